Context: an optimization exercise on an open-source flow, tuned for a short achievable clock period. The choices shown serve that exercise and are no tape-out recipe. At most, simulation tests tie the RTL to the original design; equivalence was not proved. The runs stand in the order in which they began. Some may have run side by side, so a run need not build on the results above it, and the first need not be the original design. Not every run is shown, and edits may drop behaviour that the tests do not exercise. Function not checked in runs 2 and 3: the RTL went through the layout flow alone. Power and IR drop assume default switching activity.

## design/flow/design.v

```verilog
module crcfr (
    input  wire        clk,
    input  wire        rst_n,     
    input  wire        sel,       
    input  wire        we,        
    input  wire [1:0]  size,      
    input  wire [5:0]  addr,      
    input  wire [31:0] wdata,
    output reg  [31:0] rdata,
    output wire        buserr,
    output wire        irq
);
    localparam [3:0] ST_IDLE = 4'd0, ST_RAW = 4'd1, ST_ENC = 4'd2, ST_DEC = 4'd3,
                     ST_SIGGEN = 4'd4, ST_SIGCHK = 4'd5, ST_ERROR = 4'd15;
    localparam [2:0] PH_NONE = 3'd0, PH_LEN = 3'd1, PH_TAG = 3'd2, PH_PAYLOAD = 3'd3,
                     PH_CRC = 3'd4, PH_SIG = 3'd5, PH_END = 3'd6;
    localparam [3:0] E_MALFORMED_TAG = 4'd1, E_TRUNCATED = 4'd2, E_CHECKSUM = 4'd3,
                     E_SIGNATURE = 4'd4, E_ILLEGAL_CMD = 4'd5, E_NOT_ALLOWED = 4'd6,
                     E_UNEXPECTED = 4'd7, E_OVERRUN = 4'd8, E_CONFIG = 4'd9;
    localparam [1:0] SRC_CMD = 2'd0, SRC_DIN = 2'd1, SRC_CONFIG = 2'd2;
    localparam [3:0] R_ID = 4'd0, R_CMD = 4'd1, R_STATUS = 4'd2, R_ERRINFO = 4'd3,
                     R_CRC_STATE = 4'd4, R_CRC_RESULT = 4'd5, R_LEN = 4'd6, R_TAG = 4'd7,
                     R_AVAIL = 4'd8, R_PCOUNT = 4'd9, R_STORED = 4'd10, R_TAGFLAGS = 4'd11,
                     R_DIN = 4'd12, R_DOUT = 4'd13, R_INTEN = 4'd14, R_INTSTAT = 4'd15;
    localparam [31:0] ID_VALUE = 32'h43524331;
    function [31:0] crc_byte;
        input [31:0] c;
        input [7:0]  b;
        integer k;
        reg [31:0] v;
        begin
            v = c ^ {24'd0, b};
            for (k = 0; k < 8; k = k + 1)
                v = v[0] ? ((v >> 1) ^ 32'hEDB88320) : (v >> 1);
            crc_byte = v;
        end
    endfunction
    function is_letter;
        input [7:0] b;
        begin
            is_letter = (b >= 8'h41 && b <= 8'h5A) || (b >= 8'h61 && b <= 8'h7A);
        end
    endfunction
    function all_letters;
        input [31:0] t;
        begin
            all_letters = is_letter(t[31:24]) && is_letter(t[23:16]) &&
                          is_letter(t[15:8])  && is_letter(t[7:0]);
        end
    endfunction
    function [7:0] be_byte;
        input [31:0] v;
        input [1:0]  i;
        begin
            case (i)
                2'd0: be_byte = v[31:24];
                2'd1: be_byte = v[23:16];
                2'd2: be_byte = v[15:8];
                default: be_byte = v[7:0];
            endcase
        end
    endfunction
    function [7:0] sig_byte;
        input [2:0] i;
        begin
            case (i)
                3'd0: sig_byte = 8'h89;
                3'd1: sig_byte = 8'h50;
                3'd2: sig_byte = 8'h4E;
                3'd3: sig_byte = 8'h47;
                3'd4: sig_byte = 8'h0D;
                3'd5: sig_byte = 8'h0A;
                3'd6: sig_byte = 8'h1A;
                default: sig_byte = 8'h0A;
            endcase
        end
    endfunction
    reg [3:0]  state;
    reg [2:0]  phase;
    reg [2:0]  idx;
    reg [3:0]  err;
    reg        done;
    reg        outv;
    reg [7:0]  outbuf;
    reg        pass;
    reg [3:0]  ei_state;
    reg [2:0]  ei_phase;
    reg [2:0]  ei_idx;
    reg [1:0]  ei_src;
    reg [31:0] crc;
    reg [31:0] len;
    reg [31:0] tag;
    reg [31:0] avail;
    reg [31:0] pcount;
    reg [31:0] stored;
    reg [1:0]  inten;
    reg [1:0]  intstat;
    reg [3:0]  n_state;
    reg [2:0]  n_phase;
    reg [2:0]  n_idx;
    reg [3:0]  n_err;
    reg        n_done;
    reg        n_outv;
    reg [7:0]  n_outbuf;
    reg        n_pass;
    reg [3:0]  n_ei_state;
    reg [2:0]  n_ei_phase;
    reg [2:0]  n_ei_idx;
    reg [1:0]  n_ei_src;
    reg [31:0] n_crc;
    reg [31:0] n_len;
    reg [31:0] n_tag;
    reg [31:0] n_avail;
    reg [31:0] n_pcount;
    reg [31:0] n_stored;
    reg [1:0]  n_inten;
    reg [1:0]  n_intstat;
    wire legal_acc = (size == 2'd2) && (addr[1:0] == 2'b00);
    wire [3:0] reg_sel = addr[5:2];
    assign buserr = sel && !legal_acc;
    wire do_write = sel && legal_acc && we;
    wire do_read  = sel && legal_acc && !we;
    wire [7:0] din = wdata[7:0];
    wire [3:0] cmd_op     = wdata[3:0];
    wire       cmd_nopass = wdata[8];
    wire       cmd_legal  = (wdata[31:9] == 23'd0) && (wdata[7:4] == 4'd0) &&
                            (cmd_op <= 4'd8) && (!cmd_nopass || cmd_op == 4'd6);
    wire [3:0] letter = {is_letter(tag[7:0]), is_letter(tag[15:8]),
                         is_letter(tag[23:16]), is_letter(tag[31:24])};
    wire all_let        = &letter;
    wire critical       = ~tag[29];
    wire public_f       = ~tag[21];
    wire reserved_valid = ~tag[13];
    wire safe_to_copy   = tag[5];
    wire [31:0] tagflags = {22'd0, all_let & reserved_valid, safe_to_copy, reserved_valid,
                            public_f, critical, all_let, letter};
    assign irq = |(intstat & inten);
    wire [31:0] status = {12'd0, irq, pass, outv, done, err, 1'b0, idx, 1'b0, phase, state};
    wire [31:0] errinfo = {18'd0, ei_src, 1'b0, ei_idx, 1'b0, ei_phase, ei_state};
    always @(*) begin
        case (reg_sel)
            R_ID:         rdata = ID_VALUE;
            R_STATUS:     rdata = status;
            R_ERRINFO:    rdata = errinfo;
            R_CRC_STATE:  rdata = crc;
            R_CRC_RESULT: rdata = crc ^ 32'hFFFFFFFF;
            R_LEN:        rdata = len;
            R_TAG:        rdata = tag;
            R_AVAIL:      rdata = avail;
            R_PCOUNT:     rdata = pcount;
            R_STORED:     rdata = stored;
            R_TAGFLAGS:   rdata = tagflags;
            R_DOUT:       rdata = {23'd0, outv, outbuf};
            R_INTEN:      rdata = {30'd0, inten};
            R_INTSTAT:    rdata = {30'd0, intstat};
            default:      rdata = 32'd0;    
        endcase
    end
    reg        raise;       
    reg [3:0]  raise_code;
    reg [1:0]  raise_src;
    reg        do_refill;   
    reg        soft_reset;
    reg [7:0]  rb;          
    always @(*) begin
        n_state    = state;
        n_phase    = phase;
        n_idx      = idx;
        n_err      = err;
        n_done     = done;
        n_outv     = outv;
        n_outbuf   = outbuf;
        n_pass     = pass;
        n_ei_state = ei_state;
        n_ei_phase = ei_phase;
        n_ei_idx   = ei_idx;
        n_ei_src   = ei_src;
        n_crc      = crc;
        n_len      = len;
        n_tag      = tag;
        n_avail    = avail;
        n_pcount   = pcount;
        n_stored   = stored;
        n_inten    = inten;
        n_intstat  = intstat;
        raise      = 1'b0;
        raise_code = 4'd0;
        raise_src  = SRC_CMD;
        do_refill  = 1'b0;
        soft_reset = 1'b0;
        rb         = 8'd0;
        if (do_write) begin
            case (reg_sel)
                R_CMD: begin
                    if (state == ST_ERROR) begin
                        if (cmd_legal && cmd_op == 4'd1) begin
                            soft_reset = 1'b1;
                        end else if (cmd_legal && cmd_op == 4'd2) begin
                            n_state = ST_IDLE; n_phase = PH_NONE; n_idx = 3'd0;
                            n_err = 4'd0;
                            n_ei_state = 4'd0; n_ei_phase = 3'd0; n_ei_idx = 3'd0; n_ei_src = 2'd0;
                            n_done = 1'b0; n_outv = 1'b0; n_outbuf = 8'd0;
                        end
                    end else if (!cmd_legal) begin
                        raise = 1'b1; raise_code = E_ILLEGAL_CMD; raise_src = SRC_CMD;
                    end else begin
                        case (cmd_op)
                            4'd0: ;  
                            4'd1: soft_reset = 1'b1;
                            4'd2: begin  
                                n_state = ST_IDLE; n_phase = PH_NONE; n_idx = 3'd0;
                                n_err = 4'd0;
                                n_ei_state = 4'd0; n_ei_phase = 3'd0; n_ei_idx = 3'd0; n_ei_src = 2'd0;
                                n_done = 1'b0; n_outv = 1'b0; n_outbuf = 8'd0;
                            end
                            4'd3, 4'd4: begin  
                                if (state != ST_IDLE && state != ST_RAW) begin
                                    raise = 1'b1; raise_code = E_NOT_ALLOWED; raise_src = SRC_CMD;
                                end else begin
                                    n_outv = 1'b0; n_outbuf = 8'd0; n_done = 1'b0; n_pass = 1'b0;
                                    n_state = ST_RAW; n_phase = PH_NONE; n_idx = 3'd0;
                                    if (cmd_op == 4'd3) begin
                                        n_crc = 32'hFFFFFFFF;
                                        n_pcount = 32'd0;
                                    end
                                end
                            end
                            4'd5: begin  
                                if (state != ST_IDLE) begin
                                    raise = 1'b1; raise_code = E_NOT_ALLOWED; raise_src = SRC_CMD;
                                end else begin
                                    n_outv = 1'b0; n_outbuf = 8'd0; n_done = 1'b0; n_pass = 1'b0;
                                    n_state = ST_ENC; n_phase = PH_LEN; n_idx = 3'd0;
                                    n_pcount = 32'd0;
                                    n_crc = 32'hFFFFFFFF;
                                    if (!all_letters(tag)) begin
                                        raise = 1'b1; raise_code = E_MALFORMED_TAG; raise_src = SRC_CMD;
                                    end else begin
                                        do_refill = 1'b1;
                                    end
                                end
                            end
                            4'd6: begin  
                                if (state != ST_IDLE) begin
                                    raise = 1'b1; raise_code = E_NOT_ALLOWED; raise_src = SRC_CMD;
                                end else begin
                                    n_outv = 1'b0; n_outbuf = 8'd0; n_done = 1'b0;
                                    n_state = ST_DEC; n_phase = PH_LEN; n_idx = 3'd0;
                                    n_pass = !cmd_nopass;
                                    n_len = 32'd0;
                                    n_tag = 32'd0;
                                    n_stored = 32'd0;
                                    n_pcount = 32'd0;
                                    n_crc = 32'hFFFFFFFF;
                                    if (avail < 32'd12) begin
                                        raise = 1'b1; raise_code = E_TRUNCATED; raise_src = SRC_CMD;
                                    end
                                end
                            end
                            4'd7: begin  
                                if (state != ST_IDLE) begin
                                    raise = 1'b1; raise_code = E_NOT_ALLOWED; raise_src = SRC_CMD;
                                end else begin
                                    n_outv = 1'b0; n_outbuf = 8'd0; n_done = 1'b0; n_pass = 1'b0;
                                    n_state = ST_SIGGEN; n_phase = PH_SIG; n_idx = 3'd0;
                                    do_refill = 1'b1;
                                end
                            end
                            default: begin  
                                if (state != ST_IDLE) begin
                                    raise = 1'b1; raise_code = E_NOT_ALLOWED; raise_src = SRC_CMD;
                                end else begin
                                    n_outv = 1'b0; n_outbuf = 8'd0; n_done = 1'b0; n_pass = 1'b0;
                                    n_state = ST_SIGCHK; n_phase = PH_SIG; n_idx = 3'd0;
                                    if (avail < 32'd8) begin
                                        raise = 1'b1; raise_code = E_SIGNATURE; raise_src = SRC_CMD;
                                    end
                                end
                            end
                        endcase
                    end
                end
                R_CRC_STATE, R_LEN, R_TAG, R_AVAIL: begin
                    if (state == ST_ERROR) begin
                    end else if (state != ST_IDLE) begin
                        raise = 1'b1; raise_code = E_CONFIG; raise_src = SRC_CONFIG;
                    end else begin
                        case (reg_sel)
                            R_CRC_STATE: n_crc   = wdata;
                            R_LEN:       n_len   = wdata;
                            R_TAG:       n_tag   = wdata;
                            default:     n_avail = wdata;
                        endcase
                    end
                end
                R_DIN: begin
                    case (state)
                        ST_ERROR: ;  
                        ST_RAW: begin
                            n_crc    = crc_byte(crc, din);
                            n_pcount = pcount + 32'd1;
                        end
                        ST_ENC: begin
                            if (phase != PH_PAYLOAD) begin
                                raise = 1'b1; raise_code = E_UNEXPECTED; raise_src = SRC_DIN;
                            end else if (outv) begin
                                raise = 1'b1; raise_code = E_OVERRUN; raise_src = SRC_DIN;
                            end else begin
                                n_crc    = crc_byte(crc, din);
                                n_pcount = pcount + 32'd1;
                                n_outbuf = din;
                                n_outv   = 1'b1;
                                if (pcount + 32'd1 == len) begin
                                    n_phase = PH_CRC; n_idx = 3'd0;
                                end
                            end
                        end
                        ST_DEC: begin
                            case (phase)
                                PH_LEN: begin
                                    n_len   = {len[23:0], din};
                                    n_avail = avail - 32'd1;
                                    if (idx == 3'd3) begin
                                        if ({1'b0, n_len} + 33'd8 > {1'b0, n_avail}) begin
                                            raise = 1'b1; raise_code = E_TRUNCATED; raise_src = SRC_DIN;
                                        end else begin
                                            n_phase = PH_TAG; n_idx = 3'd0;
                                        end
                                    end else begin
                                        n_idx = idx + 3'd1;
                                    end
                                end
                                PH_TAG: begin
                                    n_tag   = {tag[23:0], din};
                                    n_crc   = crc_byte(crc, din);
                                    n_avail = avail - 32'd1;
                                    if (idx == 3'd3) begin
                                        if (!all_letters(n_tag)) begin
                                            raise = 1'b1; raise_code = E_MALFORMED_TAG; raise_src = SRC_DIN;
                                        end else begin
                                            n_phase = (len != 32'd0) ? PH_PAYLOAD : PH_CRC;
                                            n_idx = 3'd0;
                                        end
                                    end else begin
                                        n_idx = idx + 3'd1;
                                    end
                                end
                                PH_PAYLOAD: begin
                                    if (pass && outv) begin
                                        raise = 1'b1; raise_code = E_OVERRUN; raise_src = SRC_DIN;
                                    end else begin
                                        n_crc    = crc_byte(crc, din);
                                        n_avail  = avail - 32'd1;
                                        n_pcount = pcount + 32'd1;
                                        if (pass) begin
                                            n_outbuf = din;
                                            n_outv   = 1'b1;
                                        end
                                        if (pcount + 32'd1 == len) begin
                                            n_phase = PH_CRC; n_idx = 3'd0;
                                        end
                                    end
                                end
                                default: begin  
                                    n_stored = {stored[23:0], din};
                                    n_avail  = avail - 32'd1;
                                    if (idx == 3'd3) begin
                                        if (n_stored != (crc ^ 32'hFFFFFFFF)) begin
                                            raise = 1'b1; raise_code = E_CHECKSUM; raise_src = SRC_DIN;
                                        end else begin
                                            n_state = ST_IDLE; n_phase = PH_NONE; n_idx = 3'd0;
                                            n_done = 1'b1;
                                            n_intstat = n_intstat | 2'b01;
                                        end
                                    end else begin
                                        n_idx = idx + 3'd1;
                                    end
                                end
                            endcase
                        end
                        ST_SIGCHK: begin
                            n_avail = avail - 32'd1;
                            if (din != sig_byte(idx)) begin
                                raise = 1'b1; raise_code = E_SIGNATURE; raise_src = SRC_DIN;
                            end else if (idx == 3'd7) begin
                                n_state = ST_IDLE; n_phase = PH_NONE; n_idx = 3'd0;
                                n_done = 1'b1;
                                n_intstat = n_intstat | 2'b01;
                            end else begin
                                n_idx = idx + 3'd1;
                            end
                        end
                        default: begin  
                            raise = 1'b1; raise_code = E_UNEXPECTED; raise_src = SRC_DIN;
                        end
                    endcase
                end
                R_INTEN:   n_inten   = wdata[1:0];
                R_INTSTAT: n_intstat = intstat & ~wdata[1:0];
                default: ;  
            endcase
        end else if (do_read && reg_sel == R_DOUT && outv) begin
            n_outv   = 1'b0;
            n_outbuf = 8'd0;
            if ((state == ST_ENC || state == ST_SIGGEN) && phase == PH_END) begin
                n_state = ST_IDLE; n_phase = PH_NONE; n_idx = 3'd0;
                n_done = 1'b1;
                n_intstat = n_intstat | 2'b01;
            end else begin
                do_refill = 1'b1;
            end
        end
        if (do_refill && !n_outv) begin
            if (n_state == ST_ENC) begin
                case (n_phase)
                    PH_LEN: begin
                        n_outbuf = be_byte(n_len, n_idx[1:0]);
                        n_outv   = 1'b1;
                        if (n_idx == 3'd3) begin
                            n_phase = PH_TAG; n_idx = 3'd0;
                        end else begin
                            n_idx = n_idx + 3'd1;
                        end
                    end
                    PH_TAG: begin
                        rb       = be_byte(n_tag, n_idx[1:0]);
                        n_outbuf = rb;
                        n_outv   = 1'b1;
                        n_crc    = crc_byte(n_crc, rb);
                        if (n_idx == 3'd3) begin
                            n_phase = (n_len != 32'd0) ? PH_PAYLOAD : PH_CRC;
                            n_idx = 3'd0;
                        end else begin
                            n_idx = n_idx + 3'd1;
                        end
                    end
                    PH_CRC: begin
                        n_outbuf = be_byte(n_crc ^ 32'hFFFFFFFF, n_idx[1:0]);
                        n_outv   = 1'b1;
                        if (n_idx == 3'd3) begin
                            n_phase = PH_END; n_idx = 3'd0;
                        end else begin
                            n_idx = n_idx + 3'd1;
                        end
                    end
                    default: ;
                endcase
            end else if (n_state == ST_SIGGEN && n_phase == PH_SIG) begin
                n_outbuf = sig_byte(n_idx);
                n_outv   = 1'b1;
                if (n_idx == 3'd7) begin
                    n_phase = PH_END; n_idx = 3'd0;
                end else begin
                    n_idx = n_idx + 3'd1;
                end
            end
        end
        if (raise) begin
            n_ei_state = n_state;
            n_ei_phase = n_phase;
            n_ei_idx   = n_idx;
            n_ei_src   = raise_src;
            n_err      = raise_code;
            n_state    = ST_ERROR;
            n_phase    = PH_NONE;
            n_idx      = 3'd0;
            n_outv     = 1'b0;
            n_outbuf   = 8'd0;
            n_done     = 1'b0;
            n_intstat  = n_intstat | 2'b10;
        end
    end
    always @(posedge clk) begin
        if (!rst_n || soft_reset) begin
            state    <= ST_IDLE;
            phase    <= PH_NONE;
            idx      <= 3'd0;
            err      <= 4'd0;
            done     <= 1'b0;
            outv     <= 1'b0;
            outbuf   <= 8'd0;
            pass     <= 1'b0;
            ei_state <= 4'd0;
            ei_phase <= 3'd0;
            ei_idx   <= 3'd0;
            ei_src   <= 2'd0;
            crc      <= 32'hFFFFFFFF;
            len      <= 32'd0;
            tag      <= 32'd0;
            avail    <= 32'd0;
            pcount   <= 32'd0;
            stored   <= 32'd0;
            inten    <= 2'd0;
            intstat  <= 2'd0;
        end else begin
            state    <= n_state;
            phase    <= n_phase;
            idx      <= n_idx;
            err      <= n_err;
            done     <= n_done;
            outv     <= n_outv;
            outbuf   <= n_outbuf;
            pass     <= n_pass;
            ei_state <= n_ei_state;
            ei_phase <= n_ei_phase;
            ei_idx   <= n_ei_idx;
            ei_src   <= n_ei_src;
            crc      <= n_crc;
            len      <= n_len;
            tag      <= n_tag;
            avail    <= n_avail;
            pcount   <= n_pcount;
            stored   <= n_stored;
            inten    <= n_inten;
            intstat  <= n_intstat;
        end
    end
endmodule
```

## design/flow/run.sh

```bash
#!/bin/bash
# synth_recipe.tcl (not shown) runs the flow's synth.tcl, then flattens the netlist and writes it again
# the make line also repeats each setting of config.mk as NAME=value (left out here)
make -C /OpenROAD-flow-scripts/flow DESIGN_CONFIG=/design/flow/config.mk WORK_HOME=/design/flow/orfs CLKGATE_MAP_FILE= SYNTH_SCRIPT=/design/flow/synth_recipe.tcl finish
```

## design/flow/config.mk

```make
export PLATFORM = sky130hd
export DESIGN_NAME = crcfr
export DESIGN_NICKNAME = crcfr
export VERILOG_FILES = /design/flow/design.v
export SDC_FILE = /design/flow/constraint.sdc
export NUM_CORES = 4
export LEC_CHECK = 0
export CAP_MARGIN = 20
export CORE_MARGIN = 2
export CORE_UTILIZATION = 40
export SLEW_MARGIN = 20
```

## design/flow/constraint.sdc

```tcl
create_clock -name core_clock -period 10.0 [get_ports {clk}]
set_input_delay 2.0000 -clock core_clock [delete_from_list [all_inputs] [get_ports {clk}]]
set_output_delay 2.0000 -clock core_clock [all_outputs]
set_load 0.01 [all_outputs]
```

==> results of run 1 <==
## cell usage after synthesis (34+ instances only)
| cell type | count |
|---|---|
| a21oi_1 | 267 |
| a31oi_1 | 50 |
| nor4_1 | 37 |
| nand3_1 | 120 |
| nor2_1 | 322 |
| o211ai_1 | 45 |
| a22oi_1 | 116 |
| nand2_1 | 267 |
| nand4_1 | 61 |
| buf_2 | 34 |
| dfxtp_1 | 233 |
| inv_1 | 45 |
| ha_1 | 51 |
| clkbuf_1 | 222 |
| xnor2_1 | 168 |
| o21ai_0 | 141 |
| and3_1 | 46 |
| nor3_1 | 78 |
| mux2i_1 | 35 |
| xor2_1 | 73 |
## sequential cells by signal (all words and copies together) (netlist names)
register	cells
avail	32
crc	32
done	1
ei_idx	3
ei_phase	3
ei_src	2
ei_state	4
err	4
idx	3
inten	2
intstat	2
len	32
outbuf	8
outv	1
pass	1
pcount	32
phase	3
state	4
stored	32
tag	32
## how the worst min path moves through the flow
stage	start	to	slack (ns)	cells after the start
after floorplan	ei_idx[2]	ei_idx[2]	0.43	2
after global placement	stored[24]	stored[24]	0.46	2
after detailed placement	stored[24]	stored[24]	0.46	2
after CTS	stored[24]	stored[24]	0.48	2
after global routing	err[0]	err[0]	0.52	2
final	stored[24]	stored[24]	0.47	2
## final cells by class
type | instances | area, µm² | share of cell area
antenna | 6 | 15.01 | 0.0006040
clock buffer | 42 | 867.1 | 0.03488
clock inverter | 15 | 234.0 | 0.009413
inverter | 47 | 176.4 | 0.007097
multi-input combinational | 2497 | 16330 | 0.6570
sequential | 233 | 4664 | 0.1876
tap | 704 | 880.8 | 0.03544
timing repair buffer | 199 | 1688 | 0.06790
## tightest hold or removal path, stage by stage (launching register included)
cell and delay, ns:
dfxtp_1 0.32, nand2_1 0.05, a21oi_1 0.05
## metrics by stage
stage	power (mW)	util	area (µm²)
6_report	2.564	0.4530	24860
5_1_grt	2.606	0.4527	24840
4_1_cts	2.538	0.4520	24810
3_5_place_dp	1.310	0.4320	23710
3_3_place_gp	1.310	0.4319	23700
2_1_floorplan	1.153	-	22120
## per-layer routing
metal | track usage | vias to the layer above | part of all wire
met5 | 0 | - | 0.00022
met1 | 0.5680 | 12780 | 0.38
met3 | 0.1340 | 585 | 0.14
met4 | 0.2941 | 4 | 0.084
li1 | - | 11260 | -
met2 | 0.6252 | 2324 | 0.40
## power groups by stage
stage	sequential, mW	clock, mW	combinational [mW]
after floorplan	0.952	0	0.202
after global placement	0.957	0	0.353
after detailed placement	0.957	0	0.354
after CTS	0.936	1.25	0.355
after global routing	0.936	1.29	0.381
final	0.937	1.25	0.375
## cells by family after synthesis
kind of cell / Yosys count / share of synthesized area
AO/OA/AOI/OAI: 974 / 0.2949
XOR/XNOR: 270 / 0.1221
adder cells (fa/ha/maj): 52 / 0.02930
buffers and inverters: 334 / 0.05927
flip-flops: 233 / 0.2108
multiplexers: 35 / 0.01584
AND/OR/NAND/NOR: 1166 / 0.2677
==> results_dict.tcl, run 1 <==
set metrics [dict create \
    status "complete, no violations" \
    crit_family "simple AND/OR/NAND/NOR gates" \
    power.net_switching_uw 767.8 \
    worstRegToRegCells 32 \
    htreeDepth 1 \
    power.density_nw_per_um2 103.1 \
    worst_slack_ns 0.6306 \
    synth_nets 3159 \
    nFillCells 5615 \
    finalNonFillerCells 3743 \
    ant_nets 0 \
    clock_path_buffers 3 \
    p_int_mw 1.796 \
    skew_ns 0.03272 \
    crit_path_end "crc[29]" \
    grt_use_total 0.4392 \
    max_cap_violations 0 \
    clk_pin_slew_worst_paths_ns 0.06 \
    avgRoutedWirePerCell_um 34.64 \
    min_path_type "reg -> reg" \
    worst_path_largest_cell_delay_ns 0.69 \
    place.gp.congestion 1.075 \
    synthToLayoutAreaGrowth_pct 12.36 \
    start_util 0.4031 \
    fin_nets 3104 \
    drc_errors 0 \
    mostFrequentLayoutCell "nor2_1" \
    reg2reg_slack_ns 0.63 \
    setup_viol 0 \
    syn-cell-area_um2 22120 \
    pin_count 78 \
    slew_violations 0 \
    synth-warning-count 1 \
    port_buffers 77 \
    drive_gt1_frac 0.08803 \
    p_leak_nw 8.872 \
    cp-end-kind "flip-flop" \
    tritoncts "done" \
    rows 86 \
    cts_inserted_buffers 31 \
    wl_um 129700 \
    cts_resized 0 \
    vias 26960 \
    grt_pass1_vias 24230 \
    timing.final.crit_share 0.9369 \
    grt_max_degree 131 \
    clock_latency_ns 0.64 \
    die_h_um 239.2 \
    path_max_fanout 15 \
    cts_sinks 233 \
    p_sw_frac 0.2995 \
    yosysTopAreaCell "dfxtp_1" \
    synth_edf_count 0 \
    core_area_um2 54880 \
    ys_ff_latch 233 \
    synth_seq_area_share 0.2108 \
    r2r-start "avail[0]" \
    ys_types 105 \
    die_x_um 239.2 \
    tns_ns 0 \
    hold_ws_ns 0.4735 \
    dp_hpwl_um 97870 \
    root_buffer "clkbuf_16" \
    grt_antenna_before_repair 8 \
    grt_pass1_wl_um 181800 \
    worst_ep_arrival_time_ns 9.86 \
    path_buf_inv 4 \
    slew_headroom 0.1658 \
    cp_data_required_time_ns 10.49 \
    synth_ff_type "dfxtp_1" \
    async_reset_ff_frac 0 \
    vias_per_cell 7.202 \
    fmax_ghz 0.1067 \
    cts_setup_buffers 0 \
    die_area_um2 57200 \
    drtIter0Drc 4282 \
    power.share.clock 0.489 \
    synth.area.top_cells "dfxtp_1 (21%), xnor2_1 (6.7%), a21oi_1 (6.0%)" \
    dr.pass1.iters 14 \
    power.share.sequential 0.365 \
    rsz0062_at_grt "false" \
    crit_slowest_cell "o31ai_1" \
    reg2reg_to "crc[29]" \
    dp_slack_ns 0.3069 \
    vdd_drop_max_mv 0.1311 \
    crit_cells 32 \
    crit_path_start_kind "flip-flop" \
    tightest_slew_ns 1.251 \
    worstSetupPathType "reg -> reg" \
    syn_avg_cell_area_um2 7.220 \
    grt-ovfl-total 0 \
    synthCells 3064 \
    final_cell_mix "nor2_1 (320), a21oi_1 (267), nand2_1 (266)" \
    min_period_ns 9.369 \
    dp.cells 3679 \
    power_frac_comb 0.146 \
    cts_hold_buf 0 \
    crit_start "avail[0]" \
    yosysTopAreaCellShare 0.2108 \
    finalHoldViolCount 0 \
]
==> run 2, diff against run 1 <==
==> design/flow/design.v (replaced) <==
module crcfr (
    input  wire        clk,
    input  wire        rst_n,     
    input  wire        sel,       
    input  wire        we,        
    input  wire [1:0]  size,      
    input  wire [5:0]  addr,      
    input  wire [31:0] wdata,
    output reg  [31:0] rdata,
    output wire        buserr,
    output wire        irq
);
    localparam [3:0] ST_IDLE = 4'd0, ST_RAW = 4'd1, ST_ENC = 4'd2, ST_DEC = 4'd3,
                     ST_SIGGEN = 4'd4, ST_SIGCHK = 4'd5, ST_ERROR = 4'd15;
    localparam [2:0] PH_NONE = 3'd0, PH_LEN = 3'd1, PH_TAG = 3'd2, PH_PAYLOAD = 3'd3,
                     PH_CRC = 3'd4, PH_SIG = 3'd5, PH_END = 3'd6;
    localparam [3:0] E_MALFORMED_TAG = 4'd1, E_TRUNCATED = 4'd2, E_CHECKSUM = 4'd3,
                     E_SIGNATURE = 4'd4, E_ILLEGAL_CMD = 4'd5, E_NOT_ALLOWED = 4'd6,
                     E_UNEXPECTED = 4'd7, E_OVERRUN = 4'd8, E_CONFIG = 4'd9;
    localparam [1:0] SRC_CMD = 2'd0, SRC_DIN = 2'd1, SRC_CONFIG = 2'd2;
    localparam [3:0] R_ID = 4'd0, R_CMD = 4'd1, R_STATUS = 4'd2, R_ERRINFO = 4'd3,
                     R_CRC_STATE = 4'd4, R_CRC_RESULT = 4'd5, R_LEN = 4'd6, R_TAG = 4'd7,
                     R_AVAIL = 4'd8, R_PCOUNT = 4'd9, R_STORED = 4'd10, R_TAGFLAGS = 4'd11,
                     R_DIN = 4'd12, R_DOUT = 4'd13, R_INTEN = 4'd14, R_INTSTAT = 4'd15;
    localparam [31:0] ID_VALUE = 32'h43524331;
    function [31:0] crc_byte;
        input [31:0] c;
        input [7:0]  b;
        integer k;
        reg [31:0] v;
        begin
            v = c ^ {24'd0, b};
            for (k = 0; k < 8; k = k + 1)
                v = v[0] ? ((v >> 1) ^ 32'hEDB88320) : (v >> 1);
            crc_byte = v;
        end
    endfunction
    function is_letter;
        input [7:0] b;
        begin
            is_letter = (b >= 8'h41 && b <= 8'h5A) || (b >= 8'h61 && b <= 8'h7A);
        end
    endfunction
    function [7:0] be_byte;
        input [31:0] v;
        input [1:0]  i;
        begin
            case (i)
                2'd0: be_byte = v[31:24];
                2'd1: be_byte = v[23:16];
                2'd2: be_byte = v[15:8];
                default: be_byte = v[7:0];
            endcase
        end
    endfunction
    function [7:0] sig_byte;
        input [2:0] i;
        begin
            case (i)
                3'd0: sig_byte = 8'h89;
                3'd1: sig_byte = 8'h50;
                3'd2: sig_byte = 8'h4E;
                3'd3: sig_byte = 8'h47;
                3'd4: sig_byte = 8'h0D;
                3'd5: sig_byte = 8'h0A;
                3'd6: sig_byte = 8'h1A;
                default: sig_byte = 8'h0A;
            endcase
        end
    endfunction
    reg [3:0]  state;
    reg [2:0]  phase;
    reg [2:0]  idx;
    reg [3:0]  err;
    reg        done;
    reg        outv;
    reg [7:0]  outbuf;
    reg        pass;
    reg [3:0]  ei_state;
    reg [2:0]  ei_phase;
    reg [2:0]  ei_idx;
    reg [1:0]  ei_src;
    reg [31:0] crc;
    reg [31:0] len;
    reg [31:0] tag;
    reg [31:0] avail;
    reg [31:0] pcount;
    reg [31:0] stored;
    reg [1:0]  inten;
    reg [1:0]  intstat;
    wire legal_acc = (size == 2'd2) && (addr[1:0] == 2'b00);
    wire [3:0] reg_sel = addr[5:2];
    assign buserr = sel && !legal_acc;
    wire do_write = sel && legal_acc && we;
    wire do_read  = sel && legal_acc && !we;
    wire [7:0] din = wdata[7:0];
    wire [3:0] cmd_op     = wdata[3:0];
    wire       cmd_nopass = wdata[8];
    wire       cmd_legal  = (wdata[31:9] == 23'd0) && (wdata[7:4] == 4'd0) &&
                            (cmd_op <= 4'd8) && (!cmd_nopass || cmd_op == 4'd6);
    wire [3:0] letter = {is_letter(tag[7:0]), is_letter(tag[15:8]),
                         is_letter(tag[23:16]), is_letter(tag[31:24])};
    wire all_let = &letter;
    wire [31:0] tagflags = {22'd0, all_let & ~tag[13], tag[5], ~tag[13],
                            ~tag[21], ~tag[29], all_let, letter};
    assign irq = |(intstat & inten);
    wire [31:0] status  = {12'd0, irq, pass, outv, done, err, 1'b0, idx, 1'b0, phase, state};
    wire [31:0] errinfo = {18'd0, ei_src, 1'b0, ei_idx, 1'b0, ei_phase, ei_state};
    always @(*) begin
        case (reg_sel)
            R_ID:         rdata = ID_VALUE;
            R_STATUS:     rdata = status;
            R_ERRINFO:    rdata = errinfo;
            R_CRC_STATE:  rdata = crc;
            R_CRC_RESULT: rdata = ~crc;
            R_LEN:        rdata = len;
            R_TAG:        rdata = tag;
            R_AVAIL:      rdata = avail;
            R_PCOUNT:     rdata = pcount;
            R_STORED:     rdata = stored;
            R_TAGFLAGS:   rdata = tagflags;
            R_DOUT:       rdata = {23'd0, outv, outbuf};
            R_INTEN:      rdata = {30'd0, inten};
            R_INTSTAT:    rdata = {30'd0, intstat};
            default:      rdata = 32'd0;
        endcase
    end
    wire s_idle = (state == ST_IDLE);
    wire s_raw  = (state == ST_RAW);
    wire s_enc  = (state == ST_ENC);
    wire s_dec  = (state == ST_DEC);
    wire s_sgen = (state == ST_SIGGEN);
    wire s_schk = (state == ST_SIGCHK);
    wire s_err  = (state == ST_ERROR);
    wire p_len  = (phase == PH_LEN);
    wire p_tag  = (phase == PH_TAG);
    wire p_pay  = (phase == PH_PAYLOAD);
    wire p_crc  = (phase == PH_CRC);
    wire p_sig  = (phase == PH_SIG);
    wire p_end  = (phase == PH_END);
    wire idx3 = (idx == 3'd3);
    wire idx7 = (idx == 3'd7);
    wire [2:0] idx_inc = idx + 3'd1;
    wire [31:0] crc_shift = crc_byte(crc, 8'd0);
    wire [31:0] crc_din   = crc_shift ^ crc_byte(32'd0, din);
    wire [7:0]  tag_b     = be_byte(tag, idx[1:0]);
    wire [31:0] crc_tag   = crc_byte(crc, tag_b);
    wire [31:0] pcount_inc = pcount + 32'd1;
    wire        pc_last    = (pcount_inc == len);
    wire        len_nz     = (len != 32'd0);
    wire        avail_lt12 = (avail < 32'd12);
    wire        avail_lt8  = (avail < 32'd8);
    wire [31:0] avail_dec  = avail - 32'd1;
    wire [32:0] lim        = {1'b0, avail_dec} - 33'd8;
    wire        lim_neg    = lim[32];
    wire        lenhi_gt   = (len[23:0] > lim[31:8]);
    wire        lenhi_eq   = (len[23:0] == lim[31:8]);
    wire        trunc_din  = lim_neg | lenhi_gt | (lenhi_eq & (din > lim[7:0]));
    wire        tag_ok_din = is_letter(tag[23:16]) & is_letter(tag[15:8]) &
                             is_letter(tag[7:0]) & is_letter(din);
    wire [31:0] crc_res    = ~crc;
    wire        chk_ok_din = (stored[23:0] == crc_res[31:8]) & (din == crc_res[7:0]);
    wire        sig_ok_din = (din == sig_byte(idx));
    reg [3:0]  n_state;
    reg [2:0]  n_phase;
    reg [2:0]  n_idx;
    reg [3:0]  n_err;
    reg        n_done;
    reg        n_outv;
    reg [7:0]  n_outbuf;
    reg        n_pass;
    reg [3:0]  n_ei_state;
    reg [2:0]  n_ei_phase;
    reg [2:0]  n_ei_idx;
    reg [1:0]  n_ei_src;
    reg [31:0] n_crc;
    reg [31:0] n_len;
    reg [31:0] n_tag;
    reg [31:0] n_avail;
    reg [31:0] n_pcount;
    reg [31:0] n_stored;
    reg [1:0]  n_inten;
    reg [1:0]  n_intstat;
    reg        raise;
    reg [3:0]  raise_code;
    reg [1:0]  raise_src;
    reg [3:0]  r_state;    
    reg [2:0]  r_phase;
    reg [2:0]  r_idx;
    reg        soft_reset;
    reg        complete;
    always @(*) begin
        n_state    = state;
        n_phase    = phase;
        n_idx      = idx;
        n_err      = err;
        n_done     = done;
        n_outv     = outv;
        n_outbuf   = outbuf;
        n_pass     = pass;
        n_ei_state = ei_state;
        n_ei_phase = ei_phase;
        n_ei_idx   = ei_idx;
        n_ei_src   = ei_src;
        n_crc      = crc;
        n_len      = len;
        n_tag      = tag;
        n_avail    = avail;
        n_pcount   = pcount;
        n_stored   = stored;
        n_inten    = inten;
        n_intstat  = intstat;
        raise      = 1'b0;
        raise_code = 4'd0;
        raise_src  = SRC_CMD;
        r_state    = state;
        r_phase    = phase;
        r_idx      = idx;
        soft_reset = 1'b0;
        complete   = 1'b0;
        if (do_write) begin
            case (reg_sel)
                R_CMD: begin
                    if (s_err) begin
                        if (cmd_legal && cmd_op == 4'd1) begin
                            soft_reset = 1'b1;
                        end else if (cmd_legal && cmd_op == 4'd2) begin
                            n_state = ST_IDLE; n_phase = PH_NONE; n_idx = 3'd0;
                            n_err = 4'd0;
                            n_ei_state = 4'd0; n_ei_phase = 3'd0; n_ei_idx = 3'd0; n_ei_src = 2'd0;
                            n_done = 1'b0; n_outv = 1'b0; n_outbuf = 8'd0;
                        end
                    end else if (!cmd_legal) begin
                        raise = 1'b1; raise_code = E_ILLEGAL_CMD;
                    end else begin
                        case (cmd_op)
                            4'd0: ;
                            4'd1: soft_reset = 1'b1;
                            4'd2: begin
                                n_state = ST_IDLE; n_phase = PH_NONE; n_idx = 3'd0;
                                n_err = 4'd0;
                                n_ei_state = 4'd0; n_ei_phase = 3'd0; n_ei_idx = 3'd0; n_ei_src = 2'd0;
                                n_done = 1'b0; n_outv = 1'b0; n_outbuf = 8'd0;
                            end
                            4'd3, 4'd4: begin
                                if (!(s_idle || s_raw)) begin
                                    raise = 1'b1; raise_code = E_NOT_ALLOWED;
                                end else begin
                                    n_outv = 1'b0; n_outbuf = 8'd0; n_done = 1'b0; n_pass = 1'b0;
                                    n_state = ST_RAW; n_phase = PH_NONE; n_idx = 3'd0;
                                    if (cmd_op[0]) begin    
                                        n_crc = 32'hFFFFFFFF;
                                        n_pcount = 32'd0;
                                    end
                                end
                            end
                            4'd5: begin
                                if (!s_idle) begin
                                    raise = 1'b1; raise_code = E_NOT_ALLOWED;
                                end else begin
                                    n_done = 1'b0; n_pass = 1'b0;
                                    n_pcount = 32'd0;
                                    n_crc = 32'hFFFFFFFF;
                                    n_state = ST_ENC;
                                    if (!all_let) begin
                                        raise = 1'b1; raise_code = E_MALFORMED_TAG;
                                        r_state = ST_ENC; r_phase = PH_LEN; r_idx = 3'd0;
                                    end else begin
                                        n_outbuf = len[31:24]; n_outv = 1'b1;
                                        n_phase = PH_LEN; n_idx = 3'd1;
                                    end
                                end
                            end
                            4'd6: begin
                                if (!s_idle) begin
                                    raise = 1'b1; raise_code = E_NOT_ALLOWED;
                                end else begin
                                    n_outv = 1'b0; n_outbuf = 8'd0; n_done = 1'b0;
                                    n_state = ST_DEC; n_phase = PH_LEN; n_idx = 3'd0;
                                    n_pass = !cmd_nopass;
                                    n_len = 32'd0;
                                    n_tag = 32'd0;
                                    n_stored = 32'd0;
                                    n_pcount = 32'd0;
                                    n_crc = 32'hFFFFFFFF;
                                    if (avail_lt12) begin
                                        raise = 1'b1; raise_code = E_TRUNCATED;
                                        r_state = ST_DEC; r_phase = PH_LEN; r_idx = 3'd0;
                                    end
                                end
                            end
                            4'd7: begin
                                if (!s_idle) begin
                                    raise = 1'b1; raise_code = E_NOT_ALLOWED;
                                end else begin
                                    n_done = 1'b0; n_pass = 1'b0;
                                    n_state = ST_SIGGEN;
                                    n_outbuf = 8'h89; n_outv = 1'b1;
                                    n_phase = PH_SIG; n_idx = 3'd1;
                                end
                            end
                            default: begin
                                if (!s_idle) begin
                                    raise = 1'b1; raise_code = E_NOT_ALLOWED;
                                end else begin
                                    n_outv = 1'b0; n_outbuf = 8'd0; n_done = 1'b0; n_pass = 1'b0;
                                    n_state = ST_SIGCHK; n_phase = PH_SIG; n_idx = 3'd0;
                                    if (avail_lt8) begin
                                        raise = 1'b1; raise_code = E_SIGNATURE;
                                        r_state = ST_SIGCHK; r_phase = PH_SIG; r_idx = 3'd0;
                                    end
                                end
                            end
                        endcase
                    end
                end
                R_CRC_STATE, R_LEN, R_TAG, R_AVAIL: begin
                    if (s_err) begin
                    end else if (!s_idle) begin
                        raise = 1'b1; raise_code = E_CONFIG; raise_src = SRC_CONFIG;
                    end else begin
                        case (reg_sel)
                            R_CRC_STATE: n_crc   = wdata;
                            R_LEN:       n_len   = wdata;
                            R_TAG:       n_tag   = wdata;
                            default:     n_avail = wdata;
                        endcase
                    end
                end
                R_DIN: begin
                    raise_src = SRC_DIN;
                    if (s_err) begin
                    end else if (s_raw) begin
                        n_crc    = crc_din;
                        n_pcount = pcount_inc;
                    end else if (s_enc) begin
                        if (!p_pay) begin
                            raise = 1'b1; raise_code = E_UNEXPECTED;
                        end else if (outv) begin
                            raise = 1'b1; raise_code = E_OVERRUN;
                        end else begin
                            n_crc    = crc_din;
                            n_pcount = pcount_inc;
                            n_outbuf = din;
                            n_outv   = 1'b1;
                            if (pc_last) begin
                                n_phase = PH_CRC; n_idx = 3'd0;
                            end
                        end
                    end else if (s_dec) begin
                        if (p_len) begin
                            n_len   = {len[23:0], din};
                            n_avail = avail_dec;
                            if (idx3) begin
                                if (trunc_din) begin
                                    raise = 1'b1; raise_code = E_TRUNCATED;
                                end else begin
                                    n_phase = PH_TAG; n_idx = 3'd0;
                                end
                            end else begin
                                n_idx = idx_inc;
                            end
                        end else if (p_tag) begin
                            n_tag   = {tag[23:0], din};
                            n_crc   = crc_din;
                            n_avail = avail_dec;
                            if (idx3) begin
                                if (!tag_ok_din) begin
                                    raise = 1'b1; raise_code = E_MALFORMED_TAG;
                                end else begin
                                    n_phase = len_nz ? PH_PAYLOAD : PH_CRC;
                                    n_idx = 3'd0;
                                end
                            end else begin
                                n_idx = idx_inc;
                            end
                        end else if (p_pay) begin
                            if (pass && outv) begin
                                raise = 1'b1; raise_code = E_OVERRUN;
                            end else begin
                                n_crc    = crc_din;
                                n_avail  = avail_dec;
                                n_pcount = pcount_inc;
                                if (pass) begin
                                    n_outbuf = din;
                                    n_outv   = 1'b1;
                                end
                                if (pc_last) begin
                                    n_phase = PH_CRC; n_idx = 3'd0;
                                end
                            end
                        end else begin  
                            n_stored = {stored[23:0], din};
                            n_avail  = avail_dec;
                            if (idx3) begin
                                if (!chk_ok_din) begin
                                    raise = 1'b1; raise_code = E_CHECKSUM;
                                end else begin
                                    complete = 1'b1;
                                end
                            end else begin
                                n_idx = idx_inc;
                            end
                        end
                    end else if (s_schk) begin
                        n_avail = avail_dec;
                        if (!sig_ok_din) begin
                            raise = 1'b1; raise_code = E_SIGNATURE;
                        end else if (idx7) begin
                            complete = 1'b1;
                        end else begin
                            n_idx = idx_inc;
                        end
                    end else begin  
                        raise = 1'b1; raise_code = E_UNEXPECTED;
                    end
                end
                R_INTEN:   n_inten   = wdata[1:0];
                R_INTSTAT: n_intstat = intstat & ~wdata[1:0];
                default: ;
            endcase
        end else if (do_read && reg_sel == R_DOUT && outv) begin
            n_outv   = 1'b0;
            n_outbuf = 8'd0;
            if ((s_enc || s_sgen) && p_end) begin
                complete = 1'b1;
            end else if (s_enc && p_len) begin
                n_outbuf = be_byte(len, idx[1:0]); n_outv = 1'b1;
                if (idx3) begin n_phase = PH_TAG; n_idx = 3'd0; end
                else n_idx = idx_inc;
            end else if (s_enc && p_tag) begin
                n_outbuf = tag_b; n_outv = 1'b1;
                n_crc = crc_tag;
                if (idx3) begin n_phase = len_nz ? PH_PAYLOAD : PH_CRC; n_idx = 3'd0; end
                else n_idx = idx_inc;
            end else if (s_enc && p_crc) begin
                n_outbuf = be_byte(crc_res, idx[1:0]); n_outv = 1'b1;
                if (idx3) begin n_phase = PH_END; n_idx = 3'd0; end
                else n_idx = idx_inc;
            end else if (s_sgen && p_sig) begin
                n_outbuf = sig_byte(idx); n_outv = 1'b1;
                if (idx7) begin n_phase = PH_END; n_idx = 3'd0; end
                else n_idx = idx_inc;
            end
        end
        if (complete) begin
            n_state = ST_IDLE; n_phase = PH_NONE; n_idx = 3'd0;
            n_done = 1'b1;
            n_intstat = intstat | 2'b01;
        end
        if (raise) begin
            n_ei_state = r_state;
            n_ei_phase = r_phase;
            n_ei_idx   = r_idx;
            n_ei_src   = raise_src;
            n_err      = raise_code;
            n_state    = ST_ERROR;
            n_phase    = PH_NONE;
            n_idx      = 3'd0;
            n_outv     = 1'b0;
            n_outbuf   = 8'd0;
            n_done     = 1'b0;
            n_intstat  = intstat | 2'b10;
        end
    end
    always @(posedge clk) begin
        if (!rst_n || soft_reset) begin
            state    <= ST_IDLE;
            phase    <= PH_NONE;
            idx      <= 3'd0;
            err      <= 4'd0;
            done     <= 1'b0;
            outv     <= 1'b0;
            outbuf   <= 8'd0;
            pass     <= 1'b0;
            ei_state <= 4'd0;
            ei_phase <= 3'd0;
            ei_idx   <= 3'd0;
            ei_src   <= 2'd0;
            crc      <= 32'hFFFFFFFF;
            len      <= 32'd0;
            tag      <= 32'd0;
            avail    <= 32'd0;
            pcount   <= 32'd0;
            stored   <= 32'd0;
            inten    <= 2'd0;
            intstat  <= 2'd0;
        end else begin
            state    <= n_state;
            phase    <= n_phase;
            idx      <= n_idx;
            err      <= n_err;
            done     <= n_done;
            outv     <= n_outv;
            outbuf   <= n_outbuf;
            pass     <= n_pass;
            ei_state <= n_ei_state;
            ei_phase <= n_ei_phase;
            ei_idx   <= n_ei_idx;
            ei_src   <= n_ei_src;
            crc      <= n_crc;
            len      <= n_len;
            tag      <= n_tag;
            avail    <= n_avail;
            pcount   <= n_pcount;
            stored   <= n_stored;
            inten    <= n_inten;
            intstat  <= n_intstat;
        end
    end
endmodule
==> run 2 against run 1 <==
- final cell count down 5.6%
- non-clock buffer count shrank 34
- area after synthesis down 6.0%
- flip-flop and latch count unchanged
- via count is 5.6% lower
- sequential power barely moved
- wire length fell by 2.1%
- power decreased by 1.3%
- final area shrank 6.3%
- clock skew down 0.014 ns
- critical path depth is 23 lower
- critical endpoint is now rdata[6]
==> results_dict.tcl, run 2 <==
set metrics [dict create \
    yosysTopAreaCellShare 0.2243 \
    max_cap_violations 0 \
    vias 25440 \
    final_area_um2 23300 \
    synthTopCellsByCount "a21oi_1 (279), nor2_1 (271), nand2_1 (270), clkbuf_1 (261), dfxtp_1 (233)" \
    syn_avg_cell_area_um2 7.154 \
    cts_inserted_buffers 31 \
    ys_types 93 \
    nFillCells 5289 \
    setup_viol 0 \
    min_period_ns 7.764 \
    status "complete, no violations" \
    reg2reg_to "outbuf[1]" \
    r2r-start "avail[2]" \
    pin_count 78 \
    place.gp.congestion 1.088 \
    fmax_ghz 0.1288 \
    post_dp_cell_area_um2 22190 \
    yosysMostFrequentCell "a21oi_1" \
    clock_latency_ns 0.62 \
    p_leak_nw 7.913 \
    reg2reg_slack_ns 2.93 \
    clk_pin_slew_worst_paths_ns 0.06 \
    grt_max_degree 164 \
    worst_path_largest_cell_delay_ns 0.86 \
    rows 83 \
    ys_ff_latch 233 \
    skew_ns 0.01888 \
    grt_use_total 0.4597 \
    start_util 0.4046 \
    grt_antenna_before_repair 7 \
    avgRoutedWirePerCell_um 35.93 \
    slew_headroom 0.1904 \
    synth_edf_count 0 \
    crit_path_start_kind "input port" \
    synth_seq_area_share 0.2243 \
    min_path_type "reg -> reg" \
    htreeDepth 1 \
    ant_nets 0 \
    cts_hold_buf 0 \
    dp.cells 3470 \
    dr.pass1.iters 7 \
    yosysTopAreaCell "dfxtp_1" \
    finalHoldViolCount 0 \
    fin_nets 2926 \
    tritoncts "done" \
    path_max_fanout 34 \
    async_reset_ff_frac 0 \
    cts_resized 0 \
    grt_pass1_wl_um 178200 \
    syn-cell-area_um2 20800 \
    path_buf_inv 4 \
    tightest_slew_ns 1.214 \
    root_buffer "clkbuf_16" \
    synth_ff_type "dfxtp_1" \
    vdd_drop_max_mv 0.1496 \
    vias_per_cell 7.202 \
    dp_hpwl_um 91750 \
    worstSetupPathType "in -> out" \
    crit_chain "clkdlybuf4s50_1 -> buf_4 -> nand2b_1 -> nor2_2 -> buf_4 -> a22o_1 -> a221oi_1 -> nand3_1 -> clkdlybuf4s50_1" \
    finalNonFillerCells 3532 \
    synth_nets 3008 \
    die_h_um 232.0 \
    slew_violations 0 \
    final_cell_mix "a21oi_1 (278), nand2_1 (269), nor2_1 (267)" \
    crit_cells 9 \
    die_x_um 232.0 \
    port_buffers 77 \
    synthCells 2907 \
    grt_pass1_vias 23270 \
    drive_gt1_frac 0.07130 \
    synth.area.top_cells "dfxtp_1 (22%), xnor2_1 (8.3%), a21oi_1 (6.7%)" \
    tns_ns 0 \
    worst_ep_arrival_time_ns 5.76 \
    timing.final.crit_share 0.7764 \
    synth-warning-count 1 \
    clock_path_buffers 3 \
    mostFrequentLayoutCell "a21oi_1" \
    crit_slowest_cell "a221oi_1" \
    grt-ovfl-total 0 \
    core_area_um2 51410 \
    cts_setup_buffers 0 \
    wl_um 126900 \
    crit_start "addr[2]" \
    cp-end-kind "primary output" \
    power.density_nw_per_um2 108.6 \
    die_area_um2 53830 \
    synthToLayoutAreaGrowth_pct 12.01 \
    rsz0062_at_grt "false" \
    cp_data_required_time_ns 8.00 \
    cts_sinks 233 \
    crit_path_end "rdata[6]" \
    drtIter0Drc 4474 \
    drc_errors 0 \
    worstRegToRegCells 18 \
    crit_family "buffers and inverters" \
]
-- run 2: cell types whose count changed after synthesis, sizes merged, moves of 27 or more --
cell	previous run	this run
a221oi	29	70
a211oi	31	58
clkbuf	222	261
a22oi	116	53
and3	46	18
buf	65	19
nor2	324	274
-- run 2: logic make-up after synthesis --
group,Yosys count,share of synthesized area
AND/OR/NAND/NOR,1084,0.2604
buffers and inverters,316,0.05806
XOR/XNOR,256,0.1085
multiplexers,27,0.01390
flip-flops,233,0.2243
AO/OA/AOI/OAI,934,0.3006
adder cells (fa/ha/maj),57,0.03429
-- run 2: layout make-up --
class / count / area [µm²] / area share
Sequential cell: 233 / 4664 / 0.2002
Clock inverter: 18 / 240.2 / 0.01031
Timing Repair Buffer: 165 / 1484 / 0.06370
Multi-Input combinational cell: 2358 / 15080 / 0.6473
Clock buffer: 37 / 828.3 / 0.03556
Antenna cell: 5 / 12.51 / 0.0005371
Inverter: 36 / 135.1 / 0.005801
Tap cell: 680 / 850.8 / 0.03652
-- run 2: through the flow --
stage | power (mW) | utilization | hold WS, ns | setup slack, ns
2_1_floorplan | 1.153 | - | 0.4315 | 4.152
3_3_place_gp | 1.303 | 0.4304 | 0.4444 | 1.865
3_5_place_dp | 1.304 | 0.4316 | 0.4472 | 2.436
4_1_cts | 2.507 | 0.4524 | 0.4552 | 2.446
5_1_grt | 2.568 | 0.4529 | 0.4843 | 2.221
6_report | 2.531 | 0.4532 | 0.4567 | 2.236
-- run 2: worst register-to-register path: cells and delay by family, from the launching register on --
family | cells | cell delay (ns)
AO/OA/AOI/OAI | 4 | 1.31
AND/OR/NAND/NOR | 11 | 4.52
flip-flops | 1 | 0.50
XOR/XNOR | 1 | 0.11
buffers and inverters | 1 | 0.24
adder cells (fa/ha/maj) | 1 | 0.30
-- run 2: where the power goes --
group	total [mW]	switching [mW]	internal (mW)
clock network	1.23	0.512	0.716
logic	0.367	0.250	0.117
registers	0.935	0.00553	0.930
-- run 2: routing by layer --
metal,track usage,part of all wire,wire (µm),vias to the layer above
met3,0.1228,0.13,16230,564
met4,0.3564,0.096,12150,6
met2,0.6708,0.41,51850,2052
met1,0.5725,0.37,46650,12120
met5,0,0.00025,32,-
li1,-,-,-,10700
-- run 2: worst min path at each step --
stage                from  cells past startpoint    endpoint
2_1_floorplan  stored[31]                      2  stored[31]
3_3_place_gp   stored[31]                      2  stored[31]
3_5_place_dp   stored[31]                      2  stored[31]
4_1_cts        stored[31]                      2  stored[31]
5_1_grt            len[1]                      2      len[1]
6_report           len[1]                      2      len[1]
==> run 3, diff against run 2 <==
--- a/design/flow/config.mk
+++ b/design/flow/config.mk
@@ -9,3 +9,4 @@
 export CORE_MARGIN = 2
 export CORE_UTILIZATION = 40
+export SETUP_SLACK_MARGIN = 5
 export SLEW_MARGIN = 20
==> run 3 against run 2 <==
- sequential share of layout area is 2.7 points lower
- clock skew grew 0.016 ns
- critical endpoint is now rdata[2]
- via count is 5.6% higher
- sequential power about the same
- clock power barely moved
- area after synthesis unchanged
- still clean on timing, DRC and antenna
- flip-flop and latch count is the same
==> results_dict.tcl, run 3 <==
set metrics [dict create \
    p_leak_nw 9.912 \
    ant_nets 0 \
    crit_path_start_kind "input port" \
    htreeDepth 1 \
    grt_use_total 0.4446 \
    min_path_type "reg -> reg" \
    die_area_um2 53830 \
    fin_nets 3141 \
    clk_pin_slew_worst_paths_ns 0.06 \
    synthToLayoutAreaGrowth_pct 31.03 \
    cts_sinks 233 \
    final_cell_mix "a21oi_1 (264), nor2_1 (253), nand2_1 (249)" \
    die_x_um 232.0 \
    hold_end "stored[29]" \
    fin_total_pwr_mw 2.629 \
    finalHoldViolCount 0 \
    post_dp_cell_area_um2 22260 \
    r2r-start "avail[8]" \
    vias 26870 \
    clock_latency_ns 0.62 \
    mostFrequentLayoutCell "a21oi_1" \
    grt_antenna_before_repair 11 \
    synthAdderAreaFrac 0.03429 \
    rsz0062_at_grt "true" \
    grt_pass1_vias 24070 \
    synth_xor_area_frac 0.1085 \
    grt_max_degree 84 \
    port_buffers 77 \
    syn_avg_cell_area_um2 7.154 \
    setup_viol 0 \
    worstSetupPathType "in -> out" \
    tightest_slew_ns 1.226 \
    synth-compound-area-share 0.3006 \
    final_area_um2 27250 \
    synth-warning-count 1 \
    cts_hold_buf 0 \
    worst_slack_ns 4.226 \
    hp-start "stored[29]" \
    grt-ovfl-total 0 \
    nFillCells 4845 \
    multi_input_area_um2 16580 \
    drive_gt1_frac 0.2195 \
    max_cap_violations 0 \
    yosysTopAreaCellShare 0.2243 \
    die_h_um 232.0 \
    slew_headroom 0.1769 \
    syn-cell-area_um2 20800 \
    rows 83 \
    worstRegToRegCells 22 \
    synth.area.top_cells "dfxtp_1 (22%), xnor2_1 (8.3%), a21oi_1 (6.7%)" \
    yosysTopAreaCell "dfxtp_1" \
    fmax_ghz 0.1732 \
    ys_types 93 \
    tns_ns 0 \
    async_reset_ff_frac 0 \
    timing.final.crit_share 0.5774 \
    path_max_fanout 7 \
    drtIter0Drc 4725 \
    dp_slack_ns 2.358 \
    yosysMostFrequentCell "a21oi_1" \
    dr.pass1.iters 15 \
    place.gp.congestion 1.062 \
    synthTopCellsByCount "a21oi_1 (279), nor2_1 (271), nand2_1 (270), clkbuf_1 (261), dfxtp_1 (233)" \
    pin_count 78 \
    seq_area_um2 4708 \
    avgRoutedWirePerCell_um 33.15 \
    min_period_ns 5.774 \
    reg2reg_to "ei_state[0]" \
    clock_path_buffers 3 \
    synth_seq_area_share 0.2243 \
    root_buffer "clkbuf_16" \
    hold_depth 2 \
    synthCells 2907 \
    worst_ep_arrival_time_ns 3.77 \
    synth_ff_type "dfxtp_1" \
    vdd_drop_max_mv 0.1257 \
    dp_hpwl_um 82690 \
    skew_ns 0.03525 \
    synth_comb_area_leader "compound AO/OA/AOI/OAI gates" \
    wl_um 124200 \
    status "complete, no violations" \
    yosys.area_share.simple 0.2604 \
    vias_per_cell 7.170 \
    power.density_nw_per_um2 96.49 \
    synth.mux.area_fraction 0.01390 \
    reg2reg_slack_ns 4.65 \
    tritoncts "done" \
    cts_inserted_buffers 30 \
    ys_ff_latch 233 \
    grt_pass1_wl_um 174400 \
    slew_violations 0 \
    start_util 0.4046 \
    synth_edf_count 0 \
    cp-end-kind "primary output" \
    synth_nets 3008 \
    drc_errors 0 \
    cp_data_required_time_ns 8.00 \
    core_area_um2 51410 \
]
[run 3: cell counts after synthesis]
No cell type changed its count.
[run 3: kinds of logic after synthesis]
kind of cell / Yosys count
xor gates and xnor gates: 256
adders and majority gates: 57
DFF: 233
AOI/OAI and AO/OA: 934
muxes: 27
and+or+nand+nor: 1084
buffers and inverters: 316
[run 3: per-stage QoR]
step	utilization	hold slack [ns]	std cells
final	0.5301	0.4648	3748
after global routing	0.5298	0.4781	3741
after CTS	0.5095	0.4615	3672
after detailed placement	0.4330	0.4506	3452
after global placement	0.4330	0.4424	3452
after floorplan	-	0.4315	2907
[run 3: cell type report]
cell class                      count  share of cell area
Multi-Input combinational cell   2364              0.6084
Sequential cell                   233              0.1728
Timing Repair Buffer              375              0.1410
Tap cell                          680             0.03122
Clock buffer                       38             0.03085
Clock inverter                     15            0.008770
Inverter                           36            0.006290
Antenna cell                        7           0.0006428
[run 3: worst max path at each step]
stage | from | endpoint | slack [ns]
2_1_floorplan | addr[3] | rdata[2] | 4.79
3_3_place_gp | addr[4] | rdata[3] | 2.39
3_5_place_dp | addr[4] | rdata[3] | 2.36
4_1_cts | addr[5] | rdata[1] | 4.31
5_1_grt | addr[5] | rdata[3] | 4.24
6_report | addr[5] | rdata[2] | 4.23
[run 3: critical path: stages]
cell      delay, ns
buf_12         0.10
buf_12         0.13
buf_12         0.13
nand2_8        0.07
nor3_4         0.05
buf_6          0.15
buf_8          0.14
buf_4          0.13
a221oi_1       0.31
o211ai_1       0.31
buf_2          0.25
[run 3: what timing repair did]
item,in CTS,in global routing
setup buffers,148,67
gates cloned,19,2
pin swaps,103,71
hold endpoints to repair,0,0
gates resized for setup,414,162
setup endpoints to repair,266,242
[run 3: layer usage]
layer  vias to the layer above  GRT usage  share of wire  wire length, µm
met5                         -          0        0.00043               54
met4                        10     0.3053          0.090            11150
met1                     12690     0.5453           0.36            44350
met2                      2370     0.6367           0.40            49790
met3                       654     0.1724           0.15            18900
li1                      11150          -              -                -
[run 3: power breakdown]
part,leakage (nW),total [mW],switching [mW],internal [mW]
combinational,7.49,0.468,0.287,0.181
clock,0.534,1.23,0.485,0.743
sequential,1.89,0.934,0.00620,0.927
==> run 4, diff against run 3 <==
==> design/flow/design.v (replaced) <==
module crcfr (
    input  wire        clk,
    input  wire        rst_n,     
    input  wire        sel,       
    input  wire        we,        
    input  wire [1:0]  size,      
    input  wire [5:0]  addr,      
    input  wire [31:0] wdata,
    output reg  [31:0] rdata,
    output wire        buserr,
    output wire        irq
);
    localparam [3:0] ST_IDLE = 4'd0, ST_RAW = 4'd1, ST_ENC = 4'd2, ST_DEC = 4'd3,
                     ST_SIGGEN = 4'd4, ST_SIGCHK = 4'd5, ST_ERROR = 4'd15;
    localparam [2:0] PH_NONE = 3'd0, PH_LEN = 3'd1, PH_TAG = 3'd2, PH_PAYLOAD = 3'd3,
                     PH_CRC = 3'd4, PH_SIG = 3'd5, PH_END = 3'd6;
    localparam [3:0] E_MALFORMED_TAG = 4'd1, E_TRUNCATED = 4'd2, E_CHECKSUM = 4'd3,
                     E_SIGNATURE = 4'd4, E_ILLEGAL_CMD = 4'd5, E_NOT_ALLOWED = 4'd6,
                     E_UNEXPECTED = 4'd7, E_OVERRUN = 4'd8, E_CONFIG = 4'd9;
    localparam [1:0] SRC_CMD = 2'd0, SRC_DIN = 2'd1, SRC_CONFIG = 2'd2;
    localparam [3:0] R_ID = 4'd0, R_CMD = 4'd1, R_STATUS = 4'd2, R_ERRINFO = 4'd3,
                     R_CRC_STATE = 4'd4, R_CRC_RESULT = 4'd5, R_LEN = 4'd6, R_TAG = 4'd7,
                     R_AVAIL = 4'd8, R_PCOUNT = 4'd9, R_STORED = 4'd10, R_TAGFLAGS = 4'd11,
                     R_DIN = 4'd12, R_DOUT = 4'd13, R_INTEN = 4'd14, R_INTSTAT = 4'd15;
    function [31:0] crc_byte;
        input [31:0] c;
        input [7:0]  b;
        integer k;
        reg [31:0] v;
        begin
            v = c ^ {24'd0, b};
            for (k = 0; k < 8; k = k + 1)
                v = v[0] ? ((v >> 1) ^ 32'hEDB88320) : (v >> 1);
            crc_byte = v;
        end
    endfunction
    function is_letter;
        input [7:0] b;
        begin
            is_letter = (b >= 8'h41 && b <= 8'h5A) || (b >= 8'h61 && b <= 8'h7A);
        end
    endfunction
    function [7:0] be_byte;
        input [31:0] v;
        input [1:0]  i;
        begin
            case (i)
                2'd0: be_byte = v[31:24];
                2'd1: be_byte = v[23:16];
                2'd2: be_byte = v[15:8];
                default: be_byte = v[7:0];
            endcase
        end
    endfunction
    function [7:0] sig_byte;
        input [2:0] i;
        begin
            case (i)
                3'd0: sig_byte = 8'h89;
                3'd1: sig_byte = 8'h50;
                3'd2: sig_byte = 8'h4E;
                3'd3: sig_byte = 8'h47;
                3'd4: sig_byte = 8'h0D;
                3'd5: sig_byte = 8'h0A;
                3'd6: sig_byte = 8'h1A;
                default: sig_byte = 8'h0A;
            endcase
        end
    endfunction
    reg [3:0]  state;
    reg [2:0]  phase;
    reg [2:0]  idx;
    reg [3:0]  err;
    reg        done;
    reg        outv;
    reg [7:0]  outbuf;
    reg        pass;
    reg [3:0]  ei_state;
    reg [2:0]  ei_phase;
    reg [2:0]  ei_idx;
    reg [1:0]  ei_src;
    reg [31:0] crc;
    reg [31:0] len;
    reg [31:0] tag;
    reg [31:0] avail;
    reg [31:0] pcount;
    reg [31:0] stored;
    reg [1:0]  inten;
    reg [1:0]  intstat;
    reg [31:0] left;       
    reg [31:0] lim;        
    reg        lgt;        
    reg        leq;        
    wire legal_acc = (size == 2'd2) && (addr[1:0] == 2'b00);
    wire [3:0] a = addr[5:2];
    assign buserr = sel && !legal_acc;
    wire wr = sel && legal_acc && we;
    wire rd = sel && legal_acc && !we;
    wire w_cmd  = wr && (a == R_CMD);
    wire w_cfg  = wr && (a == R_CRC_STATE || a == R_LEN || a == R_TAG || a == R_AVAIL);
    wire w_din  = wr && (a == R_DIN);
    wire w_ien  = wr && (a == R_INTEN);
    wire w_ist  = wr && (a == R_INTSTAT);
    wire r_dout = rd && (a == R_DOUT) && outv;
    wire [7:0] din = wdata[7:0];
    wire [3:0] op    = wdata[3:0];
    wire       legal = (wdata[31:9] == 23'd0) && (wdata[7:4] == 4'd0) &&
                       (op <= 4'd8) && (!wdata[8] || op == 4'd6);
    wire c_sr  = legal && (op == 4'd1);
    wire c_ab  = legal && (op == 4'd2);
    wire c_crc = legal && (op == 4'd3 || op == 4'd4);
    wire c_ini = legal && (op == 4'd3);
    wire c_enc = legal && (op == 4'd5);
    wire c_dec = legal && (op == 4'd6);
    wire c_sg  = legal && (op == 4'd7);
    wire c_sc  = legal && (op == 4'd8);
    wire [3:0] letter = {is_letter(tag[7:0]), is_letter(tag[15:8]),
                         is_letter(tag[23:16]), is_letter(tag[31:24])};
    wire all_let = &letter;
    wire [31:0] tagflags = {22'd0, all_let & ~tag[13], tag[5], ~tag[13],
                            ~tag[21], ~tag[29], all_let, letter};
    assign irq = |(intstat & inten);
    wire [31:0] status  = {12'd0, irq, pass, outv, done, err, 1'b0, idx, 1'b0, phase, state};
    wire [31:0] errinfo = {18'd0, ei_src, 1'b0, ei_idx, 1'b0, ei_phase, ei_state};
    wire [63:0] rd_sel;
    crcfr_rdec u_rdec0 (.a(a), .d(rd_sel[15:0]));
    crcfr_rdec u_rdec1 (.a(a), .d(rd_sel[31:16]));
    crcfr_rdec u_rdec2 (.a(a), .d(rd_sel[47:32]));
    crcfr_rdec u_rdec3 (.a(a), .d(rd_sel[63:48]));
    wire [31:0] rdata_w;
    crcfr_rmux u_rmux (.d(rd_sel), .status(status), .errinfo(errinfo), .crc(crc), .crc_n(~crc),
                       .len(len), .tag(tag), .avail(avail), .pcount(pcount), .stored(stored),
                       .tagflags(tagflags[9:0]), .dout({outv, outbuf}), .inten(inten),
                       .intstat(intstat), .q(rdata_w));
    always @(*) rdata = rdata_w;
    wire s_idle = (state == ST_IDLE);
    wire s_raw  = (state == ST_RAW);
    wire s_enc  = (state == ST_ENC);
    wire s_dec  = (state == ST_DEC);
    wire s_sgen = (state == ST_SIGGEN);
    wire s_schk = (state == ST_SIGCHK);
    wire s_err  = (state == ST_ERROR);
    wire p_len  = (phase == PH_LEN);
    wire p_tag  = (phase == PH_TAG);
    wire p_pay  = (phase == PH_PAYLOAD);
    wire p_crc  = (phase == PH_CRC);
    wire p_sig  = (phase == PH_SIG);
    wire p_end  = (phase == PH_END);
    wire idx3 = (idx == 3'd3);
    wire idx7 = (idx == 3'd7);
    wire [2:0] idx_inc = idx + 3'd1;
    wire len_nz  = (len != 32'd0);
    wire lt12    = (avail < 32'd12);
    wire lt8     = (avail < 32'd8);
    wire pc_last = (left == 32'd1);
    wire [31:0] crc_res   = ~crc;
    wire [31:0] crc_shift = crc_byte(crc, 8'd0);
    wire [31:0] crc_din   = crc_shift ^ crc_byte(32'd0, din);    
    wire [7:0]  tag_b     = be_byte(tag, idx[1:0]);
    wire [31:0] crc_tag   = crc_byte(crc, tag_b);
    wire [31:0] pcount_inc = pcount + 32'd1;
    wire [31:0] avail_dec  = avail - 32'd1;
    wire [31:0] left_dec   = left - 32'd1;
    wire [7:0] lim_b  = be_byte(lim, idx[1:0]);
    wire       b_gt   = (din > lim_b);
    wire       b_eq   = (din == lim_b);
    wire       trunc  = lgt | (leq & b_gt);           
    wire       tag_ok = letter[3] & letter[2] & letter[1] & is_letter(din);   
    wire       chk_ok = (stored[23:0] == crc_res[31:8]) & (din == crc_res[7:0]);
    wire       sig_ok = (din == sig_byte(idx));
    wire d_enc_ok  = s_enc & p_pay & ~outv;
    wire d_pay_ok  = s_dec & p_pay & ~(pass & outv);
    wire din_raise = (s_enc & ~(p_pay & ~outv))
                   | (s_dec & p_len & idx3 & trunc)
                   | (s_dec & p_tag & idx3 & ~tag_ok)
                   | (s_dec & p_pay & pass & outv)
                   | (s_dec & p_crc & idx3 & ~chk_ok)
                   | (s_schk & ~sig_ok)
                   | s_idle | s_sgen;
    reg [3:0] din_code;
    always @(*) begin
        if (s_enc)       din_code = p_pay ? E_OVERRUN : E_UNEXPECTED;
        else if (s_dec)  din_code = p_len ? E_TRUNCATED : p_tag ? E_MALFORMED_TAG :
                                    p_pay ? E_OVERRUN : E_CHECKSUM;
        else if (s_schk) din_code = E_SIGNATURE;
        else             din_code = E_UNEXPECTED;
    end
    reg [3:0] dn_state;
    reg [2:0] dn_phase;
    reg [2:0] dn_idx;
    reg       dn_complete;
    always @(*) begin
        dn_state = state; dn_phase = phase; dn_idx = idx; dn_complete = 1'b0;
        if (s_enc || (s_dec && p_pay)) begin
            if (pc_last) begin dn_phase = PH_CRC; dn_idx = 3'd0; end
        end else if (s_dec) begin
            if (!idx3) dn_idx = idx_inc;
            else begin
                dn_idx = 3'd0;
                if (p_len) dn_phase = PH_TAG;
                else if (p_tag) dn_phase = len_nz ? PH_PAYLOAD : PH_CRC;
                else begin dn_complete = 1'b1; dn_state = ST_IDLE; dn_phase = PH_NONE; end
            end
        end else if (s_schk) begin
            if (!idx7) dn_idx = idx_inc;
            else begin dn_complete = 1'b1; dn_state = ST_IDLE; dn_phase = PH_NONE; dn_idx = 3'd0; end
        end
    end
    reg [3:0] rn_state;
    reg [2:0] rn_phase;
    reg [2:0] rn_idx;
    reg       rn_outv;
    reg [7:0] rn_outbuf;
    reg       rn_complete;
    always @(*) begin
        rn_state = state; rn_phase = phase; rn_idx = idx;
        rn_outv = 1'b0; rn_outbuf = 8'd0; rn_complete = 1'b0;
        if ((s_enc || s_sgen) && p_end) begin
            rn_complete = 1'b1; rn_state = ST_IDLE; rn_phase = PH_NONE; rn_idx = 3'd0;
        end else if (s_enc && (p_len || p_tag || p_crc)) begin
            rn_outv = 1'b1;
            rn_outbuf = p_len ? be_byte(len, idx[1:0]) : p_tag ? tag_b : be_byte(crc_res, idx[1:0]);
            if (!idx3) rn_idx = idx_inc;
            else begin
                rn_idx = 3'd0;
                rn_phase = p_len ? PH_TAG : p_tag ? (len_nz ? PH_PAYLOAD : PH_CRC) : PH_END;
            end
        end else if (s_sgen && p_sig) begin
            rn_outv = 1'b1;
            rn_outbuf = sig_byte(idx);
            if (!idx7) rn_idx = idx_inc;
            else begin rn_idx = 3'd0; rn_phase = PH_END; end
        end
    end
    wire start_ok  = legal & ((c_crc & (s_idle | s_raw)) | ((c_enc | c_dec | c_sg | c_sc) & s_idle));
    wire cmd_raise = ~s_err & (~legal
                   | (c_crc & ~(s_idle | s_raw))
                   | ((c_enc | c_dec | c_sg | c_sc) & ~s_idle)
                   | (c_enc & s_idle & ~all_let)
                   | (c_dec & s_idle & lt12)
                   | (c_sc & s_idle & lt8));
    wire cmd_ill   = ~legal;
    wire cmd_na    = legal & ((c_crc & ~(s_idle | s_raw)) | ((c_enc | c_dec | c_sg | c_sc) & ~s_idle));
    wire [3:0] cmd_code = cmd_ill ? E_ILLEGAL_CMD : cmd_na ? E_NOT_ALLOWED :
                          c_enc ? E_MALFORMED_TAG : c_dec ? E_TRUNCATED : E_SIGNATURE;
    wire [3:0] cmd_ei_state = (cmd_ill | cmd_na) ? state :
                              c_enc ? ST_ENC : c_dec ? ST_DEC : ST_SIGCHK;
    wire [2:0] cmd_ei_phase = (cmd_ill | cmd_na) ? phase : c_sc ? PH_SIG : PH_LEN;
    wire [2:0] cmd_ei_idx   = (cmd_ill | cmd_na) ? idx : 3'd0;
    wire soft_reset = w_cmd & c_sr;
    wire abort      = w_cmd & c_ab;
    wire start      = w_cmd & ~s_err & start_ok;
    wire raise = (w_cmd & cmd_raise) | (w_cfg & ~s_err & ~s_idle) | (w_din & din_raise);
    reg [3:0]  n_state;
    reg [2:0]  n_phase;
    reg [2:0]  n_idx;
    reg [3:0]  n_err;
    reg        n_done;
    reg        n_outv;
    reg [7:0]  n_outbuf;
    reg        n_pass;
    reg [3:0]  n_ei_state;
    reg [2:0]  n_ei_phase;
    reg [2:0]  n_ei_idx;
    reg [1:0]  n_ei_src;
    reg [31:0] n_crc;
    reg [31:0] n_len;
    reg [31:0] n_tag;
    reg [31:0] n_avail;
    reg [31:0] n_pcount;
    reg [31:0] n_stored;
    reg [1:0]  n_inten;
    reg [1:0]  n_intstat;
    reg [31:0] n_left;
    reg [31:0] n_lim;
    reg        n_lgt;
    reg        n_leq;
    always @(*) begin
        n_state    = state;
        n_phase    = phase;
        n_idx      = idx;
        n_err      = err;
        n_done     = done;
        n_outv     = outv;
        n_outbuf   = outbuf;
        n_pass     = pass;
        n_ei_state = ei_state;
        n_ei_phase = ei_phase;
        n_ei_idx   = ei_idx;
        n_ei_src   = ei_src;
        n_crc      = crc;
        n_len      = len;
        n_tag      = tag;
        n_avail    = avail;
        n_pcount   = pcount;
        n_stored   = stored;
        n_inten    = inten;
        n_intstat  = intstat;
        n_left     = left;
        n_lim      = lim;
        n_lgt      = lgt;
        n_leq      = leq;
        if (w_cmd) begin
            if (start) begin
                if (c_crc) begin
                    n_pass = 1'b0;
                    if (c_ini) begin n_crc = 32'hFFFFFFFF; n_pcount = 32'd0; end
                end else if (c_enc) begin
                    n_pass = 1'b0; n_crc = 32'hFFFFFFFF; n_pcount = 32'd0; n_left = len;
                end else if (c_dec) begin
                    n_pass = !wdata[8]; n_crc = 32'hFFFFFFFF; n_pcount = 32'd0;
                    n_len = 32'd0; n_tag = 32'd0; n_stored = 32'd0;
                    n_left = 32'd0; n_lim = avail - 32'd12; n_lgt = 1'b0; n_leq = 1'b1;
                end else begin
                    n_pass = 1'b0;
                end
            end
        end
        if (w_cfg && s_idle) begin
            case (a)
                R_CRC_STATE: n_crc   = wdata;
                R_LEN:       n_len   = wdata;
                R_TAG:       n_tag   = wdata;
                default:     n_avail = wdata;
            endcase
        end
        if (w_din) begin
            if (s_raw || d_enc_ok || (s_dec && p_tag) || d_pay_ok)
                n_crc = crc_din;
            if (s_raw || d_enc_ok || d_pay_ok)
                n_pcount = pcount_inc;
            if (d_enc_ok || d_pay_ok)
                n_left = left_dec;
            if (s_dec && !(p_pay && pass && outv) || s_schk)
                n_avail = avail_dec;
            if (s_dec && p_len) begin
                n_len  = {len[23:0], din};
                n_left = {left[23:0], din};
                n_lgt  = lgt | (leq & b_gt);
                n_leq  = leq & b_eq;
            end
            if (s_dec && p_tag)
                n_tag = {tag[23:0], din};
            if (s_dec && p_crc)
                n_stored = {stored[23:0], din};
        end
        if (r_dout && s_enc && p_tag)
            n_crc = crc_tag;
        if (w_ien)
            n_inten = wdata[1:0];
        if (raise) begin
            n_state    = ST_ERROR;
            n_phase    = PH_NONE;
            n_idx      = 3'd0;
            n_outv     = 1'b0;
            n_outbuf   = 8'd0;
            n_done     = 1'b0;
            n_intstat  = intstat | 2'b10;
            if (w_cmd) begin
                n_err = cmd_code; n_ei_src = SRC_CMD;
                n_ei_state = cmd_ei_state; n_ei_phase = cmd_ei_phase; n_ei_idx = cmd_ei_idx;
            end else if (w_cfg) begin
                n_err = E_CONFIG; n_ei_src = SRC_CONFIG;
                n_ei_state = state; n_ei_phase = phase; n_ei_idx = idx;
            end else begin
                n_err = din_code; n_ei_src = SRC_DIN;
                n_ei_state = state; n_ei_phase = phase; n_ei_idx = idx;
            end
        end else if (w_cmd) begin
            if (abort) begin
                n_state = ST_IDLE; n_phase = PH_NONE; n_idx = 3'd0; n_err = 4'd0;
                n_ei_state = 4'd0; n_ei_phase = 3'd0; n_ei_idx = 3'd0; n_ei_src = 2'd0;
                n_done = 1'b0; n_outv = 1'b0; n_outbuf = 8'd0;
            end else if (start) begin
                n_done = 1'b0;
                n_idx  = 3'd0;
                n_outv = 1'b0; n_outbuf = 8'd0;
                if (c_crc) begin
                    n_state = ST_RAW; n_phase = PH_NONE;
                end else if (c_enc) begin
                    n_state = ST_ENC; n_phase = PH_LEN; n_idx = 3'd1;
                    n_outv = 1'b1; n_outbuf = len[31:24];
                end else if (c_dec) begin
                    n_state = ST_DEC; n_phase = PH_LEN;
                end else if (c_sg) begin
                    n_state = ST_SIGGEN; n_phase = PH_SIG; n_idx = 3'd1;
                    n_outv = 1'b1; n_outbuf = 8'h89;
                end else begin
                    n_state = ST_SIGCHK; n_phase = PH_SIG;
                end
            end
        end else if (w_din) begin
            if (!s_err && !s_raw) begin
                n_state = dn_state; n_phase = dn_phase; n_idx = dn_idx;
                if (dn_complete) begin
                    n_done = 1'b1; n_intstat = intstat | 2'b01;
                end
                if (d_enc_ok || (d_pay_ok && pass)) begin
                    n_outv = 1'b1; n_outbuf = din;
                end
            end
        end else if (r_dout) begin
            n_state = rn_state; n_phase = rn_phase; n_idx = rn_idx;
            n_outv = rn_outv; n_outbuf = rn_outbuf;
            if (rn_complete) begin
                n_done = 1'b1; n_intstat = intstat | 2'b01;
            end
        end else if (w_ist) begin
            n_intstat = intstat & ~wdata[1:0];
        end
    end
    always @(posedge clk) begin
        if (!rst_n || soft_reset) begin
            state    <= ST_IDLE;
            phase    <= PH_NONE;
            idx      <= 3'd0;
            err      <= 4'd0;
            done     <= 1'b0;
            outv     <= 1'b0;
            outbuf   <= 8'd0;
            pass     <= 1'b0;
            ei_state <= 4'd0;
            ei_phase <= 3'd0;
            ei_idx   <= 3'd0;
            ei_src   <= 2'd0;
            crc      <= 32'hFFFFFFFF;
            len      <= 32'd0;
            tag      <= 32'd0;
            avail    <= 32'd0;
            pcount   <= 32'd0;
            stored   <= 32'd0;
            inten    <= 2'd0;
            intstat  <= 2'd0;
            left     <= 32'd0;
            lim      <= 32'd0;
            lgt      <= 1'b0;
            leq      <= 1'b0;
        end else begin
            state    <= n_state;
            phase    <= n_phase;
            idx      <= n_idx;
            err      <= n_err;
            done     <= n_done;
            outv     <= n_outv;
            outbuf   <= n_outbuf;
            pass     <= n_pass;
            ei_state <= n_ei_state;
            ei_phase <= n_ei_phase;
            ei_idx   <= n_ei_idx;
            ei_src   <= n_ei_src;
            crc      <= n_crc;
            len      <= n_len;
            tag      <= n_tag;
            avail    <= n_avail;
            pcount   <= n_pcount;
            stored   <= n_stored;
            inten    <= n_inten;
            intstat  <= n_intstat;
            left     <= n_left;
            lim      <= n_lim;
            lgt      <= n_lgt;
            leq      <= n_leq;
        end
    end
endmodule
module crcfr_rmux (
    input  wire [63:0] d,
    input  wire [31:0] status,
    input  wire [31:0] errinfo,
    input  wire [31:0] crc,
    input  wire [31:0] crc_n,
    input  wire [31:0] len,
    input  wire [31:0] tag,
    input  wire [31:0] avail,
    input  wire [31:0] pcount,
    input  wire [31:0] stored,
    input  wire [9:0] tagflags,
    input  wire [8:0] dout,
    input  wire [1:0] inten,
    input  wire [1:0] intstat,
    output wire [31:0] q
);
    wire y0_c; crcfr_a21oi u0_c (.a1(d[2]), .a2(status[0]), .b1(d[0]), .y(y0_c));
    wire y0_0; crcfr_aoi22 u0_0 (.a1(d[3]), .a2(errinfo[0]), .b1(d[4]), .b2(crc[0]), .y(y0_0));
    wire y0_1; crcfr_aoi22 u0_1 (.a1(d[5]), .a2(crc_n[0]), .b1(d[6]), .b2(len[0]), .y(y0_1));
    wire y0_2; crcfr_aoi22 u0_2 (.a1(d[7]), .a2(tag[0]), .b1(d[8]), .b2(avail[0]), .y(y0_2));
    wire y0_3; crcfr_aoi22 u0_3 (.a1(d[9]), .a2(pcount[0]), .b1(d[10]), .b2(stored[0]), .y(y0_3));
    wire y0_4; crcfr_aoi22 u0_4 (.a1(d[11]), .a2(tagflags[0]), .b1(d[13]), .b2(dout[0]), .y(y0_4));
    wire y0_5; crcfr_aoi22 u0_5 (.a1(d[14]), .a2(inten[0]), .b1(d[15]), .b2(intstat[0]), .y(y0_5));
    crcfr_nandn #(.N(7)) u0_o (.y({y0_c, y0_0, y0_1, y0_2, y0_3, y0_4, y0_5}), .q(q[0]));
    wire y1_0; crcfr_aoi22 u1_0 (.a1(d[2]), .a2(status[1]), .b1(d[3]), .b2(errinfo[1]), .y(y1_0));
    wire y1_1; crcfr_aoi22 u1_1 (.a1(d[4]), .a2(crc[1]), .b1(d[5]), .b2(crc_n[1]), .y(y1_1));
    wire y1_2; crcfr_aoi22 u1_2 (.a1(d[6]), .a2(len[1]), .b1(d[7]), .b2(tag[1]), .y(y1_2));
    wire y1_3; crcfr_aoi22 u1_3 (.a1(d[8]), .a2(avail[1]), .b1(d[9]), .b2(pcount[1]), .y(y1_3));
    wire y1_4; crcfr_aoi22 u1_4 (.a1(d[10]), .a2(stored[1]), .b1(d[11]), .b2(tagflags[1]), .y(y1_4));
    wire y1_5; crcfr_aoi22 u1_5 (.a1(d[13]), .a2(dout[1]), .b1(d[14]), .b2(inten[1]), .y(y1_5));
    wire y1_6; crcfr_nand2 u1_6 (.a(d[15]), .b(intstat[1]), .y(y1_6));
    crcfr_nandn #(.N(7)) u1_o (.y({y1_0, y1_1, y1_2, y1_3, y1_4, y1_5, y1_6}), .q(q[1]));
    wire y2_0; crcfr_aoi22 u2_0 (.a1(d[2]), .a2(status[2]), .b1(d[3]), .b2(errinfo[2]), .y(y2_0));
    wire y2_1; crcfr_aoi22 u2_1 (.a1(d[4]), .a2(crc[2]), .b1(d[5]), .b2(crc_n[2]), .y(y2_1));
    wire y2_2; crcfr_aoi22 u2_2 (.a1(d[6]), .a2(len[2]), .b1(d[7]), .b2(tag[2]), .y(y2_2));
    wire y2_3; crcfr_aoi22 u2_3 (.a1(d[8]), .a2(avail[2]), .b1(d[9]), .b2(pcount[2]), .y(y2_3));
    wire y2_4; crcfr_aoi22 u2_4 (.a1(d[10]), .a2(stored[2]), .b1(d[11]), .b2(tagflags[2]), .y(y2_4));
    wire y2_5; crcfr_nand2 u2_5 (.a(d[13]), .b(dout[2]), .y(y2_5));
    crcfr_nandn #(.N(6)) u2_o (.y({y2_0, y2_1, y2_2, y2_3, y2_4, y2_5}), .q(q[2]));
    wire y3_0; crcfr_aoi22 u3_0 (.a1(d[2]), .a2(status[3]), .b1(d[3]), .b2(errinfo[3]), .y(y3_0));
    wire y3_1; crcfr_aoi22 u3_1 (.a1(d[4]), .a2(crc[3]), .b1(d[5]), .b2(crc_n[3]), .y(y3_1));
    wire y3_2; crcfr_aoi22 u3_2 (.a1(d[6]), .a2(len[3]), .b1(d[7]), .b2(tag[3]), .y(y3_2));
    wire y3_3; crcfr_aoi22 u3_3 (.a1(d[8]), .a2(avail[3]), .b1(d[9]), .b2(pcount[3]), .y(y3_3));
    wire y3_4; crcfr_aoi22 u3_4 (.a1(d[10]), .a2(stored[3]), .b1(d[11]), .b2(tagflags[3]), .y(y3_4));
    wire y3_5; crcfr_nand2 u3_5 (.a(d[13]), .b(dout[3]), .y(y3_5));
    crcfr_nandn #(.N(6)) u3_o (.y({y3_0, y3_1, y3_2, y3_3, y3_4, y3_5}), .q(q[3]));
    wire y4_c; crcfr_a21oi u4_c (.a1(d[2]), .a2(status[4]), .b1(d[0]), .y(y4_c));
    wire y4_0; crcfr_aoi22 u4_0 (.a1(d[3]), .a2(errinfo[4]), .b1(d[4]), .b2(crc[4]), .y(y4_0));
    wire y4_1; crcfr_aoi22 u4_1 (.a1(d[5]), .a2(crc_n[4]), .b1(d[6]), .b2(len[4]), .y(y4_1));
    wire y4_2; crcfr_aoi22 u4_2 (.a1(d[7]), .a2(tag[4]), .b1(d[8]), .b2(avail[4]), .y(y4_2));
    wire y4_3; crcfr_aoi22 u4_3 (.a1(d[9]), .a2(pcount[4]), .b1(d[10]), .b2(stored[4]), .y(y4_3));
    wire y4_4; crcfr_aoi22 u4_4 (.a1(d[11]), .a2(tagflags[4]), .b1(d[13]), .b2(dout[4]), .y(y4_4));
    crcfr_nandn #(.N(6)) u4_o (.y({y4_c, y4_0, y4_1, y4_2, y4_3, y4_4}), .q(q[4]));
    wire y5_c; crcfr_a21oi u5_c (.a1(d[2]), .a2(status[5]), .b1(d[0]), .y(y5_c));
    wire y5_0; crcfr_aoi22 u5_0 (.a1(d[3]), .a2(errinfo[5]), .b1(d[4]), .b2(crc[5]), .y(y5_0));
    wire y5_1; crcfr_aoi22 u5_1 (.a1(d[5]), .a2(crc_n[5]), .b1(d[6]), .b2(len[5]), .y(y5_1));
    wire y5_2; crcfr_aoi22 u5_2 (.a1(d[7]), .a2(tag[5]), .b1(d[8]), .b2(avail[5]), .y(y5_2));
    wire y5_3; crcfr_aoi22 u5_3 (.a1(d[9]), .a2(pcount[5]), .b1(d[10]), .b2(stored[5]), .y(y5_3));
    wire y5_4; crcfr_aoi22 u5_4 (.a1(d[11]), .a2(tagflags[5]), .b1(d[13]), .b2(dout[5]), .y(y5_4));
    crcfr_nandn #(.N(6)) u5_o (.y({y5_c, y5_0, y5_1, y5_2, y5_3, y5_4}), .q(q[5]));
    wire y6_0; crcfr_aoi22 u6_0 (.a1(d[2]), .a2(status[6]), .b1(d[3]), .b2(errinfo[6]), .y(y6_0));
    wire y6_1; crcfr_aoi22 u6_1 (.a1(d[4]), .a2(crc[6]), .b1(d[5]), .b2(crc_n[6]), .y(y6_1));
    wire y6_2; crcfr_aoi22 u6_2 (.a1(d[6]), .a2(len[6]), .b1(d[7]), .b2(tag[6]), .y(y6_2));
    wire y6_3; crcfr_aoi22 u6_3 (.a1(d[8]), .a2(avail[6]), .b1(d[9]), .b2(pcount[6]), .y(y6_3));
    wire y6_4; crcfr_aoi22 u6_4 (.a1(d[10]), .a2(stored[6]), .b1(d[11]), .b2(tagflags[6]), .y(y6_4));
    wire y6_5; crcfr_nand2 u6_5 (.a(d[13]), .b(dout[6]), .y(y6_5));
    crcfr_nandn #(.N(6)) u6_o (.y({y6_0, y6_1, y6_2, y6_3, y6_4, y6_5}), .q(q[6]));
    wire y7_0; crcfr_aoi22 u7_0 (.a1(d[4]), .a2(crc[7]), .b1(d[5]), .b2(crc_n[7]), .y(y7_0));
    wire y7_1; crcfr_aoi22 u7_1 (.a1(d[6]), .a2(len[7]), .b1(d[7]), .b2(tag[7]), .y(y7_1));
    wire y7_2; crcfr_aoi22 u7_2 (.a1(d[8]), .a2(avail[7]), .b1(d[9]), .b2(pcount[7]), .y(y7_2));
    wire y7_3; crcfr_aoi22 u7_3 (.a1(d[10]), .a2(stored[7]), .b1(d[11]), .b2(tagflags[7]), .y(y7_3));
    wire y7_4; crcfr_nand2 u7_4 (.a(d[13]), .b(dout[7]), .y(y7_4));
    crcfr_nandn #(.N(5)) u7_o (.y({y7_0, y7_1, y7_2, y7_3, y7_4}), .q(q[7]));
    wire y8_c; crcfr_a21oi u8_c (.a1(d[18]), .a2(status[8]), .b1(d[16]), .y(y8_c));
    wire y8_0; crcfr_aoi22 u8_0 (.a1(d[19]), .a2(errinfo[8]), .b1(d[20]), .b2(crc[8]), .y(y8_0));
    wire y8_1; crcfr_aoi22 u8_1 (.a1(d[21]), .a2(crc_n[8]), .b1(d[22]), .b2(len[8]), .y(y8_1));
    wire y8_2; crcfr_aoi22 u8_2 (.a1(d[23]), .a2(tag[8]), .b1(d[24]), .b2(avail[8]), .y(y8_2));
    wire y8_3; crcfr_aoi22 u8_3 (.a1(d[25]), .a2(pcount[8]), .b1(d[26]), .b2(stored[8]), .y(y8_3));
    wire y8_4; crcfr_aoi22 u8_4 (.a1(d[27]), .a2(tagflags[8]), .b1(d[29]), .b2(dout[8]), .y(y8_4));
    crcfr_nandn #(.N(6)) u8_o (.y({y8_c, y8_0, y8_1, y8_2, y8_3, y8_4}), .q(q[8]));
    wire y9_c; crcfr_a21oi u9_c (.a1(d[18]), .a2(status[9]), .b1(d[16]), .y(y9_c));
    wire y9_0; crcfr_aoi22 u9_0 (.a1(d[19]), .a2(errinfo[9]), .b1(d[20]), .b2(crc[9]), .y(y9_0));
    wire y9_1; crcfr_aoi22 u9_1 (.a1(d[21]), .a2(crc_n[9]), .b1(d[22]), .b2(len[9]), .y(y9_1));
    wire y9_2; crcfr_aoi22 u9_2 (.a1(d[23]), .a2(tag[9]), .b1(d[24]), .b2(avail[9]), .y(y9_2));
    wire y9_3; crcfr_aoi22 u9_3 (.a1(d[25]), .a2(pcount[9]), .b1(d[26]), .b2(stored[9]), .y(y9_3));
    wire y9_4; crcfr_nand2 u9_4 (.a(d[27]), .b(tagflags[9]), .y(y9_4));
    crcfr_nandn #(.N(6)) u9_o (.y({y9_c, y9_0, y9_1, y9_2, y9_3, y9_4}), .q(q[9]));
    wire y10_0; crcfr_aoi22 u10_0 (.a1(d[18]), .a2(status[10]), .b1(d[19]), .b2(errinfo[10]), .y(y10_0));
    wire y10_1; crcfr_aoi22 u10_1 (.a1(d[20]), .a2(crc[10]), .b1(d[21]), .b2(crc_n[10]), .y(y10_1));
    wire y10_2; crcfr_aoi22 u10_2 (.a1(d[22]), .a2(len[10]), .b1(d[23]), .b2(tag[10]), .y(y10_2));
    wire y10_3; crcfr_aoi22 u10_3 (.a1(d[24]), .a2(avail[10]), .b1(d[25]), .b2(pcount[10]), .y(y10_3));
    wire y10_4; crcfr_nand2 u10_4 (.a(d[26]), .b(stored[10]), .y(y10_4));
    crcfr_nandn #(.N(5)) u10_o (.y({y10_0, y10_1, y10_2, y10_3, y10_4}), .q(q[10]));
    wire y11_0; crcfr_aoi22 u11_0 (.a1(d[20]), .a2(crc[11]), .b1(d[21]), .b2(crc_n[11]), .y(y11_0));
    wire y11_1; crcfr_aoi22 u11_1 (.a1(d[22]), .a2(len[11]), .b1(d[23]), .b2(tag[11]), .y(y11_1));
    wire y11_2; crcfr_aoi22 u11_2 (.a1(d[24]), .a2(avail[11]), .b1(d[25]), .b2(pcount[11]), .y(y11_2));
    wire y11_3; crcfr_nand2 u11_3 (.a(d[26]), .b(stored[11]), .y(y11_3));
    crcfr_nandn #(.N(4)) u11_o (.y({y11_0, y11_1, y11_2, y11_3}), .q(q[11]));
    wire y12_0; crcfr_aoi22 u12_0 (.a1(d[18]), .a2(status[12]), .b1(d[19]), .b2(errinfo[12]), .y(y12_0));
    wire y12_1; crcfr_aoi22 u12_1 (.a1(d[20]), .a2(crc[12]), .b1(d[21]), .b2(crc_n[12]), .y(y12_1));
    wire y12_2; crcfr_aoi22 u12_2 (.a1(d[22]), .a2(len[12]), .b1(d[23]), .b2(tag[12]), .y(y12_2));
    wire y12_3; crcfr_aoi22 u12_3 (.a1(d[24]), .a2(avail[12]), .b1(d[25]), .b2(pcount[12]), .y(y12_3));
    wire y12_4; crcfr_nand2 u12_4 (.a(d[26]), .b(stored[12]), .y(y12_4));
    crcfr_nandn #(.N(5)) u12_o (.y({y12_0, y12_1, y12_2, y12_3, y12_4}), .q(q[12]));
    wire y13_0; crcfr_aoi22 u13_0 (.a1(d[18]), .a2(status[13]), .b1(d[19]), .b2(errinfo[13]), .y(y13_0));
    wire y13_1; crcfr_aoi22 u13_1 (.a1(d[20]), .a2(crc[13]), .b1(d[21]), .b2(crc_n[13]), .y(y13_1));
    wire y13_2; crcfr_aoi22 u13_2 (.a1(d[22]), .a2(len[13]), .b1(d[23]), .b2(tag[13]), .y(y13_2));
    wire y13_3; crcfr_aoi22 u13_3 (.a1(d[24]), .a2(avail[13]), .b1(d[25]), .b2(pcount[13]), .y(y13_3));
    wire y13_4; crcfr_nand2 u13_4 (.a(d[26]), .b(stored[13]), .y(y13_4));
    crcfr_nandn #(.N(5)) u13_o (.y({y13_0, y13_1, y13_2, y13_3, y13_4}), .q(q[13]));
    wire y14_c; crcfr_a21oi u14_c (.a1(d[18]), .a2(status[14]), .b1(d[16]), .y(y14_c));
    wire y14_0; crcfr_aoi22 u14_0 (.a1(d[20]), .a2(crc[14]), .b1(d[21]), .b2(crc_n[14]), .y(y14_0));
    wire y14_1; crcfr_aoi22 u14_1 (.a1(d[22]), .a2(len[14]), .b1(d[23]), .b2(tag[14]), .y(y14_1));
    wire y14_2; crcfr_aoi22 u14_2 (.a1(d[24]), .a2(avail[14]), .b1(d[25]), .b2(pcount[14]), .y(y14_2));
    wire y14_3; crcfr_nand2 u14_3 (.a(d[26]), .b(stored[14]), .y(y14_3));
    crcfr_nandn #(.N(5)) u14_o (.y({y14_c, y14_0, y14_1, y14_2, y14_3}), .q(q[14]));
    wire y15_0; crcfr_aoi22 u15_0 (.a1(d[18]), .a2(status[15]), .b1(d[20]), .b2(crc[15]), .y(y15_0));
    wire y15_1; crcfr_aoi22 u15_1 (.a1(d[21]), .a2(crc_n[15]), .b1(d[22]), .b2(len[15]), .y(y15_1));
    wire y15_2; crcfr_aoi22 u15_2 (.a1(d[23]), .a2(tag[15]), .b1(d[24]), .b2(avail[15]), .y(y15_2));
    wire y15_3; crcfr_aoi22 u15_3 (.a1(d[25]), .a2(pcount[15]), .b1(d[26]), .b2(stored[15]), .y(y15_3));
    crcfr_nandn #(.N(4)) u15_o (.y({y15_0, y15_1, y15_2, y15_3}), .q(q[15]));
    wire y16_0; crcfr_aoi22 u16_0 (.a1(d[34]), .a2(status[16]), .b1(d[36]), .b2(crc[16]), .y(y16_0));
    wire y16_1; crcfr_aoi22 u16_1 (.a1(d[37]), .a2(crc_n[16]), .b1(d[38]), .b2(len[16]), .y(y16_1));
    wire y16_2; crcfr_aoi22 u16_2 (.a1(d[39]), .a2(tag[16]), .b1(d[40]), .b2(avail[16]), .y(y16_2));
    wire y16_3; crcfr_aoi22 u16_3 (.a1(d[41]), .a2(pcount[16]), .b1(d[42]), .b2(stored[16]), .y(y16_3));
    crcfr_nandn #(.N(4)) u16_o (.y({y16_0, y16_1, y16_2, y16_3}), .q(q[16]));
    wire y17_c; crcfr_a21oi u17_c (.a1(d[34]), .a2(status[17]), .b1(d[32]), .y(y17_c));
    wire y17_0; crcfr_aoi22 u17_0 (.a1(d[36]), .a2(crc[17]), .b1(d[37]), .b2(crc_n[17]), .y(y17_0));
    wire y17_1; crcfr_aoi22 u17_1 (.a1(d[38]), .a2(len[17]), .b1(d[39]), .b2(tag[17]), .y(y17_1));
    wire y17_2; crcfr_aoi22 u17_2 (.a1(d[40]), .a2(avail[17]), .b1(d[41]), .b2(pcount[17]), .y(y17_2));
    wire y17_3; crcfr_nand2 u17_3 (.a(d[42]), .b(stored[17]), .y(y17_3));
    crcfr_nandn #(.N(5)) u17_o (.y({y17_c, y17_0, y17_1, y17_2, y17_3}), .q(q[17]));
    wire y18_0; crcfr_aoi22 u18_0 (.a1(d[34]), .a2(status[18]), .b1(d[36]), .b2(crc[18]), .y(y18_0));
    wire y18_1; crcfr_aoi22 u18_1 (.a1(d[37]), .a2(crc_n[18]), .b1(d[38]), .b2(len[18]), .y(y18_1));
    wire y18_2; crcfr_aoi22 u18_2 (.a1(d[39]), .a2(tag[18]), .b1(d[40]), .b2(avail[18]), .y(y18_2));
    wire y18_3; crcfr_aoi22 u18_3 (.a1(d[41]), .a2(pcount[18]), .b1(d[42]), .b2(stored[18]), .y(y18_3));
    crcfr_nandn #(.N(4)) u18_o (.y({y18_0, y18_1, y18_2, y18_3}), .q(q[18]));
    wire y19_0; crcfr_aoi22 u19_0 (.a1(d[34]), .a2(status[19]), .b1(d[36]), .b2(crc[19]), .y(y19_0));
    wire y19_1; crcfr_aoi22 u19_1 (.a1(d[37]), .a2(crc_n[19]), .b1(d[38]), .b2(len[19]), .y(y19_1));
    wire y19_2; crcfr_aoi22 u19_2 (.a1(d[39]), .a2(tag[19]), .b1(d[40]), .b2(avail[19]), .y(y19_2));
    wire y19_3; crcfr_aoi22 u19_3 (.a1(d[41]), .a2(pcount[19]), .b1(d[42]), .b2(stored[19]), .y(y19_3));
    crcfr_nandn #(.N(4)) u19_o (.y({y19_0, y19_1, y19_2, y19_3}), .q(q[19]));
    wire y20_c; crcfr_a21oi u20_c (.a1(d[36]), .a2(crc[20]), .b1(d[32]), .y(y20_c));
    wire y20_0; crcfr_aoi22 u20_0 (.a1(d[37]), .a2(crc_n[20]), .b1(d[38]), .b2(len[20]), .y(y20_0));
    wire y20_1; crcfr_aoi22 u20_1 (.a1(d[39]), .a2(tag[20]), .b1(d[40]), .b2(avail[20]), .y(y20_1));
    wire y20_2; crcfr_aoi22 u20_2 (.a1(d[41]), .a2(pcount[20]), .b1(d[42]), .b2(stored[20]), .y(y20_2));
    crcfr_nandn #(.N(4)) u20_o (.y({y20_c, y20_0, y20_1, y20_2}), .q(q[20]));
    wire y21_0; crcfr_aoi22 u21_0 (.a1(d[36]), .a2(crc[21]), .b1(d[37]), .b2(crc_n[21]), .y(y21_0));
    wire y21_1; crcfr_aoi22 u21_1 (.a1(d[38]), .a2(len[21]), .b1(d[39]), .b2(tag[21]), .y(y21_1));
    wire y21_2; crcfr_aoi22 u21_2 (.a1(d[40]), .a2(avail[21]), .b1(d[41]), .b2(pcount[21]), .y(y21_2));
    wire y21_3; crcfr_nand2 u21_3 (.a(d[42]), .b(stored[21]), .y(y21_3));
    crcfr_nandn #(.N(4)) u21_o (.y({y21_0, y21_1, y21_2, y21_3}), .q(q[21]));
    wire y22_c; crcfr_a21oi u22_c (.a1(d[36]), .a2(crc[22]), .b1(d[32]), .y(y22_c));
    wire y22_0; crcfr_aoi22 u22_0 (.a1(d[37]), .a2(crc_n[22]), .b1(d[38]), .b2(len[22]), .y(y22_0));
    wire y22_1; crcfr_aoi22 u22_1 (.a1(d[39]), .a2(tag[22]), .b1(d[40]), .b2(avail[22]), .y(y22_1));
    wire y22_2; crcfr_aoi22 u22_2 (.a1(d[41]), .a2(pcount[22]), .b1(d[42]), .b2(stored[22]), .y(y22_2));
    crcfr_nandn #(.N(4)) u22_o (.y({y22_c, y22_0, y22_1, y22_2}), .q(q[22]));
    wire y23_0; crcfr_aoi22 u23_0 (.a1(d[36]), .a2(crc[23]), .b1(d[37]), .b2(crc_n[23]), .y(y23_0));
    wire y23_1; crcfr_aoi22 u23_1 (.a1(d[38]), .a2(len[23]), .b1(d[39]), .b2(tag[23]), .y(y23_1));
    wire y23_2; crcfr_aoi22 u23_2 (.a1(d[40]), .a2(avail[23]), .b1(d[41]), .b2(pcount[23]), .y(y23_2));
    wire y23_3; crcfr_nand2 u23_3 (.a(d[42]), .b(stored[23]), .y(y23_3));
    crcfr_nandn #(.N(4)) u23_o (.y({y23_0, y23_1, y23_2, y23_3}), .q(q[23]));
    wire y24_c; crcfr_a21oi u24_c (.a1(d[52]), .a2(crc[24]), .b1(d[48]), .y(y24_c));
    wire y24_0; crcfr_aoi22 u24_0 (.a1(d[53]), .a2(crc_n[24]), .b1(d[54]), .b2(len[24]), .y(y24_0));
    wire y24_1; crcfr_aoi22 u24_1 (.a1(d[55]), .a2(tag[24]), .b1(d[56]), .b2(avail[24]), .y(y24_1));
    wire y24_2; crcfr_aoi22 u24_2 (.a1(d[57]), .a2(pcount[24]), .b1(d[58]), .b2(stored[24]), .y(y24_2));
    crcfr_nandn #(.N(4)) u24_o (.y({y24_c, y24_0, y24_1, y24_2}), .q(q[24]));
    wire y25_c; crcfr_a21oi u25_c (.a1(d[52]), .a2(crc[25]), .b1(d[48]), .y(y25_c));
    wire y25_0; crcfr_aoi22 u25_0 (.a1(d[53]), .a2(crc_n[25]), .b1(d[54]), .b2(len[25]), .y(y25_0));
    wire y25_1; crcfr_aoi22 u25_1 (.a1(d[55]), .a2(tag[25]), .b1(d[56]), .b2(avail[25]), .y(y25_1));
    wire y25_2; crcfr_aoi22 u25_2 (.a1(d[57]), .a2(pcount[25]), .b1(d[58]), .b2(stored[25]), .y(y25_2));
    crcfr_nandn #(.N(4)) u25_o (.y({y25_c, y25_0, y25_1, y25_2}), .q(q[25]));
    wire y26_0; crcfr_aoi22 u26_0 (.a1(d[52]), .a2(crc[26]), .b1(d[53]), .b2(crc_n[26]), .y(y26_0));
    wire y26_1; crcfr_aoi22 u26_1 (.a1(d[54]), .a2(len[26]), .b1(d[55]), .b2(tag[26]), .y(y26_1));
    wire y26_2; crcfr_aoi22 u26_2 (.a1(d[56]), .a2(avail[26]), .b1(d[57]), .b2(pcount[26]), .y(y26_2));
    wire y26_3; crcfr_nand2 u26_3 (.a(d[58]), .b(stored[26]), .y(y26_3));
    crcfr_nandn #(.N(4)) u26_o (.y({y26_0, y26_1, y26_2, y26_3}), .q(q[26]));
    wire y27_0; crcfr_aoi22 u27_0 (.a1(d[52]), .a2(crc[27]), .b1(d[53]), .b2(crc_n[27]), .y(y27_0));
    wire y27_1; crcfr_aoi22 u27_1 (.a1(d[54]), .a2(len[27]), .b1(d[55]), .b2(tag[27]), .y(y27_1));
    wire y27_2; crcfr_aoi22 u27_2 (.a1(d[56]), .a2(avail[27]), .b1(d[57]), .b2(pcount[27]), .y(y27_2));
    wire y27_3; crcfr_nand2 u27_3 (.a(d[58]), .b(stored[27]), .y(y27_3));
    crcfr_nandn #(.N(4)) u27_o (.y({y27_0, y27_1, y27_2, y27_3}), .q(q[27]));
    wire y28_0; crcfr_aoi22 u28_0 (.a1(d[52]), .a2(crc[28]), .b1(d[53]), .b2(crc_n[28]), .y(y28_0));
    wire y28_1; crcfr_aoi22 u28_1 (.a1(d[54]), .a2(len[28]), .b1(d[55]), .b2(tag[28]), .y(y28_1));
    wire y28_2; crcfr_aoi22 u28_2 (.a1(d[56]), .a2(avail[28]), .b1(d[57]), .b2(pcount[28]), .y(y28_2));
    wire y28_3; crcfr_nand2 u28_3 (.a(d[58]), .b(stored[28]), .y(y28_3));
    crcfr_nandn #(.N(4)) u28_o (.y({y28_0, y28_1, y28_2, y28_3}), .q(q[28]));
    wire y29_0; crcfr_aoi22 u29_0 (.a1(d[52]), .a2(crc[29]), .b1(d[53]), .b2(crc_n[29]), .y(y29_0));
    wire y29_1; crcfr_aoi22 u29_1 (.a1(d[54]), .a2(len[29]), .b1(d[55]), .b2(tag[29]), .y(y29_1));
    wire y29_2; crcfr_aoi22 u29_2 (.a1(d[56]), .a2(avail[29]), .b1(d[57]), .b2(pcount[29]), .y(y29_2));
    wire y29_3; crcfr_nand2 u29_3 (.a(d[58]), .b(stored[29]), .y(y29_3));
    crcfr_nandn #(.N(4)) u29_o (.y({y29_0, y29_1, y29_2, y29_3}), .q(q[29]));
    wire y30_c; crcfr_a21oi u30_c (.a1(d[52]), .a2(crc[30]), .b1(d[48]), .y(y30_c));
    wire y30_0; crcfr_aoi22 u30_0 (.a1(d[53]), .a2(crc_n[30]), .b1(d[54]), .b2(len[30]), .y(y30_0));
    wire y30_1; crcfr_aoi22 u30_1 (.a1(d[55]), .a2(tag[30]), .b1(d[56]), .b2(avail[30]), .y(y30_1));
    wire y30_2; crcfr_aoi22 u30_2 (.a1(d[57]), .a2(pcount[30]), .b1(d[58]), .b2(stored[30]), .y(y30_2));
    crcfr_nandn #(.N(4)) u30_o (.y({y30_c, y30_0, y30_1, y30_2}), .q(q[30]));
    wire y31_0; crcfr_aoi22 u31_0 (.a1(d[52]), .a2(crc[31]), .b1(d[53]), .b2(crc_n[31]), .y(y31_0));
    wire y31_1; crcfr_aoi22 u31_1 (.a1(d[54]), .a2(len[31]), .b1(d[55]), .b2(tag[31]), .y(y31_1));
    wire y31_2; crcfr_aoi22 u31_2 (.a1(d[56]), .a2(avail[31]), .b1(d[57]), .b2(pcount[31]), .y(y31_2));
    wire y31_3; crcfr_nand2 u31_3 (.a(d[58]), .b(stored[31]), .y(y31_3));
    crcfr_nandn #(.N(4)) u31_o (.y({y31_0, y31_1, y31_2, y31_3}), .q(q[31]));
endmodule
module crcfr_aoi22 (input wire a1, input wire a2, input wire b1, input wire b2, output wire y);
    assign y = ~((a1 & a2) | (b1 & b2));
endmodule
module crcfr_a21oi (input wire a1, input wire a2, input wire b1, output wire y);
    assign y = ~((a1 & a2) | b1);
endmodule
module crcfr_nand2 (input wire a, input wire b, output wire y);
    assign y = ~(a & b);
endmodule
module crcfr_nandn #(parameter N = 2) (input wire [N-1:0] y, output wire q);
    assign q = ~&y;
endmodule
module crcfr_rdec (input wire [3:0] a, output wire [15:0] d);
    genvar k;
    generate
        for (k = 0; k < 16; k = k + 1) begin : g_dec
            assign d[k] = (a == k);
        end
    endgenerate
endmodule
--- a/design/flow/config.mk
+++ b/design/flow/config.mk
@@ -11,2 +11,3 @@
 export SETUP_SLACK_MARGIN = 5
 export SLEW_MARGIN = 20
+export SYNTH_HIERARCHICAL = 1
==> run 4 against run 3 <==
- still clean on timing, DRC and antenna
- clock skew shrank 0.0041 ns
- area after synthesis grew 6.7%
- count of clock-buffer cells in the layout grew 22
- final area shrank 0.46%
- final cell count shrank 1.8%
- critical path type is now reg -> out
- largest power group unchanged
==> results_dict.tcl, run 4 <==
set metrics [dict create \
    status "complete, no violations" \
    worst_slack_ns 4.508 \
    synth-warning-count 7 \
    pin_count 78 \
    tns_ns 0 \
    grt_antenna_before_repair 4 \
    avgRoutedWirePerCell_um 32.40 \
    grt_pass1_wl_um 168200 \
    skew_ns 0.03119 \
    path_max_fanout 5 \
    worstRegToRegCells 15 \
    worst_ep_arrival_time_ns 3.49 \
    dp_slack_ns 3.505 \
    wl_um 119300 \
    rows 86 \
    p_int_mw 2.212 \
    cts_hold_buf 0 \
    synthToLayoutAreaGrowth_pct 22.26 \
    vias 25140 \
    clock_path_buffers 3 \
    reg2reg_slack_ns 5.31 \
    crit_path_start_kind "flip-flop" \
    setup_viol 0 \
    root_buffer "clkbuf_16" \
    fmax_ghz 0.1821 \
    cts_sinks 299 \
    grt-ovfl-total 0 \
    cp_data_required_time_ns 8.00 \
    hold_end "lim[3]" \
    rsz0062_at_grt "true" \
    power.share.clock 0.489 \
    drtIter0Drc 4050 \
    drive_gt1_frac 0.2076 \
    slew_violations 0 \
    synthCells 2763 \
    syn-cell-area_um2 22190 \
    dr.pass1.iters 9 \
    start_util 0.4035 \
    min_period_ns 5.492 \
    p_leak_nw 9.676 \
    hold_depth 2 \
    grt_use_total 0.4046 \
    htreeDepth 2 \
    grt_pass1_vias 23060 \
    power.share.sequential 0.391 \
    p_sw_frac 0.2750 \
    final_cell_mix "dfxtp_1 (297), nor2_1 (240), a21oi_1 (232)" \
    tightest_slew_ns 1.251 \
    worstSetupPathType "reg -> out" \
    power.density_nw_per_um2 112.5 \
    max_cap_violations 0 \
    grt_max_degree 93 \
    power_frac_comb 0.120 \
    mostFrequentLayoutCell "dfxtp_1" \
    reg2reg_to "outv" \
    fin_nets 2981 \
    clk_pin_slew_worst_paths_ns 0.06 \
    drc_errors 0 \
    vdd_drop_max_mv 0.1208 \
    port_buffers 77 \
    syn_avg_cell_area_um2 8.030 \
    vias_per_cell 6.827 \
    synth_nets 2843 \
    finalHoldViolCount 0 \
    r2r-start "idx[0]" \
    min_path_type "reg -> reg" \
    slew_headroom 0.1597 \
    dp_hpwl_um 81490 \
    die_area_um2 57370 \
    tritoncts "done" \
    core_area_um2 54990 \
    cts_inserted_buffers 40 \
    cp-end-kind "primary output" \
    die_h_um 239.5 \
    clock_latency_ns 0.60 \
    ant_nets 0 \
    die_x_um 239.5 \
    hp-start "lim[3]" \
    place.gp.congestion 1.025 \
    timing.final.crit_share 0.5492 \
    power.net_switching_uw 839.0 \
]
run 4: metal layers:
layer,wire length [µm],up-vias,GRT usage
met3,15250,393,0.1128
met5,0,-,0
met4,8098,0,0.2472
li1,-,10560,-
met1,46660,12280,0.5307
met2,49310,1904,0.5854
run 4: area by class of cell:
cell class	instances	area, µm²
Fill cell	5245	27860
Multi-Input combinational cell	2172	15270
Sequential cell	299	5988
Timing Repair Buffer	299	3241
Clock buffer	60	1176
Tap cell	748	935.9
Inverter	89	351.6
Clock inverter	14	160.2
Antenna cell	1	2.502
run 4: worst max path at each step:
stage              from       end  slack [ns]  cells past startpoint
2_1_floorplan   addr[4]  rdata[1]        4.92                      5
3_3_place_gp   wdata[1]    crc[3]        3.49                     11
3_5_place_dp    size[0]    crc[2]        3.50                     10
4_1_cts         addr[2]  rdata[0]        4.57                     10
5_1_grt         addr[2]  rdata[0]        4.52                     10
6_report        tag[25]  rdata[9]        4.51                      8
run 4: power groups by stage:
| stage | Clock (mW) | Combinational, mW | Sequential (mW) |
|---|---|---|---|
| 6_report | 1.49 | 0.365 | 1.19 |
| 5_1_grt | 1.54 | 0.371 | 1.19 |
| 4_1_cts | 1.49 | 0.336 | 1.19 |
| 3_5_place_dp | 0 | 0.262 | 1.22 |
| 3_3_place_gp | 0 | 0.261 | 1.22 |
| 2_1_floorplan | 0 | 0.157 | 1.22 |
run 4: per-stage QoR:
step           hold slack, ns    util  area [µm²]  power, mW  cells
6_report               0.4507  0.4933       27130      3.051   3682
5_1_grt                0.4660  0.4933       27120      3.105   3681
4_1_cts                0.4518  0.4835       26590      3.022   3644
3_5_place_dp           0.4450  0.4267       23460      1.481   3444
3_3_place_gp           0.4382  0.4265       23450      1.481   3443
2_1_floorplan          0.4287       -       22280      1.376   2763
run 4: what timing repair did:
item | in CTS | in global routing
setup endpoints to repair | 275 | 116
endpoints found under the hold margin | 0 | 0
gates resized for setup | 289 | 42
gates cloned | 18 | 1
setup buffers | 108 | 36
pin swaps | 79 | 65
run 4: worst max-delay path, stage by stage, from the launching register on:
cell,delay [ns]
dfxtp_1,0.48
or4_1,0.16
o22ai_1,0.07
nor3b_1,0.93
nand4_1,0.64
nor2_1,0.32
nand2_1,0.10
nand3_2,0.10
buf_6,0.10
==> run 5, diff against run 4 <==
==> design/flow/design.v (replaced) <==
module crcfr (
    input  wire        clk,
    input  wire        rst_n,     
    input  wire        sel,       
    input  wire        we,        
    input  wire [1:0]  size,      
    input  wire [5:0]  addr,      
    input  wire [31:0] wdata,
    output reg  [31:0] rdata,
    output wire        buserr,
    output wire        irq
);
    localparam [3:0] ST_IDLE = 4'd0, ST_RAW = 4'd1, ST_ENC = 4'd2, ST_DEC = 4'd3,
                     ST_SIGGEN = 4'd4, ST_SIGCHK = 4'd5, ST_ERROR = 4'd15;
    localparam [2:0] PH_NONE = 3'd0, PH_LEN = 3'd1, PH_TAG = 3'd2, PH_PAYLOAD = 3'd3,
                     PH_CRC = 3'd4, PH_SIG = 3'd5, PH_END = 3'd6;
    localparam [3:0] E_MALFORMED_TAG = 4'd1, E_TRUNCATED = 4'd2, E_CHECKSUM = 4'd3,
                     E_SIGNATURE = 4'd4, E_ILLEGAL_CMD = 4'd5, E_NOT_ALLOWED = 4'd6,
                     E_UNEXPECTED = 4'd7, E_OVERRUN = 4'd8, E_CONFIG = 4'd9;
    localparam [1:0] SRC_CMD = 2'd0, SRC_DIN = 2'd1, SRC_CONFIG = 2'd2;
    localparam [3:0] R_ID = 4'd0, R_CMD = 4'd1, R_STATUS = 4'd2, R_ERRINFO = 4'd3,
                     R_CRC_STATE = 4'd4, R_CRC_RESULT = 4'd5, R_LEN = 4'd6, R_TAG = 4'd7,
                     R_AVAIL = 4'd8, R_PCOUNT = 4'd9, R_STORED = 4'd10, R_TAGFLAGS = 4'd11,
                     R_DIN = 4'd12, R_DOUT = 4'd13, R_INTEN = 4'd14, R_INTSTAT = 4'd15;
    function [31:0] crc_byte;
        input [31:0] c;
        input [7:0]  b;
        integer k;
        reg [31:0] v;
        begin
            v = c ^ {24'd0, b};
            for (k = 0; k < 8; k = k + 1)
                v = v[0] ? ((v >> 1) ^ 32'hEDB88320) : (v >> 1);
            crc_byte = v;
        end
    endfunction
    function is_letter;
        input [7:0] b;
        begin
            is_letter = (b >= 8'h41 && b <= 8'h5A) || (b >= 8'h61 && b <= 8'h7A);
        end
    endfunction
    function [7:0] be_byte;
        input [31:0] v;
        input [1:0]  i;
        begin
            case (i)
                2'd0: be_byte = v[31:24];
                2'd1: be_byte = v[23:16];
                2'd2: be_byte = v[15:8];
                default: be_byte = v[7:0];
            endcase
        end
    endfunction
    function [7:0] sig_byte;
        input [2:0] i;
        begin
            case (i)
                3'd0: sig_byte = 8'h89;
                3'd1: sig_byte = 8'h50;
                3'd2: sig_byte = 8'h4E;
                3'd3: sig_byte = 8'h47;
                3'd4: sig_byte = 8'h0D;
                3'd5: sig_byte = 8'h0A;
                3'd6: sig_byte = 8'h1A;
                default: sig_byte = 8'h0A;
            endcase
        end
    endfunction
    reg [3:0]  state;
    reg [2:0]  phase;
    reg [2:0]  idx;
    reg [3:0]  err;
    reg        done;
    reg        outv;
    reg [7:0]  outbuf;
    reg        pass;
    reg [3:0]  ei_state;
    reg [2:0]  ei_phase;
    reg [2:0]  ei_idx;
    reg [1:0]  ei_src;
    reg [31:0] crc;
    reg [31:0] len;
    reg [31:0] tag;
    reg [31:0] avail;
    reg [31:0] pcount;
    reg [31:0] stored;
    reg [1:0]  inten;
    reg [1:0]  intstat;
    reg [31:0] left;       
    reg [31:0] lim;        
    reg        lgt;        
    reg        leq;        
    reg [3:0]  let_r;      
    wire legal_acc = (size == 2'd2) && (addr[1:0] == 2'b00);
    wire [3:0] a = addr[5:2];
    assign buserr = sel && !legal_acc;
    wire wr = sel && legal_acc && we;
    wire rd = sel && legal_acc && !we;
    wire w_cmd  = wr && (a == R_CMD);
    wire w_cfg  = wr && (a == R_CRC_STATE || a == R_LEN || a == R_TAG || a == R_AVAIL);
    wire w_din  = wr && (a == R_DIN);
    wire w_ien  = wr && (a == R_INTEN);
    wire w_ist  = wr && (a == R_INTSTAT);
    wire r_dout = rd && (a == R_DOUT) && outv;
    wire [7:0] din = wdata[7:0];
    wire [3:0] op    = wdata[3:0];
    wire       legal = (wdata[31:9] == 23'd0) && (wdata[7:4] == 4'd0) &&
                       (op <= 4'd8) && (!wdata[8] || op == 4'd6);
    wire c_sr  = legal && (op == 4'd1);
    wire c_ab  = legal && (op == 4'd2);
    wire c_crc = legal && (op == 4'd3 || op == 4'd4);
    wire c_ini = legal && (op == 4'd3);
    wire c_enc = legal && (op == 4'd5);
    wire c_dec = legal && (op == 4'd6);
    wire c_sg  = legal && (op == 4'd7);
    wire c_sc  = legal && (op == 4'd8);
    wire [3:0] letter = let_r;    
    wire all_let = &letter;
    wire [31:0] tagflags = {22'd0, all_let & ~tag[13], tag[5], ~tag[13],
                            ~tag[21], ~tag[29], all_let, letter};
    assign irq = |(intstat & inten);
    wire [31:0] status  = {12'd0, irq, pass, outv, done, err, 1'b0, idx, 1'b0, phase, state};
    wire [31:0] errinfo = {18'd0, ei_src, 1'b0, ei_idx, 1'b0, ei_phase, ei_state};
    wire [71:0] rd_sel;
    genvar g;
    generate
        for (g = 0; g < 8; g = g + 1) begin : g_rdec
            wire [3:0] an;
            crcfr_inv4 u_inv (.a(a), .y(an));
            crcfr_rdec u_rdec (.a(a), .an(an), .d(rd_sel[9*g +: 9]));
        end
    endgenerate
    wire [31:0] rdata_w;
    crcfr_rmux u_rmux (.dn(rd_sel), .s({8{a[0]}}), .status(status), .errinfo(errinfo), .crc(crc),
                       .crc_n(~crc), .len(len), .tag(tag), .avail(avail), .pcount(pcount),
                       .stored(stored), .tagflags(tagflags[9:0]), .dout({outv, outbuf}),
                       .inten(inten), .intstat(intstat), .q(rdata_w));
    always @(*) rdata = rdata_w;
    wire s_idle = (state == ST_IDLE);
    wire s_raw  = (state == ST_RAW);
    wire s_enc  = (state == ST_ENC);
    wire s_dec  = (state == ST_DEC);
    wire s_sgen = (state == ST_SIGGEN);
    wire s_schk = (state == ST_SIGCHK);
    wire s_err  = (state == ST_ERROR);
    wire p_len  = (phase == PH_LEN);
    wire p_tag  = (phase == PH_TAG);
    wire p_pay  = (phase == PH_PAYLOAD);
    wire p_crc  = (phase == PH_CRC);
    wire p_sig  = (phase == PH_SIG);
    wire p_end  = (phase == PH_END);
    wire idx3 = (idx == 3'd3);
    wire idx7 = (idx == 3'd7);
    wire [2:0] idx_inc = idx + 3'd1;
    wire len_nz  = (len != 32'd0);
    wire lt12    = (avail < 32'd12);
    wire lt8     = (avail < 32'd8);
    wire pc_last = (left == 32'd1);
    wire [31:0] crc_res   = ~crc;
    wire [31:0] crc_shift = crc_byte(crc, 8'd0);
    wire [31:0] crc_din   = crc_shift ^ crc_byte(32'd0, din);    
    wire [7:0]  tag_b     = be_byte(tag, idx[1:0]);
    wire [31:0] crc_tag   = crc_byte(crc, tag_b);
    wire [31:0] pcount_inc = pcount + 32'd1;
    wire [31:0] avail_dec  = avail - 32'd1;
    wire [31:0] left_dec   = left - 32'd1;
    wire [7:0] lim_b  = be_byte(lim, idx[1:0]);
    wire       b_gt   = (din > lim_b);
    wire       b_eq   = (din == lim_b);
    wire       trunc  = lgt | (leq & b_gt);           
    wire       tag_ok = letter[3] & letter[2] & letter[1] & is_letter(din);   
    wire       chk_ok = (stored[23:0] == crc_res[31:8]) & (din == crc_res[7:0]);
    wire       sig_ok = (din == sig_byte(idx));
    wire d_enc_ok  = s_enc & p_pay & ~outv;
    wire d_pay_ok  = s_dec & p_pay & ~(pass & outv);
    wire din_raise = (s_enc & ~(p_pay & ~outv))
                   | (s_dec & p_len & idx3 & trunc)
                   | (s_dec & p_tag & idx3 & ~tag_ok)
                   | (s_dec & p_pay & pass & outv)
                   | (s_dec & p_crc & idx3 & ~chk_ok)
                   | (s_schk & ~sig_ok)
                   | s_idle | s_sgen;
    reg [3:0] din_code;
    always @(*) begin
        if (s_enc)       din_code = p_pay ? E_OVERRUN : E_UNEXPECTED;
        else if (s_dec)  din_code = p_len ? E_TRUNCATED : p_tag ? E_MALFORMED_TAG :
                                    p_pay ? E_OVERRUN : E_CHECKSUM;
        else if (s_schk) din_code = E_SIGNATURE;
        else             din_code = E_UNEXPECTED;
    end
    reg [3:0] dn_state;
    reg [2:0] dn_phase;
    reg [2:0] dn_idx;
    reg       dn_complete;
    always @(*) begin
        dn_state = state; dn_phase = phase; dn_idx = idx; dn_complete = 1'b0;
        if (s_enc || (s_dec && p_pay)) begin
            if (pc_last) begin dn_phase = PH_CRC; dn_idx = 3'd0; end
        end else if (s_dec) begin
            if (!idx3) dn_idx = idx_inc;
            else begin
                dn_idx = 3'd0;
                if (p_len) dn_phase = PH_TAG;
                else if (p_tag) dn_phase = len_nz ? PH_PAYLOAD : PH_CRC;
                else begin dn_complete = 1'b1; dn_state = ST_IDLE; dn_phase = PH_NONE; end
            end
        end else if (s_schk) begin
            if (!idx7) dn_idx = idx_inc;
            else begin dn_complete = 1'b1; dn_state = ST_IDLE; dn_phase = PH_NONE; dn_idx = 3'd0; end
        end
    end
    reg [3:0] rn_state;
    reg [2:0] rn_phase;
    reg [2:0] rn_idx;
    reg       rn_outv;
    reg [7:0] rn_outbuf;
    reg       rn_complete;
    always @(*) begin
        rn_state = state; rn_phase = phase; rn_idx = idx;
        rn_outv = 1'b0; rn_outbuf = 8'd0; rn_complete = 1'b0;
        if ((s_enc || s_sgen) && p_end) begin
            rn_complete = 1'b1; rn_state = ST_IDLE; rn_phase = PH_NONE; rn_idx = 3'd0;
        end else if (s_enc && (p_len || p_tag || p_crc)) begin
            rn_outv = 1'b1;
            rn_outbuf = p_len ? be_byte(len, idx[1:0]) : p_tag ? tag_b : be_byte(crc_res, idx[1:0]);
            if (!idx3) rn_idx = idx_inc;
            else begin
                rn_idx = 3'd0;
                rn_phase = p_len ? PH_TAG : p_tag ? (len_nz ? PH_PAYLOAD : PH_CRC) : PH_END;
            end
        end else if (s_sgen && p_sig) begin
            rn_outv = 1'b1;
            rn_outbuf = sig_byte(idx);
            if (!idx7) rn_idx = idx_inc;
            else begin rn_idx = 3'd0; rn_phase = PH_END; end
        end
    end
    wire start_ok  = legal & ((c_crc & (s_idle | s_raw)) | ((c_enc | c_dec | c_sg | c_sc) & s_idle));
    wire cmd_raise = ~s_err & (~legal
                   | (c_crc & ~(s_idle | s_raw))
                   | ((c_enc | c_dec | c_sg | c_sc) & ~s_idle)
                   | (c_enc & s_idle & ~all_let)
                   | (c_dec & s_idle & lt12)
                   | (c_sc & s_idle & lt8));
    wire cmd_ill   = ~legal;
    wire cmd_na    = legal & ((c_crc & ~(s_idle | s_raw)) | ((c_enc | c_dec | c_sg | c_sc) & ~s_idle));
    wire [3:0] cmd_code = cmd_ill ? E_ILLEGAL_CMD : cmd_na ? E_NOT_ALLOWED :
                          c_enc ? E_MALFORMED_TAG : c_dec ? E_TRUNCATED : E_SIGNATURE;
    wire [3:0] cmd_ei_state = (cmd_ill | cmd_na) ? state :
                              c_enc ? ST_ENC : c_dec ? ST_DEC : ST_SIGCHK;
    wire [2:0] cmd_ei_phase = (cmd_ill | cmd_na) ? phase : c_sc ? PH_SIG : PH_LEN;
    wire [2:0] cmd_ei_idx   = (cmd_ill | cmd_na) ? idx : 3'd0;
    wire soft_reset = sel & we & (size == 2'd2) & (addr == 6'h04) & (wdata == 32'd1);
    wire abort      = w_cmd & c_ab;
    wire start      = w_cmd & ~s_err & start_ok;
    wire raise = (w_cmd & cmd_raise) | (w_cfg & ~s_err & ~s_idle) | (w_din & din_raise);
    reg [3:0]  n_state;
    reg [2:0]  n_phase;
    reg [2:0]  n_idx;
    reg [3:0]  n_err;
    reg        n_done;
    reg        n_outv;
    reg [7:0]  n_outbuf;
    reg        n_pass;
    reg [3:0]  n_ei_state;
    reg [2:0]  n_ei_phase;
    reg [2:0]  n_ei_idx;
    reg [1:0]  n_ei_src;
    reg [31:0] n_crc;
    reg [31:0] n_len;
    reg [31:0] n_tag;
    reg [31:0] n_avail;
    reg [31:0] n_pcount;
    reg [31:0] n_stored;
    reg [1:0]  n_inten;
    reg [1:0]  n_intstat;
    reg [31:0] n_left;
    reg [31:0] n_lim;
    reg        n_lgt;
    reg        n_leq;
    reg [3:0]  n_let;
    always @(*) begin
        n_state    = state;
        n_phase    = phase;
        n_idx      = idx;
        n_err      = err;
        n_done     = done;
        n_outv     = outv;
        n_outbuf   = outbuf;
        n_pass     = pass;
        n_ei_state = ei_state;
        n_ei_phase = ei_phase;
        n_ei_idx   = ei_idx;
        n_ei_src   = ei_src;
        n_crc      = crc;
        n_len      = len;
        n_tag      = tag;
        n_avail    = avail;
        n_pcount   = pcount;
        n_stored   = stored;
        n_inten    = inten;
        n_intstat  = intstat;
        n_left     = left;
        n_lim      = lim;
        n_lgt      = lgt;
        n_leq      = leq;
        n_let      = let_r;
        if (w_cmd) begin
            if (start) begin
                if (c_crc) begin
                    n_pass = 1'b0;
                    if (c_ini) begin n_crc = 32'hFFFFFFFF; n_pcount = 32'd0; end
                end else if (c_enc) begin
                    n_pass = 1'b0; n_crc = 32'hFFFFFFFF; n_pcount = 32'd0; n_left = len;
                end else if (c_dec) begin
                    n_pass = !wdata[8]; n_crc = 32'hFFFFFFFF; n_pcount = 32'd0;
                    n_len = 32'd0; n_tag = 32'd0; n_stored = 32'd0; n_let = 4'd0;
                    n_left = 32'd0; n_lim = avail - 32'd12; n_lgt = 1'b0; n_leq = 1'b1;
                end else begin
                    n_pass = 1'b0;
                end
            end
        end
        if (w_cfg && s_idle) begin
            case (a)
                R_CRC_STATE: n_crc   = wdata;
                R_LEN:       n_len   = wdata;
                R_TAG:       begin
                                 n_tag = wdata;
                                 n_let = {is_letter(wdata[7:0]), is_letter(wdata[15:8]),
                                          is_letter(wdata[23:16]), is_letter(wdata[31:24])};
                             end
                default:     n_avail = wdata;
            endcase
        end
        if (w_din) begin
            if (s_raw || d_enc_ok || (s_dec && p_tag) || d_pay_ok)
                n_crc = crc_din;
            if (s_raw || d_enc_ok || d_pay_ok)
                n_pcount = pcount_inc;
            if (d_enc_ok || d_pay_ok)
                n_left = left_dec;
            if (s_dec && !(p_pay && pass && outv) || s_schk)
                n_avail = avail_dec;
            if (s_dec && p_len) begin
                n_len  = {len[23:0], din};
                n_left = {left[23:0], din};
                n_lgt  = lgt | (leq & b_gt);
                n_leq  = leq & b_eq;
            end
            if (s_dec && p_tag) begin
                n_tag = {tag[23:0], din};
                n_let = {is_letter(din), let_r[3:1]};
            end
            if (s_dec && p_crc)
                n_stored = {stored[23:0], din};
        end
        if (r_dout && s_enc && p_tag)
            n_crc = crc_tag;
        if (w_ien)
            n_inten = wdata[1:0];
        if (raise) begin
            n_state    = ST_ERROR;
            n_phase    = PH_NONE;
            n_idx      = 3'd0;
            n_outv     = 1'b0;
            n_outbuf   = 8'd0;
            n_done     = 1'b0;
            n_intstat  = intstat | 2'b10;
            if (w_cmd) begin
                n_err = cmd_code; n_ei_src = SRC_CMD;
                n_ei_state = cmd_ei_state; n_ei_phase = cmd_ei_phase; n_ei_idx = cmd_ei_idx;
            end else if (w_cfg) begin
                n_err = E_CONFIG; n_ei_src = SRC_CONFIG;
                n_ei_state = state; n_ei_phase = phase; n_ei_idx = idx;
            end else begin
                n_err = din_code; n_ei_src = SRC_DIN;
                n_ei_state = state; n_ei_phase = phase; n_ei_idx = idx;
            end
        end else if (w_cmd) begin
            if (abort) begin
                n_state = ST_IDLE; n_phase = PH_NONE; n_idx = 3'd0; n_err = 4'd0;
                n_ei_state = 4'd0; n_ei_phase = 3'd0; n_ei_idx = 3'd0; n_ei_src = 2'd0;
                n_done = 1'b0; n_outv = 1'b0; n_outbuf = 8'd0;
            end else if (start) begin
                n_done = 1'b0;
                n_idx  = 3'd0;
                n_outv = 1'b0; n_outbuf = 8'd0;
                if (c_crc) begin
                    n_state = ST_RAW; n_phase = PH_NONE;
                end else if (c_enc) begin
                    n_state = ST_ENC; n_phase = PH_LEN; n_idx = 3'd1;
                    n_outv = 1'b1; n_outbuf = len[31:24];
                end else if (c_dec) begin
                    n_state = ST_DEC; n_phase = PH_LEN;
                end else if (c_sg) begin
                    n_state = ST_SIGGEN; n_phase = PH_SIG; n_idx = 3'd1;
                    n_outv = 1'b1; n_outbuf = 8'h89;
                end else begin
                    n_state = ST_SIGCHK; n_phase = PH_SIG;
                end
            end
        end else if (w_din) begin
            if (!s_err && !s_raw) begin
                n_state = dn_state; n_phase = dn_phase; n_idx = dn_idx;
                if (dn_complete) begin
                    n_done = 1'b1; n_intstat = intstat | 2'b01;
                end
                if (d_enc_ok || (d_pay_ok && pass)) begin
                    n_outv = 1'b1; n_outbuf = din;
                end
            end
        end else if (r_dout) begin
            n_state = rn_state; n_phase = rn_phase; n_idx = rn_idx;
            n_outv = rn_outv; n_outbuf = rn_outbuf;
            if (rn_complete) begin
                n_done = 1'b1; n_intstat = intstat | 2'b01;
            end
        end else if (w_ist) begin
            n_intstat = intstat & ~wdata[1:0];
        end
    end
    always @(posedge clk) begin
        if (!rst_n || soft_reset) begin
            state    <= ST_IDLE;
            phase    <= PH_NONE;
            idx      <= 3'd0;
            err      <= 4'd0;
            done     <= 1'b0;
            outv     <= 1'b0;
            outbuf   <= 8'd0;
            pass     <= 1'b0;
            ei_state <= 4'd0;
            ei_phase <= 3'd0;
            ei_idx   <= 3'd0;
            ei_src   <= 2'd0;
            crc      <= 32'hFFFFFFFF;
            len      <= 32'd0;
            tag      <= 32'd0;
            avail    <= 32'd0;
            pcount   <= 32'd0;
            stored   <= 32'd0;
            inten    <= 2'd0;
            intstat  <= 2'd0;
            left     <= 32'd0;
            lim      <= 32'd0;
            lgt      <= 1'b0;
            leq      <= 1'b0;
            let_r    <= 4'd0;
        end else begin
            state    <= n_state;
            phase    <= n_phase;
            idx      <= n_idx;
            err      <= n_err;
            done     <= n_done;
            outv     <= n_outv;
            outbuf   <= n_outbuf;
            pass     <= n_pass;
            ei_state <= n_ei_state;
            ei_phase <= n_ei_phase;
            ei_idx   <= n_ei_idx;
            ei_src   <= n_ei_src;
            crc      <= n_crc;
            len      <= n_len;
            tag      <= n_tag;
            avail    <= n_avail;
            pcount   <= n_pcount;
            stored   <= n_stored;
            inten    <= n_inten;
            intstat  <= n_intstat;
            left     <= n_left;
            lim      <= n_lim;
            lgt      <= n_lgt;
            leq      <= n_leq;
            let_r    <= n_let;
        end
    end
endmodule
module crcfr_rmux (
    input  wire [71:0] dn,    
    input  wire [7:0] s,     
    input  wire [31:0] status,
    input  wire [31:0] errinfo,
    input  wire [31:0] crc,
    input  wire [31:0] crc_n,
    input  wire [31:0] len,
    input  wire [31:0] tag,
    input  wire [31:0] avail,
    input  wire [31:0] pcount,
    input  wire [31:0] stored,
    input  wire [9:0] tagflags,
    input  wire [8:0] dout,
    input  wire [1:0] inten,
    input  wire [1:0] intstat,
    output wire [31:0] q
);
    wire mi0_1; crcfr_mux2i umi0_1 (.s(s[0]), .a0(status[0]), .a1(errinfo[0]), .y(mi0_1));
    wire mi0_2; crcfr_xnor2 umi0_2 (.a(crc[0]), .b(s[0]), .y(mi0_2));
    wire mi0_3; crcfr_mux2i umi0_3 (.s(s[0]), .a0(len[0]), .a1(tag[0]), .y(mi0_3));
    wire mi0_4; crcfr_mux2i umi0_4 (.s(s[0]), .a0(avail[0]), .a1(pcount[0]), .y(mi0_4));
    wire mi0_5; crcfr_mux2i umi0_5 (.s(s[0]), .a0(stored[0]), .a1(tagflags[0]), .y(mi0_5));
    wire mi0_6; crcfr_nand2 umi0_6 (.a(s[0]), .b(dout[0]), .y(mi0_6));
    wire mi0_7; crcfr_mux2i umi0_7 (.s(s[0]), .a0(inten[0]), .a1(intstat[0]), .y(mi0_7));
    wire g0_c; crcfr_o21ai u0_c (.a1(dn[1]), .a2(mi0_1), .b1(dn[8]), .y(g0_c));
    wire g0_0; crcfr_o22ai u0_0 (.a1(dn[2]), .a2(mi0_2), .b1(dn[3]), .b2(mi0_3), .y(g0_0));
    wire g0_1; crcfr_o22ai u0_1 (.a1(dn[4]), .a2(mi0_4), .b1(dn[5]), .b2(mi0_5), .y(g0_1));
    wire g0_2; crcfr_o22ai u0_2 (.a1(dn[6]), .a2(mi0_6), .b1(dn[7]), .b2(mi0_7), .y(g0_2));
    wire h0_0; crcfr_nor2 uh0_0 (.a(g0_c), .b(g0_0), .y(h0_0));
    wire h0_1; crcfr_nor2 uh0_1 (.a(g0_1), .b(g0_2), .y(h0_1));
    crcfr_nandn #(.N(2)) u0_o (.y({h0_0, h0_1}), .q(q[0]));
    wire mi1_1; crcfr_mux2i umi1_1 (.s(s[0]), .a0(status[1]), .a1(errinfo[1]), .y(mi1_1));
    wire mi1_2; crcfr_xnor2 umi1_2 (.a(crc[1]), .b(s[0]), .y(mi1_2));
    wire mi1_3; crcfr_mux2i umi1_3 (.s(s[0]), .a0(len[1]), .a1(tag[1]), .y(mi1_3));
    wire mi1_4; crcfr_mux2i umi1_4 (.s(s[0]), .a0(avail[1]), .a1(pcount[1]), .y(mi1_4));
    wire mi1_5; crcfr_mux2i umi1_5 (.s(s[0]), .a0(stored[1]), .a1(tagflags[1]), .y(mi1_5));
    wire mi1_6; crcfr_nand2 umi1_6 (.a(s[0]), .b(dout[1]), .y(mi1_6));
    wire mi1_7; crcfr_mux2i umi1_7 (.s(s[0]), .a0(inten[1]), .a1(intstat[1]), .y(mi1_7));
    wire g1_0; crcfr_o22ai u1_0 (.a1(dn[1]), .a2(mi1_1), .b1(dn[2]), .b2(mi1_2), .y(g1_0));
    wire g1_1; crcfr_o22ai u1_1 (.a1(dn[3]), .a2(mi1_3), .b1(dn[4]), .b2(mi1_4), .y(g1_1));
    wire g1_2; crcfr_o22ai u1_2 (.a1(dn[5]), .a2(mi1_5), .b1(dn[6]), .b2(mi1_6), .y(g1_2));
    wire g1_3; crcfr_nor2 u1_3 (.a(dn[7]), .b(mi1_7), .y(g1_3));
    wire h1_0; crcfr_nor2 uh1_0 (.a(g1_0), .b(g1_1), .y(h1_0));
    wire h1_1; crcfr_nor2 uh1_1 (.a(g1_2), .b(g1_3), .y(h1_1));
    crcfr_nandn #(.N(2)) u1_o (.y({h1_0, h1_1}), .q(q[1]));
    wire mi2_1; crcfr_mux2i umi2_1 (.s(s[0]), .a0(status[2]), .a1(errinfo[2]), .y(mi2_1));
    wire mi2_2; crcfr_xnor2 umi2_2 (.a(crc[2]), .b(s[0]), .y(mi2_2));
    wire mi2_3; crcfr_mux2i umi2_3 (.s(s[0]), .a0(len[2]), .a1(tag[2]), .y(mi2_3));
    wire mi2_4; crcfr_mux2i umi2_4 (.s(s[0]), .a0(avail[2]), .a1(pcount[2]), .y(mi2_4));
    wire mi2_5; crcfr_mux2i umi2_5 (.s(s[0]), .a0(stored[2]), .a1(tagflags[2]), .y(mi2_5));
    wire mi2_6; crcfr_nand2 umi2_6 (.a(s[0]), .b(dout[2]), .y(mi2_6));
    wire g2_0; crcfr_o22ai u2_0 (.a1(dn[1]), .a2(mi2_1), .b1(dn[2]), .b2(mi2_2), .y(g2_0));
    wire g2_1; crcfr_o22ai u2_1 (.a1(dn[3]), .a2(mi2_3), .b1(dn[4]), .b2(mi2_4), .y(g2_1));
    wire g2_2; crcfr_o22ai u2_2 (.a1(dn[5]), .a2(mi2_5), .b1(dn[6]), .b2(mi2_6), .y(g2_2));
    wire h2_0; crcfr_nor2 uh2_0 (.a(g2_0), .b(g2_1), .y(h2_0));
    wire h2_1; crcfr_inv uh2_1 (.a(g2_2), .y(h2_1));
    crcfr_nandn #(.N(2)) u2_o (.y({h2_0, h2_1}), .q(q[2]));
    wire mi3_1; crcfr_mux2i umi3_1 (.s(s[0]), .a0(status[3]), .a1(errinfo[3]), .y(mi3_1));
    wire mi3_2; crcfr_xnor2 umi3_2 (.a(crc[3]), .b(s[0]), .y(mi3_2));
    wire mi3_3; crcfr_mux2i umi3_3 (.s(s[0]), .a0(len[3]), .a1(tag[3]), .y(mi3_3));
    wire mi3_4; crcfr_mux2i umi3_4 (.s(s[0]), .a0(avail[3]), .a1(pcount[3]), .y(mi3_4));
    wire mi3_5; crcfr_mux2i umi3_5 (.s(s[0]), .a0(stored[3]), .a1(tagflags[3]), .y(mi3_5));
    wire mi3_6; crcfr_nand2 umi3_6 (.a(s[0]), .b(dout[3]), .y(mi3_6));
    wire g3_0; crcfr_o22ai u3_0 (.a1(dn[1]), .a2(mi3_1), .b1(dn[2]), .b2(mi3_2), .y(g3_0));
    wire g3_1; crcfr_o22ai u3_1 (.a1(dn[3]), .a2(mi3_3), .b1(dn[4]), .b2(mi3_4), .y(g3_1));
    wire g3_2; crcfr_o22ai u3_2 (.a1(dn[5]), .a2(mi3_5), .b1(dn[6]), .b2(mi3_6), .y(g3_2));
    wire h3_0; crcfr_nor2 uh3_0 (.a(g3_0), .b(g3_1), .y(h3_0));
    wire h3_1; crcfr_inv uh3_1 (.a(g3_2), .y(h3_1));
    crcfr_nandn #(.N(2)) u3_o (.y({h3_0, h3_1}), .q(q[3]));
    wire mi4_1; crcfr_mux2i umi4_1 (.s(s[1]), .a0(status[4]), .a1(errinfo[4]), .y(mi4_1));
    wire mi4_2; crcfr_xnor2 umi4_2 (.a(crc[4]), .b(s[1]), .y(mi4_2));
    wire mi4_3; crcfr_mux2i umi4_3 (.s(s[1]), .a0(len[4]), .a1(tag[4]), .y(mi4_3));
    wire mi4_4; crcfr_mux2i umi4_4 (.s(s[1]), .a0(avail[4]), .a1(pcount[4]), .y(mi4_4));
    wire mi4_5; crcfr_mux2i umi4_5 (.s(s[1]), .a0(stored[4]), .a1(tagflags[4]), .y(mi4_5));
    wire mi4_6; crcfr_nand2 umi4_6 (.a(s[1]), .b(dout[4]), .y(mi4_6));
    wire g4_c; crcfr_o21ai u4_c (.a1(dn[10]), .a2(mi4_1), .b1(dn[17]), .y(g4_c));
    wire g4_0; crcfr_o22ai u4_0 (.a1(dn[11]), .a2(mi4_2), .b1(dn[12]), .b2(mi4_3), .y(g4_0));
    wire g4_1; crcfr_o22ai u4_1 (.a1(dn[13]), .a2(mi4_4), .b1(dn[14]), .b2(mi4_5), .y(g4_1));
    wire g4_2; crcfr_nor2 u4_2 (.a(dn[15]), .b(mi4_6), .y(g4_2));
    wire h4_0; crcfr_nor2 uh4_0 (.a(g4_c), .b(g4_0), .y(h4_0));
    wire h4_1; crcfr_nor2 uh4_1 (.a(g4_1), .b(g4_2), .y(h4_1));
    crcfr_nandn #(.N(2)) u4_o (.y({h4_0, h4_1}), .q(q[4]));
    wire mi5_1; crcfr_mux2i umi5_1 (.s(s[1]), .a0(status[5]), .a1(errinfo[5]), .y(mi5_1));
    wire mi5_2; crcfr_xnor2 umi5_2 (.a(crc[5]), .b(s[1]), .y(mi5_2));
    wire mi5_3; crcfr_mux2i umi5_3 (.s(s[1]), .a0(len[5]), .a1(tag[5]), .y(mi5_3));
    wire mi5_4; crcfr_mux2i umi5_4 (.s(s[1]), .a0(avail[5]), .a1(pcount[5]), .y(mi5_4));
    wire mi5_5; crcfr_mux2i umi5_5 (.s(s[1]), .a0(stored[5]), .a1(tagflags[5]), .y(mi5_5));
    wire mi5_6; crcfr_nand2 umi5_6 (.a(s[1]), .b(dout[5]), .y(mi5_6));
    wire g5_c; crcfr_o21ai u5_c (.a1(dn[10]), .a2(mi5_1), .b1(dn[17]), .y(g5_c));
    wire g5_0; crcfr_o22ai u5_0 (.a1(dn[11]), .a2(mi5_2), .b1(dn[12]), .b2(mi5_3), .y(g5_0));
    wire g5_1; crcfr_o22ai u5_1 (.a1(dn[13]), .a2(mi5_4), .b1(dn[14]), .b2(mi5_5), .y(g5_1));
    wire g5_2; crcfr_nor2 u5_2 (.a(dn[15]), .b(mi5_6), .y(g5_2));
    wire h5_0; crcfr_nor2 uh5_0 (.a(g5_c), .b(g5_0), .y(h5_0));
    wire h5_1; crcfr_nor2 uh5_1 (.a(g5_1), .b(g5_2), .y(h5_1));
    crcfr_nandn #(.N(2)) u5_o (.y({h5_0, h5_1}), .q(q[5]));
    wire mi6_1; crcfr_mux2i umi6_1 (.s(s[1]), .a0(status[6]), .a1(errinfo[6]), .y(mi6_1));
    wire mi6_2; crcfr_xnor2 umi6_2 (.a(crc[6]), .b(s[1]), .y(mi6_2));
    wire mi6_3; crcfr_mux2i umi6_3 (.s(s[1]), .a0(len[6]), .a1(tag[6]), .y(mi6_3));
    wire mi6_4; crcfr_mux2i umi6_4 (.s(s[1]), .a0(avail[6]), .a1(pcount[6]), .y(mi6_4));
    wire mi6_5; crcfr_mux2i umi6_5 (.s(s[1]), .a0(stored[6]), .a1(tagflags[6]), .y(mi6_5));
    wire mi6_6; crcfr_nand2 umi6_6 (.a(s[1]), .b(dout[6]), .y(mi6_6));
    wire g6_0; crcfr_o22ai u6_0 (.a1(dn[10]), .a2(mi6_1), .b1(dn[11]), .b2(mi6_2), .y(g6_0));
    wire g6_1; crcfr_o22ai u6_1 (.a1(dn[12]), .a2(mi6_3), .b1(dn[13]), .b2(mi6_4), .y(g6_1));
    wire g6_2; crcfr_o22ai u6_2 (.a1(dn[14]), .a2(mi6_5), .b1(dn[15]), .b2(mi6_6), .y(g6_2));
    wire h6_0; crcfr_nor2 uh6_0 (.a(g6_0), .b(g6_1), .y(h6_0));
    wire h6_1; crcfr_inv uh6_1 (.a(g6_2), .y(h6_1));
    crcfr_nandn #(.N(2)) u6_o (.y({h6_0, h6_1}), .q(q[6]));
    wire mi7_2; crcfr_xnor2 umi7_2 (.a(crc[7]), .b(s[1]), .y(mi7_2));
    wire mi7_3; crcfr_mux2i umi7_3 (.s(s[1]), .a0(len[7]), .a1(tag[7]), .y(mi7_3));
    wire mi7_4; crcfr_mux2i umi7_4 (.s(s[1]), .a0(avail[7]), .a1(pcount[7]), .y(mi7_4));
    wire mi7_5; crcfr_mux2i umi7_5 (.s(s[1]), .a0(stored[7]), .a1(tagflags[7]), .y(mi7_5));
    wire mi7_6; crcfr_nand2 umi7_6 (.a(s[1]), .b(dout[7]), .y(mi7_6));
    wire g7_0; crcfr_o22ai u7_0 (.a1(dn[11]), .a2(mi7_2), .b1(dn[12]), .b2(mi7_3), .y(g7_0));
    wire g7_1; crcfr_o22ai u7_1 (.a1(dn[13]), .a2(mi7_4), .b1(dn[14]), .b2(mi7_5), .y(g7_1));
    wire g7_2; crcfr_nor2 u7_2 (.a(dn[15]), .b(mi7_6), .y(g7_2));
    wire h7_0; crcfr_nor2 uh7_0 (.a(g7_0), .b(g7_1), .y(h7_0));
    wire h7_1; crcfr_inv uh7_1 (.a(g7_2), .y(h7_1));
    crcfr_nandn #(.N(2)) u7_o (.y({h7_0, h7_1}), .q(q[7]));
    wire mi8_1; crcfr_mux2i umi8_1 (.s(s[2]), .a0(status[8]), .a1(errinfo[8]), .y(mi8_1));
    wire mi8_2; crcfr_xnor2 umi8_2 (.a(crc[8]), .b(s[2]), .y(mi8_2));
    wire mi8_3; crcfr_mux2i umi8_3 (.s(s[2]), .a0(len[8]), .a1(tag[8]), .y(mi8_3));
    wire mi8_4; crcfr_mux2i umi8_4 (.s(s[2]), .a0(avail[8]), .a1(pcount[8]), .y(mi8_4));
    wire mi8_5; crcfr_mux2i umi8_5 (.s(s[2]), .a0(stored[8]), .a1(tagflags[8]), .y(mi8_5));
    wire mi8_6; crcfr_nand2 umi8_6 (.a(s[2]), .b(dout[8]), .y(mi8_6));
    wire g8_c; crcfr_o21ai u8_c (.a1(dn[19]), .a2(mi8_1), .b1(dn[26]), .y(g8_c));
    wire g8_0; crcfr_o22ai u8_0 (.a1(dn[20]), .a2(mi8_2), .b1(dn[21]), .b2(mi8_3), .y(g8_0));
    wire g8_1; crcfr_o22ai u8_1 (.a1(dn[22]), .a2(mi8_4), .b1(dn[23]), .b2(mi8_5), .y(g8_1));
    wire g8_2; crcfr_nor2 u8_2 (.a(dn[24]), .b(mi8_6), .y(g8_2));
    wire h8_0; crcfr_nor2 uh8_0 (.a(g8_c), .b(g8_0), .y(h8_0));
    wire h8_1; crcfr_nor2 uh8_1 (.a(g8_1), .b(g8_2), .y(h8_1));
    crcfr_nandn #(.N(2)) u8_o (.y({h8_0, h8_1}), .q(q[8]));
    wire mi9_1; crcfr_mux2i umi9_1 (.s(s[2]), .a0(status[9]), .a1(errinfo[9]), .y(mi9_1));
    wire mi9_2; crcfr_xnor2 umi9_2 (.a(crc[9]), .b(s[2]), .y(mi9_2));
    wire mi9_3; crcfr_mux2i umi9_3 (.s(s[2]), .a0(len[9]), .a1(tag[9]), .y(mi9_3));
    wire mi9_4; crcfr_mux2i umi9_4 (.s(s[2]), .a0(avail[9]), .a1(pcount[9]), .y(mi9_4));
    wire mi9_5; crcfr_mux2i umi9_5 (.s(s[2]), .a0(stored[9]), .a1(tagflags[9]), .y(mi9_5));
    wire g9_c; crcfr_o21ai u9_c (.a1(dn[19]), .a2(mi9_1), .b1(dn[26]), .y(g9_c));
    wire g9_0; crcfr_o22ai u9_0 (.a1(dn[20]), .a2(mi9_2), .b1(dn[21]), .b2(mi9_3), .y(g9_0));
    wire g9_1; crcfr_o22ai u9_1 (.a1(dn[22]), .a2(mi9_4), .b1(dn[23]), .b2(mi9_5), .y(g9_1));
    wire h9_0; crcfr_nor2 uh9_0 (.a(g9_c), .b(g9_0), .y(h9_0));
    wire h9_1; crcfr_inv uh9_1 (.a(g9_1), .y(h9_1));
    crcfr_nandn #(.N(2)) u9_o (.y({h9_0, h9_1}), .q(q[9]));
    wire mi10_1; crcfr_mux2i umi10_1 (.s(s[2]), .a0(status[10]), .a1(errinfo[10]), .y(mi10_1));
    wire mi10_2; crcfr_xnor2 umi10_2 (.a(crc[10]), .b(s[2]), .y(mi10_2));
    wire mi10_3; crcfr_mux2i umi10_3 (.s(s[2]), .a0(len[10]), .a1(tag[10]), .y(mi10_3));
    wire mi10_4; crcfr_mux2i umi10_4 (.s(s[2]), .a0(avail[10]), .a1(pcount[10]), .y(mi10_4));
    wire mi10_5; crcfr_orn2 umi10_5 (.a(s[2]), .bn(stored[10]), .y(mi10_5));
    wire g10_0; crcfr_o22ai u10_0 (.a1(dn[19]), .a2(mi10_1), .b1(dn[20]), .b2(mi10_2), .y(g10_0));
    wire g10_1; crcfr_o22ai u10_1 (.a1(dn[21]), .a2(mi10_3), .b1(dn[22]), .b2(mi10_4), .y(g10_1));
    wire g10_2; crcfr_nor2 u10_2 (.a(dn[23]), .b(mi10_5), .y(g10_2));
    wire h10_0; crcfr_nor2 uh10_0 (.a(g10_0), .b(g10_1), .y(h10_0));
    wire h10_1; crcfr_inv uh10_1 (.a(g10_2), .y(h10_1));
    crcfr_nandn #(.N(2)) u10_o (.y({h10_0, h10_1}), .q(q[10]));
    wire mi11_2; crcfr_xnor2 umi11_2 (.a(crc[11]), .b(s[2]), .y(mi11_2));
    wire mi11_3; crcfr_mux2i umi11_3 (.s(s[2]), .a0(len[11]), .a1(tag[11]), .y(mi11_3));
    wire mi11_4; crcfr_mux2i umi11_4 (.s(s[2]), .a0(avail[11]), .a1(pcount[11]), .y(mi11_4));
    wire mi11_5; crcfr_orn2 umi11_5 (.a(s[2]), .bn(stored[11]), .y(mi11_5));
    wire g11_0; crcfr_o22ai u11_0 (.a1(dn[20]), .a2(mi11_2), .b1(dn[21]), .b2(mi11_3), .y(g11_0));
    wire g11_1; crcfr_o22ai u11_1 (.a1(dn[22]), .a2(mi11_4), .b1(dn[23]), .b2(mi11_5), .y(g11_1));
    wire h11_0; crcfr_nor2 uh11_0 (.a(g11_0), .b(g11_1), .y(h11_0));
    crcfr_nandn #(.N(1)) u11_o (.y({h11_0}), .q(q[11]));
    wire mi12_1; crcfr_mux2i umi12_1 (.s(s[3]), .a0(status[12]), .a1(errinfo[12]), .y(mi12_1));
    wire mi12_2; crcfr_xnor2 umi12_2 (.a(crc[12]), .b(s[3]), .y(mi12_2));
    wire mi12_3; crcfr_mux2i umi12_3 (.s(s[3]), .a0(len[12]), .a1(tag[12]), .y(mi12_3));
    wire mi12_4; crcfr_mux2i umi12_4 (.s(s[3]), .a0(avail[12]), .a1(pcount[12]), .y(mi12_4));
    wire mi12_5; crcfr_orn2 umi12_5 (.a(s[3]), .bn(stored[12]), .y(mi12_5));
    wire g12_0; crcfr_o22ai u12_0 (.a1(dn[28]), .a2(mi12_1), .b1(dn[29]), .b2(mi12_2), .y(g12_0));
    wire g12_1; crcfr_o22ai u12_1 (.a1(dn[30]), .a2(mi12_3), .b1(dn[31]), .b2(mi12_4), .y(g12_1));
    wire g12_2; crcfr_nor2 u12_2 (.a(dn[32]), .b(mi12_5), .y(g12_2));
    wire h12_0; crcfr_nor2 uh12_0 (.a(g12_0), .b(g12_1), .y(h12_0));
    wire h12_1; crcfr_inv uh12_1 (.a(g12_2), .y(h12_1));
    crcfr_nandn #(.N(2)) u12_o (.y({h12_0, h12_1}), .q(q[12]));
    wire mi13_1; crcfr_mux2i umi13_1 (.s(s[3]), .a0(status[13]), .a1(errinfo[13]), .y(mi13_1));
    wire mi13_2; crcfr_xnor2 umi13_2 (.a(crc[13]), .b(s[3]), .y(mi13_2));
    wire mi13_3; crcfr_mux2i umi13_3 (.s(s[3]), .a0(len[13]), .a1(tag[13]), .y(mi13_3));
    wire mi13_4; crcfr_mux2i umi13_4 (.s(s[3]), .a0(avail[13]), .a1(pcount[13]), .y(mi13_4));
    wire mi13_5; crcfr_orn2 umi13_5 (.a(s[3]), .bn(stored[13]), .y(mi13_5));
    wire g13_0; crcfr_o22ai u13_0 (.a1(dn[28]), .a2(mi13_1), .b1(dn[29]), .b2(mi13_2), .y(g13_0));
    wire g13_1; crcfr_o22ai u13_1 (.a1(dn[30]), .a2(mi13_3), .b1(dn[31]), .b2(mi13_4), .y(g13_1));
    wire g13_2; crcfr_nor2 u13_2 (.a(dn[32]), .b(mi13_5), .y(g13_2));
    wire h13_0; crcfr_nor2 uh13_0 (.a(g13_0), .b(g13_1), .y(h13_0));
    wire h13_1; crcfr_inv uh13_1 (.a(g13_2), .y(h13_1));
    crcfr_nandn #(.N(2)) u13_o (.y({h13_0, h13_1}), .q(q[13]));
    wire mi14_1; crcfr_orn2 umi14_1 (.a(s[3]), .bn(status[14]), .y(mi14_1));
    wire mi14_2; crcfr_xnor2 umi14_2 (.a(crc[14]), .b(s[3]), .y(mi14_2));
    wire mi14_3; crcfr_mux2i umi14_3 (.s(s[3]), .a0(len[14]), .a1(tag[14]), .y(mi14_3));
    wire mi14_4; crcfr_mux2i umi14_4 (.s(s[3]), .a0(avail[14]), .a1(pcount[14]), .y(mi14_4));
    wire mi14_5; crcfr_orn2 umi14_5 (.a(s[3]), .bn(stored[14]), .y(mi14_5));
    wire g14_c; crcfr_o21ai u14_c (.a1(dn[28]), .a2(mi14_1), .b1(dn[35]), .y(g14_c));
    wire g14_0; crcfr_o22ai u14_0 (.a1(dn[29]), .a2(mi14_2), .b1(dn[30]), .b2(mi14_3), .y(g14_0));
    wire g14_1; crcfr_o22ai u14_1 (.a1(dn[31]), .a2(mi14_4), .b1(dn[32]), .b2(mi14_5), .y(g14_1));
    wire h14_0; crcfr_nor2 uh14_0 (.a(g14_c), .b(g14_0), .y(h14_0));
    wire h14_1; crcfr_inv uh14_1 (.a(g14_1), .y(h14_1));
    crcfr_nandn #(.N(2)) u14_o (.y({h14_0, h14_1}), .q(q[14]));
    wire mi15_1; crcfr_orn2 umi15_1 (.a(s[3]), .bn(status[15]), .y(mi15_1));
    wire mi15_2; crcfr_xnor2 umi15_2 (.a(crc[15]), .b(s[3]), .y(mi15_2));
    wire mi15_3; crcfr_mux2i umi15_3 (.s(s[3]), .a0(len[15]), .a1(tag[15]), .y(mi15_3));
    wire mi15_4; crcfr_mux2i umi15_4 (.s(s[3]), .a0(avail[15]), .a1(pcount[15]), .y(mi15_4));
    wire mi15_5; crcfr_orn2 umi15_5 (.a(s[3]), .bn(stored[15]), .y(mi15_5));
    wire g15_0; crcfr_o22ai u15_0 (.a1(dn[28]), .a2(mi15_1), .b1(dn[29]), .b2(mi15_2), .y(g15_0));
    wire g15_1; crcfr_o22ai u15_1 (.a1(dn[30]), .a2(mi15_3), .b1(dn[31]), .b2(mi15_4), .y(g15_1));
    wire g15_2; crcfr_nor2 u15_2 (.a(dn[32]), .b(mi15_5), .y(g15_2));
    wire h15_0; crcfr_nor2 uh15_0 (.a(g15_0), .b(g15_1), .y(h15_0));
    wire h15_1; crcfr_inv uh15_1 (.a(g15_2), .y(h15_1));
    crcfr_nandn #(.N(2)) u15_o (.y({h15_0, h15_1}), .q(q[15]));
    wire mi16_1; crcfr_orn2 umi16_1 (.a(s[4]), .bn(status[16]), .y(mi16_1));
    wire mi16_2; crcfr_xnor2 umi16_2 (.a(crc[16]), .b(s[4]), .y(mi16_2));
    wire mi16_3; crcfr_mux2i umi16_3 (.s(s[4]), .a0(len[16]), .a1(tag[16]), .y(mi16_3));
    wire mi16_4; crcfr_mux2i umi16_4 (.s(s[4]), .a0(avail[16]), .a1(pcount[16]), .y(mi16_4));
    wire mi16_5; crcfr_orn2 umi16_5 (.a(s[4]), .bn(stored[16]), .y(mi16_5));
    wire g16_0; crcfr_o22ai u16_0 (.a1(dn[37]), .a2(mi16_1), .b1(dn[38]), .b2(mi16_2), .y(g16_0));
    wire g16_1; crcfr_o22ai u16_1 (.a1(dn[39]), .a2(mi16_3), .b1(dn[40]), .b2(mi16_4), .y(g16_1));
    wire g16_2; crcfr_nor2 u16_2 (.a(dn[41]), .b(mi16_5), .y(g16_2));
    wire h16_0; crcfr_nor2 uh16_0 (.a(g16_0), .b(g16_1), .y(h16_0));
    wire h16_1; crcfr_inv uh16_1 (.a(g16_2), .y(h16_1));
    crcfr_nandn #(.N(2)) u16_o (.y({h16_0, h16_1}), .q(q[16]));
    wire mi17_1; crcfr_orn2 umi17_1 (.a(s[4]), .bn(status[17]), .y(mi17_1));
    wire mi17_2; crcfr_xnor2 umi17_2 (.a(crc[17]), .b(s[4]), .y(mi17_2));
    wire mi17_3; crcfr_mux2i umi17_3 (.s(s[4]), .a0(len[17]), .a1(tag[17]), .y(mi17_3));
    wire mi17_4; crcfr_mux2i umi17_4 (.s(s[4]), .a0(avail[17]), .a1(pcount[17]), .y(mi17_4));
    wire mi17_5; crcfr_orn2 umi17_5 (.a(s[4]), .bn(stored[17]), .y(mi17_5));
    wire g17_c; crcfr_o21ai u17_c (.a1(dn[37]), .a2(mi17_1), .b1(dn[44]), .y(g17_c));
    wire g17_0; crcfr_o22ai u17_0 (.a1(dn[38]), .a2(mi17_2), .b1(dn[39]), .b2(mi17_3), .y(g17_0));
    wire g17_1; crcfr_o22ai u17_1 (.a1(dn[40]), .a2(mi17_4), .b1(dn[41]), .b2(mi17_5), .y(g17_1));
    wire h17_0; crcfr_nor2 uh17_0 (.a(g17_c), .b(g17_0), .y(h17_0));
    wire h17_1; crcfr_inv uh17_1 (.a(g17_1), .y(h17_1));
    crcfr_nandn #(.N(2)) u17_o (.y({h17_0, h17_1}), .q(q[17]));
    wire mi18_1; crcfr_orn2 umi18_1 (.a(s[4]), .bn(status[18]), .y(mi18_1));
    wire mi18_2; crcfr_xnor2 umi18_2 (.a(crc[18]), .b(s[4]), .y(mi18_2));
    wire mi18_3; crcfr_mux2i umi18_3 (.s(s[4]), .a0(len[18]), .a1(tag[18]), .y(mi18_3));
    wire mi18_4; crcfr_mux2i umi18_4 (.s(s[4]), .a0(avail[18]), .a1(pcount[18]), .y(mi18_4));
    wire mi18_5; crcfr_orn2 umi18_5 (.a(s[4]), .bn(stored[18]), .y(mi18_5));
    wire g18_0; crcfr_o22ai u18_0 (.a1(dn[37]), .a2(mi18_1), .b1(dn[38]), .b2(mi18_2), .y(g18_0));
    wire g18_1; crcfr_o22ai u18_1 (.a1(dn[39]), .a2(mi18_3), .b1(dn[40]), .b2(mi18_4), .y(g18_1));
    wire g18_2; crcfr_nor2 u18_2 (.a(dn[41]), .b(mi18_5), .y(g18_2));
    wire h18_0; crcfr_nor2 uh18_0 (.a(g18_0), .b(g18_1), .y(h18_0));
    wire h18_1; crcfr_inv uh18_1 (.a(g18_2), .y(h18_1));
    crcfr_nandn #(.N(2)) u18_o (.y({h18_0, h18_1}), .q(q[18]));
    wire mi19_1; crcfr_orn2 umi19_1 (.a(s[4]), .bn(status[19]), .y(mi19_1));
    wire mi19_2; crcfr_xnor2 umi19_2 (.a(crc[19]), .b(s[4]), .y(mi19_2));
    wire mi19_3; crcfr_mux2i umi19_3 (.s(s[4]), .a0(len[19]), .a1(tag[19]), .y(mi19_3));
    wire mi19_4; crcfr_mux2i umi19_4 (.s(s[4]), .a0(avail[19]), .a1(pcount[19]), .y(mi19_4));
    wire mi19_5; crcfr_orn2 umi19_5 (.a(s[4]), .bn(stored[19]), .y(mi19_5));
    wire g19_0; crcfr_o22ai u19_0 (.a1(dn[37]), .a2(mi19_1), .b1(dn[38]), .b2(mi19_2), .y(g19_0));
    wire g19_1; crcfr_o22ai u19_1 (.a1(dn[39]), .a2(mi19_3), .b1(dn[40]), .b2(mi19_4), .y(g19_1));
    wire g19_2; crcfr_nor2 u19_2 (.a(dn[41]), .b(mi19_5), .y(g19_2));
    wire h19_0; crcfr_nor2 uh19_0 (.a(g19_0), .b(g19_1), .y(h19_0));
    wire h19_1; crcfr_inv uh19_1 (.a(g19_2), .y(h19_1));
    crcfr_nandn #(.N(2)) u19_o (.y({h19_0, h19_1}), .q(q[19]));
    wire mi20_2; crcfr_xnor2 umi20_2 (.a(crc[20]), .b(s[5]), .y(mi20_2));
    wire mi20_3; crcfr_mux2i umi20_3 (.s(s[5]), .a0(len[20]), .a1(tag[20]), .y(mi20_3));
    wire mi20_4; crcfr_mux2i umi20_4 (.s(s[5]), .a0(avail[20]), .a1(pcount[20]), .y(mi20_4));
    wire mi20_5; crcfr_orn2 umi20_5 (.a(s[5]), .bn(stored[20]), .y(mi20_5));
    wire g20_c; crcfr_o21ai u20_c (.a1(dn[47]), .a2(mi20_2), .b1(dn[53]), .y(g20_c));
    wire g20_0; crcfr_o22ai u20_0 (.a1(dn[48]), .a2(mi20_3), .b1(dn[49]), .b2(mi20_4), .y(g20_0));
    wire g20_1; crcfr_nor2 u20_1 (.a(dn[50]), .b(mi20_5), .y(g20_1));
    wire h20_0; crcfr_nor2 uh20_0 (.a(g20_c), .b(g20_0), .y(h20_0));
    wire h20_1; crcfr_inv uh20_1 (.a(g20_1), .y(h20_1));
    crcfr_nandn #(.N(2)) u20_o (.y({h20_0, h20_1}), .q(q[20]));
    wire mi21_2; crcfr_xnor2 umi21_2 (.a(crc[21]), .b(s[5]), .y(mi21_2));
    wire mi21_3; crcfr_mux2i umi21_3 (.s(s[5]), .a0(len[21]), .a1(tag[21]), .y(mi21_3));
    wire mi21_4; crcfr_mux2i umi21_4 (.s(s[5]), .a0(avail[21]), .a1(pcount[21]), .y(mi21_4));
    wire mi21_5; crcfr_orn2 umi21_5 (.a(s[5]), .bn(stored[21]), .y(mi21_5));
    wire g21_0; crcfr_o22ai u21_0 (.a1(dn[47]), .a2(mi21_2), .b1(dn[48]), .b2(mi21_3), .y(g21_0));
    wire g21_1; crcfr_o22ai u21_1 (.a1(dn[49]), .a2(mi21_4), .b1(dn[50]), .b2(mi21_5), .y(g21_1));
    wire h21_0; crcfr_nor2 uh21_0 (.a(g21_0), .b(g21_1), .y(h21_0));
    crcfr_nandn #(.N(1)) u21_o (.y({h21_0}), .q(q[21]));
    wire mi22_2; crcfr_xnor2 umi22_2 (.a(crc[22]), .b(s[5]), .y(mi22_2));
    wire mi22_3; crcfr_mux2i umi22_3 (.s(s[5]), .a0(len[22]), .a1(tag[22]), .y(mi22_3));
    wire mi22_4; crcfr_mux2i umi22_4 (.s(s[5]), .a0(avail[22]), .a1(pcount[22]), .y(mi22_4));
    wire mi22_5; crcfr_orn2 umi22_5 (.a(s[5]), .bn(stored[22]), .y(mi22_5));
    wire g22_c; crcfr_o21ai u22_c (.a1(dn[47]), .a2(mi22_2), .b1(dn[53]), .y(g22_c));
    wire g22_0; crcfr_o22ai u22_0 (.a1(dn[48]), .a2(mi22_3), .b1(dn[49]), .b2(mi22_4), .y(g22_0));
    wire g22_1; crcfr_nor2 u22_1 (.a(dn[50]), .b(mi22_5), .y(g22_1));
    wire h22_0; crcfr_nor2 uh22_0 (.a(g22_c), .b(g22_0), .y(h22_0));
    wire h22_1; crcfr_inv uh22_1 (.a(g22_1), .y(h22_1));
    crcfr_nandn #(.N(2)) u22_o (.y({h22_0, h22_1}), .q(q[22]));
    wire mi23_2; crcfr_xnor2 umi23_2 (.a(crc[23]), .b(s[5]), .y(mi23_2));
    wire mi23_3; crcfr_mux2i umi23_3 (.s(s[5]), .a0(len[23]), .a1(tag[23]), .y(mi23_3));
    wire mi23_4; crcfr_mux2i umi23_4 (.s(s[5]), .a0(avail[23]), .a1(pcount[23]), .y(mi23_4));
    wire mi23_5; crcfr_orn2 umi23_5 (.a(s[5]), .bn(stored[23]), .y(mi23_5));
    wire g23_0; crcfr_o22ai u23_0 (.a1(dn[47]), .a2(mi23_2), .b1(dn[48]), .b2(mi23_3), .y(g23_0));
    wire g23_1; crcfr_o22ai u23_1 (.a1(dn[49]), .a2(mi23_4), .b1(dn[50]), .b2(mi23_5), .y(g23_1));
    wire h23_0; crcfr_nor2 uh23_0 (.a(g23_0), .b(g23_1), .y(h23_0));
    crcfr_nandn #(.N(1)) u23_o (.y({h23_0}), .q(q[23]));
    wire mi24_2; crcfr_xnor2 umi24_2 (.a(crc[24]), .b(s[6]), .y(mi24_2));
    wire mi24_3; crcfr_mux2i umi24_3 (.s(s[6]), .a0(len[24]), .a1(tag[24]), .y(mi24_3));
    wire mi24_4; crcfr_mux2i umi24_4 (.s(s[6]), .a0(avail[24]), .a1(pcount[24]), .y(mi24_4));
    wire mi24_5; crcfr_orn2 umi24_5 (.a(s[6]), .bn(stored[24]), .y(mi24_5));
    wire g24_c; crcfr_o21ai u24_c (.a1(dn[56]), .a2(mi24_2), .b1(dn[62]), .y(g24_c));
    wire g24_0; crcfr_o22ai u24_0 (.a1(dn[57]), .a2(mi24_3), .b1(dn[58]), .b2(mi24_4), .y(g24_0));
    wire g24_1; crcfr_nor2 u24_1 (.a(dn[59]), .b(mi24_5), .y(g24_1));
    wire h24_0; crcfr_nor2 uh24_0 (.a(g24_c), .b(g24_0), .y(h24_0));
    wire h24_1; crcfr_inv uh24_1 (.a(g24_1), .y(h24_1));
    crcfr_nandn #(.N(2)) u24_o (.y({h24_0, h24_1}), .q(q[24]));
    wire mi25_2; crcfr_xnor2 umi25_2 (.a(crc[25]), .b(s[6]), .y(mi25_2));
    wire mi25_3; crcfr_mux2i umi25_3 (.s(s[6]), .a0(len[25]), .a1(tag[25]), .y(mi25_3));
    wire mi25_4; crcfr_mux2i umi25_4 (.s(s[6]), .a0(avail[25]), .a1(pcount[25]), .y(mi25_4));
    wire mi25_5; crcfr_orn2 umi25_5 (.a(s[6]), .bn(stored[25]), .y(mi25_5));
    wire g25_c; crcfr_o21ai u25_c (.a1(dn[56]), .a2(mi25_2), .b1(dn[62]), .y(g25_c));
    wire g25_0; crcfr_o22ai u25_0 (.a1(dn[57]), .a2(mi25_3), .b1(dn[58]), .b2(mi25_4), .y(g25_0));
    wire g25_1; crcfr_nor2 u25_1 (.a(dn[59]), .b(mi25_5), .y(g25_1));
    wire h25_0; crcfr_nor2 uh25_0 (.a(g25_c), .b(g25_0), .y(h25_0));
    wire h25_1; crcfr_inv uh25_1 (.a(g25_1), .y(h25_1));
    crcfr_nandn #(.N(2)) u25_o (.y({h25_0, h25_1}), .q(q[25]));
    wire mi26_2; crcfr_xnor2 umi26_2 (.a(crc[26]), .b(s[6]), .y(mi26_2));
    wire mi26_3; crcfr_mux2i umi26_3 (.s(s[6]), .a0(len[26]), .a1(tag[26]), .y(mi26_3));
    wire mi26_4; crcfr_mux2i umi26_4 (.s(s[6]), .a0(avail[26]), .a1(pcount[26]), .y(mi26_4));
    wire mi26_5; crcfr_orn2 umi26_5 (.a(s[6]), .bn(stored[26]), .y(mi26_5));
    wire g26_0; crcfr_o22ai u26_0 (.a1(dn[56]), .a2(mi26_2), .b1(dn[57]), .b2(mi26_3), .y(g26_0));
    wire g26_1; crcfr_o22ai u26_1 (.a1(dn[58]), .a2(mi26_4), .b1(dn[59]), .b2(mi26_5), .y(g26_1));
    wire h26_0; crcfr_nor2 uh26_0 (.a(g26_0), .b(g26_1), .y(h26_0));
    crcfr_nandn #(.N(1)) u26_o (.y({h26_0}), .q(q[26]));
    wire mi27_2; crcfr_xnor2 umi27_2 (.a(crc[27]), .b(s[6]), .y(mi27_2));
    wire mi27_3; crcfr_mux2i umi27_3 (.s(s[6]), .a0(len[27]), .a1(tag[27]), .y(mi27_3));
    wire mi27_4; crcfr_mux2i umi27_4 (.s(s[6]), .a0(avail[27]), .a1(pcount[27]), .y(mi27_4));
    wire mi27_5; crcfr_orn2 umi27_5 (.a(s[6]), .bn(stored[27]), .y(mi27_5));
    wire g27_0; crcfr_o22ai u27_0 (.a1(dn[56]), .a2(mi27_2), .b1(dn[57]), .b2(mi27_3), .y(g27_0));
    wire g27_1; crcfr_o22ai u27_1 (.a1(dn[58]), .a2(mi27_4), .b1(dn[59]), .b2(mi27_5), .y(g27_1));
    wire h27_0; crcfr_nor2 uh27_0 (.a(g27_0), .b(g27_1), .y(h27_0));
    crcfr_nandn #(.N(1)) u27_o (.y({h27_0}), .q(q[27]));
    wire mi28_2; crcfr_xnor2 umi28_2 (.a(crc[28]), .b(s[7]), .y(mi28_2));
    wire mi28_3; crcfr_mux2i umi28_3 (.s(s[7]), .a0(len[28]), .a1(tag[28]), .y(mi28_3));
    wire mi28_4; crcfr_mux2i umi28_4 (.s(s[7]), .a0(avail[28]), .a1(pcount[28]), .y(mi28_4));
    wire mi28_5; crcfr_orn2 umi28_5 (.a(s[7]), .bn(stored[28]), .y(mi28_5));
    wire g28_0; crcfr_o22ai u28_0 (.a1(dn[65]), .a2(mi28_2), .b1(dn[66]), .b2(mi28_3), .y(g28_0));
    wire g28_1; crcfr_o22ai u28_1 (.a1(dn[67]), .a2(mi28_4), .b1(dn[68]), .b2(mi28_5), .y(g28_1));
    wire h28_0; crcfr_nor2 uh28_0 (.a(g28_0), .b(g28_1), .y(h28_0));
    crcfr_nandn #(.N(1)) u28_o (.y({h28_0}), .q(q[28]));
    wire mi29_2; crcfr_xnor2 umi29_2 (.a(crc[29]), .b(s[7]), .y(mi29_2));
    wire mi29_3; crcfr_mux2i umi29_3 (.s(s[7]), .a0(len[29]), .a1(tag[29]), .y(mi29_3));
    wire mi29_4; crcfr_mux2i umi29_4 (.s(s[7]), .a0(avail[29]), .a1(pcount[29]), .y(mi29_4));
    wire mi29_5; crcfr_orn2 umi29_5 (.a(s[7]), .bn(stored[29]), .y(mi29_5));
    wire g29_0; crcfr_o22ai u29_0 (.a1(dn[65]), .a2(mi29_2), .b1(dn[66]), .b2(mi29_3), .y(g29_0));
    wire g29_1; crcfr_o22ai u29_1 (.a1(dn[67]), .a2(mi29_4), .b1(dn[68]), .b2(mi29_5), .y(g29_1));
    wire h29_0; crcfr_nor2 uh29_0 (.a(g29_0), .b(g29_1), .y(h29_0));
    crcfr_nandn #(.N(1)) u29_o (.y({h29_0}), .q(q[29]));
    wire mi30_2; crcfr_xnor2 umi30_2 (.a(crc[30]), .b(s[7]), .y(mi30_2));
    wire mi30_3; crcfr_mux2i umi30_3 (.s(s[7]), .a0(len[30]), .a1(tag[30]), .y(mi30_3));
    wire mi30_4; crcfr_mux2i umi30_4 (.s(s[7]), .a0(avail[30]), .a1(pcount[30]), .y(mi30_4));
    wire mi30_5; crcfr_orn2 umi30_5 (.a(s[7]), .bn(stored[30]), .y(mi30_5));
    wire g30_c; crcfr_o21ai u30_c (.a1(dn[65]), .a2(mi30_2), .b1(dn[71]), .y(g30_c));
    wire g30_0; crcfr_o22ai u30_0 (.a1(dn[66]), .a2(mi30_3), .b1(dn[67]), .b2(mi30_4), .y(g30_0));
    wire g30_1; crcfr_nor2 u30_1 (.a(dn[68]), .b(mi30_5), .y(g30_1));
    wire h30_0; crcfr_nor2 uh30_0 (.a(g30_c), .b(g30_0), .y(h30_0));
    wire h30_1; crcfr_inv uh30_1 (.a(g30_1), .y(h30_1));
    crcfr_nandn #(.N(2)) u30_o (.y({h30_0, h30_1}), .q(q[30]));
    wire mi31_2; crcfr_xnor2 umi31_2 (.a(crc[31]), .b(s[7]), .y(mi31_2));
    wire mi31_3; crcfr_mux2i umi31_3 (.s(s[7]), .a0(len[31]), .a1(tag[31]), .y(mi31_3));
    wire mi31_4; crcfr_mux2i umi31_4 (.s(s[7]), .a0(avail[31]), .a1(pcount[31]), .y(mi31_4));
    wire mi31_5; crcfr_orn2 umi31_5 (.a(s[7]), .bn(stored[31]), .y(mi31_5));
    wire g31_0; crcfr_o22ai u31_0 (.a1(dn[65]), .a2(mi31_2), .b1(dn[66]), .b2(mi31_3), .y(g31_0));
    wire g31_1; crcfr_o22ai u31_1 (.a1(dn[67]), .a2(mi31_4), .b1(dn[68]), .b2(mi31_5), .y(g31_1));
    wire h31_0; crcfr_nor2 uh31_0 (.a(g31_0), .b(g31_1), .y(h31_0));
    crcfr_nandn #(.N(1)) u31_o (.y({h31_0}), .q(q[31]));
endmodule
module crcfr_o22ai (input wire a1, input wire a2, input wire b1, input wire b2, output wire y);
    assign y = ~((a1 | a2) & (b1 | b2));
endmodule
module crcfr_o21ai (input wire a1, input wire a2, input wire b1, output wire y);
    assign y = ~((a1 | a2) & b1);
endmodule
module crcfr_nor2 (input wire a, input wire b, output wire y);
    assign y = ~(a | b);
endmodule
module crcfr_nand2 (input wire a, input wire b, output wire y);
    assign y = ~(a & b);
endmodule
module crcfr_orn2 (input wire a, input wire bn, output wire y);
    assign y = a | ~bn;
endmodule
module crcfr_inv (input wire a, output wire y);
    assign y = ~a;
endmodule
module crcfr_nandn #(parameter N = 2) (input wire [N-1:0] y, output wire q);
    assign q = ~&y;
endmodule
module crcfr_mux2i (input wire s, input wire a0, input wire a1, output wire y);
    assign y = ~(s ? a1 : a0);
endmodule
module crcfr_xnor2 (input wire a, input wire b, output wire y);
    assign y = ~(a ^ b);
endmodule
module crcfr_rdec (input wire [3:0] a, input wire [3:0] an, output wire [8:0] d);
    genvar k;
    generate
        for (k = 0; k < 8; k = k + 1) begin : g_dec
            assign d[k] = ~((k & 4 ? a[3] : an[3]) & (k & 2 ? a[2] : an[2]) & (k & 1 ? a[1] : an[1]));
        end
    endgenerate
    assign d[8] = ~(an[3] & an[2] & an[1] & an[0]);
endmodule
module crcfr_inv4 (input wire [3:0] a, output wire [3:0] y);
    assign y = ~a;
endmodule
==> design/flow/flow/run.sh (new file) <==
#!/bin/bash
# Layout: the standard ORFS flow (standard.sh, standard synthesis included),
# with three changes to how the layout is optimised:
#  - the port buffers are inserted as buf_4 cells,
#  - gate sizing may pick cells of any footprint (MATCH_CELL_FOOTPRINT=0),
#  - timing repair aims for 6 ns of setup slack instead of 5.
# make's full output goes to make_finish.log here; ORFS's per-step logs are
# under orfs/logs/.
set -euo pipefail
echo "export BUFFER_PORTS_ARGS = -buffer_cell sky130_fd_sc_hd__buf_4" >> config.mk
bash standard.sh MATCH_CELL_FOOTPRINT=0 SETUP_SLACK_MARGIN=6 finish > make_finish.log 2>&1
==> design/flow/standard.sh (new file) <==
#!/bin/bash
# synth_recipe.tcl (not shown) runs the flow's synth.tcl, then flattens the netlist and writes it again
# the make line also repeats each setting of config.mk as NAME=value (left out here)
make -C /OpenROAD-flow-scripts/flow DESIGN_CONFIG=/design/flow/config.mk WORK_HOME=/design/flow/orfs CLKGATE_MAP_FILE= SYNTH_SCRIPT=/design/flow/synth_recipe.tcl "${@:-finish}"
--- a/design/flow/config.mk
+++ b/design/flow/config.mk
@@ -9,5 +9,5 @@
 export CORE_MARGIN = 2
 export CORE_UTILIZATION = 40
-export SETUP_SLACK_MARGIN = 5
 export SLEW_MARGIN = 20
 export SYNTH_HIERARCHICAL = 1
+export BUFFER_PORTS_ARGS = -buffer_cell sky130_fd_sc_hd__buf_4
removed: design/flow/run.sh
==> run 5 against run 4 <==
- utilization is 12 points higher
- critical path type is now in -> out
- critical path depth is 1 lower
- first-iteration DRC count is 27% higher
- register-to-register slack better by 0.36 ns
- via count is 15% higher
- sequential share of layout area is 3.8 points lower
==> results_dict.tcl, run 5 <==
set metrics [dict create \
    port_buffers 77 \
    pin_count 78 \
    synthToLayoutAreaGrowth_pct 52.62 \
    final_area_um2 33140 \
    post_dp_cell_area_um2 24380 \
    p_leak_nw 12.23 \
    power.share.sequential 0.381 \
    hp-start "lim[4]" \
    worst_ep_arrival_time_ns 3.21 \
    cts_sinks 303 \
    grt_pass1_wl_um 184200 \
    min_period_ns 5.208 \
    path_max_fanout 8 \
    p_sw_frac 0.3034 \
    path_buf_inv 3 \
    p_int_mw 2.214 \
    slew_violations 0 \
    dp_hpwl_um 82450 \
    power_frac_comb 0.158 \
    ant_nets 0 \
    worst_slack_ns 4.792 \
    clock_latency_ns 0.61 \
    power.net_switching_uw 964.1 \
    wl_um 143700 \
    finalHoldViolCount 0 \
    vias 28930 \
    setup_viol 0 \
    crit_slowest_cell "mux2i_2" \
    worst_path_largest_cell_delay_ns 0.24 \
    mostFrequentLayoutCell "dfxtp_1" \
    grt_max_degree 65 \
    drtIter0Drc 5161 \
    root_buffer "clkbuf_16" \
    vdd_drop_max_mv 0.1235 \
    power.share.clock 0.462 \
    cp-end-kind "primary output" \
    rsz0062_at_grt "true" \
    worstRegToRegCells 11 \
    drive_gt1_frac 0.3501 \
    syn-cell-area_um2 21710 \
    avgRoutedWirePerCell_um 36.38 \
    htreeDepth 2 \
    synth-warning-count 7 \
    rows 85 \
    final_cell_mix "dfxtp_1 (303), nor2_1 (282), nand2_1 (230)" \
    min_path_type "reg -> reg" \
    hold_depth 2 \
    skew_ns 0.02629 \
    reg2reg_slack_ns 5.67 \
    tns_ns 0 \
    grt-ovfl-total 0 \
    grt_antenna_before_repair 6 \
    grt_pass1_vias 24710 \
    place.gp.congestion 1.093 \
    timing.final.crit_share 0.5208 \
    dp_slack_ns 3.829 \
    cts_inserted_buffers 39 \
    die_area_um2 56160 \
    worstSetupPathType "in -> out" \
    die_h_um 237.0 \
    slew_headroom 0.09055 \
    clock_path_buffers 3 \
    dr.pass1.iters 11 \
    status "complete, no violations" \
    die_x_um 237.0 \
    syn_avg_cell_area_um2 7.464 \
    crit_family "buffers and inverters" \
    crit_chain "buf_16 -> clkbuf_16 -> mux2i_2 -> o22ai_2 -> nor2_1 -> nand2_1 -> buf_6" \
    start_util 0.4043 \
    clk_pin_slew_worst_paths_ns 0.06 \
    synthCells 2909 \
    utilization 0.6170 \
    cp_data_required_time_ns 8.00 \
    vias_per_cell 7.323 \
    power.density_nw_per_um2 95.89 \
    grt_use_total 0.4541 \
    tritoncts "done" \
    hold_end "lim[4]" \
    cts_hold_buf 0 \
    reg2reg_to "crc[20]" \
    fin_nets 3299 \
    synth_nets 2989 \
    fmax_ghz 0.1920 \
    r2r-start "idx[0]" \
    tightest_slew_ns 1.353 \
    core_area_um2 53710 \
    crit_path_start_kind "input port" \
    max_cap_violations 0 \
    drc_errors 0 \
]
## run 5: worst max path at each step
| stage | end | startpoint | cells after the start | slack [ns] |
|---|---|---|---|---|
| finish | rdata[12] | addr[2] | 7 | 4.79 |
| global placement | crc[9] | addr[2] | 11 | 3.82 |
| global route | rdata[19] | addr[2] | 7 | 4.84 |
| CTS | rdata[7] | addr[2] | 7 | 4.95 |
| floorplan | buserr | size[0] | 2 | 5.30 |
| detailed placement | rdata[7] | addr[2] | 7 | 3.83 |
## run 5: tightest hold or removal path: cells and delay by family (launching register included)
| kind | cells | cell delay [ns] |
|---|---|---|
| flip-flops | 1 | 0.30 |
| AND/OR/NAND/NOR | 1 | 0.05 |
| AO/OA/AOI/OAI | 1 | 0.06 |
## run 5: through the flow
| step | instances | hold WS [ns] | power, mW |
|---|---|---|---|
| final | 3950 | 0.4554 | 3.178 |
| after global routing | 3945 | 0.4743 | 3.217 |
| after CTS | 3749 | 0.4542 | 3.074 |
| after detailed placement | 3532 | 0.4462 | 1.552 |
| after global placement | 3532 | 0.4402 | 1.551 |
| after floorplan | 2909 | 0.4317 | 1.411 |
## run 5: timing repair
action                                  CTS  global route
setup buffers                           102           156
endpoints found under the setup margin  336           290
pin swaps                                81           229
gates resized for setup                 329           508
gates cloned                             45            38
## run 5: power by group through the flow
stage | logic [mW] | clock network [mW] | registers, mW
6_report | 0.501 | 1.47 | 1.21
2_1_floorplan | 0.177 | 0 | 1.23
4_1_cts | 0.411 | 1.45 | 1.21
3_3_place_gp | 0.316 | 0 | 1.24
3_5_place_dp | 0.316 | 0 | 1.24
5_1_grt | 0.499 | 1.51 | 1.21
## run 5: final cells by class
type	count	area, µm²
repair buffers	451	5717
clock buffers	55	1116
inverters	126	772.0
well taps	696	870.8
clock inverters	15	146.4
flip-flops and latches	303	6066
multi-input cells	2298	18440
diodes	6	15.01
fillers	4465	20570
## run 5: layer usage
layer / vias to the layer above / share of wire / GRT usage
met2: 2721 / 0.39 / 0.6386
met5: - / 0.0016 / 0.008658
met3: 939 / 0.16 / 0.1835
met4: 12 / 0.099 / 0.2952
li1: 11400 / - / -
met1: 13850 / 0.35 / 0.5694
==> run 6, diff against run 5 <==
--- a/design/flow/design.v
+++ b/design/flow/design.v
@@ -93,27 +93,14 @@
     reg        leq;        
     reg [3:0]  let_r;      
-    wire legal_acc = (size == 2'd2) && (addr[1:0] == 2'b00);
     wire [3:0] a = addr[5:2];
-    assign buserr = sel && !legal_acc;
-    wire wr = sel && legal_acc && we;
-    wire rd = sel && legal_acc && !we;
-    wire w_cmd  = wr && (a == R_CMD);
-    wire w_cfg  = wr && (a == R_CRC_STATE || a == R_LEN || a == R_TAG || a == R_AVAIL);
-    wire w_din  = wr && (a == R_DIN);
-    wire w_ien  = wr && (a == R_INTEN);
-    wire w_ist  = wr && (a == R_INTSTAT);
-    wire r_dout = rd && (a == R_DOUT) && outv;
+    wire wr, rd, w_cmd, w_cfg, w_din, w_ien, w_ist, r_dsel, legal;
+    wire c_sr, c_ab, c_crc, c_ini, c_enc, c_dec, c_sg, c_sc, rst_any;
+    crcfr_busdec u_busdec (.rst_n(rst_n), .sel(sel), .we(we), .size(size), .addr(addr), .wdata(wdata),
+                           .buserr(buserr), .wr(wr), .rd(rd), .w_cmd(w_cmd), .w_cfg(w_cfg),
+                           .w_din(w_din), .w_ien(w_ien), .w_ist(w_ist), .r_dsel(r_dsel),
+                           .legal(legal), .c_sr(c_sr), .c_ab(c_ab), .c_crc(c_crc), .c_ini(c_ini),
+                           .c_enc(c_enc), .c_dec(c_dec), .c_sg(c_sg), .c_sc(c_sc), .rst_any(rst_any));
+    wire r_dout = r_dsel && outv;
     wire [7:0] din = wdata[7:0];
-    wire [3:0] op    = wdata[3:0];
-    wire       legal = (wdata[31:9] == 23'd0) && (wdata[7:4] == 4'd0) &&
-                       (op <= 4'd8) && (!wdata[8] || op == 4'd6);
-    wire c_sr  = legal && (op == 4'd1);
-    wire c_ab  = legal && (op == 4'd2);
-    wire c_crc = legal && (op == 4'd3 || op == 4'd4);
-    wire c_ini = legal && (op == 4'd3);
-    wire c_enc = legal && (op == 4'd5);
-    wire c_dec = legal && (op == 4'd6);
-    wire c_sg  = legal && (op == 4'd7);
-    wire c_sc  = legal && (op == 4'd8);
     wire [3:0] letter = let_r;    
     wire all_let = &letter;
@@ -252,5 +239,4 @@
     wire [2:0] cmd_ei_phase = (cmd_ill | cmd_na) ? phase : c_sc ? PH_SIG : PH_LEN;
     wire [2:0] cmd_ei_idx   = (cmd_ill | cmd_na) ? idx : 3'd0;
-    wire soft_reset = sel & we & (size == 2'd2) & (addr == 6'h04) & (wdata == 32'd1);
     wire abort      = w_cmd & c_ab;
     wire start      = w_cmd & ~s_err & start_ok;
@@ -423,5 +409,5 @@
     end
     always @(posedge clk) begin
-        if (!rst_n || soft_reset) begin
+        if (rst_any) begin
             state    <= ST_IDLE;
             phase    <= PH_NONE;
@@ -478,4 +464,55 @@
     end
 endmodule
+module crcfr_busdec (
+    input  wire        rst_n,
+    input  wire        sel,
+    input  wire        we,
+    input  wire [1:0]  size,
+    input  wire [5:0]  addr,
+    input  wire [31:0] wdata,
+    output wire        buserr,
+    output wire        wr,
+    output wire        rd,
+    output wire        w_cmd,
+    output wire        w_cfg,
+    output wire        w_din,
+    output wire        w_ien,
+    output wire        w_ist,
+    output wire        r_dsel,
+    output wire        legal,
+    output wire        c_sr,
+    output wire        c_ab,
+    output wire        c_crc,
+    output wire        c_ini,
+    output wire        c_enc,
+    output wire        c_dec,
+    output wire        c_sg,
+    output wire        c_sc,
+    output wire        rst_any
+);
+    wire legal_acc = (size == 2'd2) && (addr[1:0] == 2'b00);
+    wire [3:0] a = addr[5:2];
+    assign buserr = sel && !legal_acc;
+    assign wr = sel && legal_acc && we;
+    assign rd = sel && legal_acc && !we;
+    assign w_cmd  = wr && (a == 4'd1);
+    assign w_cfg  = wr && (a == 4'd4 || a == 4'd6 || a == 4'd7 || a == 4'd8);
+    assign w_din  = wr && (a == 4'd12);
+    assign w_ien  = wr && (a == 4'd14);
+    assign w_ist  = wr && (a == 4'd15);
+    assign r_dsel = rd && (a == 4'd13);
+    wire [3:0] op = wdata[3:0];
+    assign legal = (wdata[31:9] == 23'd0) && (wdata[7:4] == 4'd0) &&
+                   (op <= 4'd8) && (!wdata[8] || op == 4'd6);
+    assign c_sr  = legal && (op == 4'd1);
+    assign c_ab  = legal && (op == 4'd2);
+    assign c_crc = legal && (op == 4'd3 || op == 4'd4);
+    assign c_ini = legal && (op == 4'd3);
+    assign c_enc = legal && (op == 4'd5);
+    assign c_dec = legal && (op == 4'd6);
+    assign c_sg  = legal && (op == 4'd7);
+    assign c_sc  = legal && (op == 4'd8);
+    assign rst_any = !rst_n || (w_cmd && wdata == 32'd1);
+endmodule
 module crcfr_rmux (
     input  wire [71:0] dn,    
==> run 6 against run 5 <==
- fmax shrank 1.6%
- still clean on timing, DRC and antenna
- combinational power shrank 8.4%
- power shrank 1.3%
- largest cell class unchanged
==> results_dict.tcl, run 6 <==
set metrics [dict create \
    status "complete, no violations" \
    worst_path_largest_cell_delay_ns 0.50 \
    crit_start "addr[2]" \
    power.share.sequential 0.386 \
    avgRoutedWirePerCell_um 34.17 \
    r2r-start "idx[1]" \
    hp-start "ei_phase[1]" \
    path_max_fanout 11 \
    cts_sinks 303 \
    power.density_nw_per_um2 96.62 \
    grt-busiest-layer "met2" \
    finalNonFillerCells 3845 \
    utilization 0.5925 \
    p_leak_nw 11.45 \
    drtIter0Drc 4900 \
    rsz0062_at_grt "true" \
    crit_slowest_cell "mux2i_4" \
    pin_count 78 \
    tritoncts "done" \
    slew_violations 0 \
    tns_ns 0 \
    cp-end-kind "primary output" \
    vias 27430 \
    port_buffers 77 \
    die_area_um2 57070 \
    fmax_ghz 0.1889 \
    final_cell_mix "dfxtp_1 (302), nand2_1 (283), nor2_1 (277)" \
    grt_use_total 0.4240 \
    met1_usage 0.5428 \
    p_int_mw 2.218 \
    core_area_um2 54770 \
    fin_total_pwr_mw 3.135 \
    cp_data_required_time_ns 8.00 \
    drc_errors 0 \
    nFillCells 4650 \
    setup_viol 0 \
    worst_ep_arrival_time_ns 3.29 \
    grt_pass1_vias 24400 \
    dp_hpwl_um 73310 \
    root_buffer "clkbuf_16" \
    wl_um 131400 \
    die_x_um 238.9 \
    min_period_ns 5.294 \
    worstSetupPathType "in -> out" \
    clk_pin_slew_worst_paths_ns 0.06 \
    p_sw_frac 0.2927 \
    clock_latency_ns 0.61 \
    cts_inserted_buffers 39 \
    htreeDepth 2 \
    clock_path_buffers 3 \
    place.gp.congestion 1.011 \
    power.share.clock 0.468 \
    skew_ns 0.01666 \
    dp.cells 3550 \
    tightest_slew_ns 1.232 \
    syn-cell-area_um2 22070 \
    grt_max_degree 82 \
    timing.final.crit_share 0.5294 \
    synthCells 2927 \
    synthToLayoutAreaGrowth_pct 47.04 \
    use_met2 0.5835 \
    grt_use_met3 0.1500 \
    grt-ovfl-total 0 \
    power_frac_comb 0.146 \
    finalHoldViolCount 0 \
    drive_gt1_frac 0.3365 \
    synth-warning-count 7 \
    power.net_switching_uw 917.7 \
    min_path_type "reg -> reg" \
    final_area_um2 32450 \
    die_h_um 238.9 \
    dr.pass1.iters 14 \
    fin_nets 3190 \
    start_util 0.4029 \
    synth_nets 3006 \
    rows 86 \
    max_cap_violations 0 \
    mostFrequentLayoutCell "dfxtp_1" \
    slew_headroom 0.1713 \
    syn_avg_cell_area_um2 7.540 \
    ant_nets 0 \
    grt_antenna_before_repair 6 \
    crit_path_start_kind "input port" \
    vias_per_cell 7.133 \
    vdd_drop_max_mv 0.1361 \
    crit_chain "clkbuf_16 -> mux2i_4 -> o22ai_2 -> nor2_1 -> nand2_1 -> buf_4" \
    grt_pass1_wl_um 175800 \
    post_dp_cell_area_um2 24040 \
]
[run 6: repair_timing]
item                       4_1_cts  5_1_grt
hold buffers                     0        0
pin swaps                      124      219
resized for setup              426      499
setup endpoints to repair      336      336
hold endpoints to repair         0        0
setup buffers                   86       62
cloned                          54       22
[run 6: layer usage]
| layer | vias to the layer above | routed length, µm |
|---|---|---|
| met5 | - | 180 |
| met4 | 6 | 12920 |
| met3 | 768 | 21180 |
| met2 | 2509 | 50420 |
| met1 | 13030 | 46690 |
| li1 | 11110 | - |
[run 6: final cells by class]
cell class	instances	area [µm²]	area share
antenna	6	15.01	0.0004627
clock buffer	54	1122	0.03459
clock inverter	11	150.1	0.004627
inverter	124	709.4	0.02186
multi-input combinational	2304	19020	0.5861
sequential	303	6067	0.1870
tap	704	880.8	0.02714
timing repair buffer	339	4487	0.1383
[run 6: critical path, delay by kind of cell]
family / cells / cell delay (ns)
compound gates: 1 / 0.16
mux: 1 / 0.50
simple gates: 2 / 0.23
buf+inv: 2 / 0.37
[run 6: power groups by stage]
stage          clock [mW]  combinational (mW)  sequential (mW)
5_1_grt              1.50               0.459             1.21
3_3_place_gp            0               0.293             1.24
6_report             1.47               0.459             1.21
2_1_floorplan           0               0.161             1.23
3_5_place_dp            0               0.295             1.24
4_1_cts              1.45               0.394             1.21
[run 6: path summary, 6_finish.rpt]
kind / depth (start not counted) / slack (ns) / endpoint
max: 6 / 4.71 / rdata[1]
min: 2 / 0.46 / ei_phase[1]
max reg2reg: 14 / 5.58 / ei_idx[2]
min reg2reg: 2 / 0.46 / ei_phase[1]
[run 6: stage by stage]
| stage | setup WS (ns) | hold WS, ns |
|---|---|---|
| 6_report | 4.706 | 0.4624 |
| 2_1_floorplan | 5.398 | 0.4341 |
| 3_5_place_dp | 3.429 | 0.4497 |
| 3_3_place_gp | 3.461 | 0.4443 |
| 5_1_grt | 4.738 | 0.4776 |
| 4_1_cts | 4.956 | 0.4588 |
==> run 7, diff against run 6 <==
--- a/design/flow/design.v
+++ b/design/flow/design.v
@@ -116,9 +116,9 @@
             wire [3:0] an;
             crcfr_inv4 u_inv (.a(a), .y(an));
-            crcfr_rdec u_rdec (.a(a), .an(an), .d(rd_sel[9*g +: 9]));
+            crcfr_rdec #(.P(g < 4 ? 0 : 1)) u_rdec (.a(a), .an(an), .d(rd_sel[9*g +: 9]));
         end
     endgenerate
     wire [31:0] rdata_w;
-    crcfr_rmux u_rmux (.dn(rd_sel), .s({8{a[0]}}), .status(status), .errinfo(errinfo), .crc(crc),
+    crcfr_rmux u_rmux (.dn(rd_sel), .s({{4{a[1]}}, {4{a[0]}}}), .status(status), .errinfo(errinfo), .crc(crc),
                        .crc_n(~crc), .len(len), .tag(tag), .avail(avail), .pcount(pcount),
                        .stored(stored), .tagflags(tagflags[9:0]), .dout({outv, outbuf}),
@@ -721,10 +721,10 @@
     wire h15_1; crcfr_inv uh15_1 (.a(g15_2), .y(h15_1));
     crcfr_nandn #(.N(2)) u15_o (.y({h15_0, h15_1}), .q(q[15]));
-    wire mi16_1; crcfr_orn2 umi16_1 (.a(s[4]), .bn(status[16]), .y(mi16_1));
-    wire mi16_2; crcfr_xnor2 umi16_2 (.a(crc[16]), .b(s[4]), .y(mi16_2));
-    wire mi16_3; crcfr_mux2i umi16_3 (.s(s[4]), .a0(len[16]), .a1(tag[16]), .y(mi16_3));
-    wire mi16_4; crcfr_mux2i umi16_4 (.s(s[4]), .a0(avail[16]), .a1(pcount[16]), .y(mi16_4));
-    wire mi16_5; crcfr_orn2 umi16_5 (.a(s[4]), .bn(stored[16]), .y(mi16_5));
-    wire g16_0; crcfr_o22ai u16_0 (.a1(dn[37]), .a2(mi16_1), .b1(dn[38]), .b2(mi16_2), .y(g16_0));
+    wire mi16_0; crcfr_nand2 umi16_0 (.a(s[4]), .b(status[16]), .y(mi16_0));
+    wire mi16_2; crcfr_mux2i umi16_2 (.s(s[4]), .a0(crc[16]), .a1(len[16]), .y(mi16_2));
+    wire mi16_3; crcfr_mux2i umi16_3 (.s(s[4]), .a0(crc_n[16]), .a1(tag[16]), .y(mi16_3));
+    wire mi16_4; crcfr_mux2i umi16_4 (.s(s[4]), .a0(avail[16]), .a1(stored[16]), .y(mi16_4));
+    wire mi16_5; crcfr_orn2 umi16_5 (.a(s[4]), .bn(pcount[16]), .y(mi16_5));
+    wire g16_0; crcfr_o22ai u16_0 (.a1(dn[36]), .a2(mi16_0), .b1(dn[38]), .b2(mi16_2), .y(g16_0));
     wire g16_1; crcfr_o22ai u16_1 (.a1(dn[39]), .a2(mi16_3), .b1(dn[40]), .b2(mi16_4), .y(g16_1));
     wire g16_2; crcfr_nor2 u16_2 (.a(dn[41]), .b(mi16_5), .y(g16_2));
@@ -732,10 +732,10 @@
     wire h16_1; crcfr_inv uh16_1 (.a(g16_2), .y(h16_1));
     crcfr_nandn #(.N(2)) u16_o (.y({h16_0, h16_1}), .q(q[16]));
-    wire mi17_1; crcfr_orn2 umi17_1 (.a(s[4]), .bn(status[17]), .y(mi17_1));
-    wire mi17_2; crcfr_xnor2 umi17_2 (.a(crc[17]), .b(s[4]), .y(mi17_2));
-    wire mi17_3; crcfr_mux2i umi17_3 (.s(s[4]), .a0(len[17]), .a1(tag[17]), .y(mi17_3));
-    wire mi17_4; crcfr_mux2i umi17_4 (.s(s[4]), .a0(avail[17]), .a1(pcount[17]), .y(mi17_4));
-    wire mi17_5; crcfr_orn2 umi17_5 (.a(s[4]), .bn(stored[17]), .y(mi17_5));
-    wire g17_c; crcfr_o21ai u17_c (.a1(dn[37]), .a2(mi17_1), .b1(dn[44]), .y(g17_c));
+    wire mi17_0; crcfr_nand2 umi17_0 (.a(s[4]), .b(status[17]), .y(mi17_0));
+    wire mi17_2; crcfr_mux2i umi17_2 (.s(s[4]), .a0(crc[17]), .a1(len[17]), .y(mi17_2));
+    wire mi17_3; crcfr_mux2i umi17_3 (.s(s[4]), .a0(crc_n[17]), .a1(tag[17]), .y(mi17_3));
+    wire mi17_4; crcfr_mux2i umi17_4 (.s(s[4]), .a0(avail[17]), .a1(stored[17]), .y(mi17_4));
+    wire mi17_5; crcfr_orn2 umi17_5 (.a(s[4]), .bn(pcount[17]), .y(mi17_5));
+    wire g17_c; crcfr_o21ai u17_c (.a1(dn[36]), .a2(mi17_0), .b1(dn[44]), .y(g17_c));
     wire g17_0; crcfr_o22ai u17_0 (.a1(dn[38]), .a2(mi17_2), .b1(dn[39]), .b2(mi17_3), .y(g17_0));
     wire g17_1; crcfr_o22ai u17_1 (.a1(dn[40]), .a2(mi17_4), .b1(dn[41]), .b2(mi17_5), .y(g17_1));
@@ -743,10 +743,10 @@
     wire h17_1; crcfr_inv uh17_1 (.a(g17_1), .y(h17_1));
     crcfr_nandn #(.N(2)) u17_o (.y({h17_0, h17_1}), .q(q[17]));
-    wire mi18_1; crcfr_orn2 umi18_1 (.a(s[4]), .bn(status[18]), .y(mi18_1));
-    wire mi18_2; crcfr_xnor2 umi18_2 (.a(crc[18]), .b(s[4]), .y(mi18_2));
-    wire mi18_3; crcfr_mux2i umi18_3 (.s(s[4]), .a0(len[18]), .a1(tag[18]), .y(mi18_3));
-    wire mi18_4; crcfr_mux2i umi18_4 (.s(s[4]), .a0(avail[18]), .a1(pcount[18]), .y(mi18_4));
-    wire mi18_5; crcfr_orn2 umi18_5 (.a(s[4]), .bn(stored[18]), .y(mi18_5));
-    wire g18_0; crcfr_o22ai u18_0 (.a1(dn[37]), .a2(mi18_1), .b1(dn[38]), .b2(mi18_2), .y(g18_0));
+    wire mi18_0; crcfr_nand2 umi18_0 (.a(s[4]), .b(status[18]), .y(mi18_0));
+    wire mi18_2; crcfr_mux2i umi18_2 (.s(s[4]), .a0(crc[18]), .a1(len[18]), .y(mi18_2));
+    wire mi18_3; crcfr_mux2i umi18_3 (.s(s[4]), .a0(crc_n[18]), .a1(tag[18]), .y(mi18_3));
+    wire mi18_4; crcfr_mux2i umi18_4 (.s(s[4]), .a0(avail[18]), .a1(stored[18]), .y(mi18_4));
+    wire mi18_5; crcfr_orn2 umi18_5 (.a(s[4]), .bn(pcount[18]), .y(mi18_5));
+    wire g18_0; crcfr_o22ai u18_0 (.a1(dn[36]), .a2(mi18_0), .b1(dn[38]), .b2(mi18_2), .y(g18_0));
     wire g18_1; crcfr_o22ai u18_1 (.a1(dn[39]), .a2(mi18_3), .b1(dn[40]), .b2(mi18_4), .y(g18_1));
     wire g18_2; crcfr_nor2 u18_2 (.a(dn[41]), .b(mi18_5), .y(g18_2));
@@ -754,10 +754,10 @@
     wire h18_1; crcfr_inv uh18_1 (.a(g18_2), .y(h18_1));
     crcfr_nandn #(.N(2)) u18_o (.y({h18_0, h18_1}), .q(q[18]));
-    wire mi19_1; crcfr_orn2 umi19_1 (.a(s[4]), .bn(status[19]), .y(mi19_1));
-    wire mi19_2; crcfr_xnor2 umi19_2 (.a(crc[19]), .b(s[4]), .y(mi19_2));
-    wire mi19_3; crcfr_mux2i umi19_3 (.s(s[4]), .a0(len[19]), .a1(tag[19]), .y(mi19_3));
-    wire mi19_4; crcfr_mux2i umi19_4 (.s(s[4]), .a0(avail[19]), .a1(pcount[19]), .y(mi19_4));
-    wire mi19_5; crcfr_orn2 umi19_5 (.a(s[4]), .bn(stored[19]), .y(mi19_5));
-    wire g19_0; crcfr_o22ai u19_0 (.a1(dn[37]), .a2(mi19_1), .b1(dn[38]), .b2(mi19_2), .y(g19_0));
+    wire mi19_0; crcfr_nand2 umi19_0 (.a(s[4]), .b(status[19]), .y(mi19_0));
+    wire mi19_2; crcfr_mux2i umi19_2 (.s(s[4]), .a0(crc[19]), .a1(len[19]), .y(mi19_2));
+    wire mi19_3; crcfr_mux2i umi19_3 (.s(s[4]), .a0(crc_n[19]), .a1(tag[19]), .y(mi19_3));
+    wire mi19_4; crcfr_mux2i umi19_4 (.s(s[4]), .a0(avail[19]), .a1(stored[19]), .y(mi19_4));
+    wire mi19_5; crcfr_orn2 umi19_5 (.a(s[4]), .bn(pcount[19]), .y(mi19_5));
+    wire g19_0; crcfr_o22ai u19_0 (.a1(dn[36]), .a2(mi19_0), .b1(dn[38]), .b2(mi19_2), .y(g19_0));
     wire g19_1; crcfr_o22ai u19_1 (.a1(dn[39]), .a2(mi19_3), .b1(dn[40]), .b2(mi19_4), .y(g19_1));
     wire g19_2; crcfr_nor2 u19_2 (.a(dn[41]), .b(mi19_5), .y(g19_2));
@@ -765,8 +765,8 @@
     wire h19_1; crcfr_inv uh19_1 (.a(g19_2), .y(h19_1));
     crcfr_nandn #(.N(2)) u19_o (.y({h19_0, h19_1}), .q(q[19]));
-    wire mi20_2; crcfr_xnor2 umi20_2 (.a(crc[20]), .b(s[5]), .y(mi20_2));
-    wire mi20_3; crcfr_mux2i umi20_3 (.s(s[5]), .a0(len[20]), .a1(tag[20]), .y(mi20_3));
-    wire mi20_4; crcfr_mux2i umi20_4 (.s(s[5]), .a0(avail[20]), .a1(pcount[20]), .y(mi20_4));
-    wire mi20_5; crcfr_orn2 umi20_5 (.a(s[5]), .bn(stored[20]), .y(mi20_5));
+    wire mi20_2; crcfr_mux2i umi20_2 (.s(s[5]), .a0(crc[20]), .a1(len[20]), .y(mi20_2));
+    wire mi20_3; crcfr_mux2i umi20_3 (.s(s[5]), .a0(crc_n[20]), .a1(tag[20]), .y(mi20_3));
+    wire mi20_4; crcfr_mux2i umi20_4 (.s(s[5]), .a0(avail[20]), .a1(stored[20]), .y(mi20_4));
+    wire mi20_5; crcfr_orn2 umi20_5 (.a(s[5]), .bn(pcount[20]), .y(mi20_5));
     wire g20_c; crcfr_o21ai u20_c (.a1(dn[47]), .a2(mi20_2), .b1(dn[53]), .y(g20_c));
     wire g20_0; crcfr_o22ai u20_0 (.a1(dn[48]), .a2(mi20_3), .b1(dn[49]), .b2(mi20_4), .y(g20_0));
@@ -775,16 +775,16 @@
     wire h20_1; crcfr_inv uh20_1 (.a(g20_1), .y(h20_1));
     crcfr_nandn #(.N(2)) u20_o (.y({h20_0, h20_1}), .q(q[20]));
-    wire mi21_2; crcfr_xnor2 umi21_2 (.a(crc[21]), .b(s[5]), .y(mi21_2));
-    wire mi21_3; crcfr_mux2i umi21_3 (.s(s[5]), .a0(len[21]), .a1(tag[21]), .y(mi21_3));
-    wire mi21_4; crcfr_mux2i umi21_4 (.s(s[5]), .a0(avail[21]), .a1(pcount[21]), .y(mi21_4));
-    wire mi21_5; crcfr_orn2 umi21_5 (.a(s[5]), .bn(stored[21]), .y(mi21_5));
+    wire mi21_2; crcfr_mux2i umi21_2 (.s(s[5]), .a0(crc[21]), .a1(len[21]), .y(mi21_2));
+    wire mi21_3; crcfr_mux2i umi21_3 (.s(s[5]), .a0(crc_n[21]), .a1(tag[21]), .y(mi21_3));
+    wire mi21_4; crcfr_mux2i umi21_4 (.s(s[5]), .a0(avail[21]), .a1(stored[21]), .y(mi21_4));
+    wire mi21_5; crcfr_orn2 umi21_5 (.a(s[5]), .bn(pcount[21]), .y(mi21_5));
     wire g21_0; crcfr_o22ai u21_0 (.a1(dn[47]), .a2(mi21_2), .b1(dn[48]), .b2(mi21_3), .y(g21_0));
     wire g21_1; crcfr_o22ai u21_1 (.a1(dn[49]), .a2(mi21_4), .b1(dn[50]), .b2(mi21_5), .y(g21_1));
     wire h21_0; crcfr_nor2 uh21_0 (.a(g21_0), .b(g21_1), .y(h21_0));
     crcfr_nandn #(.N(1)) u21_o (.y({h21_0}), .q(q[21]));
-    wire mi22_2; crcfr_xnor2 umi22_2 (.a(crc[22]), .b(s[5]), .y(mi22_2));
-    wire mi22_3; crcfr_mux2i umi22_3 (.s(s[5]), .a0(len[22]), .a1(tag[22]), .y(mi22_3));
-    wire mi22_4; crcfr_mux2i umi22_4 (.s(s[5]), .a0(avail[22]), .a1(pcount[22]), .y(mi22_4));
-    wire mi22_5; crcfr_orn2 umi22_5 (.a(s[5]), .bn(stored[22]), .y(mi22_5));
+    wire mi22_2; crcfr_mux2i umi22_2 (.s(s[5]), .a0(crc[22]), .a1(len[22]), .y(mi22_2));
+    wire mi22_3; crcfr_mux2i umi22_3 (.s(s[5]), .a0(crc_n[22]), .a1(tag[22]), .y(mi22_3));
+    wire mi22_4; crcfr_mux2i umi22_4 (.s(s[5]), .a0(avail[22]), .a1(stored[22]), .y(mi22_4));
+    wire mi22_5; crcfr_orn2 umi22_5 (.a(s[5]), .bn(pcount[22]), .y(mi22_5));
     wire g22_c; crcfr_o21ai u22_c (.a1(dn[47]), .a2(mi22_2), .b1(dn[53]), .y(g22_c));
     wire g22_0; crcfr_o22ai u22_0 (.a1(dn[48]), .a2(mi22_3), .b1(dn[49]), .b2(mi22_4), .y(g22_0));
@@ -793,16 +793,16 @@
     wire h22_1; crcfr_inv uh22_1 (.a(g22_1), .y(h22_1));
     crcfr_nandn #(.N(2)) u22_o (.y({h22_0, h22_1}), .q(q[22]));
-    wire mi23_2; crcfr_xnor2 umi23_2 (.a(crc[23]), .b(s[5]), .y(mi23_2));
-    wire mi23_3; crcfr_mux2i umi23_3 (.s(s[5]), .a0(len[23]), .a1(tag[23]), .y(mi23_3));
-    wire mi23_4; crcfr_mux2i umi23_4 (.s(s[5]), .a0(avail[23]), .a1(pcount[23]), .y(mi23_4));
-    wire mi23_5; crcfr_orn2 umi23_5 (.a(s[5]), .bn(stored[23]), .y(mi23_5));
+    wire mi23_2; crcfr_mux2i umi23_2 (.s(s[5]), .a0(crc[23]), .a1(len[23]), .y(mi23_2));
+    wire mi23_3; crcfr_mux2i umi23_3 (.s(s[5]), .a0(crc_n[23]), .a1(tag[23]), .y(mi23_3));
+    wire mi23_4; crcfr_mux2i umi23_4 (.s(s[5]), .a0(avail[23]), .a1(stored[23]), .y(mi23_4));
+    wire mi23_5; crcfr_orn2 umi23_5 (.a(s[5]), .bn(pcount[23]), .y(mi23_5));
     wire g23_0; crcfr_o22ai u23_0 (.a1(dn[47]), .a2(mi23_2), .b1(dn[48]), .b2(mi23_3), .y(g23_0));
     wire g23_1; crcfr_o22ai u23_1 (.a1(dn[49]), .a2(mi23_4), .b1(dn[50]), .b2(mi23_5), .y(g23_1));
     wire h23_0; crcfr_nor2 uh23_0 (.a(g23_0), .b(g23_1), .y(h23_0));
     crcfr_nandn #(.N(1)) u23_o (.y({h23_0}), .q(q[23]));
-    wire mi24_2; crcfr_xnor2 umi24_2 (.a(crc[24]), .b(s[6]), .y(mi24_2));
-    wire mi24_3; crcfr_mux2i umi24_3 (.s(s[6]), .a0(len[24]), .a1(tag[24]), .y(mi24_3));
-    wire mi24_4; crcfr_mux2i umi24_4 (.s(s[6]), .a0(avail[24]), .a1(pcount[24]), .y(mi24_4));
-    wire mi24_5; crcfr_orn2 umi24_5 (.a(s[6]), .bn(stored[24]), .y(mi24_5));
+    wire mi24_2; crcfr_mux2i umi24_2 (.s(s[6]), .a0(crc[24]), .a1(len[24]), .y(mi24_2));
+    wire mi24_3; crcfr_mux2i umi24_3 (.s(s[6]), .a0(crc_n[24]), .a1(tag[24]), .y(mi24_3));
+    wire mi24_4; crcfr_mux2i umi24_4 (.s(s[6]), .a0(avail[24]), .a1(stored[24]), .y(mi24_4));
+    wire mi24_5; crcfr_orn2 umi24_5 (.a(s[6]), .bn(pcount[24]), .y(mi24_5));
     wire g24_c; crcfr_o21ai u24_c (.a1(dn[56]), .a2(mi24_2), .b1(dn[62]), .y(g24_c));
     wire g24_0; crcfr_o22ai u24_0 (.a1(dn[57]), .a2(mi24_3), .b1(dn[58]), .b2(mi24_4), .y(g24_0));
@@ -811,8 +811,8 @@
     wire h24_1; crcfr_inv uh24_1 (.a(g24_1), .y(h24_1));
     crcfr_nandn #(.N(2)) u24_o (.y({h24_0, h24_1}), .q(q[24]));
-    wire mi25_2; crcfr_xnor2 umi25_2 (.a(crc[25]), .b(s[6]), .y(mi25_2));
-    wire mi25_3; crcfr_mux2i umi25_3 (.s(s[6]), .a0(len[25]), .a1(tag[25]), .y(mi25_3));
-    wire mi25_4; crcfr_mux2i umi25_4 (.s(s[6]), .a0(avail[25]), .a1(pcount[25]), .y(mi25_4));
-    wire mi25_5; crcfr_orn2 umi25_5 (.a(s[6]), .bn(stored[25]), .y(mi25_5));
+    wire mi25_2; crcfr_mux2i umi25_2 (.s(s[6]), .a0(crc[25]), .a1(len[25]), .y(mi25_2));
+    wire mi25_3; crcfr_mux2i umi25_3 (.s(s[6]), .a0(crc_n[25]), .a1(tag[25]), .y(mi25_3));
+    wire mi25_4; crcfr_mux2i umi25_4 (.s(s[6]), .a0(avail[25]), .a1(stored[25]), .y(mi25_4));
+    wire mi25_5; crcfr_orn2 umi25_5 (.a(s[6]), .bn(pcount[25]), .y(mi25_5));
     wire g25_c; crcfr_o21ai u25_c (.a1(dn[56]), .a2(mi25_2), .b1(dn[62]), .y(g25_c));
     wire g25_0; crcfr_o22ai u25_0 (.a1(dn[57]), .a2(mi25_3), .b1(dn[58]), .b2(mi25_4), .y(g25_0));
@@ -821,40 +821,40 @@
     wire h25_1; crcfr_inv uh25_1 (.a(g25_1), .y(h25_1));
     crcfr_nandn #(.N(2)) u25_o (.y({h25_0, h25_1}), .q(q[25]));
-    wire mi26_2; crcfr_xnor2 umi26_2 (.a(crc[26]), .b(s[6]), .y(mi26_2));
-    wire mi26_3; crcfr_mux2i umi26_3 (.s(s[6]), .a0(len[26]), .a1(tag[26]), .y(mi26_3));
-    wire mi26_4; crcfr_mux2i umi26_4 (.s(s[6]), .a0(avail[26]), .a1(pcount[26]), .y(mi26_4));
-    wire mi26_5; crcfr_orn2 umi26_5 (.a(s[6]), .bn(stored[26]), .y(mi26_5));
+    wire mi26_2; crcfr_mux2i umi26_2 (.s(s[6]), .a0(crc[26]), .a1(len[26]), .y(mi26_2));
+    wire mi26_3; crcfr_mux2i umi26_3 (.s(s[6]), .a0(crc_n[26]), .a1(tag[26]), .y(mi26_3));
+    wire mi26_4; crcfr_mux2i umi26_4 (.s(s[6]), .a0(avail[26]), .a1(stored[26]), .y(mi26_4));
+    wire mi26_5; crcfr_orn2 umi26_5 (.a(s[6]), .bn(pcount[26]), .y(mi26_5));
     wire g26_0; crcfr_o22ai u26_0 (.a1(dn[56]), .a2(mi26_2), .b1(dn[57]), .b2(mi26_3), .y(g26_0));
     wire g26_1; crcfr_o22ai u26_1 (.a1(dn[58]), .a2(mi26_4), .b1(dn[59]), .b2(mi26_5), .y(g26_1));
     wire h26_0; crcfr_nor2 uh26_0 (.a(g26_0), .b(g26_1), .y(h26_0));
     crcfr_nandn #(.N(1)) u26_o (.y({h26_0}), .q(q[26]));
-    wire mi27_2; crcfr_xnor2 umi27_2 (.a(crc[27]), .b(s[6]), .y(mi27_2));
-    wire mi27_3; crcfr_mux2i umi27_3 (.s(s[6]), .a0(len[27]), .a1(tag[27]), .y(mi27_3));
-    wire mi27_4; crcfr_mux2i umi27_4 (.s(s[6]), .a0(avail[27]), .a1(pcount[27]), .y(mi27_4));
-    wire mi27_5; crcfr_orn2 umi27_5 (.a(s[6]), .bn(stored[27]), .y(mi27_5));
+    wire mi27_2; crcfr_mux2i umi27_2 (.s(s[6]), .a0(crc[27]), .a1(len[27]), .y(mi27_2));
+    wire mi27_3; crcfr_mux2i umi27_3 (.s(s[6]), .a0(crc_n[27]), .a1(tag[27]), .y(mi27_3));
+    wire mi27_4; crcfr_mux2i umi27_4 (.s(s[6]), .a0(avail[27]), .a1(stored[27]), .y(mi27_4));
+    wire mi27_5; crcfr_orn2 umi27_5 (.a(s[6]), .bn(pcount[27]), .y(mi27_5));
     wire g27_0; crcfr_o22ai u27_0 (.a1(dn[56]), .a2(mi27_2), .b1(dn[57]), .b2(mi27_3), .y(g27_0));
     wire g27_1; crcfr_o22ai u27_1 (.a1(dn[58]), .a2(mi27_4), .b1(dn[59]), .b2(mi27_5), .y(g27_1));
     wire h27_0; crcfr_nor2 uh27_0 (.a(g27_0), .b(g27_1), .y(h27_0));
     crcfr_nandn #(.N(1)) u27_o (.y({h27_0}), .q(q[27]));
-    wire mi28_2; crcfr_xnor2 umi28_2 (.a(crc[28]), .b(s[7]), .y(mi28_2));
-    wire mi28_3; crcfr_mux2i umi28_3 (.s(s[7]), .a0(len[28]), .a1(tag[28]), .y(mi28_3));
-    wire mi28_4; crcfr_mux2i umi28_4 (.s(s[7]), .a0(avail[28]), .a1(pcount[28]), .y(mi28_4));
-    wire mi28_5; crcfr_orn2 umi28_5 (.a(s[7]), .bn(stored[28]), .y(mi28_5));
+    wire mi28_2; crcfr_mux2i umi28_2 (.s(s[7]), .a0(crc[28]), .a1(len[28]), .y(mi28_2));
+    wire mi28_3; crcfr_mux2i umi28_3 (.s(s[7]), .a0(crc_n[28]), .a1(tag[28]), .y(mi28_3));
+    wire mi28_4; crcfr_mux2i umi28_4 (.s(s[7]), .a0(avail[28]), .a1(stored[28]), .y(mi28_4));
+    wire mi28_5; crcfr_orn2 umi28_5 (.a(s[7]), .bn(pcount[28]), .y(mi28_5));
     wire g28_0; crcfr_o22ai u28_0 (.a1(dn[65]), .a2(mi28_2), .b1(dn[66]), .b2(mi28_3), .y(g28_0));
     wire g28_1; crcfr_o22ai u28_1 (.a1(dn[67]), .a2(mi28_4), .b1(dn[68]), .b2(mi28_5), .y(g28_1));
     wire h28_0; crcfr_nor2 uh28_0 (.a(g28_0), .b(g28_1), .y(h28_0));
     crcfr_nandn #(.N(1)) u28_o (.y({h28_0}), .q(q[28]));
-    wire mi29_2; crcfr_xnor2 umi29_2 (.a(crc[29]), .b(s[7]), .y(mi29_2));
-    wire mi29_3; crcfr_mux2i umi29_3 (.s(s[7]), .a0(len[29]), .a1(tag[29]), .y(mi29_3));
-    wire mi29_4; crcfr_mux2i umi29_4 (.s(s[7]), .a0(avail[29]), .a1(pcount[29]), .y(mi29_4));
-    wire mi29_5; crcfr_orn2 umi29_5 (.a(s[7]), .bn(stored[29]), .y(mi29_5));
+    wire mi29_2; crcfr_mux2i umi29_2 (.s(s[7]), .a0(crc[29]), .a1(len[29]), .y(mi29_2));
+    wire mi29_3; crcfr_mux2i umi29_3 (.s(s[7]), .a0(crc_n[29]), .a1(tag[29]), .y(mi29_3));
+    wire mi29_4; crcfr_mux2i umi29_4 (.s(s[7]), .a0(avail[29]), .a1(stored[29]), .y(mi29_4));
+    wire mi29_5; crcfr_orn2 umi29_5 (.a(s[7]), .bn(pcount[29]), .y(mi29_5));
     wire g29_0; crcfr_o22ai u29_0 (.a1(dn[65]), .a2(mi29_2), .b1(dn[66]), .b2(mi29_3), .y(g29_0));
     wire g29_1; crcfr_o22ai u29_1 (.a1(dn[67]), .a2(mi29_4), .b1(dn[68]), .b2(mi29_5), .y(g29_1));
     wire h29_0; crcfr_nor2 uh29_0 (.a(g29_0), .b(g29_1), .y(h29_0));
     crcfr_nandn #(.N(1)) u29_o (.y({h29_0}), .q(q[29]));
-    wire mi30_2; crcfr_xnor2 umi30_2 (.a(crc[30]), .b(s[7]), .y(mi30_2));
-    wire mi30_3; crcfr_mux2i umi30_3 (.s(s[7]), .a0(len[30]), .a1(tag[30]), .y(mi30_3));
-    wire mi30_4; crcfr_mux2i umi30_4 (.s(s[7]), .a0(avail[30]), .a1(pcount[30]), .y(mi30_4));
-    wire mi30_5; crcfr_orn2 umi30_5 (.a(s[7]), .bn(stored[30]), .y(mi30_5));
+    wire mi30_2; crcfr_mux2i umi30_2 (.s(s[7]), .a0(crc[30]), .a1(len[30]), .y(mi30_2));
+    wire mi30_3; crcfr_mux2i umi30_3 (.s(s[7]), .a0(crc_n[30]), .a1(tag[30]), .y(mi30_3));
+    wire mi30_4; crcfr_mux2i umi30_4 (.s(s[7]), .a0(avail[30]), .a1(stored[30]), .y(mi30_4));
+    wire mi30_5; crcfr_orn2 umi30_5 (.a(s[7]), .bn(pcount[30]), .y(mi30_5));
     wire g30_c; crcfr_o21ai u30_c (.a1(dn[65]), .a2(mi30_2), .b1(dn[71]), .y(g30_c));
     wire g30_0; crcfr_o22ai u30_0 (.a1(dn[66]), .a2(mi30_3), .b1(dn[67]), .b2(mi30_4), .y(g30_0));
@@ -863,8 +863,8 @@
     wire h30_1; crcfr_inv uh30_1 (.a(g30_1), .y(h30_1));
     crcfr_nandn #(.N(2)) u30_o (.y({h30_0, h30_1}), .q(q[30]));
-    wire mi31_2; crcfr_xnor2 umi31_2 (.a(crc[31]), .b(s[7]), .y(mi31_2));
-    wire mi31_3; crcfr_mux2i umi31_3 (.s(s[7]), .a0(len[31]), .a1(tag[31]), .y(mi31_3));
-    wire mi31_4; crcfr_mux2i umi31_4 (.s(s[7]), .a0(avail[31]), .a1(pcount[31]), .y(mi31_4));
-    wire mi31_5; crcfr_orn2 umi31_5 (.a(s[7]), .bn(stored[31]), .y(mi31_5));
+    wire mi31_2; crcfr_mux2i umi31_2 (.s(s[7]), .a0(crc[31]), .a1(len[31]), .y(mi31_2));
+    wire mi31_3; crcfr_mux2i umi31_3 (.s(s[7]), .a0(crc_n[31]), .a1(tag[31]), .y(mi31_3));
+    wire mi31_4; crcfr_mux2i umi31_4 (.s(s[7]), .a0(avail[31]), .a1(stored[31]), .y(mi31_4));
+    wire mi31_5; crcfr_orn2 umi31_5 (.a(s[7]), .bn(pcount[31]), .y(mi31_5));
     wire g31_0; crcfr_o22ai u31_0 (.a1(dn[65]), .a2(mi31_2), .b1(dn[66]), .b2(mi31_3), .y(g31_0));
     wire g31_1; crcfr_o22ai u31_1 (.a1(dn[67]), .a2(mi31_4), .b1(dn[68]), .b2(mi31_5), .y(g31_1));
@@ -899,9 +899,11 @@
     assign y = ~(a ^ b);
 endmodule
-module crcfr_rdec (input wire [3:0] a, input wire [3:0] an, output wire [8:0] d);
+module crcfr_rdec #(parameter P = 0) (input wire [3:0] a, input wire [3:0] an, output wire [8:0] d);
+    wire [2:0] x  = (P == 0) ? a[3:1]  : {a[3], a[2], a[0]};
+    wire [2:0] xn = (P == 0) ? an[3:1] : {an[3], an[2], an[0]};
     genvar k;
     generate
         for (k = 0; k < 8; k = k + 1) begin : g_dec
-            assign d[k] = ~((k & 4 ? a[3] : an[3]) & (k & 2 ? a[2] : an[2]) & (k & 1 ? a[1] : an[1]));
+            assign d[k] = ~((k & 4 ? x[2] : xn[2]) & (k & 2 ? x[1] : xn[1]) & (k & 1 ? x[0] : xn[0]));
         end
     endgenerate
==> run 7 against run 6 <==
- still clean on timing, DRC and antenna
- non-clock buffer count decreased by 11
- utilization increased by 0.85 points
- clock skew up 0.016 ns
- critical path depth rose by 1
- register-to-register slack got worse by 0.12 ns
- synthesized cell count hardly changed
- area after synthesis about the same
- power rose by 5.3%
- fmax rose by 1.8%
- global-route usage grew 1.4 points
- via count up 1.1%
- clock power grew 9.5%
- critical path type unchanged
- largest power group unchanged
==> results_dict.tcl, run 7 <==
set metrics [dict create \
    status "complete, no violations" \
    clk_pin_slew_worst_paths_ns 0.05 \
    path_max_fanout 5 \
    multi_input_area_um2 19230 \
    finalNonFillerCells 3839 \
    syn-cell-area_um2 22090 \
    place.gp.congestion 0.9898 \
    synth_nets 3008 \
    grt-busiest-layer "met2" \
    drtIter0Drc 4910 \
    seq_area_um2 6067 \
    port_buffers 77 \
    syn_avg_cell_area_um2 7.541 \
    met1_usage 0.5355 \
    cp_data_required_time_ns 8.00 \
    htreeDepth 2 \
    vias 27720 \
    die_area_um2 57110 \
    core_area_um2 54880 \
    path_buf_inv 3 \
    grt_pass1_vias 24830 \
    setup_viol 0 \
    grt_max_degree 59 \
    rows 86 \
    worst_path_largest_cell_delay_ns 0.31 \
    crit_chain "clkbuf_16 -> buf_12 -> mux2i_1 -> o22ai_2 -> nor2_2 -> nand2_4 -> buf_6" \
    slew_violations 0 \
    wl_um 133500 \
    dp.cells 3553 \
    p_leak_nw 11.60 \
    root_buffer "clkbuf_16" \
    vias_per_cell 7.222 \
    crit_slowest_cell "mux2i_1" \
    max_cap_violations 0 \
    fin_nets 3184 \
    mostFrequentLayoutCell "dfxtp_1" \
    dr.pass1.iters 9 \
    min_path_type "reg -> reg" \
    worstSetupPathType "in -> out" \
    nFillCells 4526 \
    tightest_slew_ns 1.331 \
    worst_ep_arrival_time_ns 3.20 \
    synthToLayoutAreaGrowth_pct 49.33 \
    drive_gt1_frac 0.3423 \
    skew_ns 0.03218 \
    synthCells 2929 \
    fin_total_pwr_mw 3.301 \
    clock_path_buffers 3 \
    ant_nets 0 \
    power.density_nw_per_um2 100.1 \
    drc_errors 0 \
    use_met2 0.6070 \
    cts_sinks 303 \
    tns_ns 0 \
    grt_use_total 0.4381 \
    die_h_um 239.0 \
    avgRoutedWirePerCell_um 34.79 \
    grt-ovfl-total 0 \
    min_period_ns 5.198 \
    cts_hold_buf 0 \
    clock_latency_ns 0.60 \
    grt_pass1_wl_um 181800 \
    slew_headroom 0.1046 \
    synth-warning-count 7 \
    rsz0062_at_grt "true" \
    finalHoldViolCount 0 \
    dp_hpwl_um 74950 \
    vdd_drop_max_mv 0.1036 \
    die_x_um 239.0 \
    grt_antenna_before_repair 3 \
    tritoncts "done" \
    pin_count 78 \
    start_util 0.4025 \
    crit_path_start_kind "input port" \
    crit_family "buffers and inverters" \
    timing.final.crit_share 0.5198 \
    fmax_ghz 0.1924 \
    cts_inserted_buffers 39 \
    cp-end-kind "primary output" \
    grt_use_met3 0.1782 \
    final_cell_mix "dfxtp_1 (302), nor2_1 (281), nand2_1 (270)" \
]
-- run 7: changes by cell type in the layout (fill, tap and decap cells not counted), sizes merged, moves of 4 or more --
| cell | delta |
|---|---|
| nand2b | -4 |
| buf | -16 |
| mux2i | +16 |
| nand2 | +4 |
| xnor2 | -16 |
| bufinv | +5 |
-- run 7: per-stage QoR --
stage	hold slack, ns	setup WS (ns)	util	cell area, µm²
CTS	0.4597	4.913	0.5544	30420
floorplan	0.4341	5.398	-	23190
global placement	0.4453	3.695	0.4381	24040
global route	0.4751	4.817	0.6009	32970
finish	0.4620	4.802	0.6010	32980
detailed placement	0.4519	3.671	0.4385	24060
-- run 7: routing by layer --
layer,share of wire,wire [µm],vias to the layer above
li1,-,-,11130
met1,0.35,47140,13250
met2,0.39,52200,2525
met3,0.15,20550,812
met4,0.10,13550,2
met5,0.00082,109,-
-- run 7: worst paths after layout --
check	startpoint	endpoint	slack, ns	cells after the start
setup reg to reg	idx[0]	ei_idx[2]	5.46	14
hold reg to reg	lim[3]	lim[3]	0.46	2
setup / recovery	addr[3]	rdata[17]	4.80	7
hold / removal	lim[3]	lim[3]	0.46	2
-- run 7: layout make-up --
class / count / share of cell area
clock inverter: 20 / 0.009788
multi-input combinational: 2307 / 0.5830
tap: 704 / 0.02671
inverter: 126 / 0.02162
timing repair buffer: 328 / 0.1413
sequential: 303 / 0.1840
clock buffer: 48 / 0.03338
antenna: 3 / 0.0002276
-- run 7: timing repair --
item                                    in CTS  in global routing
gates cloned                                75                 12
resized for setup                          575                407
pin swaps                                  192                217
endpoints found under the setup margin     334                334
setup buffers                              107                 21
-- run 7: power breakdown --
part	switching, mW	leakage [nW]	internal (mW)
registers	0.00190	2.44	1.21
clock network	0.640	0.696	0.967
logic	0.293	8.46	0.191
-- run 7: worst register-to-register path, delay by kind of cell (launching register included) --
kind / cells / cell delay (ns)
AO/OA/AOI/OAI: 4 / 1.72
adder cells (fa/ha/maj): 2 / 0.68
AND/OR/NAND/NOR: 4 / 0.54
multiplexers: 1 / 0.24
flip-flops: 1 / 0.49
buffers and inverters: 3 / 0.81

what the ideal ports hide:
No port has a modelled driver above. Below, the same layouts with a new extraction and two added sets of constraints. Step 1 (the two cells are an assumption about what drives the block):
set clk [get_ports {clk}]
set_driving_cell -lib_cell sky130_fd_sc_hd__clkbuf_16 $clk
set_driving_cell -lib_cell sky130_fd_sc_hd__buf_2 [delete_from_list [all_inputs] $clk]
Step 2 times the ports against the registers' clock, not the clock port: input delays grow and output delays shrink by t, the midpoint of the rising clock arrivals with the driver on. Three values: ideal, step 1, step 2; two values: the first two.
| run | t, ns | slack for setup (ns) | hold slack, ns | worst setup path after step 2 |
|---|---|---|---|---|
| run 1 | 0.691 | 0.631 / 0.631 / 0.077 | 0.473 / 0.473 / 0.473 | input to register |
| run 2 | 0.671 | 2.236 / 2.213 / 2.213 | 0.457 / 0.457 / 0.457 | input to output |
| run 3 | 0.667 | 4.226 / 4.170 / 4.112 | 0.465 / 0.465 / 0.465 | input to register |
| run 4 | 0.647 | 4.508 / 4.447 / 4.399 | 0.451 / 0.451 / 0.451 | input to register |
| run 5 | 0.657 | 4.792 / 4.285 / 4.285 | 0.455 / 0.455 / 0.455 | input to output |
| run 6 | 0.667 | 4.706 / 4.044 / 4.044 | 0.462 / 0.462 / 0.462 | input to output |
| run 7 | 0.651 | 4.802 / 4.320 / 4.320 | 0.462 / 0.462 / 0.462 | input to output |
After both steps setup and hold are still met in every run listed. The setup slack of run 6, which loses most, moves by -0.662 ns with the drivers and by -0.662 ns with both steps.
